This design comes from an exercise in tuning for small area on the open sky130 flow, not from production work.
The RTL was checked by simulation tests, not by an equivalence proof against the original design.
The runs stand in the order in which they began. Some may have run side by side, so a run need not build on the results above it, and the first need not be the original design.
Not every run is shown, and edits may drop behaviour that the tests do not exercise.
Power is estimated from default activity; no workload was simulated.

<file path="config.mk">
export PLATFORM = sky130hd
export DESIGN_NAME = mbnet_core
export DESIGN_NICKNAME = mbnet_core
export VERILOG_FILES = /design/flow/design.v
export SDC_FILE = /design/flow/constraint.sdc
export NUM_CORES = 4
export LEC_CHECK = 0
export CAP_MARGIN = 20
export CORE_MARGIN = 2
export CORE_UTILIZATION = 40
export PLACE_DENSITY = 0.6
export SLEW_MARGIN = 20
</file>
<file path="constraint.sdc">
create_clock -name core_clock -period 10.0 [get_ports {clk}]
set_input_delay 2.0000 -clock core_clock [delete_from_list [all_inputs] [get_ports {clk}]]
set_output_delay 2.0000 -clock core_clock [all_outputs]
set_load 0.01 [all_outputs]
</file>
<file path="design.v">
module mbnet_rxq #(
    parameter DEPTH = 4,
    parameter AW    = 2
) (
    input  wire        clk,
    input  wire        rst,
    input  wire        push,
    input  wire [28:0] push_id,
    input  wire [3:0]  push_dlc,
    input  wire [63:0] push_data,
    input  wire        pop,
    output wire        empty,
    output wire [28:0] head_id,
    output wire [3:0]  head_dlc,
    output wire [63:0] head_data
);
    reg [28:0] mem_id   [0:DEPTH-1];
    reg [3:0]  mem_dlc  [0:DEPTH-1];
    reg [63:0] mem_data [0:DEPTH-1];
    reg [AW-1:0] rd_ptr;
    reg [AW-1:0] wr_ptr;
    reg [AW:0]   count;
    wire full    = (count == DEPTH);
    wire do_pop  = pop && (count != 0);
    wire do_push = push && !full;
    assign empty     = (count == 0);
    assign head_id   = mem_id[rd_ptr];
    assign head_dlc  = mem_dlc[rd_ptr];
    assign head_data = mem_data[rd_ptr];
    always @(posedge clk) begin
        if (rst) begin
            rd_ptr <= 0;
            wr_ptr <= 0;
            count  <= 0;
        end else begin
            if (do_push) begin
                mem_id[wr_ptr]   <= push_id;
                mem_dlc[wr_ptr]  <= push_dlc;
                mem_data[wr_ptr] <= push_data;
                wr_ptr <= wr_ptr + 1'b1;
            end
            if (do_pop)
                rd_ptr <= rd_ptr + 1'b1;
            count <= count + {{AW{1'b0}}, do_push} - {{AW{1'b0}}, do_pop};
        end
    end
endmodule
module mbnet_core (
    input  wire        clk,
    input  wire        rst,
    input  wire        cmd_valid,
    output wire        cmd_ready,
    input  wire [63:0] cmd,
    input  wire [63:0] cmd_data,
    output reg         res_valid,
    output reg  [3:0]  res_status,
    output reg  [7:0]  res_id,
    output reg  [3:0]  res_dlc,
    output reg  [1:0]  res_tos,
    output reg  [63:0] res_data,
    output reg         tx_valid,
    input  wire        tx_ready,
    output reg  [28:0] tx_id,
    output reg  [3:0]  tx_dlc,
    output reg  [63:0] tx_data,
    input  wire        rx_valid,
    input  wire        rx_ide,
    input  wire        rx_rtr,
    input  wire [28:0] rx_id,
    input  wire [3:0]  rx_dlc,
    input  wire [63:0] rx_data,
    output reg         call_valid,
    output reg  [2:0]  call_kind,
    output wire [6:0]  call_master,
    output reg  [1:0]  call_tos,
    output reg  [15:0] call_control,
    output reg  [3:0]  call_dlc,
    output reg  [63:0] call_data,
    input  wire        call_ret,
    output reg         log_valid,
    output reg  [28:0] log_id
);
    localparam [9:0] ACK_POLL_BUDGET  = 10'd1000;
    localparam       CAPACITY         = 8;
    localparam [6:0] SCAN_FIRST       = 7'h08;
    localparam [6:0] SCAN_LAST        = 7'h27;
    localparam       NCAND            = 32;
    localparam [2:0] SCAN_RETRY_LIMIT = 3'd3;
    localparam [3:0] OP_INIT        = 4'h0;
    localparam [3:0] OP_NODEID_SET  = 4'h1;
    localparam [3:0] OP_NODEID_GET  = 4'h2;
    localparam [3:0] OP_SEND_REQ    = 4'h3;
    localparam [3:0] OP_SEND_AGAIN  = 4'h4;
    localparam [3:0] OP_WAIT_ACK_NB = 4'h5;
    localparam [3:0] OP_WAIT_ACK    = 4'h6;
    localparam [3:0] OP_SEND_ACK    = 4'h7;
    localparam [3:0] OP_SLAVE_INFO  = 4'h8;
    localparam [3:0] OP_HANDLER     = 4'h9;
    localparam [3:0] ST_SUCCESS   = 4'h0;
    localparam [3:0] ST_PENDING   = 4'h1;
    localparam [3:0] ST_RETRY     = 4'h2;
    localparam [3:0] ST_TIMEOUT   = 4'h3;
    localparam [3:0] ST_NOTCONF   = 4'h4;
    localparam [3:0] ST_NOTMASTER = 4'h5;
    localparam [3:0] ST_SEQERR    = 4'h6;
    localparam [3:0] ST_BADTARGET = 4'h7;
    localparam [3:0] ST_BADID     = 4'h8;
    localparam [3:0] ST_RANGE     = 4'h9;
    localparam [3:0] ST_NOTFOUND  = 4'hA;
    localparam [3:0] ST_BADLEN    = 4'hB;
    localparam [3:0] ST_ILLEGAL   = 4'hC;
    localparam [1:0] TAG_UNRES  = 2'd0;
    localparam [1:0] TAG_FOUND  = 2'd1;
    localparam [1:0] TAG_ABSENT = 2'd2;
    localparam [2:0] S_IDLE  = 3'd0;
    localparam [2:0] S_EXEC  = 3'd1;
    localparam [2:0] S_TX    = 3'd2;
    localparam [2:0] S_POLL  = 3'd3;
    localparam [2:0] H_SCAN  = 3'd4;
    localparam [2:0] H_DRAIN = 3'd5;
    localparam [2:0] H_CALL  = 3'd6;
    localparam [2:0] H_REPLY = 3'd7;
    localparam [2:0] A_FIN       = 3'd0;  
    localparam [2:0] A_PEND_FIN  = 3'd1;  
    localparam [2:0] A_PEND_POLL = 3'd2;  
    localparam [2:0] A_POLL      = 3'd3;  
    localparam [2:0] A_DRAIN     = 3'd4;  
    function [28:0] pack_id;
        input [15:0] control;
        input [1:0]  tos;
        input [2:0]  ms;
        input [6:0]  node;
        input        ack;
        pack_id = {control, tos, ms, node, ack};
    endfunction
    function [63:0] mask_msg;
        input [63:0] msg;
        input [3:0]  dlc;
        integer k;
        begin
            for (k = 0; k < 8; k = k + 1)
                mask_msg[8*k +: 8] = (dlc > k) ? msg[8*k +: 8] : 8'h00;
        end
    endfunction
    function [6:0] scan_succ;
        input [6:0] c;
        scan_succ = (c == SCAN_LAST) ? SCAN_FIRST : c + 7'd1;
    endfunction
    reg [2:0]  state;
    reg        depth;           
    reg [3:0]  c_op;
    reg [7:0]  c_id;
    reg [1:0]  c_tos;
    reg [15:0] c_ctrl;
    reg [3:0]  c_dlc;
    reg [63:0] c_data;
    reg        configured;
    reg [6:0]  node_id;
    reg        pend_valid;
    reg [6:0]  pend_slave;
    reg [28:0] pend_fid;
    reg [63:0] pend_msg;
    reg [3:0]  pend_dlc;
    reg [1:0]  idx_tag [0:NCAND-1];
    reg [2:0]  idx_val [0:NCAND-1];
    reg        rec_valid [0:CAPACITY-1];
    reg [63:0] rec_pong  [0:CAPACITY-1];
    reg [6:0]  cursor;
    reg [2:0]  tx_act;
    reg        wait_nb;
    reg        probe;
    reg [6:0]  wslave;
    reg [9:0]  budget;
    reg        locked;
    reg [2:0]  locked_ms;
    reg [2:0]  h_ms;
    reg        h_reply;
    reg [1:0]  h_reply_tos;
    wire rx_accept = rx_valid && configured && rx_ide && !rx_rtr &&
                     (rx_id[7:1] == node_id);
    wire [63:0] rx_payload = mask_msg(rx_data, rx_dlc);
    wire        rq_empty, aq_empty;
    wire [28:0] rq_id, aq_id;
    wire [3:0]  rq_dlc, aq_dlc;
    wire [63:0] rq_data, aq_data;
    wire        rq_pop = (state == H_DRAIN) && !rq_empty;
    wire        aq_pop = (state == S_POLL) && !aq_empty;
    mbnet_rxq u_rq (
        .clk(clk), .rst(rst),
        .push(rx_accept && !rx_id[0]), .push_id(rx_id), .push_dlc(rx_dlc),
        .push_data(rx_payload),
        .pop(rq_pop), .empty(rq_empty),
        .head_id(rq_id), .head_dlc(rq_dlc), .head_data(rq_data)
    );
    mbnet_rxq u_aq (
        .clk(clk), .rst(rst),
        .push(rx_accept && rx_id[0]), .push_id(rx_id), .push_dlc(rx_dlc),
        .push_data(rx_payload),
        .pop(aq_pop), .empty(aq_empty),
        .head_id(aq_id), .head_dlc(aq_dlc), .head_data(aq_data)
    );
    assign cmd_ready   = (state == S_IDLE) || (state == H_CALL);
    assign call_master = {h_ms, 4'b0000};
    wire       is_master = configured && (node_id[3:0] == 4'd0);
    wire [4:0] info_idx  = c_id[4:0] - SCAN_FIRST[4:0];
    wire       info_in_range = (c_id[6:0] >= SCAN_FIRST) && (c_id[6:0] <= SCAN_LAST);
    wire [6:0] scan_c    = (cursor == node_id) ? scan_succ(cursor) : cursor;
    wire [4:0] scan_idx  = scan_c[4:0] - SCAN_FIRST[4:0];
    reg  [4:0] probe_idx;
    wire       ack_from_slave = (aq_id[28:13] == {9'd0, wslave});
    wire [1:0] ack_tos        = aq_id[12:11];
    reg        rec_free_any;
    reg [2:0]  rec_free_idx;
    integer    fi;
    always @(*) begin
        rec_free_any = 1'b0;
        rec_free_idx = 3'd0;
        for (fi = CAPACITY - 1; fi >= 0; fi = fi - 1)
            if (!rec_valid[fi]) begin
                rec_free_any = 1'b1;
                rec_free_idx = fi[2:0];
            end
    end
    wire [1:0] rq_tos  = rq_id[12:11];
    wire [2:0] rq_ms   = rq_id[10:8];
    wire [7:0] rq_etos = rq_id[20:13];
    reg        fin;
    reg [3:0]  fin_status;
    reg [7:0]  fin_id;
    reg [3:0]  fin_dlc;
    reg [1:0]  fin_tos;
    reg [63:0] fin_data;
    reg        probe_fail;
    reg        probe_ok;
    reg [2:0]  n_next;
    integer    i;
    always @(posedge clk) begin
        fin        = 1'b0;
        fin_status = ST_SUCCESS;
        fin_id     = 8'd0;
        fin_dlc    = 4'd0;
        fin_tos    = 2'd0;
        fin_data   = 64'd0;
        probe_fail = 1'b0;
        probe_ok   = 1'b0;
        n_next     = 3'd0;
        if (rst) begin
            state       <= S_IDLE;
            depth       <= 1'b0;
            configured  <= 1'b0;
            node_id     <= 7'd0;
            pend_valid  <= 1'b0;
            pend_slave  <= 7'd0;
            pend_fid    <= 29'd0;
            pend_msg    <= 64'd0;
            pend_dlc    <= 4'd0;
            for (i = 0; i < NCAND; i = i + 1) begin
                idx_tag[i] <= TAG_UNRES;
                idx_val[i] <= 3'd0;
            end
            for (i = 0; i < CAPACITY; i = i + 1) begin
                rec_valid[i] <= 1'b0;
                rec_pong[i]  <= 64'd0;
            end
            cursor       <= SCAN_FIRST;
            res_valid    <= 1'b0;
            res_status   <= 4'd0;
            res_id       <= 8'd0;
            res_dlc      <= 4'd0;
            res_tos      <= 2'd0;
            res_data     <= 64'd0;
            tx_valid     <= 1'b0;
            tx_id        <= 29'd0;
            tx_dlc       <= 4'd0;
            tx_data      <= 64'd0;
            tx_act       <= A_FIN;
            wait_nb      <= 1'b0;
            probe        <= 1'b0;
            wslave       <= 7'd0;
            budget       <= 10'd0;
            probe_idx    <= 5'd0;
            locked       <= 1'b0;
            locked_ms    <= 3'd0;
            h_ms         <= 3'd0;
            h_reply      <= 1'b0;
            h_reply_tos  <= 2'd0;
            call_valid   <= 1'b0;
            call_kind    <= 3'd0;
            call_tos     <= 2'd0;
            call_control <= 16'd0;
            call_dlc     <= 4'd0;
            call_data    <= 64'd0;
            log_valid    <= 1'b0;
            log_id       <= 29'd0;
        end else begin
            res_valid <= 1'b0;
            log_valid <= 1'b0;
            case (state)
            S_IDLE: begin
                if (cmd_valid) begin
                    c_op   <= cmd[3:0];
                    c_dlc  <= cmd[7:4];
                    c_id   <= cmd[15:8];
                    c_tos  <= cmd[17:16];
                    c_ctrl <= cmd[47:32];
                    c_data <= cmd_data;
                    depth  <= 1'b0;
                    state  <= S_EXEC;
                end
            end
            H_CALL: begin
                if (cmd_valid) begin
                    c_op   <= cmd[3:0];
                    c_dlc  <= cmd[7:4];
                    c_id   <= cmd[15:8];
                    c_tos  <= cmd[17:16];
                    c_ctrl <= cmd[47:32];
                    c_data <= cmd_data;
                    depth  <= 1'b1;
                    state  <= S_EXEC;
                end else if (call_ret) begin
                    call_valid <= 1'b0;
                    state      <= h_reply ? H_REPLY : H_DRAIN;
                end
            end
            S_EXEC: begin
                case (c_op)
                OP_INIT: begin
                    if (depth) begin
                        fin = 1'b1; fin_status = ST_ILLEGAL;
                    end else begin
                        configured <= 1'b0;
                        node_id    <= 7'd0;
                        pend_valid <= 1'b0;
                        pend_slave <= 7'd0;
                        pend_fid   <= 29'd0;
                        pend_msg   <= 64'd0;
                        pend_dlc   <= 4'd0;
                        for (i = 0; i < NCAND; i = i + 1) begin
                            idx_tag[i] <= TAG_UNRES;
                            idx_val[i] <= 3'd0;
                        end
                        for (i = 0; i < CAPACITY; i = i + 1) begin
                            rec_valid[i] <= 1'b0;
                            rec_pong[i]  <= 64'd0;
                        end
                        cursor <= SCAN_FIRST;
                        fin = 1'b1;
                    end
                end
                OP_NODEID_SET: begin
                    fin = 1'b1;
                    if (c_id[7]) begin
                        fin_status = ST_BADID;
                    end else begin
                        node_id    <= c_id[6:0];
                        configured <= 1'b1;
                    end
                end
                OP_NODEID_GET: begin
                    fin = 1'b1;
                    if (!configured) begin
                        fin_status = ST_NOTCONF;
                        fin_id     = 8'hFF;
                    end else begin
                        fin_id = {1'b0, node_id};
                    end
                end
                OP_SEND_REQ: begin
                    if (!configured) begin
                        fin = 1'b1; fin_status = ST_NOTCONF;
                    end else if (node_id[3:0] != 4'd0) begin
                        fin = 1'b1; fin_status = ST_NOTMASTER;
                    end else if (c_dlc > 4'd8) begin
                        fin = 1'b1; fin_status = ST_BADLEN;
                    end else begin
                        tx_valid <= 1'b1;
                        tx_id    <= pack_id(c_ctrl, c_tos, node_id[6:4], c_id[6:0], 1'b0);
                        tx_dlc   <= c_dlc;
                        tx_data  <= mask_msg(c_data, c_dlc);
                        tx_act   <= A_PEND_FIN;
                        state    <= S_TX;
                    end
                end
                OP_SEND_AGAIN: begin
                    if (!configured) begin
                        fin = 1'b1; fin_status = ST_NOTCONF;
                    end else if (node_id[3:0] != 4'd0) begin
                        fin = 1'b1; fin_status = ST_NOTMASTER;
                    end else if (!pend_valid || pend_slave != c_id[6:0]) begin
                        fin = 1'b1; fin_status = ST_SEQERR;
                    end else begin
                        tx_valid <= 1'b1;
                        tx_id    <= pend_fid;
                        tx_dlc   <= pend_dlc;
                        tx_data  <= pend_msg;
                        tx_act   <= A_FIN;
                        state    <= S_TX;
                    end
                end
                OP_WAIT_ACK_NB: begin
                    wait_nb <= 1'b1;
                    probe   <= 1'b0;
                    wslave  <= c_id[6:0];
                    state   <= S_POLL;
                end
                OP_WAIT_ACK: begin
                    wait_nb <= 1'b0;
                    probe   <= 1'b0;
                    wslave  <= c_id[6:0];
                    budget  <= ACK_POLL_BUDGET;
                    state   <= S_POLL;
                end
                OP_SEND_ACK: begin
                    if (!configured) begin
                        fin = 1'b1; fin_status = ST_NOTCONF;
                    end else if (c_id[3:0] != 4'd0) begin
                        fin = 1'b1; fin_status = ST_BADTARGET;
                    end else if (c_dlc > 4'd8) begin
                        fin = 1'b1; fin_status = ST_BADLEN;
                    end else begin
                        tx_valid <= 1'b1;
                        tx_id    <= pack_id({9'd0, node_id}, c_tos, 3'd0, c_id[6:0], 1'b1);
                        tx_dlc   <= c_dlc;
                        tx_data  <= mask_msg(c_data, c_dlc);
                        tx_act   <= A_FIN;
                        state    <= S_TX;
                    end
                end
                OP_SLAVE_INFO: begin
                    fin = 1'b1;
                    if (!configured)
                        fin_status = ST_NOTCONF;
                    else if (node_id[3:0] != 4'd0)
                        fin_status = ST_NOTMASTER;
                    else if (!info_in_range)
                        fin_status = ST_RANGE;
                    else if (idx_tag[info_idx] != TAG_FOUND)
                        fin_status = ST_NOTFOUND;
                    else
                        fin_data = rec_pong[idx_val[info_idx]];
                end
                OP_HANDLER: begin
                    if (depth) begin
                        fin = 1'b1; fin_status = ST_ILLEGAL;
                    end else begin
                        state <= H_SCAN;
                    end
                end
                default: begin
                    fin = 1'b1; fin_status = ST_ILLEGAL;
                end
                endcase
            end
            S_TX: begin
                if (tx_ready) begin
                    tx_valid <= 1'b0;
                    if (tx_act == A_PEND_FIN || tx_act == A_PEND_POLL) begin
                        pend_valid <= 1'b1;
                        pend_slave <= tx_id[7:1];
                        pend_fid   <= tx_id;
                        pend_msg   <= tx_data;
                        pend_dlc   <= tx_dlc;
                    end
                    case (tx_act)
                    A_FIN, A_PEND_FIN: fin = 1'b1;
                    A_PEND_POLL, A_POLL: begin
                        budget <= ACK_POLL_BUDGET;
                        state  <= S_POLL;
                    end
                    default: state <= H_DRAIN;
                    endcase
                end
            end
            S_POLL: begin
                if (!aq_empty && ack_from_slave && ack_tos == 2'd2) begin
                    if (wait_nb) begin
                        fin = 1'b1; fin_status = ST_RETRY;
                    end else if (!configured) begin
                        if (probe) probe_fail = 1'b1;
                        else begin fin = 1'b1; fin_status = ST_NOTCONF; end
                    end else if (node_id[3:0] != 4'd0) begin
                        if (probe) probe_fail = 1'b1;
                        else begin fin = 1'b1; fin_status = ST_NOTMASTER; end
                    end else if (!pend_valid || pend_slave != wslave) begin
                        if (probe) probe_fail = 1'b1;
                        else begin fin = 1'b1; fin_status = ST_SEQERR; end
                    end else begin
                        tx_valid <= 1'b1;
                        tx_id    <= pend_fid;
                        tx_dlc   <= pend_dlc;
                        tx_data  <= pend_msg;
                        tx_act   <= A_POLL;
                        state    <= S_TX;
                    end
                end else if (!aq_empty && ack_from_slave) begin
                    if (probe) begin
                        probe_ok = 1'b1;
                    end else begin
                        fin      = 1'b1;
                        fin_dlc  = aq_dlc;
                        fin_tos  = ack_tos;
                        fin_data = aq_data;
                    end
                end else begin
                    if (!aq_empty) begin
                        log_valid <= 1'b1;
                        log_id    <= aq_id;
                    end
                    if (wait_nb) begin
                        fin = 1'b1; fin_status = ST_PENDING;
                    end else if (budget == 10'd1) begin
                        if (probe) probe_fail = 1'b1;
                        else begin fin = 1'b1; fin_status = ST_TIMEOUT; end
                    end else begin
                        budget <= budget - 10'd1;
                    end
                end
                if (probe_ok) begin
                    if (rec_free_any) begin
                        rec_valid[rec_free_idx] <= 1'b1;
                        rec_pong[rec_free_idx]  <= aq_data;
                        idx_tag[probe_idx]      <= TAG_FOUND;
                        idx_val[probe_idx]      <= rec_free_idx;
                    end else begin
                        idx_tag[probe_idx] <= TAG_ABSENT;
                        idx_val[probe_idx] <= 3'd0;
                    end
                    state <= H_DRAIN;
                end
                if (probe_fail) begin
                    n_next = idx_val[probe_idx] + 3'd1;
                    if (n_next >= SCAN_RETRY_LIMIT) begin
                        idx_tag[probe_idx] <= TAG_ABSENT;
                        idx_val[probe_idx] <= 3'd0;
                    end else begin
                        idx_val[probe_idx] <= n_next;
                    end
                    state <= H_DRAIN;
                end
            end
            H_SCAN: begin
                locked <= 1'b0;
                if (!is_master) begin
                    state <= H_DRAIN;
                end else begin
                    cursor <= scan_succ(scan_c);
                    if (scan_c == node_id || idx_tag[scan_idx] != TAG_UNRES) begin
                        state <= H_DRAIN;
                    end else begin
                        probe_idx <= scan_idx;
                        wslave    <= scan_c;
                        probe     <= 1'b1;
                        wait_nb   <= 1'b0;
                        tx_valid  <= 1'b1;
                        tx_id     <= pack_id(16'h0000, 2'd3, node_id[6:4], scan_c, 1'b0);
                        tx_dlc    <= 4'd0;
                        tx_data   <= 64'd0;
                        tx_act    <= A_PEND_POLL;
                        state     <= S_TX;
                    end
                end
            end
            H_DRAIN: begin
                if (rq_empty) begin
                    if (!locked) begin
                        fin = 1'b1;
                    end
                end else begin
                    h_ms         <= rq_ms;
                    h_reply      <= 1'b0;
                    call_tos     <= rq_tos;
                    call_control <= rq_id[28:13];
                    call_dlc     <= rq_dlc;
                    call_data    <= rq_data;
                    if (locked && rq_ms != locked_ms) begin
                        h_reply_tos <= 2'd2;            
                        state       <= H_REPLY;
                    end else if (rq_tos != 2'd0) begin
                        call_kind  <= 3'd0;             
                        call_valid <= 1'b1;
                        state      <= H_CALL;
                    end else begin
                        case (rq_etos)
                        8'h00: begin
                            locked      <= 1'b1;
                            locked_ms   <= rq_ms;
                            h_reply_tos <= 2'd0;
                            state       <= H_REPLY;
                        end
                        8'h01: begin
                            locked      <= 1'b0;
                            h_reply_tos <= 2'd0;
                            state       <= H_REPLY;
                        end
                        8'h04: begin
                            call_kind   <= 3'd1;            
                            call_valid  <= 1'b1;
                            h_reply     <= 1'b1;
                            h_reply_tos <= 2'd0;
                            state       <= H_CALL;
                        end
                        8'h06, 8'h07, 8'h08, 8'h09, 8'h0a: begin
                            if ((rq_etos == 8'h06 && rq_dlc == 4'd3) ||
                                (rq_etos == 8'h07 && rq_dlc == 4'd1) ||
                                (rq_etos == 8'h08 && rq_dlc == 4'd2) ||
                                (rq_etos == 8'h09 && rq_dlc == 4'd2) ||
                                (rq_etos == 8'h0a && rq_dlc == 4'd3)) begin
                                call_kind   <= rq_etos[2:0] - 3'd4;   
                                call_valid  <= 1'b1;
                                h_reply     <= 1'b1;
                                h_reply_tos <= 2'd0;
                                state       <= H_CALL;
                            end else begin
                                h_reply_tos <= 2'd3;        
                                state       <= H_REPLY;
                            end
                        end
                        8'h02, 8'h03, 8'h05, 8'h0b, 8'h0c, 8'h0d, 8'h0e, 8'h0f: begin
                            h_reply_tos <= 2'd3;
                            state       <= H_REPLY;
                        end
                        default: begin
                            call_kind  <= 3'd0;             
                            call_valid <= 1'b1;
                            state      <= H_CALL;
                        end
                        endcase
                    end
                end
            end
            H_REPLY: begin
                if (!configured) begin
                    state <= H_DRAIN;
                end else begin
                    tx_valid <= 1'b1;
                    tx_id    <= pack_id({9'd0, node_id}, h_reply_tos, 3'd0, {h_ms, 4'b0000}, 1'b1);
                    tx_dlc   <= 4'd0;
                    tx_data  <= 64'd0;
                    tx_act   <= A_DRAIN;
                    state    <= S_TX;
                end
            end
            default: state <= S_IDLE;
            endcase
            if (fin) begin
                res_valid  <= 1'b1;
                res_status <= fin_status;
                res_id     <= fin_id;
                res_dlc    <= fin_dlc;
                res_tos    <= fin_tos;
                res_data   <= fin_data;
                depth      <= 1'b0;
                state      <= depth ? H_CALL : S_IDLE;
            end
        end
    end
endmodule
</file>
<file path="run.sh">
#!/bin/bash
# synth_recipe.tcl (not shown) runs the flow's synth.tcl, then flattens the netlist and writes it again
# the make line also repeats each setting of config.mk as NAME=value (left out here)
make -C /OpenROAD-flow-scripts/flow DESIGN_CONFIG=/design/flow/config.mk WORK_HOME=/design/flow/orfs CLKGATE_MAP_FILE= SYNTH_SCRIPT=/design/flow/synth_recipe.tcl finish
</file>
==> run summary, run 1 <==
Most Frequent Cell on Critical Path buf_4; portion of synthesized cell area occupied by the leading cell type 0.554; worst hold endpoint pend_msg[43]; cell types with the largest area share after synthesis edfxtp_1 (55%), dfxtp_1 (12%), mux4_2 (5.1%), nand2_1 (4.1%), nor2_1 (3.1%); endpoint class of the critical path flop; critical register-to-register path endpoint rec_pong[3][29]; final WL 244000 um; delay-heaviest family, CP simple AND/OR/NAND/NOR gates; row count 166; startpoint type of the worst setup path flop; cells on worst reg2reg path 12; worst rel slew slack 0.225; number of different library cells in the post-synthesis netlist 84; area occupied by registers 55200 um^2; CTS tree built; WL per Instance 25.1 um; HP Start pend_msg[43]; crit-path max cell delay 0.75 ns; clk_skew 0.0420 ns; boundary pin count 542; maximum clock rate 163 MHz; final count of pins violating max slew 0; wire length of the first global-routing pass ~360000 um; via density per instance around 5.7; result of the run complete, no violations; maximum number of pins on one net before global-route repair 221; number of antenna violations at the first check in global routing 27; max_cap viols 0; GR Overflow Total 0; initial detailed-routing violation count 5807; Leak Pwr a little over 30 nW; cells after synthesis 6476; buffers added on ports slightly above 500; antenna-violating nets left 0; placed cell area 89800 um^2; clock-pin transition on the worst setup and hold timing paths 0.06 ns; most used flip-flop cell after synthesis edfxtp_1; largest fanout on the critical path 66; Hold-fix buffers, CTS 0; y dimension of the die 457 um; CTS resizes 0; power per standard cell area 202 nW/um^2; Synth async-reset ratio 0; Core ar. about 200000 um^2; worst voltage drop across the vdd grid 0.000198 V; die outline width 457 um; design area 96500 um^2; footprint of the multi-input gates 24900 um^2; setup total negative slack 0 ns; detailed-routing iteration count for the pre-antenna-repair pass 8; Tcrit/Tclk final 0.614; root buf cell clkbuf_16; unrepaired setup endpoints after global routing no; share of cells above drive strength 1 0.112; measured slew at the worst slew-check pin 1.16 ns; CP required about 10 ns; clock network latency to the later pin of the worst-skew pair between 0.8 and 0.9 ns; number of instances on the worst hold path 2; cell-by-cell trace of the critical path mux4_2 -> nor4_2 -> nand4_1 -> nor3_4 -> buf_4 -> nand2_2 -> nor3_2 -> inv_2 -> or4b_4 -> buf_4 -> nand2_4 -> buf_4; H-tree depth 4; area enclosed by the die boundary 209000 um^2; total of warnings raised by yosys 2; DRC violation count after routing 0; maximum count of clock buffers along a single path 3; clock period minus final worst setup slack 6.14 ns; GPL Wtd Cong slightly below 0.9; total power 19.5 mW; P&R area growth vs syn 17.7%; post-synthesis instance area 82000 um^2; layout filler cell count approximately 18k; all-layer global routing usage 0.227; register bit count reported by yosys roughly 2k; worst path arrival time 6.60 ns; hold violation total from the final report 0; starting utilization of the core area 0.402; type of the most critical hold path reg2reg; Clock Sink Count 2000; number of vias in the routed layout 55.4k; cell type of the slowest stage on the worst timing path dfxtp_4; number of global-route vias before repair 53.6k; Total Nets Final 7072; final hold slack 0.451 ns; number of flops mapped to enable cells by yosys 1514; setup fix buffers added after clock tree synthesis 0; Setup violations, final 0; kind of critical path reg2reg; detailed-placement wirelength estimate 148000 um; internal reg-to-reg setup slack just under 4 ns; Buf+Inv Stages, Crit Path 4; synthesized area per cell ~13 um^2; cell type contributing the most total cell area after synthesis edfxtp_1; total CTS buffers 205; portion of the post-synthesis area used by sequential elements 0.673
-- per-layer routing --
metal | GRT usage | vias up | part of all wire
li1 | - | 24700 | -
met2 | 0.366 | 2212 | 0.48
met4 | 0.0933 | 14 | 0.041
met1 | 0.300 | 28100 | 0.41
met5 | 0 | - | 0.00037
met3 | 0.0450 | 406 | 0.077
-- where the power goes --
group          switching [mW]  internal [mW]
Sequential              0.227           9.29
Clock                    3.28           4.33
Combinational            1.50          0.865
-- sequential cells by signal, summed over array words and instances (netlist names), 84 cells and up, named ones only --
signal         count
idx_val           96
rec_pong         512
u_aq.mem_data    256
u_aq.mem_id      116
u_rq.mem_data    256
u_rq.mem_id       84
-- worst reg2reg max path: stages, from the launching register on --
cell,delay (ns)
dfxtp_4,0.75
mux4_2,0.64
nor4_2,0.49
nand4_1,0.22
nor3_4,0.19
buf_4,0.26
nand2_2,0.15
nor3_2,0.63
inv_2,0.13
or4b_4,0.53
buf_4,0.45
nand2_4,0.59
buf_4,0.69
-- stage by stage --
step	setup WS, ns	util	std cells
final	3.86	0.473	9703
after detailed placement	3.40	0.440	9296
after global placement	3.48	0.440	9296
after global routing	3.53	0.473	9701
after CTS	3.78	0.472	9684
after floorplan	4.33	-	6479
-- Yosys cell counts (67+ instances only) --
| master | number |
|---|---|
| a31oi_1 | 76 |
| mux2i_1 | 82 |
| nor2_1 | 683 |
| a311oi_1 | 74 |
| a22oi_1 | 92 |
| nor2b_1 | 71 |
| clkbuf_1 | 399 |
| dfxtp_1 | 486 |
| mux4_2 | 186 |
| o21ai_0 | 155 |
| nand2_1 | 898 |
| edfxtp_1 | 1514 |
| nor3_1 | 122 |
| a211oi_1 | 235 |
| nand3_1 | 128 |
| and2_1 | 159 |
| mux2_2 | 67 |
| a21oi_1 | 451 |
-- layout make-up --
type / count / area share
Inverter: 42 / 0.00166
Antenna cell: 18 / 0.000467
Clock inverter: 102 / 0.0106
Timing Repair Buffer: 637 / 0.0634
Tap cell: 2688 / 0.0348
Sequential cell: 2000 / 0.572
Clock buffer: 286 / 0.0589
Multi-Input combinational cell: 3930 / 0.258
-- cell usage in the layout (no fill, tap or decap), drive strengths merged, types with 11 or more instances in the layout --
cell           count
mux2              67
diode             18
clkbuf           286
nor2b             71
nand3            128
dfxtp            486
and3              25
nor2             713
mux4             186
o221ai            65
clkdlybuf4s50    506
nand4             21
o21ai            176
xnor2             55
nand2b            13
ha                21
a211oi           235
or4               11
a22oi             92
bufinv            13
a31oi             76
mux2i             82
inv               50
buf              131
nor4              13
edfxtp          1514
nand3b            15
a311oi            74
clkinv            78
xor2              12
nand2            899
a21oi            451
nor3             125
and2             160
-- cell families after synthesis --
group | count (synthesis) | synth area share
adders and majority gates | 23 | 0.00369
DFF | 2000 | 0.673
xor gates and xnor gates | 67 | 0.00715
muxes | 335 | 0.0703
other | 1 | 0.0000457
AOI/OAI and AO/OA | 1266 | 0.0992
buffers and inverters | 549 | 0.0268
and+or+nand+nor | 2235 | 0.120
-- how the worst max path moves through the flow --
stage | end | cells past startpoint
after global placement | rec_pong[3][31] | 9
after global routing | rec_pong[3][29] | 12
after detailed placement | rec_pong[3][32] | 9
final | rec_pong[3][29] | 12
after CTS | rec_pong[3][29] | 12
after floorplan | u_aq.mem_data[1][0] | 5
==> run 2: changes to the inputs <==
==> design.v (replaced) <==
module mbnet_rxq #(
    parameter W = 97
) (
    input  wire         clk,
    input  wire         rst,
    input  wire         push,
    input  wire [W-1:0] push_data,
    input  wire         pop,
    output wire         empty,
    output wire [W-1:0] head
);
    reg [W-1:0] mem [0:3];
    reg [1:0]   rd_ptr;
    reg [1:0]   wr_ptr;
    reg         full;
    assign empty = (rd_ptr == wr_ptr) && !full;
    assign head  = mem[rd_ptr];
    wire do_push = push && !full;
    wire do_pop  = pop && !empty;
    always @(posedge clk) begin
        if (do_push)
            mem[wr_ptr] <= push_data;
    end
    always @(posedge clk) begin
        if (rst) begin
            rd_ptr <= 2'd0;
            wr_ptr <= 2'd0;
            full   <= 1'b0;
        end else begin
            if (do_push) wr_ptr <= wr_ptr + 2'd1;
            if (do_pop)  rd_ptr <= rd_ptr + 2'd1;
            if (do_push && !do_pop && (wr_ptr + 2'd1 == rd_ptr))
                full <= 1'b1;
            else if (do_pop)
                full <= 1'b0;
        end
    end
endmodule
module mbnet_core (
    input  wire        clk,
    input  wire        rst,
    input  wire        cmd_valid,
    output wire        cmd_ready,
    input  wire [63:0] cmd,
    input  wire [63:0] cmd_data,
    output reg         res_valid,
    output reg  [3:0]  res_status,
    output wire [7:0]  res_id,
    output reg  [3:0]  res_dlc,
    output reg  [1:0]  res_tos,
    output wire [63:0] res_data,
    output wire        tx_valid,
    input  wire        tx_ready,
    output wire [28:0] tx_id,
    output wire [3:0]  tx_dlc,
    output wire [63:0] tx_data,
    input  wire        rx_valid,
    input  wire        rx_ide,
    input  wire        rx_rtr,
    input  wire [28:0] rx_id,
    input  wire [3:0]  rx_dlc,
    input  wire [63:0] rx_data,
    output wire        call_valid,
    output wire [2:0]  call_kind,
    output wire [6:0]  call_master,
    output reg  [1:0]  call_tos,
    output reg  [15:0] call_control,
    output reg  [3:0]  call_dlc,
    output reg  [63:0] call_data,
    input  wire        call_ret,
    output reg         log_valid,
    output wire [28:0] log_id
);
    localparam [9:0] ACK_POLL_BUDGET = 10'd1000;
    localparam [3:0] OP_INIT        = 4'h0;
    localparam [3:0] OP_NODEID_SET  = 4'h1;
    localparam [3:0] OP_NODEID_GET  = 4'h2;
    localparam [3:0] OP_SEND_REQ    = 4'h3;
    localparam [3:0] OP_SEND_AGAIN  = 4'h4;
    localparam [3:0] OP_WAIT_ACK_NB = 4'h5;
    localparam [3:0] OP_WAIT_ACK    = 4'h6;
    localparam [3:0] OP_SEND_ACK    = 4'h7;
    localparam [3:0] OP_SLAVE_INFO  = 4'h8;
    localparam [3:0] OP_HANDLER     = 4'h9;
    localparam [3:0] ST_SUCCESS   = 4'h0;
    localparam [3:0] ST_PENDING   = 4'h1;
    localparam [3:0] ST_RETRY     = 4'h2;
    localparam [3:0] ST_TIMEOUT   = 4'h3;
    localparam [3:0] ST_NOTCONF   = 4'h4;
    localparam [3:0] ST_NOTMASTER = 4'h5;
    localparam [3:0] ST_SEQERR    = 4'h6;
    localparam [3:0] ST_BADTARGET = 4'h7;
    localparam [3:0] ST_BADID     = 4'h8;
    localparam [3:0] ST_RANGE     = 4'h9;
    localparam [3:0] ST_NOTFOUND  = 4'hA;
    localparam [3:0] ST_BADLEN    = 4'hB;
    localparam [3:0] ST_ILLEGAL   = 4'hC;
    localparam [2:0] S_IDLE  = 3'd0;
    localparam [2:0] S_EXEC  = 3'd1;
    localparam [2:0] S_TX    = 3'd2;
    localparam [2:0] S_POLL  = 3'd3;
    localparam [2:0] H_SCAN  = 3'd4;
    localparam [2:0] H_DRAIN = 3'd5;
    localparam [2:0] H_CALL  = 3'd6;
    localparam [2:0] H_REPLY = 3'd7;
    localparam [1:0] K_PFIN  = 2'd0;  
    localparam [1:0] K_PPOLL = 2'd1;  
    localparam [1:0] K_ACK   = 2'd2;  
    localparam [1:0] K_REPLY = 2'd3;  
    function [63:0] mask_msg;
        input [63:0] msg;
        input [3:0]  dlc;
        integer k;
        begin
            for (k = 0; k < 8; k = k + 1)
                mask_msg[8*k +: 8] = (dlc > k) ? msg[8*k +: 8] : 8'h00;
        end
    endfunction
    reg [2:0]  state;
    reg        depth;
    reg [1:0]  tx_k;
    reg [3:0]  c_op;
    reg [7:0]  c_id;
    reg [1:0]  c_tos;
    reg [3:0]  c_dlc;
    reg        configured;
    reg [6:0]  node_id;
    reg        pend_valid;
    reg [15:0] pend_ctrl;
    reg [1:0]  pend_tos;
    reg [2:0]  pend_ms;
    reg [6:0]  pend_node;
    reg [3:0]  pend_dlc;
    reg [63:0] pend_msg;
    reg [1:0]  cand_st  [0:31];    
    reg [4:0]  rec_cand [0:7];
    reg [63:0] rec_pong [0:7];
    reg [3:0]  nrec;
    reg [4:0]  cursor;             
    reg        wait_nb;
    reg        probe;
    reg [9:0]  budget;
    reg        locked;
    reg [2:0]  locked_ms;
    reg [2:0]  h_ms;
    reg [1:0]  h_reply_tos;
    reg        res_get;
    reg [63:0] xd;
    reg [28:1] log_idr;
    wire rx_accept = rx_valid && configured && rx_ide && !rx_rtr &&
                     (rx_id[7:1] == node_id);
    wire [63:0] rx_payload = mask_msg(rx_data, rx_dlc);
    wire        rq_empty, aq_empty;
    wire [88:0] rq_head;
    wire [95:0] aq_head;
    wire        rq_pop = (state == H_DRAIN);
    wire        aq_pop = (state == S_POLL);
    mbnet_rxq #(.W(89)) u_rq (
        .clk(clk), .rst(rst),
        .push(rx_accept && !rx_id[0]),
        .push_data({rx_id[28:8], rx_dlc, rx_payload}),
        .pop(rq_pop), .empty(rq_empty), .head(rq_head)
    );
    mbnet_rxq #(.W(96)) u_aq (
        .clk(clk), .rst(rst),
        .push(rx_accept && rx_id[0]),
        .push_data({rx_id[28:1], rx_dlc, rx_payload}),
        .pop(aq_pop), .empty(aq_empty), .head(aq_head)
    );
    wire [20:0] rq_id   = rq_head[88:68];    
    wire [3:0]  rq_dlc  = rq_head[67:64];
    wire [63:0] rq_data = rq_head[63:0];
    wire [1:0]  rq_tos  = rq_id[4:3];
    wire [2:0]  rq_ms   = rq_id[2:0];
    wire [7:0]  rq_etos = rq_id[12:5];
    wire [27:0] aq_id   = aq_head[95:68];    
    wire [3:0]  aq_dlc  = aq_head[67:64];
    wire [63:0] aq_data = aq_head[63:0];
    wire        ack_from_slave = (aq_id[27:12] == {9'd0, c_id[6:0]});
    wire [1:0]  ack_tos        = aq_id[11:10];
    assign cmd_ready   = (state == S_IDLE) || (state == H_CALL);
    assign call_valid  = (state == H_CALL) || depth;
    assign call_master = {h_ms, 4'b0000};
    assign call_kind   = (call_tos != 2'd0 || call_control[7:4] != 4'd0) ? 3'd0 :
                         (call_control[3:0] == 4'h4) ? 3'd1 :
                         (call_control[2:0] - 3'd4);
    wire   h_reply     = (call_kind != 3'd0);
    assign res_id   = res_get ? (configured ? {1'b0, node_id} : 8'hFF) : 8'h00;
    assign res_data = xd;
    assign log_id   = {log_idr, 1'b1};
    wire from_pend = !tx_k[1];
    assign tx_valid = (state == S_TX);
    assign tx_id    = from_pend ? {pend_ctrl, pend_tos, pend_ms, pend_node, 1'b0} :
                      {9'd0, node_id, (tx_k[0] ? h_reply_tos : c_tos), 3'd0,
                       (tx_k[0] ? {h_ms, 4'b0000} : c_id[6:0]), 1'b1};
    assign tx_dlc   = from_pend ? pend_dlc : (tx_k[0] ? 4'd0 : c_dlc);
    assign tx_data  = xd | (pend_msg & {64{from_pend}});
    wire       is_master = configured && (node_id[3:0] == 4'd0);
    wire [4:0] cidx      = c_id[4:0] - 5'd8;
    wire       in_range  = (c_id[6:0] >= 7'h08) && (c_id[6:0] <= 7'h27);
    reg        hit_any;
    reg [63:0] hit_data;
    integer    ri;
    always @(*) begin
        hit_any  = 1'b0;
        hit_data = 64'd0;
        for (ri = 0; ri < 8; ri = ri + 1)
            if (ri < nrec && rec_cand[ri] == cidx) begin
                hit_any  = 1'b1;
                hit_data = hit_data | rec_pong[ri];
            end
    end
    wire [4:0] node_ci  = node_id[4:0] - 5'd8;
    wire       node_in  = (node_id >= 7'h08) && (node_id <= 7'h27);
    wire [4:0] scan_ci  = (node_in && cursor == node_ci) ? cursor + 5'd1 : cursor;
    wire [6:0] scan_c   = {2'b00, scan_ci} + 7'h08;
    wire        take     = cmd_valid && cmd_ready;
    wire [3:0]  n_op     = cmd[3:0];
    wire [3:0]  n_dlc    = cmd[7:4];
    wire [63:0] n_msg    = mask_msg(cmd_data, n_dlc);
    wire        req_ok   = is_master && (n_dlc <= 4'd8);
    reg        fin;
    reg [3:0]  fin_status;
    reg        fin_aq;      
    reg        fin_hit;     
    reg        x_hold;
    reg        probe_fail;
    reg        probe_ok;
    integer    i;
    always @(posedge clk) begin
        fin        = 1'b0;
        fin_status = ST_SUCCESS;
        fin_aq     = 1'b0;
        fin_hit    = 1'b0;
        x_hold     = 1'b0;
        probe_fail = 1'b0;
        probe_ok   = 1'b0;
        if (rst) begin
            state      <= S_IDLE;
            depth      <= 1'b0;
            configured <= 1'b0;
            pend_valid <= 1'b0;
            for (i = 0; i < 32; i = i + 1)
                cand_st[i] <= 2'd0;
            nrec       <= 4'd0;
            cursor     <= 5'd0;
            res_valid  <= 1'b0;
            log_valid  <= 1'b0;
        end else begin
            res_valid <= 1'b0;
            log_valid <= 1'b0;
            case (state)
            S_IDLE, H_CALL: begin
                if (cmd_valid) begin
                    c_op  <= n_op;
                    c_dlc <= n_dlc;
                    c_id  <= cmd[15:8];
                    c_tos <= cmd[17:16];
                    depth <= (state == H_CALL);
                    state <= S_EXEC;
                    if (n_op == OP_SEND_REQ && req_ok) begin
                        pend_valid <= 1'b1;
                        pend_ctrl  <= cmd[47:32];
                        pend_tos   <= cmd[17:16];
                        pend_ms    <= node_id[6:4];
                        pend_node  <= cmd[14:8];
                        pend_dlc   <= n_dlc;
                        pend_msg   <= n_msg;
                    end
                end else if (state == H_CALL && call_ret) begin
                    state <= h_reply ? H_REPLY : H_DRAIN;
                    if (h_reply) h_reply_tos <= 2'd0;
                end
            end
            S_EXEC: begin
                case (c_op)
                OP_INIT: begin
                    fin = 1'b1;
                    if (depth) begin
                        fin_status = ST_ILLEGAL;
                    end else begin
                        configured <= 1'b0;
                        pend_valid <= 1'b0;
                        for (i = 0; i < 32; i = i + 1)
                            cand_st[i] <= 2'd0;
                        nrec   <= 4'd0;
                        cursor <= 5'd0;
                    end
                end
                OP_NODEID_SET: begin
                    fin = 1'b1;
                    if (c_id[7]) begin
                        fin_status = ST_BADID;
                    end else begin
                        node_id    <= c_id[6:0];
                        configured <= 1'b1;
                    end
                end
                OP_NODEID_GET: begin
                    fin = 1'b1;
                    if (!configured) fin_status = ST_NOTCONF;
                end
                OP_SEND_REQ: begin
                    if (!configured) begin
                        fin = 1'b1; fin_status = ST_NOTCONF;
                    end else if (node_id[3:0] != 4'd0) begin
                        fin = 1'b1; fin_status = ST_NOTMASTER;
                    end else if (c_dlc > 4'd8) begin
                        fin = 1'b1; fin_status = ST_BADLEN;
                    end else begin
                        tx_k  <= K_PFIN;
                        state <= S_TX;
                    end
                end
                OP_SEND_AGAIN: begin
                    if (!configured) begin
                        fin = 1'b1; fin_status = ST_NOTCONF;
                    end else if (node_id[3:0] != 4'd0) begin
                        fin = 1'b1; fin_status = ST_NOTMASTER;
                    end else if (!pend_valid || pend_node != c_id[6:0]) begin
                        fin = 1'b1; fin_status = ST_SEQERR;
                    end else begin
                        tx_k  <= K_PFIN;
                        state <= S_TX;
                    end
                end
                OP_WAIT_ACK_NB: begin
                    wait_nb <= 1'b1;
                    probe   <= 1'b0;
                    state   <= S_POLL;
                end
                OP_WAIT_ACK: begin
                    wait_nb <= 1'b0;
                    probe   <= 1'b0;
                    budget  <= ACK_POLL_BUDGET;
                    state   <= S_POLL;
                end
                OP_SEND_ACK: begin
                    if (!configured) begin
                        fin = 1'b1; fin_status = ST_NOTCONF;
                    end else if (c_id[3:0] != 4'd0) begin
                        fin = 1'b1; fin_status = ST_BADTARGET;
                    end else if (c_dlc > 4'd8) begin
                        fin = 1'b1; fin_status = ST_BADLEN;
                    end else begin
                        x_hold = 1'b1;
                        tx_k  <= K_ACK;
                        state <= S_TX;
                    end
                end
                OP_SLAVE_INFO: begin
                    fin = 1'b1;
                    if (!configured)
                        fin_status = ST_NOTCONF;
                    else if (node_id[3:0] != 4'd0)
                        fin_status = ST_NOTMASTER;
                    else if (!in_range)
                        fin_status = ST_RANGE;
                    else if (!hit_any)
                        fin_status = ST_NOTFOUND;
                    else
                        fin_hit = 1'b1;
                end
                OP_HANDLER: begin
                    if (depth) begin
                        fin = 1'b1; fin_status = ST_ILLEGAL;
                    end else begin
                        state <= H_SCAN;
                    end
                end
                default: begin
                    fin = 1'b1; fin_status = ST_ILLEGAL;
                end
                endcase
            end
            S_TX: begin
                if (tx_ready) begin
                    case (tx_k)
                    K_PFIN, K_ACK: fin = 1'b1;
                    K_PPOLL: begin
                        budget <= ACK_POLL_BUDGET;
                        state  <= S_POLL;
                    end
                    default: state <= H_DRAIN;
                    endcase
                end else begin
                    x_hold = 1'b1;
                end
            end
            S_POLL: begin
                if (!aq_empty && ack_from_slave && ack_tos == 2'd2) begin
                    if (wait_nb) begin
                        fin = 1'b1; fin_status = ST_RETRY;
                    end else if (!probe && !configured) begin
                        fin = 1'b1; fin_status = ST_NOTCONF;
                    end else if (!probe && node_id[3:0] != 4'd0) begin
                        fin = 1'b1; fin_status = ST_NOTMASTER;
                    end else if (!probe && (!pend_valid || pend_node != c_id[6:0])) begin
                        fin = 1'b1; fin_status = ST_SEQERR;
                    end else begin
                        tx_k  <= K_PPOLL;
                        state <= S_TX;
                    end
                end else if (!aq_empty && ack_from_slave) begin
                    if (probe) begin
                        probe_ok = 1'b1;
                    end else begin
                        fin    = 1'b1;
                        fin_aq = 1'b1;
                    end
                end else begin
                    if (!aq_empty) begin
                        log_valid <= 1'b1;
                        log_idr   <= aq_id;
                    end
                    if (wait_nb) begin
                        fin = 1'b1; fin_status = ST_PENDING;
                    end else if (budget == 10'd1) begin
                        if (probe) probe_fail = 1'b1;
                        else begin fin = 1'b1; fin_status = ST_TIMEOUT; end
                    end else begin
                        budget <= budget - 10'd1;
                    end
                end
                if (probe_ok) begin
                    if (!nrec[3]) begin
                        rec_pong[nrec[2:0]] <= aq_data;
                        rec_cand[nrec[2:0]] <= cidx;
                        nrec <= nrec + 4'd1;
                    end
                    cand_st[cidx] <= 2'd3;
                    state <= H_DRAIN;
                end
                if (probe_fail) begin
                    cand_st[cidx] <= cand_st[cidx] + 2'd1;
                    state <= H_DRAIN;
                end
            end
            H_SCAN: begin
                locked <= 1'b0;
                if (!is_master) begin
                    state <= H_DRAIN;
                end else begin
                    cursor <= scan_ci + 5'd1;
                    if (cand_st[scan_ci] == 2'd3) begin
                        state <= H_DRAIN;
                    end else begin
                        c_id       <= {1'b0, scan_c};
                        probe      <= 1'b1;
                        wait_nb    <= 1'b0;
                        pend_valid <= 1'b1;
                        pend_ctrl  <= 16'h0000;
                        pend_tos   <= 2'd3;
                        pend_ms    <= node_id[6:4];
                        pend_node  <= scan_c;
                        pend_dlc   <= 4'd0;
                        pend_msg   <= 64'd0;
                        tx_k       <= K_PPOLL;
                        state      <= S_TX;
                    end
                end
            end
            H_DRAIN: begin
                if (rq_empty) begin
                    if (!locked) begin
                        fin = 1'b1;
                    end
                end else begin
                    h_ms         <= rq_ms;
                    call_tos     <= rq_tos;
                    call_control <= rq_id[20:5];
                    call_dlc     <= rq_dlc;
                    call_data    <= rq_data;
                    if (locked && rq_ms != locked_ms) begin
                        h_reply_tos <= 2'd2;            
                        state       <= H_REPLY;
                    end else if (rq_tos != 2'd0) begin
                        state <= H_CALL;                
                    end else begin
                        case (rq_etos)
                        8'h00: begin
                            locked      <= 1'b1;
                            locked_ms   <= rq_ms;
                            h_reply_tos <= 2'd0;
                            state       <= H_REPLY;
                        end
                        8'h01: begin
                            locked      <= 1'b0;
                            h_reply_tos <= 2'd0;
                            state       <= H_REPLY;
                        end
                        8'h04: begin
                            state <= H_CALL;            
                        end
                        8'h06, 8'h07, 8'h08, 8'h09, 8'h0a: begin
                            if ((rq_etos == 8'h06 && rq_dlc == 4'd3) ||
                                (rq_etos == 8'h07 && rq_dlc == 4'd1) ||
                                (rq_etos == 8'h08 && rq_dlc == 4'd2) ||
                                (rq_etos == 8'h09 && rq_dlc == 4'd2) ||
                                (rq_etos == 8'h0a && rq_dlc == 4'd3)) begin
                                state <= H_CALL;        
                            end else begin
                                h_reply_tos <= 2'd3;    
                                state       <= H_REPLY;
                            end
                        end
                        8'h02, 8'h03, 8'h05, 8'h0b, 8'h0c, 8'h0d, 8'h0e, 8'h0f: begin
                            h_reply_tos <= 2'd3;
                            state       <= H_REPLY;
                        end
                        default: begin
                            state <= H_CALL;            
                        end
                        endcase
                    end
                end
            end
            H_REPLY: begin
                if (!configured) begin
                    state <= H_DRAIN;
                end else begin
                    tx_k  <= K_REPLY;
                    state <= S_TX;
                end
            end
            default: state <= S_IDLE;
            endcase
            if (fin) begin
                res_valid  <= 1'b1;
                res_status <= fin_status;
                res_get    <= (state == S_EXEC) && (c_op == OP_NODEID_GET);
                res_dlc    <= fin_aq ? aq_dlc : 4'd0;
                res_tos    <= fin_aq ? ack_tos : 2'd0;
                depth      <= 1'b0;
                state      <= depth ? H_CALL : S_IDLE;
            end
            if (take && n_op == OP_SEND_ACK)
                xd <= n_msg;
            else if (x_hold)
                xd <= xd;
            else if (fin_aq)
                xd <= aq_data;
            else if (fin_hit)
                xd <= hit_data;
            else
                xd <= 64'd0;
        end
    end
endmodule
==> run 2 against run 1 <==
Critical path type unchanged; total power decreased by 19%; synthesized cell count decreased by 41%; die area decreased by 17%; via count decreased by 32%; hold slack improved by 0.078 ns; clock skew decreased by 0.015 ns; highest routed layer unchanged; still clean; core utilization increased by 0.79 points; global-route usage decreased by 1.8 points; first-iteration DRC count decreased by 30%.
==> run summary, run 2 <==
y dimension of the die 416 um; number of antenna violations at the first check in global routing 11; portion of synthesized cell area occupied by the leading cell type 0.748; portion of the post-synthesis area used by sequential elements 0.758; CP required 10.43 ns; max_cap viols 0; total of warnings raised by yosys 3; number of placed instances, taps included about 6.4k; setup fix buffers added after clock tree synthesis 0; via density per instance approximately 5.6; kind of critical path reg2reg; type of the most critical hold path reg2reg; number of global-route vias before repair 37.4k; final setup slack of the worst path 4.19 ns; number of flops mapped to enable cells by yosys approximately 1.7k; all-layer global routing usage 0.209; number of instances on the worst hold path 2; Total Nets Final about 4.6k; hold violation total from the final report 0; unrepaired setup endpoints after global routing no; Clock Sink Count 1720; Setup violations, final 0; area occupied by registers approximately 51000 um^2; CTS resizes 0; clock-pin transition on the worst setup and hold timing paths 0.06 ns; detailed-placement wirelength estimate 115000 um; endpoint class of the critical path flop; synthesized area per cell 17.7 um^2; GR Overflow Total 0; pre-CTS WS about 3.6 ns; Core ar. 169000 um^2; starting utilization of the core area 0.401; flip-flop count of the largest register, all copies and words added 512; most congested layer reported by global routing met2; share of cells above drive strength 1 0.142; commonest non-fill, non-tap cell in the layout edfxtp_1; CTS tree built; met2 routing resource usage after global routing 0.326; die outline width just over 400 um; footprint of the multi-input gates between 15000 and 20000 um^2; final count of pins violating max slew 0; maximum clock rate 172 MHz; Synth top cells by count edfxtp_1 (1689), mux4_2 (208), clkbuf_1 (168); clock network latency to the later pin of the worst-skew pair 0.83 ns; cells on worst reg2reg path 10; clk_skew 0.0272 ns; Leak Pwr 25.6 nW; Tcrit/Tclk final 0.581; clock period minus final worst setup slack 5.81 ns; result of the run complete, no violations; antenna-violating nets left 0; final WL around 180000 um; highest-count cells in the layout ignoring fill and taps edfxtp_1 (1689), clkdlybuf4s50_1 (505), mux4_2 (208), clkbuf_16 (181), nor2_1 (156); power per standard cell area about 190 nW/um^2; DRC violation count after routing 0; GPL Wtd Cong 0.912; worst path arrival time between 6 and 7 ns; startpoint type of the worst setup path flop; buffers added on ports 506; area enclosed by the die boundary approximately 170000 um^2; fraction of met3 tracks used by global routing 0.0357; Synth async-reset ratio 0; number of vias in the routed layout 38.0k; total CTS buffers approximately 180; root buf cell clkbuf_16; WL per Instance approximately 27 um; largest fanout on the critical path 50; cell type contributing the most total cell area after synthesis edfxtp_1; row count 151; boundary pin count 542; maximum count of clock buffers along a single path 3; worst rel slew slack 0.217; total power 15.8 mW; register bit count reported by yosys 1720; met1 track utilization from global routing 0.300; setup total negative slack 0 ns; Hold-fix buffers, CTS 0; most used flip-flop cell after synthesis edfxtp_1; cells after synthesis 3836; wire length of the first global-routing pass ~260000 um; P&R area growth vs syn 19.8%; layout filler cell count around 14k; maximum number of pins on one net before global-route repair 74; Post-Layout Cell Count approximately 6.7k; worst voltage drop across the vdd grid 0.000191 V; number of different library cells in the post-synthesis netlist 99; most numerous cell in the Yosys netlist edfxtp_1; measured slew at the worst slew-check pin 1.17 ns; cell types with the largest area share after synthesis edfxtp_1 (75%), mux4_2 (6.9%), a22oi_1 (1.5%), a21oi_1 (1.1%), clkbuf_1 (0.93%); H-tree depth 4; share of the core filled with cells in the final layout 0.481; initial detailed-routing violation count 4042; post-synthesis instance area roughly 68000 um^2; detailed-routing iteration count for the pre-antenna-repair pass 6
==> run 2: changes by cell type in the layout (fill, tap and decap cells not counted), moves of 59 or more <==
cell      before   now
a311oi_1      74     5
dfxtp_1      481    27
and2_1       153    45
nor3_1       120    23
mux2i_1       80    14
nor2_1       680   156
o221ai_1      65     1
a221oi_1       6    65
a211oi_1     234    13
a21o_1         4    68
edfxtp_1    1514  1689
a21oi_1      450   144
o21ai_0      148    84
nand2_1      884   142
==> run 2: path summary, 6_finish.rpt <==
path / startpoint / endpoint / slack [ns]
setup / recovery: flop / rec_pong[6][48] / 4.19
hold / removal: u_aq.full / u_aq.full / 0.53
setup reg to reg: flop / rec_pong[6][48] / 4.19
hold reg to reg: u_aq.full / u_aq.full / 0.53
==> run 2: cell type report <==
type,instances,share of cell area
Antenna cell,6,0.000185
Clock buffer,218,0.0575
Clock inverter,120,0.0143
Inverter,36,0.00166
Multi-Input combinational cell,1845,0.190
Sequential cell,1720,0.632
Tap cell,2218,0.0342
Timing Repair Buffer,585,0.0696
==> run 2: metal layers <==
layer | vias to the layer above | part of all wire
met4 | 2 | 0.024
met3 | 247 | 0.063
li1 | 16600 | -
met1 | 19800 | 0.44
met5 | - | 0.000087
met2 | 1368 | 0.47
==> run 2: worst max-delay path, cell delays in order (launching register included) <==
cell	delay, ns
dfxtp_4	0.46
buf_4	0.61
mux4_2	0.47
nor4_1	0.78
nand4_2	0.43
nor3_2	0.39
nand2_1	0.23
or2_1	0.31
nor3_1	0.21
and3_2	0.64
buf_4	0.77
==> run 2: cells by family (layout without fill, tap and decap cells) <==
family                   after synthesis  count (layout)  share of synthesized area
AND/OR/NAND/NOR                      740             740                     0.0572
XOR/XNOR                              95              95                     0.0123
flip-flops                          1720            1720                      0.758
other                                  2              11                   0.000111
multiplexers                         233             233                     0.0735
adder cells (fa/ha/maj)               23              23                    0.00425
buffers and inverters                274             959                     0.0176
AO/OA/AOI/OAI                        749             749                     0.0775
==> run 2: per-stage QoR <==
step	area (um^2)	hold slack [ns]
after floorplan	67800	0.429
after global placement	75300	0.507
after detailed placement	75300	0.506
after CTS	81200	0.519
after global routing	81200	0.585
final	81200	0.529
==> run 2: report_power, final <==
group,switching [mW],internal (mW)
Sequential,0.0922,8.04
Clock,2.83,3.79
Combinational,0.574,0.426
Total,3.50,12.3
==> run 3: changes to the inputs <==
removed: run.sh
==> design.v (replaced) <==
module mbnet_rxq #(
    parameter W = 97
) (
    input  wire         clk,
    input  wire         rst,
    input  wire         push,
    input  wire [W-1:0] push_data,
    input  wire         pop,
    output wire         empty,
    output wire [W-1:0] head
);
    reg [W-1:0] mem0, mem1, mem2, mem3;
    reg [3:0]   rd_oh;
    reg [3:0]   wr_oh;
    reg         full;
    wire same = |(rd_oh & wr_oh);
    assign empty = same && !full;
    assign head  = ({W{rd_oh[0]}} & mem0) | ({W{rd_oh[1]}} & mem1) |
                   ({W{rd_oh[2]}} & mem2) | ({W{rd_oh[3]}} & mem3);
    wire do_push = push && !full;
    wire do_pop  = pop && !empty;
    wire [3:0] wr_nx = {wr_oh[2:0], wr_oh[3]};
    always @(posedge clk) begin
        if (do_push && wr_oh[0]) mem0 <= push_data;
        if (do_push && wr_oh[1]) mem1 <= push_data;
        if (do_push && wr_oh[2]) mem2 <= push_data;
        if (do_push && wr_oh[3]) mem3 <= push_data;
    end
    always @(posedge clk) begin
        if (rst) begin
            rd_oh <= 4'b0001;
            wr_oh <= 4'b0001;
            full  <= 1'b0;
        end else begin
            if (do_push) wr_oh <= wr_nx;
            if (do_pop)  rd_oh <= {rd_oh[2:0], rd_oh[3]};
            if (do_push && !do_pop && |(wr_nx & rd_oh))
                full <= 1'b1;
            else if (do_pop)
                full <= 1'b0;
        end
    end
endmodule
module mbnet_core (
    input  wire        clk,
    input  wire        rst,
    input  wire        cmd_valid,
    output wire        cmd_ready,
    input  wire [63:0] cmd,
    input  wire [63:0] cmd_data,
    output reg         res_valid,
    output reg  [3:0]  res_status,
    output wire [7:0]  res_id,
    output reg  [3:0]  res_dlc,
    output reg  [1:0]  res_tos,
    output wire [63:0] res_data,
    output wire        tx_valid,
    input  wire        tx_ready,
    output wire [28:0] tx_id,
    output wire [3:0]  tx_dlc,
    output wire [63:0] tx_data,
    input  wire        rx_valid,
    input  wire        rx_ide,
    input  wire        rx_rtr,
    input  wire [28:0] rx_id,
    input  wire [3:0]  rx_dlc,
    input  wire [63:0] rx_data,
    output wire        call_valid,
    output wire [2:0]  call_kind,
    output wire [6:0]  call_master,
    output reg  [1:0]  call_tos,
    output reg  [15:0] call_control,
    output reg  [3:0]  call_dlc,
    output reg  [63:0] call_data,
    input  wire        call_ret,
    output reg         log_valid,
    output wire [28:0] log_id
);
    localparam [9:0] ACK_POLL_BUDGET = 10'd1000;
    localparam [3:0] OP_INIT        = 4'h0;
    localparam [3:0] OP_NODEID_SET  = 4'h1;
    localparam [3:0] OP_NODEID_GET  = 4'h2;
    localparam [3:0] OP_SEND_REQ    = 4'h3;
    localparam [3:0] OP_SEND_AGAIN  = 4'h4;
    localparam [3:0] OP_WAIT_ACK_NB = 4'h5;
    localparam [3:0] OP_WAIT_ACK    = 4'h6;
    localparam [3:0] OP_SEND_ACK    = 4'h7;
    localparam [3:0] OP_SLAVE_INFO  = 4'h8;
    localparam [3:0] OP_HANDLER     = 4'h9;
    localparam [3:0] ST_SUCCESS   = 4'h0;
    localparam [3:0] ST_PENDING   = 4'h1;
    localparam [3:0] ST_RETRY     = 4'h2;
    localparam [3:0] ST_TIMEOUT   = 4'h3;
    localparam [3:0] ST_NOTCONF   = 4'h4;
    localparam [3:0] ST_NOTMASTER = 4'h5;
    localparam [3:0] ST_SEQERR    = 4'h6;
    localparam [3:0] ST_BADTARGET = 4'h7;
    localparam [3:0] ST_BADID     = 4'h8;
    localparam [3:0] ST_RANGE     = 4'h9;
    localparam [3:0] ST_NOTFOUND  = 4'hA;
    localparam [3:0] ST_BADLEN    = 4'hB;
    localparam [3:0] ST_ILLEGAL   = 4'hC;
    localparam [2:0] S_IDLE  = 3'd0;
    localparam [2:0] S_EXEC  = 3'd1;
    localparam [2:0] S_TX    = 3'd2;
    localparam [2:0] S_POLL  = 3'd3;
    localparam [2:0] H_SCAN  = 3'd4;
    localparam [2:0] H_DRAIN = 3'd5;
    localparam [2:0] H_CALL  = 3'd6;
    localparam [2:0] H_REPLY = 3'd7;
    localparam [1:0] K_PFIN  = 2'd0;  
    localparam [1:0] K_PPOLL = 2'd1;  
    localparam [1:0] K_ACK   = 2'd2;  
    localparam [1:0] K_REPLY = 2'd3;  
    function [63:0] mask_msg;
        input [63:0] msg;
        input [3:0]  dlc;
        integer k;
        begin
            for (k = 0; k < 8; k = k + 1)
                mask_msg[8*k +: 8] = (dlc > k) ? msg[8*k +: 8] : 8'h00;
        end
    endfunction
    reg [2:0]  state;
    reg        depth;
    reg [1:0]  tx_k;
    reg [3:0]  c_op;
    reg [7:0]  c_id;
    reg [1:0]  c_tos;
    reg [3:0]  c_dlc;
    reg        configured;
    reg [6:0]  node_id;
    reg        pend_valid;
    reg [15:0] pend_ctrl;
    reg [1:0]  pend_tos;
    reg [2:0]  pend_ms;
    reg [6:0]  pend_node;
    reg [3:0]  pend_dlc;
    reg [63:0] pend_msg;
    reg [1:0]  cand_st  [0:31];    
    reg [4:0]  rec_cand [0:7];
    reg [63:0] rec_pong [0:7];
    reg [3:0]  nrec;
    reg [4:0]  cursor;             
    reg [9:0]  budget;
    reg        locked;
    reg [2:0]  locked_ms;
    reg [2:0]  h_ms;
    reg [1:0]  h_reply_tos;
    reg        res_get;
    reg [63:0] xd;
    reg [28:1] log_idr;
    wire       wait_nb = (c_op == OP_WAIT_ACK_NB);
    wire       probe   = c_op[3];
    wire rx_accept = rx_valid && configured && rx_ide && !rx_rtr &&
                     (rx_id[7:1] == node_id);
    wire [63:0] rx_payload = mask_msg(rx_data, rx_dlc);
    wire        rq_empty, aq_empty;
    wire [88:0] rq_head;
    wire [95:0] aq_head;
    wire        rq_pop = (state == H_DRAIN);
    wire        aq_pop = (state == S_POLL);
    mbnet_rxq #(.W(89)) u_rq (
        .clk(clk), .rst(rst),
        .push(rx_accept && !rx_id[0]),
        .push_data({rx_id[28:8], rx_dlc, rx_payload}),
        .pop(rq_pop), .empty(rq_empty), .head(rq_head)
    );
    mbnet_rxq #(.W(96)) u_aq (
        .clk(clk), .rst(rst),
        .push(rx_accept && rx_id[0]),
        .push_data({rx_id[28:1], rx_dlc, rx_payload}),
        .pop(aq_pop), .empty(aq_empty), .head(aq_head)
    );
    wire [20:0] rq_id   = rq_head[88:68];    
    wire [3:0]  rq_dlc  = rq_head[67:64];
    wire [63:0] rq_data = rq_head[63:0];
    wire [1:0]  rq_tos  = rq_id[4:3];
    wire [2:0]  rq_ms   = rq_id[2:0];
    wire [7:0]  rq_etos = rq_id[12:5];
    wire [27:0] aq_id   = aq_head[95:68];    
    wire [3:0]  aq_dlc  = aq_head[67:64];
    wire [63:0] aq_data = aq_head[63:0];
    wire        ack_from_slave = (aq_id[27:12] == {9'd0, c_id[6:0]});
    wire [1:0]  ack_tos        = aq_id[11:10];
    assign cmd_ready   = (state == S_IDLE) || (state == H_CALL);
    assign call_valid  = (state == H_CALL) || depth;
    assign call_master = {h_ms, 4'b0000};
    assign call_kind   = (call_tos != 2'd0 || call_control[7:4] != 4'd0) ? 3'd0 :
                         (call_control[3:0] == 4'h4) ? 3'd1 :
                         (call_control[2:0] - 3'd4);
    wire   h_reply     = (call_kind != 3'd0);
    assign res_id   = res_get ? (configured ? {1'b0, node_id} : 8'hFF) : 8'h00;
    assign res_data = xd;
    assign log_id   = {log_idr, 1'b1};
    wire from_pend = !tx_k[1];
    assign tx_valid = (state == S_TX);
    assign tx_id    = from_pend ? {pend_ctrl, pend_tos, pend_ms, pend_node, 1'b0} :
                      {9'd0, node_id, (tx_k[0] ? h_reply_tos : c_tos), 3'd0,
                       (tx_k[0] ? {h_ms, 4'b0000} : c_id[6:0]), 1'b1};
    assign tx_dlc   = from_pend ? pend_dlc : (tx_k[0] ? 4'd0 : c_dlc);
    assign tx_data  = xd | (pend_msg & {64{from_pend}});
    wire       is_master = configured && (node_id[3:0] == 4'd0);
    wire [4:0] cidx      = c_id[4:0] - 5'd8;
    wire       in_range  = (c_id[6:0] >= 7'h08) && (c_id[6:0] <= 7'h27);
    reg        hit_any;
    reg [63:0] hit_data;
    integer    ri;
    always @(*) begin
        hit_any  = 1'b0;
        hit_data = 64'd0;
        for (ri = 0; ri < 8; ri = ri + 1)
            if (ri < nrec && rec_cand[ri] == cidx) begin
                hit_any  = 1'b1;
                hit_data = hit_data | rec_pong[ri];
            end
    end
    wire [4:0] node_ci  = node_id[4:0] - 5'd8;
    wire       node_in  = (node_id >= 7'h08) && (node_id <= 7'h27);
    wire [4:0] scan_ci  = (node_in && cursor == node_ci) ? cursor + 5'd1 : cursor;
    wire [6:0] scan_c   = {2'b00, scan_ci} + 7'h08;
    wire [1:0] scan_st  = cand_st[scan_ci];
    wire        take     = cmd_valid && cmd_ready;
    wire [3:0]  n_op     = cmd[3:0];
    wire [3:0]  n_dlc    = cmd[7:4];
    wire [63:0] n_msg    = mask_msg(cmd_data, n_dlc);
    wire        new_req  = take && n_op == OP_SEND_REQ && is_master && n_dlc <= 4'd8;
    reg [2:0]  state_nx;
    reg [1:0]  tx_k_nx;
    reg        fin;
    reg [3:0]  fin_status;
    reg        fin_aq;       
    reg        fin_hit;      
    reg        x_hold;       
    reg        probe_ok;
    reg        probe_fail;
    reg        do_init;
    reg        do_setid;
    reg        ld_budget;
    reg        dec_budget;
    reg        do_probe;     
    reg        do_scan;      
    reg        dispatch;     
    reg        set_lock;
    reg        clr_lock;
    reg        set_rtos;
    reg [1:0]  rtos_nx;
    reg        log_nx;
    always @(*) begin
        state_nx   = state;
        tx_k_nx    = tx_k;
        fin        = 1'b0;
        fin_status = ST_SUCCESS;
        fin_aq     = 1'b0;
        fin_hit    = 1'b0;
        x_hold     = 1'b0;
        probe_ok   = 1'b0;
        probe_fail = 1'b0;
        do_init    = 1'b0;
        do_setid   = 1'b0;
        ld_budget  = 1'b0;
        dec_budget = 1'b0;
        do_probe   = 1'b0;
        do_scan    = 1'b0;
        dispatch   = 1'b0;
        set_lock   = 1'b0;
        clr_lock   = 1'b0;
        set_rtos   = 1'b0;
        rtos_nx    = 2'd0;
        log_nx     = 1'b0;
        case (state)
        S_IDLE, H_CALL: begin
            if (cmd_valid)
                state_nx = S_EXEC;
            else if (state == H_CALL && call_ret) begin
                state_nx = h_reply ? H_REPLY : H_DRAIN;
                set_rtos = h_reply;
            end
        end
        S_EXEC: begin
            case (c_op)
            OP_INIT: begin
                fin = 1'b1;
                if (depth) fin_status = ST_ILLEGAL;
                else       do_init = 1'b1;
            end
            OP_NODEID_SET: begin
                fin = 1'b1;
                if (c_id[7]) fin_status = ST_BADID;
                else         do_setid = 1'b1;
            end
            OP_NODEID_GET: begin
                fin = 1'b1;
                if (!configured) fin_status = ST_NOTCONF;
            end
            OP_SEND_REQ: begin
                if (!configured) begin
                    fin = 1'b1; fin_status = ST_NOTCONF;
                end else if (node_id[3:0] != 4'd0) begin
                    fin = 1'b1; fin_status = ST_NOTMASTER;
                end else if (c_dlc > 4'd8) begin
                    fin = 1'b1; fin_status = ST_BADLEN;
                end else begin
                    tx_k_nx = K_PFIN; state_nx = S_TX;
                end
            end
            OP_SEND_AGAIN: begin
                if (!configured) begin
                    fin = 1'b1; fin_status = ST_NOTCONF;
                end else if (node_id[3:0] != 4'd0) begin
                    fin = 1'b1; fin_status = ST_NOTMASTER;
                end else if (!pend_valid || pend_node != c_id[6:0]) begin
                    fin = 1'b1; fin_status = ST_SEQERR;
                end else begin
                    tx_k_nx = K_PFIN; state_nx = S_TX;
                end
            end
            OP_WAIT_ACK_NB: begin
                state_nx = S_POLL;
            end
            OP_WAIT_ACK: begin
                ld_budget = 1'b1;
                state_nx  = S_POLL;
            end
            OP_SEND_ACK: begin
                if (!configured) begin
                    fin = 1'b1; fin_status = ST_NOTCONF;
                end else if (c_id[3:0] != 4'd0) begin
                    fin = 1'b1; fin_status = ST_BADTARGET;
                end else if (c_dlc > 4'd8) begin
                    fin = 1'b1; fin_status = ST_BADLEN;
                end else begin
                    x_hold = 1'b1;
                    tx_k_nx = K_ACK; state_nx = S_TX;
                end
            end
            OP_SLAVE_INFO: begin
                fin = 1'b1;
                if (!configured)
                    fin_status = ST_NOTCONF;
                else if (node_id[3:0] != 4'd0)
                    fin_status = ST_NOTMASTER;
                else if (!in_range)
                    fin_status = ST_RANGE;
                else if (!hit_any)
                    fin_status = ST_NOTFOUND;
                else
                    fin_hit = 1'b1;
            end
            OP_HANDLER: begin
                if (depth) begin
                    fin = 1'b1; fin_status = ST_ILLEGAL;
                end else begin
                    state_nx = H_SCAN;
                end
            end
            default: begin
                fin = 1'b1; fin_status = ST_ILLEGAL;
            end
            endcase
        end
        S_TX: begin
            if (tx_ready) begin
                case (tx_k)
                K_PFIN, K_ACK: fin = 1'b1;
                K_PPOLL: begin
                    ld_budget = 1'b1;
                    state_nx  = S_POLL;
                end
                default: state_nx = H_DRAIN;
                endcase
            end else begin
                x_hold = 1'b1;
            end
        end
        S_POLL: begin
            if (!aq_empty && ack_from_slave && ack_tos == 2'd2) begin
                if (wait_nb) begin
                    fin = 1'b1; fin_status = ST_RETRY;
                end else if (!probe && !configured) begin
                    fin = 1'b1; fin_status = ST_NOTCONF;
                end else if (!probe && node_id[3:0] != 4'd0) begin
                    fin = 1'b1; fin_status = ST_NOTMASTER;
                end else if (!probe && (!pend_valid || pend_node != c_id[6:0])) begin
                    fin = 1'b1; fin_status = ST_SEQERR;
                end else begin
                    tx_k_nx = K_PPOLL; state_nx = S_TX;
                end
            end else if (!aq_empty && ack_from_slave) begin
                if (probe) begin
                    probe_ok = 1'b1;
                    state_nx = H_DRAIN;
                end else begin
                    fin    = 1'b1;
                    fin_aq = 1'b1;
                end
            end else begin
                log_nx = !aq_empty;
                if (wait_nb) begin
                    fin = 1'b1; fin_status = ST_PENDING;
                end else if (budget == 10'd1) begin
                    if (probe) begin
                        probe_fail = 1'b1;
                        state_nx   = H_DRAIN;
                    end else begin
                        fin = 1'b1; fin_status = ST_TIMEOUT;
                    end
                end else begin
                    dec_budget = 1'b1;
                end
            end
        end
        H_SCAN: begin
            clr_lock = 1'b1;
            if (!is_master) begin
                state_nx = H_DRAIN;
            end else begin
                do_scan = 1'b1;
                if (scan_st == 2'd3) begin
                    state_nx = H_DRAIN;
                end else begin
                    do_probe = 1'b1;
                    tx_k_nx  = K_PPOLL;
                    state_nx = S_TX;
                end
            end
        end
        H_DRAIN: begin
            if (rq_empty) begin
                if (!locked) fin = 1'b1;
            end else begin
                dispatch = 1'b1;
                if (locked && rq_ms != locked_ms) begin
                    set_rtos = 1'b1; rtos_nx = 2'd2;      
                    state_nx = H_REPLY;
                end else if (rq_tos != 2'd0) begin
                    state_nx = H_CALL;                    
                end else begin
                    case (rq_etos)
                    8'h00: begin
                        set_lock = 1'b1;
                        set_rtos = 1'b1; rtos_nx = 2'd0;
                        state_nx = H_REPLY;
                    end
                    8'h01: begin
                        clr_lock = 1'b1;
                        set_rtos = 1'b1; rtos_nx = 2'd0;
                        state_nx = H_REPLY;
                    end
                    8'h04: begin
                        state_nx = H_CALL;                
                    end
                    8'h06, 8'h07, 8'h08, 8'h09, 8'h0a: begin
                        if ((rq_etos == 8'h06 && rq_dlc == 4'd3) ||
                            (rq_etos == 8'h07 && rq_dlc == 4'd1) ||
                            (rq_etos == 8'h08 && rq_dlc == 4'd2) ||
                            (rq_etos == 8'h09 && rq_dlc == 4'd2) ||
                            (rq_etos == 8'h0a && rq_dlc == 4'd3)) begin
                            state_nx = H_CALL;            
                        end else begin
                            set_rtos = 1'b1; rtos_nx = 2'd3;    
                            state_nx = H_REPLY;
                        end
                    end
                    8'h02, 8'h03, 8'h05, 8'h0b, 8'h0c, 8'h0d, 8'h0e, 8'h0f: begin
                        set_rtos = 1'b1; rtos_nx = 2'd3;
                        state_nx = H_REPLY;
                    end
                    default: begin
                        state_nx = H_CALL;                
                    end
                    endcase
                end
            end
        end
        default: begin
            if (!configured) begin
                state_nx = H_DRAIN;
            end else begin
                tx_k_nx  = K_REPLY;
                state_nx = S_TX;
            end
        end
        endcase
        if (fin)
            state_nx = depth ? H_CALL : S_IDLE;
    end
    integer i;
    always @(posedge clk) begin
        if (rst) begin
            state      <= S_IDLE;
            depth      <= 1'b0;
            configured <= 1'b0;
            pend_valid <= 1'b0;
            for (i = 0; i < 32; i = i + 1)
                cand_st[i] <= 2'd0;
            nrec       <= 4'd0;
            cursor     <= 5'd0;
            res_valid  <= 1'b0;
            log_valid  <= 1'b0;
        end else begin
            state     <= state_nx;
            res_valid <= fin;
            log_valid <= log_nx;
            if (take)
                depth <= (state == H_CALL);
            else if (fin)
                depth <= 1'b0;
            if (do_init)
                configured <= 1'b0;
            else if (do_setid)
                configured <= 1'b1;
            if (do_init)
                pend_valid <= 1'b0;
            else if (new_req || do_probe)
                pend_valid <= 1'b1;
            if (do_init) begin
                for (i = 0; i < 32; i = i + 1)
                    cand_st[i] <= 2'd0;
            end else if (probe_ok) begin
                cand_st[cidx] <= 2'd3;
            end else if (probe_fail) begin
                cand_st[cidx] <= c_tos + 2'd1;
            end
            if (do_init)
                nrec <= 4'd0;
            else if (probe_ok && !nrec[3])
                nrec <= nrec + 4'd1;
            if (do_init)
                cursor <= 5'd0;
            else if (do_scan)
                cursor <= scan_ci + 5'd1;
        end
    end
    always @(posedge clk) begin
        tx_k <= tx_k_nx;
        if (take) begin
            c_op  <= n_op;
            c_dlc <= n_dlc;
        end
        if (take)
            c_id <= cmd[15:8];
        else if (do_probe)
            c_id <= {1'b0, scan_c};
        if (take)
            c_tos <= cmd[17:16];
        else if (do_probe)
            c_tos <= scan_st;
        if (do_setid)
            node_id <= c_id[6:0];
        if (new_req) begin
            pend_ctrl <= cmd[47:32];
            pend_tos  <= cmd[17:16];
            pend_ms   <= node_id[6:4];
            pend_node <= cmd[14:8];
            pend_dlc  <= n_dlc;
            pend_msg  <= n_msg;
        end else if (do_probe) begin
            pend_ctrl <= 16'h0000;
            pend_tos  <= 2'd3;
            pend_ms   <= node_id[6:4];
            pend_node <= scan_c;
            pend_dlc  <= 4'd0;
            pend_msg  <= 64'd0;
        end
        if (probe_ok && !nrec[3]) begin
            rec_pong[nrec[2:0]] <= aq_data;
            rec_cand[nrec[2:0]] <= cidx;
        end
        if (ld_budget)
            budget <= ACK_POLL_BUDGET;
        else if (dec_budget)
            budget <= budget - 10'd1;
        if (set_lock) begin
            locked    <= 1'b1;
            locked_ms <= rq_ms;
        end else if (clr_lock) begin
            locked    <= 1'b0;
        end
        if (set_rtos)
            h_reply_tos <= rtos_nx;
        if (dispatch) begin
            h_ms         <= rq_ms;
            call_tos     <= rq_tos;
            call_control <= rq_id[20:5];
            call_dlc     <= rq_dlc;
            call_data    <= rq_data;
        end
        res_status <= fin_status;
        res_get    <= (state == S_EXEC) && (c_op == OP_NODEID_GET);
        res_dlc    <= fin_aq ? aq_dlc : 4'd0;
        res_tos    <= fin_aq ? ack_tos : 2'd0;
        log_idr    <= aq_id;
        if (take && n_op == OP_SEND_ACK)
            xd <= n_msg;
        else if (x_hold)
            xd <= xd;
        else if (fin_aq)
            xd <= aq_data;
        else if (fin_hit)
            xd <= hit_data;
        else
            xd <= 64'd0;
    end
endmodule
==> flow/run.sh (new file) <==
#!/bin/bash
# Standard ORFS layout (standard.sh, unchanged synthesis), with
# the smallest buffer on the ports and CTS sink clusters of up to 25
# flip-flops, without dummy loads.
set -euo pipefail
export BUFFER_PORTS_ARGS="-buffer_cell sky130_fd_sc_hd__buf_1"
export CTS_ARGS="-sink_clustering_enable -repair_clock_nets -sink_clustering_size 25 -sink_clustering_max_diameter 100 -dont_use_dummy_load"
bash standard.sh > standard.log 2>&1
==> standard.sh (new file) <==
#!/bin/bash
# synth_recipe.tcl (not shown) runs the flow's synth.tcl, then flattens the netlist and writes it again
# the make line also repeats each setting of config.mk as NAME=value (left out here)
make -C /OpenROAD-flow-scripts/flow DESIGN_CONFIG=/design/flow/config.mk WORK_HOME=/design/flow/orfs CLKGATE_MAP_FILE= SYNTH_SCRIPT=/design/flow/synth_recipe.tcl "${@:-finish}"
--- a/config.mk
+++ b/config.mk
@@ -8,5 +8,7 @@
 export CAP_MARGIN = 20
 export CORE_MARGIN = 2
 export CORE_UTILIZATION = 40
+export CTS_CLUSTER_DIAMETER = 100
+export CTS_CLUSTER_SIZE = 25
 export PLACE_DENSITY = 0.6
 export SLEW_MARGIN = 20
==> run 3 against run 2 <==
Register-to-register slack worse by 0.48 ns; die area down 2.0%; total power down 19%; fmax down 7.6%; clock power down 45%; combinational power down 4%; routed wire length up 0.19%; sequential power about the same; via count up 2.3%; area after synthesis down 2.1%.
==> run summary, run 3 <==
number of global-route vias before repair 37.3k; wire length of the first global-routing pass 262000 um; setup total negative slack 0 ns; cell types with the largest area share after synthesis edfxtp_1 (74%), a22oi_1 (6.2%), dfxtp_1 (2.6%), nand2_1 (2.0%), clkbuf_1 (1.2%); worst path arrival time 6.64 ns; CTS tree built; worst voltage drop across the vdd grid 0.000128 V; Setup violations, final 0; buffers added on ports about 500; highest-count cells in the layout ignoring fill and taps edfxtp_1 (1637), a22oi_1 (549), buf_1 (506), nand2_1 (358), nor2_1 (203); via density per instance approximately 5.7; Core ar. 165000 um^2; crit-path max cell delay 0.92 ns; clock period minus final worst setup slack about 6.3 ns; share of the core filled with cells in the final layout 0.442; clock network latency to the later pin of the worst-skew pair 0.74 ns; endpoint class of the critical path flop; Tcrit/Tclk final 0.628; die outline width 411 um; total of warnings raised by yosys 3; synthesized area per cell between 15 and 20 um^2; type of the most critical hold path reg2reg; GR Overflow Total 0; y dimension of the die approximately 410 um; commonest non-fill, non-tap cell in the layout edfxtp_1; total CTS buffers 82; maximum count of clock buffers along a single path 3; cell-by-cell trace of the critical path buf_4 -> a22oi_1 -> nand2_1 -> xor2_1 -> or4_1 -> nor2_1 -> nand2_1 -> nor3_1 -> nand2_1 -> nor2_4 -> buf_4; final hold slack 0.484 ns; DRC violation count after routing 0; result of the run complete, no violations; Buf+Inv Stages, Crit Path 2; post-synthesis instance area 66400 um^2; cells after synthesis 4257; worst rel slew slack 0.237; total power roughly 13 mW; CTS resizes 0; most used flip-flop cell after synthesis edfxtp_1; all-layer global routing usage 0.210; kind of critical path reg2reg; Clock Sink Count around 1.7k; Total Nets Final 4906; number of vias in the routed layout 38.9k; starting utilization of the core area 0.403; measured slew at the worst slew-check pin 1.14 ns; share of cells above drive strength 1 0.0558; largest fanout on the critical path 63; cell type of the slowest stage on the worst timing path nor2_4; startpoint type of the worst setup path flop; Synth async-reset ratio 0; P&R area growth vs syn 9.74%; delay-heaviest family, CP simple AND/OR/NAND/NOR gates; boundary pin count 542; antenna-violating nets left 0; portion of the post-synthesis area used by sequential elements 0.766; number of antenna violations at the first check in global routing 5; H-tree depth 3; most numerous cell in the Yosys netlist edfxtp_1; maximum number of pins on one net before global-route repair 69; Most Frequent Cell on Critical Path nand2_1; flip-flop count of the largest register, all copies and words added 512; register bit count reported by yosys 1722; row count 149; maximum clock rate 159 MHz; Synth top cells by count edfxtp_1 (1637), a22oi_1 (549), nand2_1 (359); root buf cell clkbuf_16; number of different library cells in the post-synthesis netlist between 80 and 90; Hold-fix buffers, CTS 0; area enclosed by the die boundary 169000 um^2; detailed-placement wirelength estimate 116000 um; initial detailed-routing violation count 4333; clock-pin transition on the worst setup and hold timing paths 0.10 ns; power per standard cell area ~170 nW/um^2; final count of pins violating max slew 0; WL per Instance 26.8 um; cell type contributing the most total cell area after synthesis edfxtp_1; final WL 184000 um; max_cap viols 0; hold violation total from the final report 0; setup fix buffers added after clock tree synthesis 0; GPL Wtd Cong ~0.86; Leak Pwr between 20 and 25 nW; portion of synthesized cell area occupied by the leading cell type 0.741; detailed-routing iteration count for the pre-antenna-repair pass 6; clk_skew about 0.097 ns; number of flops mapped to enable cells by yosys 1637; CP required 10.36 ns; unrepaired setup endpoints after global routing no
==> run 3: cells by family after synthesis <==
group | after synthesis | synth area share
buf+inv | 312 | 0.0185
other cells | 2 | 0.000113
flops | 1722 | 0.766
fa+ha+maj | 14 | 0.00264
simple gates | 986 | 0.0712
compound gates | 1086 | 0.118
mux | 54 | 0.0121
xor+xnor | 81 | 0.0107
==> run 3: cell type report <==
cell class	instances	area, um^2
Tap cell	2189	2740
Sequential cell	1722	50900
Clock buffer	82	2050
Antenna cell	9	22.5
Inverter	43	164
Timing Repair Buffer	584	2480
Fill cell	14700	92000
Multi-Input combinational cell	2226	14500
==> run 3: metrics by stage <==
| stage | cell area [um^2] | instances | setup slack (ns) |
|---|---|---|---|
| 5_1_grt | 72800 | 6846 | 3.40 |
| 3_5_place_dp | 70800 | 6764 | 3.65 |
| 4_1_cts | 72800 | 6846 | 3.66 |
| 3_3_place_gp | 70800 | 6764 | 3.78 |
| 2_1_floorplan | 66400 | 4260 | 1.90 |
| 6_report | 72800 | 6855 | 3.72 |
==> run 3: metal layers <==
layer,GRT usage,wire [um],vias to the layer above
met1,0.312,83600,19800
met2,0.329,84500,1449
li1,-,-,17400
met3,0.0250,11800,182
met5,0,0,-
met4,0.0530,3910,0
==> run 3: worst paths after layout <==
check	from	to	slack [ns]	cells past startpoint
min	u_rq.mem3[88]	call_control[15]	0.48	2
max	u_aq.rd_oh[3]	rec_pong[4][46]	3.72	11
min reg2reg	u_rq.mem3[88]	call_control[15]	0.48	2
max reg2reg	u_aq.rd_oh[3]	rec_pong[4][46]	3.72	11
==> run 3: power by group <==
part           internal (mW)  leakage, nW  total [mW]  switching [mW]
sequential              7.99         15.6        8.12           0.135
clock                   1.47         1.01        3.61            2.14
combinational          0.306         6.26       0.964           0.658
total                   9.76         22.8        12.7            2.93
==> run 3: worst reg2reg max path, cell delays in order, from the launching register on <==
cell	delay, ns
dfxtp_4	0.51
buf_4	0.71
a22oi_1	0.19
nand2_1	0.27
xor2_1	0.10
or4_1	0.65
nor2_1	0.41
nand2_1	0.27
nor3_1	0.72
nand2_1	0.41
nor2_4	0.92
buf_4	0.75
==> run 4: changes to the inputs <==
==> run.sh (new file) <==
#!/bin/bash
# synth_recipe.tcl (not shown) runs the flow's synth.tcl, then flattens the netlist and writes it again
# the make line also repeats each setting of config.mk as NAME=value (left out here)
make -C /OpenROAD-flow-scripts/flow DESIGN_CONFIG=/design/flow/config.mk WORK_HOME=/design/flow/orfs CLKGATE_MAP_FILE= SYNTH_SCRIPT=/design/flow/synth_recipe.tcl finish
removed: flow/run.sh
removed: standard.sh
==> run 4 against run 3 <==
The layout now fails its checks (antenna rules); combinational power increased by 23%; hold slack worse by 0.0055 ns; total power up 3.5%; via count grew 0.75%; setup slack better by 0.038 ns; critical path type unchanged; clock power rose by 5.8%; routed wire length shrank 0.15%.
==> run summary, run 4 <==
result of the run complete, but fails checks; Fail Reasons antenna rules; maximum number of pins on one net before global-route repair 74; kind of critical path reg2reg; number of global-route vias before repair 37.4k; highest-count cells in the layout ignoring fill and taps edfxtp_1 (1637), a22oi_1 (549), clkdlybuf4s50_1 (506), nand2_1 (358), nor2_1 (203); Leak Pwr 24.3 nW; Setup violations, final 0; number of vias in the routed layout 39.1k; type of the most critical hold path reg2reg; initial detailed-routing violation count approximately 4.6k; register bit count reported by yosys between 1.5k and 2k; share of cells above drive strength 1 0.0578; all-layer global routing usage 0.210; worst voltage drop across the vdd grid 0.000124 V; fraction of the mapped netlist area in simple logic gates 0.0712; boundary pin count 542; portion of the post-synthesis area used by sequential elements 0.766; starting utilization of the core area 0.403; maximum count of clock buffers along a single path 3; most used flip-flop cell after synthesis edfxtp_1; Core ar. 165000 um^2; total CTS buffers 82; largest family of logic cells by synthesized area compound AO/OA/AOI/OAI gates; internal reg-to-reg setup slack 3.76 ns; CTS tree built; detailed-routing iteration count for the pre-antenna-repair pass 6; Synth top cells by count edfxtp_1 (1637), a22oi_1 (549), nand2_1 (359); cell type contributing the most total cell area after synthesis edfxtp_1; measured slew at the worst slew-check pin approximately 1.1 ns; cell-by-cell trace of the critical path inv_1 -> ha_1 -> xor2_1 -> nand4_1 -> or4_2 -> o21a_1 -> nor2_2 -> nor2_1 -> o32a_1 -> o211ai_2 -> nand3_1 -> nand2_4 -> buf_4; post-synthesis xor/xnor area fraction 0.0107; clock-pin transition on the worst setup and hold timing paths 0.10 ns; portion of synthesized cell area occupied by the leading cell type 0.741; worst rel slew slack 0.274; unrepaired setup endpoints after global routing no; setup total negative slack 0 ns; commonest non-fill, non-tap cell in the layout edfxtp_1; post-synthesis instance area 66400 um^2; area enclosed by the die boundary 169000 um^2; delay-heaviest family, CP simple AND/OR/NAND/NOR gates; clock network latency to the later pin of the worst-skew pair 0.73 ns; final hold slack approximately 0.48 ns; crit-path max cell delay 1.03 ns; share of synthesized area spent on multiplexers 0.0121; antenna-violating nets left 1; total of warnings raised by yosys 3; flip-flop count of the largest register, all copies and words added 512; number of different library cells in the post-synthesis netlist 85; setup fix buffers added after clock tree synthesis 0; max_cap viols 0; placed cell area 73900 um^2; cells after synthesis 4257; Synth async-reset ratio 0; GPL Wtd Cong 0.869; Tcrit/Tclk final 0.624; cell types with the largest area share after synthesis edfxtp_1 (74%), a22oi_1 (6.2%), dfxtp_1 (2.6%), nand2_1 (2.0%), clkbuf_1 (1.2%); design area 76300 um^2; WL per Instance 26.7 um; startpoint type of the worst setup path flop; die outline width 411 um; CP required a little over 10 ns; detailed-placement wirelength estimate 116000 um; clock period minus final worst setup slack 6.24 ns; number of antenna violations at the first check in global routing 9; maximum clock rate roughly 160 MHz; GR Overflow Total 0; y dimension of the die just over 400 um; Clock Sink Count 1722; CTS resizes 0; via density per instance 5.69; wire length of the first global-routing pass 263000 um; worst path arrival time 6.61 ns; most numerous cell in the Yosys netlist edfxtp_1; DRC violation count after routing 0; Total Nets Final just under 5k; root buf cell clkbuf_16; Buf+Inv Stages, Crit Path 2; number of flops mapped to enable cells by yosys 1637; Hold-fix buffers, CTS 0; buffers added on ports 506; H-tree depth 3; area fraction in compound gates after synthesis 0.118; cell type of the slowest stage on the worst timing path or4_2; hold violation total from the final report 0; final count of pins violating max slew 0; endpoint class of the critical path flop; power per standard cell area 172 nW/um^2; final WL ~180000 um; clk_skew 0.0455 ns; row count 149; P&R area growth vs syn 15.0%; fraction of the mapped netlist area in adder cells 0.00264; synthesized area per cell about 16 um^2; largest fanout on the critical path 62
run 4: worst reg2reg max path: stages (launching register included):
cell and delay, ns:
edfxtp_1 0.73, inv_1 0.22, ha_1 0.35, xor2_1 0.14, nand4_1 0.22, or4_2 1.03
o21a_1 0.36, nor2_2 0.21, nor2_1 0.11, o32a_1 0.42, o211ai_2 0.34, nand3_1 0.30
nand2_4 0.75, buf_4 0.67
run 4: final timing paths:
check / to / cells after the start / start
worst max-delay path: pend_msg[52] / 13 / node_id[3]
worst min-delay path: log_idr[5] / 2 / u_aq.mem1[72]
worst min register to register: log_idr[5] / 2 / u_aq.mem1[72]
worst max register to register: pend_msg[52] / 13 / node_id[3]
run 4: through the flow:
stage / setup slack (ns) / instances / util / power [mW]
6_report: 3.76 / 6884 / 0.463 / 13.1
5_1_grt: 3.38 / 6879 / 0.463 / 13.6
4_1_cts: 3.60 / 6877 / 0.463 / 13.2
3_5_place_dp: 3.63 / 6760 / 0.448 / 9.48
3_3_place_gp: 3.68 / 6759 / 0.448 / 9.46
2_1_floorplan: 1.90 / 4260 / - / 8.82
run 4: area by class of cell:
cell class                      count  area (um^2)
Inverter                           43          164
Tap cell                         2189         2740
Sequential cell                  1722        50900
Timing Repair Buffer              580         5630
Antenna cell                        7         17.5
Clock inverter                     13          200
Multi-Input combinational cell   2226        14500
Fill cell                       14300        88500
Clock buffer                      104         2180
run 4: kinds of logic after synthesis:
| group | Yosys count |
|---|---|
| adders and majority gates | 14 |
| and+or+nand+nor | 986 |
| other | 2 |
| xor gates and xnor gates | 81 |
| buffers and inverters | 312 |
| muxes | 54 |
| AOI/OAI and AO/OA | 1086 |
| DFF | 1722 |
run 4: metal layers:
| metal | up-vias | GRT usage | share of wire |
|---|---|---|---|
| met1 | 20000 | 0.312 | 0.45 |
| li1 | 17500 | - | - |
| met3 | 160 | 0.0320 | 0.071 |
| met2 | 1522 | 0.325 | 0.46 |
| met4 | 4 | 0.0512 | 0.019 |
| met5 | - | 0 | 0.00015 |
run 4: power by group:
| part | internal (mW) | switching [mW] |
|---|---|---|
| registers | 7.99 | 0.132 |
| clock network | 1.58 | 2.25 |
| logic | 0.528 | 0.664 |
| total | 10.1 | 3.04 |
==> run 5: changes to the inputs <==
--- a/design.v
+++ b/design.v
@@ -138,8 +138,12 @@
     reg [3:0]  pend_dlc;
     reg [63:0] pend_msg;
     reg [1:0]  cand_st  [0:31];    
-    reg [4:0]  rec_cand [0:7];
-    reg [63:0] rec_pong [0:7];
+    reg [7:0]  rv;                 
+    reg [4:0]  rc [0:7];           
+    reg [63:0] rp [0:7];           
+    reg        hv;                 
+    reg [4:0]  hc;
+    reg [63:0] hp;
     reg [3:0]  nrec;
     reg [4:0]  cursor;             
     reg [9:0]  budget;
@@ -207,12 +211,12 @@
     reg [63:0] hit_data;
     integer    ri;
     always @(*) begin
-        hit_any  = 1'b0;
-        hit_data = 64'd0;
+        hit_any  = hv && hc == cidx;
+        hit_data = {64{hit_any}} & hp;
         for (ri = 0; ri < 8; ri = ri + 1)
-            if (ri < nrec && rec_cand[ri] == cidx) begin
+            if (rv[ri] && rc[ri] == cidx) begin
                 hit_any  = 1'b1;
-                hit_data = hit_data | rec_pong[ri];
+                hit_data = hit_data | rp[ri];
             end
     end
     wire [4:0] node_ci  = node_id[4:0] - 5'd8;
@@ -485,6 +489,10 @@
         if (fin)
             state_nx = depth ? H_CALL : S_IDLE;
     end
+    wire new_rec    = probe_ok && !nrec[3];
+    wire flush_h    = hv && !rv[7];
+    wire rec_direct = new_rec && !hv && !rv[7];
+    wire rec_to_h   = new_rec && !rec_direct;
     integer i;
     always @(posedge clk) begin
         if (rst) begin
@@ -495,6 +503,8 @@
             for (i = 0; i < 32; i = i + 1)
                 cand_st[i] <= 2'd0;
             nrec       <= 4'd0;
+            rv         <= 8'd0;
+            hv         <= 1'b0;
             cursor     <= 5'd0;
             res_valid  <= 1'b0;
             log_valid  <= 1'b0;
@@ -524,8 +534,15 @@
             end
             if (do_init)
                 nrec <= 4'd0;
-            else if (probe_ok && !nrec[3])
+            else if (new_rec)
                 nrec <= nrec + 4'd1;
+            rv <= {rv[6:0], rv[7] | flush_h | rec_direct} & {8{!do_init}};
+            if (do_init)
+                hv <= 1'b0;
+            else if (rec_to_h)
+                hv <= 1'b1;
+            else if (flush_h)
+                hv <= 1'b0;
             if (do_init)
                 cursor <= 5'd0;
             else if (do_scan)
@@ -563,9 +580,23 @@
             pend_dlc  <= 4'd0;
             pend_msg  <= 64'd0;
         end
-        if (probe_ok && !nrec[3]) begin
-            rec_pong[nrec[2:0]] <= aq_data;
-            rec_cand[nrec[2:0]] <= cidx;
+        for (i = 1; i < 8; i = i + 1) begin
+            rc[i] <= rc[i-1];
+            rp[i] <= rp[i-1];
+        end
+        if (flush_h) begin
+            rc[0] <= hc;
+            rp[0] <= hp;
+        end else if (rec_direct) begin
+            rc[0] <= cidx;
+            rp[0] <= aq_data;
+        end else begin
+            rc[0] <= rc[7];
+            rp[0] <= rp[7];
+        end
+        if (rec_to_h) begin
+            hc <= cidx;
+            hp <= aq_data;
         end
         if (ld_budget)
             budget <= ACK_POLL_BUDGET;
==> flow/run.sh (new file) <==
#!/bin/bash
# Standard ORFS layout (standard.sh, unchanged synthesis), with
# the smallest buffer on the ports and CTS sink clusters of up to 25
# flip-flops, without dummy loads.
set -euo pipefail
export BUFFER_PORTS_ARGS="-buffer_cell sky130_fd_sc_hd__buf_1"
export CTS_ARGS="-sink_clustering_enable -repair_clock_nets -sink_clustering_size 25 -sink_clustering_max_diameter 100 -dont_use_dummy_load"
bash standard.sh > standard.log 2>&1
==> standard.sh (new file) <==
#!/bin/bash
# synth_recipe.tcl (not shown) runs the flow's synth.tcl, then flattens the netlist and writes it again
# the make line also repeats each setting of config.mk as NAME=value (left out here)
make -C /OpenROAD-flow-scripts/flow DESIGN_CONFIG=/design/flow/config.mk WORK_HOME=/design/flow/orfs CLKGATE_MAP_FILE= SYNTH_SCRIPT=/design/flow/synth_recipe.tcl "${@:-finish}"
removed: run.sh
==> run 5 against run 4 <==
Now clean on timing, DRC and antenna; area after synthesis down 2.8%; clock skew up 0.056 ns; via count up 1.8%; setup slack better by 0.18 ns; register-to-register slack better by 0.18 ns; total power down 2.8%; die area down 2.7%; largest power group unchanged.
==> run summary, run 5 <==
via density per instance 5.60; number of antenna violations at the first check in global routing 19; worst path arrival time about 6.4 ns; GPL Wtd Cong between 0.8 and 0.9; total of warnings raised by yosys 5; setup fix buffers added after clock tree synthesis 0; total CTS buffers 82; Leak Pwr 23.6 nW; flip-flop count of the largest register, all copies and words added 512; Setup violations, final 0; cell type contributing the most total cell area after synthesis edfxtp_1; result of the run complete, no violations; P&R area growth vs syn 9.53%; root buf cell clkbuf_16; max_cap viols 0; y dimension of the die 406 um; synthesized area per cell 14.0 um^2; Synth top cells by count edfxtp_1 (1154), dfxtp_1 (646), a22oi_1 (499); unrepaired setup endpoints after global routing no; post-synthesis instance area 64500 um^2; worst rel slew slack 0.203; WL per Instance between 20 and 25 um; post-synthesis xor/xnor area fraction 0.0123; Core ar. 160000 um^2; delay-heaviest family, CP simple AND/OR/NAND/NOR gates; initial detailed-routing violation count approximately 4.4k; CTS resizes 0; share of cells above drive strength 1 0.0468; final setup slack of the worst path roughly 3.9 ns; largest family of logic cells by synthesized area compound AO/OA/AOI/OAI gates; CP required 10.32 ns; number of different library cells in the post-synthesis netlist 87; H-tree depth 3; CTS tree built; maximum number of pins on one net before global-route repair 77; setup total negative slack 0 ns; row count 147; clock period minus final worst setup slack 6.07 ns; clock network latency to the later pin of the worst-skew pair around 0.73 ns; detailed-placement wirelength estimate 108000 um; share of synthesized area spent on multiplexers 0.0224; antenna-violating nets left 0; maximum count of clock buffers along a single path 3; pre-CTS WS 3.77 ns; crit-path max cell delay ~0.85 ns; most numerous cell in the Yosys netlist edfxtp_1; detailed-routing iteration count for the pre-antenna-repair pass 6; fraction of the mapped netlist area in simple logic gates 0.0750; Total Nets Final 5205; largest fanout on the critical path 53; number of vias in the routed layout 39.9k; DRC violation count after routing 0; endpoint class of the critical path flop; portion of the post-synthesis area used by sequential elements 0.737; starting utilization of the core area 0.402; fraction of the mapped netlist area in adder cells 0.00268; portion of synthesized cell area occupied by the leading cell type 0.537; number of global-route vias before repair between 30k and 40k; highest-count cells in the layout ignoring fill and taps edfxtp_1 (1154), dfxtp_1 (637), buf_1 (506), a22oi_1 (499), nand2_1 (429); Most Frequent Cell on Critical Path buf_4; final count of pins violating max slew 0; most used flip-flop cell after synthesis edfxtp_1; GR Overflow Total 0; area fraction in compound gates after synthesis 0.130; cell type of the slowest stage on the worst timing path xnor2_1; commonest non-fill, non-tap cell in the layout edfxtp_1; clock-pin transition on the worst setup and hold timing paths 0.10 ns; cell-by-cell trace of the critical path inv_1 -> ha_1 -> nand4_1 -> a221oi_2 -> nor4_4 -> buf_4 -> xnor2_1 -> inv_2 -> nand2_1 -> a311oi_1 -> o32a_1 -> o21ai_2 -> nand3_1 -> nand2_4 -> buf_4; power per standard cell area 181 nW/um^2; Buf+Inv Stages, Crit Path 4; area enclosed by the die boundary 165000 um^2; final WL 175000 um; register bit count reported by yosys 1800; worst voltage drop across the vdd grid around 0.00013 V; boundary pin count between 500 and 600; number of flops mapped to enable cells by yosys 1154; Clock Sink Count between 1.5k and 2k; cells after synthesis ~4.6k; hold violation total from the final report 0; Hold-fix buffers, CTS 0; die outline width 406 um; type of the most critical hold path reg2reg; startpoint type of the worst setup path flop; wire length of the first global-routing pass 253000 um; all-layer global routing usage 0.206; maximum clock rate 165 MHz; Tcrit/Tclk final 0.607; measured slew at the worst slew-check pin ~1.2 ns; cell types with the largest area share after synthesis edfxtp_1 (54%), dfxtp_1 (20%), a22oi_1 (5.8%), nand2_1 (2.5%), o21ai_0 (2.3%); kind of critical path reg2reg; Synth async-reset ratio 0; clk_skew 0.102 ns; buffers added on ports between 500 and 600
## run 5: cell count changes in the layout (fill, tap and decap cells not counted), moves of 64 or more
cell / previous run / this run
nand2_1: 358 / 429
dfxtp_1: 76 / 637
clkdlybuf4s50_1: 506 / 0
o21ai_0: 80 / 291
edfxtp_1: 1637 / 1154
a222oi_1: 0 / 64
mux2i_1: 24 / 103
buf_1: 0 / 506
## run 5: layout make-up
class                      instances  area, um^2
sequential                      1800       47600
multi-input combinational       2471       15800
timing repair buffer             568        2360
clock buffer                      82        2050
tap                             2160        2700
inverter                          36         136
antenna                            7        17.5
fill                           14500       89700
## run 5: worst register-to-register path, cell delays in order, from the launching register on
cell and delay, ns:
edfxtp_1 0.60, inv_1 0.21, ha_1 0.17, nand4_1 0.09, a221oi_2 0.56, nor4_4 0.10
buf_4 0.26, xnor2_1 0.86, inv_2 0.22, nand2_1 0.13, a311oi_1 0.10, o32a_1 0.42
o21ai_2 0.27, nand3_1 0.29, nand2_4 0.77, buf_4 0.64
## run 5: layer usage
layer / global-route usage / vias up / share of wire
li1: - / 18100 / -
met1: 0.310 / 20200 / 0.46
met2: 0.312 / 1445 / 0.45
met3: 0.0306 / 176 / 0.070
met4: 0.0481 / 8 / 0.019
met5: 0 / - / 0.00031
## run 5: path summary, 6_finish.rpt
check,slack [ns],to,startpoint,depth (start not counted)
max,3.93,pend_msg[59],node_id[3],15
min,0.30,rp[1][4],rp[0][4],0
max reg2reg,3.93,pend_msg[59],node_id[3],15
min reg2reg,0.30,rp[1][4],rp[0][4],0
## run 5: metrics by stage
| stage | utilization | hold WS, ns | instances | power [mW] | instance area [um^2] |
|---|---|---|---|---|---|
| after floorplan | - | 0.330 | 4608 | 8.85 | 64600 |
| after global placement | 0.428 | 0.332 | 7035 | 9.27 | 68600 |
| after detailed placement | 0.428 | 0.336 | 7035 | 9.28 | 68600 |
| after CTS | 0.441 | 0.284 | 7117 | 12.9 | 70700 |
| after global routing | 0.441 | 0.308 | 7119 | 13.2 | 70700 |
| final | 0.441 | 0.302 | 7124 | 12.8 | 70700 |
## run 5: power breakdown
group	switching [mW]	leakage, nW	internal (mW)
clock network	2.19	1.01	1.47
registers	0.106	15.7	7.99
logic	0.692	6.84	0.322
## run 5: logic make-up after synthesis
logic type,count (synthesis)
flops,1800
compound gates,1181
simple gates,1053
buf+inv,337
mux,127
xor+xnor,91
fa+ha+maj,14
other cells,2
==> run 6: changes to the inputs <==
--- a/config.mk
+++ b/config.mk
@@ -5,10 +5,10 @@
 export SDC_FILE = /design/flow/constraint.sdc
 export NUM_CORES = 4
 export LEC_CHECK = 0
-export CAP_MARGIN = 20
+export CAP_MARGIN = 0
 export CORE_MARGIN = 2
 export CORE_UTILIZATION = 40
 export CTS_CLUSTER_DIAMETER = 100
 export CTS_CLUSTER_SIZE = 25
 export PLACE_DENSITY = 0.6
-export SLEW_MARGIN = 20
+export SLEW_MARGIN = 0
==> run 6 against run 5 <==
Register-to-register slack worse by 0.03 ns; clock skew down 0.028 ns; non-clock buffer count unchanged; critical path type unchanged.
==> run summary, run 6 <==
number of global-route vias before repair 37.9k; Leak Pwr 23.6 nW; cell-internal power 9.80 mW; number of vias in the routed layout around 40k; boundary pin count roughly 540; cell-by-cell trace of the critical path inv_1 -> ha_1 -> nand4_1 -> a221oi_2 -> nor4_4 -> buf_4 -> xnor2_1 -> inv_2 -> nand2_1 -> a311oi_1 -> o32a_1 -> o21ai_2 -> nand3_1 -> nand2_4 -> buf_4; cells after synthesis about 4.6k; antenna-violating nets left 0; commonest non-fill, non-tap cell in the layout edfxtp_1; share of the core filled with cells in the final layout 0.441; clock period minus final worst setup slack 6.10 ns; most numerous cell in the Yosys netlist edfxtp_1; crit-path max cell delay 0.88 ns; Tcrit/Tclk final 0.610; via density per instance between 5 and 6; GPL Wtd Cong 0.852; result of the run complete, no violations; H-tree depth 3; Hold-fix buffers, CTS 0; largest fanout on the critical path 53; worst rel slew slack 0.132; register bit count reported by yosys about 1.8k; row count 147; Most Frequent Cell on Critical Path buf_4; switching power as a share of total power 0.233; starting utilization of the core area 0.402; buffers added on ports 506; cell type contributing the most total cell area after synthesis edfxtp_1; detailed-placement wirelength estimate 108000 um; synthesized area per cell 14.0 um^2; startpoint type of the worst setup path flop; kind of critical path reg2reg; net switching power figure about 3 mW; CP required 10.34 ns; number of instances on the worst hold path 0; power per standard cell area 181 nW/um^2; y dimension of the die around 400 um; setup total negative slack 0 ns; all-layer global routing usage 0.206; Total Nets Final around 5.2k; cell type of the slowest stage on the worst timing path xnor2_1; worst path arrival time 6.43 ns; measured slew at the worst slew-check pin 1.29 ns; post-synthesis instance area 64500 um^2; cells on worst reg2reg path 15; design area about 70000 um^2; number of antenna violations at the first check in global routing 16; Core ar. 160000 um^2; Synth top cells by count edfxtp_1 (1154), dfxtp_1 (646), a22oi_1 (499); GR Overflow Total 0; worst voltage drop across the vdd grid 0.000131 V; type of the most critical hold path reg2reg; setup fix buffers added after clock tree synthesis 0; highest-count cells in the layout ignoring fill and taps edfxtp_1 (1154), dfxtp_1 (637), buf_1 (506), a22oi_1 (499), nand2_1 (429); cell types with the largest area share after synthesis edfxtp_1 (54%), dfxtp_1 (20%), a22oi_1 (5.8%), nand2_1 (2.5%), o21ai_0 (2.3%); WL per Instance 24.6 um; clock network latency to the later pin of the worst-skew pair 0.72 ns; endpoint class of the critical path flop; wire length of the first global-routing pass 252000 um; initial detailed-routing violation count 4192; root buf cell clkbuf_16; flip-flop count of the largest register, all copies and words added 512; maximum number of pins on one net before global-route repair 77; total of warnings raised by yosys 5; clk_skew 0.0738 ns; maximum clock rate 164 MHz; Clock Sink Count roughly 1.8k; area enclosed by the die boundary 165000 um^2; number of different library cells in the post-synthesis netlist 87; maximum count of clock buffers along a single path 3; portion of the post-synthesis area used by sequential elements 0.737; hold violation total from the final report 0; die outline width 406 um; DRC violation count after routing 0; final WL 175000 um; final count of pins violating max slew 0; most used flip-flop cell after synthesis edfxtp_1; Reg power frac 0.634; unrepaired setup endpoints after global routing no; total CTS buffers 83; Setup violations, final 0; Synth async-reset ratio 0; P&R area growth vs syn 9.55%; max_cap viols 0; number of flops mapped to enable cells by yosys 1154; power share of the clock group 0.287; portion of synthesized cell area occupied by the leading cell type 0.537; clock-pin transition on the worst setup and hold timing paths ~0.1 ns; share of cells above drive strength 1 0.0466; placed cell area about 70000 um^2; CTS resizes 0; part of the power in combinational logic 0.079; detailed-routing iteration count for the pre-antenna-repair pass 8; layout filler cell count 14.5k; CTS tree built
-- run 6: final timing paths --
kind	from	to	slack (ns)
setup / recovery	node_id[3]	pend_msg[22]	3.90
hold / removal	rp[0][4]	rp[1][4]	0.32
setup reg to reg	node_id[3]	pend_msg[22]	3.90
hold reg to reg	rp[0][4]	rp[1][4]	0.32
-- run 6: power groups by stage --
stage | logic, mW | registers, mW | clock network, mW
2_1_floorplan | 0.616 | 8.23 | 0
3_3_place_gp | 1.00 | 8.26 | 0
3_5_place_dp | 1.01 | 8.27 | 0
4_1_cts | 1.01 | 8.10 | 3.77
5_1_grt | 1.10 | 8.11 | 4.00
6_report | 1.01 | 8.10 | 3.67
-- run 6: kinds of logic after synthesis --
family,after synthesis,share of synthesized area
AO/OA/AOI/OAI,1181,0.130
XOR/XNOR,91,0.0123
adder cells (fa/ha/maj),14,0.00268
buffers and inverters,337,0.0204
flip-flops,1800,0.737
multiplexers,127,0.0224
other,2,0.000116
AND/OR/NAND/NOR,1053,0.0750
-- run 6: cell type report --
| class | count | area [um^2] | area share |
|---|---|---|---|
| clock buffers | 83 | 2080 | 0.0294 |
| flip-flops and latches | 1800 | 47600 | 0.673 |
| multi-input cells | 2471 | 15800 | 0.223 |
| inverters | 36 | 136 | 0.00193 |
| diodes | 10 | 25.0 | 0.000354 |
| well taps | 2160 | 2700 | 0.0382 |
| repair buffers | 568 | 2360 | 0.0334 |
-- run 6: layer usage --
metal,share of wire,GRT usage
met5,0.00026,0
met1,0.46,0.309
met3,0.075,0.0308
met2,0.45,0.314
met4,0.018,0.0457
-- run 6: metrics by stage --
step / worst slack (ns) / hold WS (ns) / instances / power [mW]
3_5_place_dp: 3.77 / 0.336 / 7035 / 9.28
2_1_floorplan: 3.77 / 0.330 / 4608 / 8.85
6_report: 3.90 / 0.316 / 7128 / 12.8
4_1_cts: 3.96 / 0.313 / 7118 / 12.9
5_1_grt: 3.57 / 0.325 / 7118 / 13.2
3_3_place_gp: 3.80 / 0.332 / 7035 / 9.27
-- run 6: worst max-delay path: cells and delay by family, from the launching register on --
kind                     cells  cell delay, ns
buffers and inverters        4            1.32
adder cells (fa/ha/maj)      1            0.17
flip-flops                   1            0.60
AO/OA/AOI/OAI                4            1.33
AND/OR/NAND/NOR              5            1.40
XOR/XNOR                     1            0.88
==> run 7: changes to the inputs <==
--- a/design.v
+++ b/design.v
@@ -241,7 +241,6 @@
     reg        do_init;
     reg        do_setid;
     reg        ld_budget;
-    reg        dec_budget;
     reg        do_probe;     
     reg        do_scan;      
     reg        dispatch;     
@@ -263,7 +262,6 @@
         do_init    = 1'b0;
         do_setid   = 1'b0;
         ld_budget  = 1'b0;
-        dec_budget = 1'b0;
         do_probe   = 1'b0;
         do_scan    = 1'b0;
         dispatch   = 1'b0;
@@ -409,8 +407,6 @@
                     end else begin
                         fin = 1'b1; fin_status = ST_TIMEOUT;
                     end
-                end else begin
-                    dec_budget = 1'b1;
                 end
             end
         end
@@ -600,7 +596,7 @@
         end
         if (ld_budget)
             budget <= ACK_POLL_BUDGET;
-        else if (dec_budget)
+        else
             budget <= budget - 10'd1;
         if (set_lock) begin
             locked    <= 1'b1;
==> flow/run.sh (replaced) <==
#!/bin/bash
# Standard ORFS layout (standard.sh, unchanged synthesis), with
# the smallest buffer on the ports and CTS sink clusters of up to 30
# flip-flops, without dummy loads.
set -euo pipefail
export BUFFER_PORTS_ARGS="-buffer_cell sky130_fd_sc_hd__buf_1"
export CTS_ARGS="-sink_clustering_enable -repair_clock_nets -sink_clustering_size 30 -sink_clustering_max_diameter 80 -dont_use_dummy_load"
bash standard.sh > standard.log 2>&1
==> config.mk (replaced) <==
export PLATFORM = sky130hd
export DESIGN_NAME = mbnet_core
export DESIGN_NICKNAME = mbnet_core
export VERILOG_FILES = /design/flow/design.v
export SDC_FILE = /design/flow/constraint.sdc
export NUM_CORES = 4
export LEC_CHECK = 0
export CAP_MARGIN = 20
export CORE_MARGIN = 2
export CORE_UTILIZATION = 55
export CTS_CLUSTER_DIAMETER = 80
export CTS_CLUSTER_SIZE = 30
export PLACE_DENSITY = 0.75
export SLEW_MARGIN = 20
==> run 7 against run 6 <==
Clock power fell by 5.4%; fmax rose by 7.2%; routed wire length fell by 4.6%; setup slack improved by 0.41 ns; register-to-register slack improved by 0.41 ns; cell count fell by 10%; sequential cell count did not move; synthesized cell count fell by 1.6%; still clean on timing, DRC and antenna; sequential power barely moved; sequential share of layout area rose by 0.98 points; core utilization rose by 16 points; design area fell by 1.4%.
==> run summary, run 7 <==
result of the run complete, no violations; row count 125; final count of pins violating max slew 0; clock period minus final worst setup slack 5.69 ns; unrepaired setup endpoints after global routing no; Setup violations, final 0; antenna-violating nets left 0; cell types with the largest area share after synthesis edfxtp_1 (54%), dfxtp_1 (20%), a22oi_1 (5.8%), nand2_1 (2.5%), mux2i_1 (1.4%); met1 track utilization from global routing 0.396; net switching power figure 2.83 mW; maximum number of pins on one net before global-route repair 72; detailed-placement wirelength estimate 104000 um; fraction of met3 tracks used by global routing 0.0413; GPL Wtd Cong 0.924; all-layer global routing usage 0.271; cell-internal power 9.64 mW; wire length of the first global-routing pass 247000 um; startpoint type of the worst setup path flop; number of global-route vias before repair 39.4k; worst hold endpoint rp[7][7]; cells on worst reg2reg path 14; endpoint class of the critical path flop; total CTS buffers 75; CTS tree built; Tcrit/Tclk final 0.569; via density per instance 6.30; number of antenna violations at the first check in global routing 8; commonest non-fill, non-tap cell in the layout edfxtp_1; detailed-routing iteration count for the pre-antenna-repair pass 10; most congested layer reported by global routing met2; H-tree depth 3; pre-CTS WS 3.90 ns; max_cap viols 0; P&R area growth vs syn 7.68%; most used flip-flop cell after synthesis edfxtp_1; portion of the post-synthesis area used by sequential elements 0.735; synthesized area per cell between 10 and 15 um^2; y dimension of the die 347 um; internal reg-to-reg setup slack 4.31 ns; portion of synthesized cell area occupied by the leading cell type 0.535; DRC violation count after routing 0; setup total negative slack 0 ns; Synth top cells by count edfxtp_1 (1154), dfxtp_1 (646), a22oi_1 (497); number of different library cells in the post-synthesis netlist 81; flip-flop count of the largest register, all copies and words added just over 500; Clock Sink Count 1800; Core ar. ~120000 um^2; number of instances on the worst hold path 0; number of vias in the routed layout 40.4k; largest fanout on the critical path 60; boundary pin count 542; hold violation total from the final report 0; most numerous cell in the Yosys netlist edfxtp_1; kind of critical path reg2reg; area occupied by registers about 48000 um^2; worst voltage drop across the vdd grid 0.000145 V; met2 routing resource usage after global routing 0.419; final setup slack of the worst path approximately 4.3 ns; post-synthesis instance area 64700 um^2; Leak Pwr 24.3 nW; measured slew at the worst slew-check pin 1.05 ns; highest-count cells in the layout ignoring fill and taps edfxtp_1 (1154), dfxtp_1 (637), buf_1 (506), a22oi_1 (497), nand2_1 (426); register bit count reported by yosys about 1.8k; footprint of the multi-input gates 15800 um^2; Total Nets Final 5124; Reg power frac 0.651; switching power as a share of total power 0.227; cells after synthesis 4531; clk_skew 0.116 ns; worst rel slew slack 0.292; setup fix buffers added after clock tree synthesis 0; Hold-fix buffers, CTS 0; starting utilization of the core area 0.555; critical register-to-register path endpoint pend_ctrl[15]; power per standard cell area 179 nW/um^2; worst path arrival time 5.89 ns; final WL 167000 um; Synth async-reset ratio 0; root buf cell clkbuf_16; GR Overflow Total 0; share of the core filled with cells in the final layout 0.598; die outline width between 300 and 400 um; WL per Instance 26.0 um; total of warnings raised by yosys 5; share of cells above drive strength 1 0.0486; HP Start rp[6][7]; cell type contributing the most total cell area after synthesis edfxtp_1; number of flops mapped to enable cells by yosys 1154; type of the most critical hold path reg2reg; initial detailed-routing violation count 5301; layout filler cell count between 8k and 9k; CP required roughly 10 ns; Reg2Reg Launch Point node_id[3]; CTS resizes 0; area enclosed by the die boundary 120000 um^2; clock network latency to the later pin of the worst-skew pair approximately 0.7 ns; clock-pin transition on the worst setup and hold timing paths 0.11 ns; power share of the clock group 0.278; buffers added on ports about 500; maximum clock rate 176 MHz; part of the power in combinational logic 0.071; maximum count of clock buffers along a single path 3
## run 7: cell count changes in the layout (fill, tap and decap cells not counted), sizes merged, moves of 6 or more
cell	before	now
mux4	13	28
a21oi	53	64
xor2	44	38
o21a	4	11
o21ai	294	134
a211oi	13	3
mux2i	103	91
a21o	70	97
o221ai	9	27
buf	568	561
o22ai	5	35
clkbuf	83	75
## run 7: final cells by class
cell class,count,area share
antenna,10,0.000359
clock buffer,75,0.0269
inverter,34,0.00185
multi-input combinational,2406,0.227
sequential,1800,0.683
tap,1524,0.0274
timing repair buffer,561,0.0332
## run 7: metal layers
layer	vias up	share of wire
li1	17900	-
met1	20300	0.42
met2	1974	0.46
met3	222	0.089
met4	0	0.029
met5	-	0
## run 7: metrics by stage
stage / power (mW) / instances / area, um^2 / hold WS (ns)
floorplan: 8.80 / 4534 / 64700 / 0.330
global placement: 9.13 / 6325 / 67800 / 0.332
detailed placement: 9.15 / 6325 / 67800 / 0.336
CTS: 12.5 / 6400 / 69700 / 0.322
global route: 12.8 / 6405 / 69700 / 0.335
finish: 12.5 / 6410 / 69700 / 0.318
## run 7: cells by family (layout without fill, tap and decap cells)
group           Yosys count  after routing  share of synthesized area
other cells               2             15                   0.000116
buf+inv                 328            670                     0.0220
xor+xnor                 88             88                     0.0120
simple gates           1063           1063                     0.0762
flops                  1800           1800                      0.735
compound gates         1104           1104                      0.126
fa+ha+maj                14             14                    0.00267
mux                     132            132                     0.0261
## run 7: worst max path at each step
| stage | startpoint | endpoint | slack, ns | depth (start not counted) |
|---|---|---|---|---|
| detailed placement | cmd_valid | pend_msg[28] | 3.90 | 8 |
| CTS | node_id[3] | pend_ctrl[15] | 4.39 | 12 |
| finish | node_id[3] | pend_ctrl[15] | 4.31 | 14 |
| global route | node_id[3] | pend_ctrl[15] | 3.84 | 14 |
| floorplan | u_aq.rd_oh[0] | hc[0] | 0.94 | 8 |
| global placement | cmd_valid | pend_msg[29] | 4.05 | 8 |
## run 7: power groups by stage
stage          sequential (mW)  combinational, mW  clock [mW]
3_5_place_dp              8.28              0.864           0
5_1_grt                   8.13              0.950        3.76
2_1_floorplan             8.24              0.562           0
6_report                  8.12              0.879        3.47
4_1_cts                   8.11              0.869        3.52
3_3_place_gp              8.28              0.847           0
## run 7: worst max-delay path: stages, from the launching register on
cell	delay, ns
edfxtp_1	0.63
inv_1	0.18
ha_1	0.36
xnor2_1	0.13
nor3_1	0.24
o31ai_2	0.12
buf_4	0.21
nor3_1	0.31
xnor2_2	0.20
inv_1	0.19
a2111oi_0	0.48
o32ai_1	0.34
a21oi_1	0.43
or2_4	0.64
buf_4	0.73
==> run 8: changes to the inputs <==
==> flow/run.sh (replaced) <==
#!/bin/bash
# Standard ORFS layout (standard.sh, unchanged synthesis), with
# the smallest buffer on the ports and CTS sink clusters of up to 30
# flip-flops, without dummy loads.
set -euo pipefail
export BUFFER_PORTS_ARGS="-buffer_cell sky130_fd_sc_hd__buf_1"
export CTS_ARGS="-sink_clustering_enable -repair_clock_nets -sink_clustering_size 30 -sink_clustering_max_diameter 70 -dont_use_dummy_load"
bash standard.sh > standard.log 2>&1
--- a/config.mk
+++ b/config.mk
@@ -7,8 +7,8 @@
 export LEC_CHECK = 0
 export CAP_MARGIN = 20
 export CORE_MARGIN = 2
-export CORE_UTILIZATION = 55
-export CTS_CLUSTER_DIAMETER = 80
+export CORE_UTILIZATION = 70
+export CTS_CLUSTER_DIAMETER = 70
 export CTS_CLUSTER_SIZE = 30
-export PLACE_DENSITY = 0.75
+export PLACE_DENSITY = 0.85
 export SLEW_MARGIN = 20
==> run 8 against run 7 <==
Sequential power about the same; hold slack better by 0.010 ns; via count up 2.2%; clock-buffer cell count down 1; combinational power up 0.6%; cell count down 5.4%; area after synthesis unchanged; core utilization up 16 points; non-clock buffer count up 4; routed wire length down 2.5%; critical endpoint is now pend_msg[41].
==> run summary, run 8 <==
result of the run complete, no violations; Leak Pwr roughly 24 nW; Total Nets Final 5127; hold violation total from the final report 0; buffers added on ports 506; unrepaired setup endpoints after global routing no; startpoint of the worst setup timing path node_id[3]; final count of pins violating max slew 0; post-synthesis instance area 64700 um^2; row count around 110; die outline width 308 um; part of the power in combinational logic 0.071; flip-flop count of the largest register, all copies and words added ~510; clock period minus final worst setup slack 5.69 ns; number of antenna violations at the first check in global routing 5; Core ar. 91700 um^2; endpoint class of the critical path flop; cell-internal power roughly 9.6 mW; root buf cell clkbuf_16; most used flip-flop cell after synthesis edfxtp_1; all-layer global routing usage 0.337; number of different library cells in the post-synthesis netlist around 80; GPL Wtd Cong 0.942; clock network latency to the later pin of the worst-skew pair 0.67 ns; total of warnings raised by yosys 5; cell type contributing the most total cell area after synthesis edfxtp_1; boundary pin count ~540; sum of met2 wire segment lengths after detailed routing roughly 75000 um; register bit count reported by yosys 1800; total power 12.4 mW; share of synthesized area spent on multiplexers 0.0261; wire length of the first global-routing pass 241000 um; internal reg-to-reg setup slack 4.31 ns; commonest non-fill, non-tap cell in the layout edfxtp_1; worst path arrival time 5.98 ns; area fraction in compound gates after synthesis 0.126; portion of the post-synthesis area used by sequential elements 0.735; post-synthesis xor/xnor area fraction 0.0120; footprint of the multi-input gates 15800 um^2; fraction of the mapped netlist area in adder cells 0.00267; P&R area growth vs syn 7.00%; power per standard cell area 179 nW/um^2; highest-count cells in the layout ignoring fill and taps edfxtp_1 (1154), dfxtp_1 (637), buf_1 (506), a22oi_1 (497), nand2_1 (426); total CTS buffers 74; antenna-violating nets left 0; cells after synthesis 4531; net switching power figure 2.79 mW; Setup violations, final 0; WL per Instance 26.8 um; Reg power frac 0.654; maximum count of clock buffers along a single path 3; DRC violation count after routing 0; setup total negative slack 0 ns; critical register-to-register path endpoint pend_msg[41]; portion of synthesized cell area occupied by the leading cell type 0.535; largest family of logic cells by synthesized area compound AO/OA/AOI/OAI gates; clock-pin transition on the worst setup and hold timing paths roughly 0.11 ns; final hold slack about 0.33 ns; number of flops mapped to enable cells by yosys ~1.2k; Tcrit/Tclk final 0.569; measured slew at the worst slew-check pin 1.13 ns; share of cells above drive strength 1 0.0494; kind of critical path reg2reg; H-tree depth 3; GR Overflow Total 0; clk_skew 0.0832 ns; met3 WL post-DR 19000 um; cell types with the largest area share after synthesis edfxtp_1 (54%), dfxtp_1 (20%), a22oi_1 (5.8%), nand2_1 (2.5%), mux2i_1 (1.4%); type of the most critical hold path reg2reg; most numerous cell in the Yosys netlist edfxtp_1; initial detailed-routing violation count roughly 5.7k; detailed-placement wirelength estimate 101000 um; top sig layer met5; area occupied by registers 47600 um^2; number of global-route vias before repair 40.0k; number of vias in the routed layout 41.2k; switching power as a share of total power 0.225; worst voltage drop across the vdd grid 0.000157 V; startpoint type of the worst setup path flop; setup fix buffers added after clock tree synthesis 0; starting utilization of the core area 0.706; met1 layer wirelength in the final routing roughly 63000 um; largest fanout on the critical path 62; critical path capture point pend_msg[41]; CP required 10.29 ns; Clock Sink Count 1800; fraction of the mapped netlist area in simple logic gates 0.0762; y dimension of the die between 300 and 400 um; layout filler cell count about 5.5k; max_cap viols 0; area enclosed by the die boundary 94900 um^2; via density per instance 6.80; Synth top cells by count edfxtp_1 (1154), dfxtp_1 (646), a22oi_1 (497); power share of the clock group 0.274; CTS resizes 0; worst rel slew slack 0.246; Reg2Reg Launch Point node_id[3]; cells on worst reg2reg path 12; final WL 163000 um; Hold-fix buffers, CTS 0; detailed-routing iteration count for the pre-antenna-repair pass 7; synthesized area per cell 14.3 um^2; Synth async-reset ratio 0; maximum clock rate 176 MHz; number of instances on the worst hold path 0; maximum number of pins on one net before global-route repair between 70 and 80; CTS tree built
-- run 8: cell count changes in the layout (fill, tap and decap cells not counted), sizes merged --
cell and delta:
diode -8, clkinv -1, buf +3, inv +1
-- run 8: cells by family after synthesis --
logic type,count (synthesis)
XOR/XNOR,88
adder cells (fa/ha/maj),14
flip-flops,1800
other,2
buffers and inverters,328
AO/OA/AOI/OAI,1104
multiplexers,132
AND/OR/NAND/NOR,1063
-- run 8: worst min path at each step --
stage	startpoint	end	slack, ns
floorplan	rp[1][11]	rp[2][11]	0.33
CTS	rp[3][56]	rp[4][56]	0.34
global route	rp[4][62]	rp[5][62]	0.34
detailed placement	rp[4][37]	rp[5][37]	0.34
global placement	rp[2][42]	rp[3][42]	0.33
finish	rp[3][56]	rp[4][56]	0.33
-- run 8: metrics by stage --
stage | area (um^2) | utilization | instances | setup slack [ns]
after CTS | 69200 | 0.755 | 6064 | 4.44
after global routing | 69200 | 0.755 | 6065 | 4.10
after global placement | 67400 | 0.735 | 5990 | 3.98
after floorplan | 64700 | - | 4534 | 0.941
final | 69200 | 0.755 | 6067 | 4.31
after detailed placement | 67400 | 0.735 | 5990 | 3.87
-- run 8: power groups by stage --
stage / Sequential [mW] / Clock, mW / Combinational (mW)
4_1_cts: 8.12 / 3.41 / 0.867
3_3_place_gp: 8.28 / 0 / 0.839
2_1_floorplan: 8.24 / 0 / 0.562
6_report: 8.12 / 3.40 / 0.884
5_1_grt: 8.14 / 3.64 / 0.953
3_5_place_dp: 8.29 / 0 / 0.861
-- run 8: cell type report --
class | instances | share of cell area
inverter | 34 | 0.00184
multi-input combinational | 2406 | 0.228
sequential | 1800 | 0.688
tap | 1186 | 0.0214
timing repair buffer | 565 | 0.0338
clock buffer | 74 | 0.0267
antenna | 2 | 0.0000723
-- run 8: per-layer routing --
metal / global-route usage / vias to the layer above
li1: - / 17900
met1: 0.488 / 20300
met2: 0.520 / 2656
met3: 0.0586 / 341
met4: 0.126 / 2
met5: 0 / -
-- run 8: critical path, cell delays in order (launching register included) --
cell and delay [ns]:
edfxtp_1 0.61, inv_1 0.19, ha_1 0.35, xnor2_1 0.13, nor3_1 0.25, o31a_1 0.56
nand2_1 0.41, mux2_2 0.40, o2111ai_1 0.18, a32oi_1 0.26, a21oi_1 0.49, or2_4 0.65
buf_4 0.75
==> run 9: changes to the inputs <==
--- a/design.v
+++ b/design.v
@@ -7,7 +7,9 @@
     input  wire [W-1:0] push_data,
     input  wire         pop,
     output wire         empty,
-    output wire [W-1:0] head
+    output wire [W-1:0] head,
+    output wire [4*W-1:0] slots,
+    output wire [3:0]     rd_sel
 );
     reg [W-1:0] mem0, mem1, mem2, mem3;
     reg [3:0]   rd_oh;
@@ -17,6 +19,8 @@
     assign empty = same && !full;
     assign head  = ({W{rd_oh[0]}} & mem0) | ({W{rd_oh[1]}} & mem1) |
                    ({W{rd_oh[2]}} & mem2) | ({W{rd_oh[3]}} & mem3);
+    assign slots  = {mem3, mem2, mem1, mem0};
+    assign rd_sel = rd_oh;
     wire do_push = push && !full;
     wire do_pop  = pop && !empty;
     wire [3:0] wr_nx = {wr_oh[2:0], wr_oh[3]};
@@ -112,6 +116,10 @@
     localparam [1:0] K_PPOLL = 2'd1;  
     localparam [1:0] K_ACK   = 2'd2;  
     localparam [1:0] K_REPLY = 2'd3;  
+    function [88:0] rq_ent;
+        input [88:0] e;
+        rq_ent = {e[70:68], e[72:71], e[88:73], e[67:64], e[63:0]};
+    endfunction
     function [63:0] mask_msg;
         input [63:0] msg;
         input [3:0]  dlc;
@@ -162,19 +170,23 @@
     wire        rq_empty, aq_empty;
     wire [88:0] rq_head;
     wire [95:0] aq_head;
+    wire [355:0] rq_slots;
+    wire [3:0]   rq_rd;
     wire        rq_pop = (state == H_DRAIN);
     wire        aq_pop = (state == S_POLL);
     mbnet_rxq #(.W(89)) u_rq (
         .clk(clk), .rst(rst),
         .push(rx_accept && !rx_id[0]),
         .push_data({rx_id[28:8], rx_dlc, rx_payload}),
-        .pop(rq_pop), .empty(rq_empty), .head(rq_head)
+        .pop(rq_pop), .empty(rq_empty), .head(rq_head),
+        .slots(rq_slots), .rd_sel(rq_rd)
     );
     mbnet_rxq #(.W(96)) u_aq (
         .clk(clk), .rst(rst),
         .push(rx_accept && rx_id[0]),
         .push_data({rx_id[28:1], rx_dlc, rx_payload}),
-        .pop(aq_pop), .empty(aq_empty), .head(aq_head)
+        .pop(aq_pop), .empty(aq_empty), .head(aq_head),
+        .slots(), .rd_sel()
     );
     wire [20:0] rq_id   = rq_head[88:68];    
     wire [3:0]  rq_dlc  = rq_head[67:64];
@@ -561,35 +573,18 @@
             c_tos <= scan_st;
         if (do_setid)
             node_id <= c_id[6:0];
-        if (new_req) begin
-            pend_ctrl <= cmd[47:32];
-            pend_tos  <= cmd[17:16];
-            pend_ms   <= node_id[6:4];
-            pend_node <= cmd[14:8];
-            pend_dlc  <= n_dlc;
-            pend_msg  <= n_msg;
-        end else if (do_probe) begin
-            pend_ctrl <= 16'h0000;
-            pend_tos  <= 2'd3;
-            pend_ms   <= node_id[6:4];
-            pend_node <= scan_c;
-            pend_dlc  <= 4'd0;
-            pend_msg  <= 64'd0;
-        end
+        {pend_ctrl, pend_tos, pend_ms, pend_node, pend_dlc, pend_msg} <=
+            ({96{new_req}} & {cmd[47:32], cmd[17:16], node_id[6:4], cmd[14:8], n_dlc, n_msg}) |
+            ({96{do_probe}} & {16'h0000, 2'd3, node_id[6:4], scan_c, 4'd0, 64'd0}) |
+            ({96{!new_req && !do_probe}} & {pend_ctrl, pend_tos, pend_ms, pend_node, pend_dlc, pend_msg});
         for (i = 1; i < 8; i = i + 1) begin
             rc[i] <= rc[i-1];
             rp[i] <= rp[i-1];
         end
-        if (flush_h) begin
-            rc[0] <= hc;
-            rp[0] <= hp;
-        end else if (rec_direct) begin
-            rc[0] <= cidx;
-            rp[0] <= aq_data;
-        end else begin
-            rc[0] <= rc[7];
-            rp[0] <= rp[7];
-        end
+        rc[0] <= ({5{flush_h}} & hc) | ({5{rec_direct}} & cidx) |
+                 ({5{!flush_h && !rec_direct}} & rc[7]);
+        rp[0] <= ({64{flush_h}} & hp) | ({64{rec_direct}} & aq_data) |
+                 ({64{!flush_h && !rec_direct}} & rp[7]);
         if (rec_to_h) begin
             hc <= cidx;
             hp <= aq_data;
@@ -606,27 +601,20 @@
         end
         if (set_rtos)
             h_reply_tos <= rtos_nx;
-        if (dispatch) begin
-            h_ms         <= rq_ms;
-            call_tos     <= rq_tos;
-            call_control <= rq_id[20:5];
-            call_dlc     <= rq_dlc;
-            call_data    <= rq_data;
-        end
+        {h_ms, call_tos, call_control, call_dlc, call_data} <=
+            ({89{dispatch && rq_rd[0]}} & rq_ent(rq_slots[88:0])) |
+            ({89{dispatch && rq_rd[1]}} & rq_ent(rq_slots[177:89])) |
+            ({89{dispatch && rq_rd[2]}} & rq_ent(rq_slots[266:178])) |
+            ({89{dispatch && rq_rd[3]}} & rq_ent(rq_slots[355:267])) |
+            ({89{!dispatch}} & {h_ms, call_tos, call_control, call_dlc, call_data});
         res_status <= fin_status;
         res_get    <= (state == S_EXEC) && (c_op == OP_NODEID_GET);
         res_dlc    <= fin_aq ? aq_dlc : 4'd0;
         res_tos    <= fin_aq ? ack_tos : 2'd0;
         log_idr    <= aq_id;
-        if (take && n_op == OP_SEND_ACK)
-            xd <= n_msg;
-        else if (x_hold)
-            xd <= xd;
-        else if (fin_aq)
-            xd <= aq_data;
-        else if (fin_hit)
-            xd <= hit_data;
-        else
-            xd <= 64'd0;
+        xd <= ({64{take && n_op == OP_SEND_ACK}} & n_msg) |
+              ({64{x_hold}}  & xd) |
+              ({64{fin_aq}}  & aq_data) |
+              ({64{fin_hit}} & hit_data);
     end
 endmodule
==> flow/run.sh (replaced) <==
#!/bin/bash
# Standard ORFS layout (standard.sh, unchanged synthesis), with
# the smallest buffer on the ports and CTS sink clusters of up to 30
# flip-flops, without dummy loads.
set -euo pipefail
export BUFFER_PORTS_ARGS="-buffer_cell sky130_fd_sc_hd__buf_1"
export CTS_ARGS="-sink_clustering_enable -repair_clock_nets -sink_clustering_size 30 -sink_clustering_max_diameter 80 -dont_use_dummy_load"
bash standard.sh > standard.log 2>&1
--- a/config.mk
+++ b/config.mk
@@ -7,8 +7,8 @@
 export LEC_CHECK = 0
 export CAP_MARGIN = 20
 export CORE_MARGIN = 2
-export CORE_UTILIZATION = 70
-export CTS_CLUSTER_DIAMETER = 70
+export CORE_UTILIZATION = 55
+export CTS_CLUSTER_DIAMETER = 80
 export CTS_CLUSTER_SIZE = 30
-export PLACE_DENSITY = 0.85
+export PLACE_DENSITY = 0.75
 export SLEW_MARGIN = 20
==> run 9 against run 8 <==
Still clean; die area increased by 25%; sequential share of layout area decreased by 3.1 points; synthesized cell count increased by 6.5%; clock power increased by 3%; clock-buffer cell count increased by 2; via count increased by 3.4%; first-iteration DRC count increased by 0.66%; cell count increased by 9.5%; largest power group unchanged.
==> run summary, run 9 <==
number of global-route vias before repair between 40k and 50k; detailed-placement wirelength estimate between 100000 and 150000 um; total CTS buffers 76; worst rel slew slack 0.237; antenna-violating nets left 0; die outline width 344 um; CP required 10.52 ns; endpoint class of the critical path flop; DRC violation count after routing 0; cell type of the slowest stage on the worst timing path nand4_1; worst path arrival time about 6.3 ns; Synth async-reset ratio 0; synthesized area per cell 13.2 um^2; largest fanout on the critical path 54; Setup violations, final 0; final WL 172000 um; measured slew at the worst slew-check pin 1.15 ns; number of antenna violations at the first check in global routing 8; initial detailed-routing violation count 5755; final count of pins violating max slew 0; Clock Sink Count 1800; number of flops mapped to enable cells by yosys 905; WL per Instance 25.8 um; GPL Wtd Cong 0.901; power per standard cell area 179 nW/um^2; footprint of the multi-input gates 17300 um^2; Core ar. 115000 um^2; Tcrit/Tclk final 0.573; register bit count reported by yosys 1800; commonest non-fill, non-tap cell in the layout edfxtp_1; GR Overflow Total 0; Hold-fix buffers, CTS 0; maximum count of clock buffers along a single path 3; CTS tree built; cell-by-cell trace of the critical path inv_1 -> ha_1 -> xnor2_1 -> nor4_1 -> nand4_1 -> nor2_1 -> xor2_1 -> a211o_1 -> nand3_1 -> o211ai_4 -> buf_4 -> and2_1 -> mux2_4; flip-flop count of the largest register, all copies and words added 512; H-tree depth 3; type of the most critical hold path reg2reg; hold violation total from the final report 0; CTS resizes 0; setup fix buffers added after clock tree synthesis 0; startpoint type of the worst setup path flop; via density per instance 6.41; share of the core filled with cells in the final layout 0.599; area occupied by registers 45100 um^2; delay-heaviest family, CP simple AND/OR/NAND/NOR gates; most used flip-flop cell after synthesis edfxtp_1; all-layer global routing usage 0.279; worst voltage drop across the vdd grid between 0.0001 and 0.00015 V; root buf cell clkbuf_16; max_cap viols 0; Synth top cells by count edfxtp_1 (905), dfxtp_1 (895), a22oi_1 (504), nand2_1 (504), nand3_1 (319); portion of synthesized cell area occupied by the leading cell type 0.426; starting utilization of the core area 0.556; Leak Pwr approximately 24 nW; maximum number of pins on one net before global-route repair 75; number of vias in the routed layout roughly 43k; maximum clock rate roughly 170 MHz; setup total negative slack 0 ns; cell type contributing the most total cell area after synthesis edfxtp_1; highest-count cells in the layout ignoring fill and taps edfxtp_1 (905), dfxtp_1 (889), buf_1 (506), a22oi_1 (504), nand2_1 (504); cell types with the largest area share after synthesis edfxtp_1 (43%), dfxtp_1 (28%), a22oi_1 (5.9%), nand2_1 (3.0%), nand3_1 (2.5%); final hold slack 0.275 ns; post-synthesis instance area around 64000 um^2; crit-path max cell delay 0.90 ns; row count 124; kind of critical path reg2reg; result of the run complete, no violations; P&R area growth vs syn 7.76%; wire length of the first global-routing pass 250000 um; y dimension of the die 344 um; clk_skew 0.106 ns; area enclosed by the die boundary 119000 um^2; number of different library cells in the post-synthesis netlist 92; Total Nets Final around 5.4k; clock-pin transition on the worst setup and hold timing paths approximately 0.11 ns; buffers added on ports 506; clock period minus final worst setup slack between 5 and 6 ns; layout filler cell count about 9k; unrepaired setup endpoints after global routing no; detailed-routing iteration count for the pre-antenna-repair pass 7; share of cells above drive strength 1 0.0460; Buf+Inv Stages, Crit Path 2; clock network latency to the later pin of the worst-skew pair about 0.7 ns; most numerous cell in the Yosys netlist edfxtp_1; total of warnings raised by yosys 5; cells after synthesis 4825; boundary pin count about 540; portion of the post-synthesis area used by sequential elements 0.707
[run 9: cell count changes in the layout (fill, tap and decap cells not counted), moves of 62 or more]
cell	previous run	this run
nand3_1	91	319
a221o_1	6	72
nand2_1	426	504
a32o_1	1	65
edfxtp_1	1154	905
o21ai_1	66	4
dfxtp_1	637	889
[run 9: per-stage QoR]
step | power (mW) | setup slack (ns) | cell area [um^2] | cells
2_1_floorplan | 8.61 | 0.958 | 63800 | 4828
3_3_place_gp | 8.92 | 4.13 | 66800 | 6562
3_5_place_dp | 8.94 | 4.05 | 66800 | 6562
4_1_cts | 12.3 | 4.44 | 68700 | 6638
5_1_grt | 12.6 | 3.86 | 68700 | 6643
6_report | 12.3 | 4.27 | 68700 | 6644
[run 9: routing by layer]
layer	track usage	routed length, um	vias up
met1	0.404	72300	21300
met5	0	12	-
met2	0.430	77600	2266
met4	0.0998	5690	2
met3	0.0452	16000	294
li1	-	-	18800
[run 9: logic make-up (layout without fill, tap and decap cells)]
| family | after synthesis | after routing | share of synthesized area |
|---|---|---|---|
| compound gates | 1176 | 1176 | 0.144 |
| simple gates | 1306 | 1306 | 0.0958 |
| flops | 1800 | 1800 | 0.707 |
| xor+xnor | 90 | 90 | 0.0125 |
| other cells | 2 | 11 | 0.000118 |
| mux | 64 | 64 | 0.0142 |
| buf+inv | 374 | 672 | 0.0236 |
| fa+ha+maj | 13 | 13 | 0.00255 |
[run 9: power by group]
group	internal, mW	switching, mW	total (mW)
Sequential	7.83	0.106	7.93
Clock	1.37	2.12	3.49
Combinational	0.273	0.589	0.862
Total	9.47	2.82	12.3
[run 9: path summary, 6_finish.rpt]
| check | start | endpoint | slack (ns) | cells after the start |
|---|---|---|---|---|
| worst max register to register | node_id[3] | pend_ms[1] | 4.27 | 13 |
| worst min-delay path | rc[2][2] | rc[3][2] | 0.27 | 0 |
| worst max-delay path | node_id[3] | pend_ms[1] | 4.27 | 13 |
| worst min register to register | rc[2][2] | rc[3][2] | 0.27 | 0 |
[run 9: worst register-to-register path, stage by stage (launching register included)]
cell	delay [ns]
edfxtp_1	0.60
inv_1	0.21
ha_1	0.37
xnor2_1	0.13
nor4_1	0.38
nand4_1	0.90
nor2_1	0.38
xor2_1	0.60
a211o_1	0.27
nand3_1	0.15
o211ai_4	0.12
buf_4	0.58
and2_1	0.58
mux2_4	0.35
[run 9: cell type report]
| cell class | instances | area share |
|---|---|---|
| inverter | 33 | 0.00180 |
| sequential | 1800 | 0.657 |
| multi-input combinational | 2654 | 0.252 |
| timing repair buffer | 563 | 0.0339 |
| tap | 1512 | 0.0275 |
| clock buffer | 76 | 0.0277 |
| antenna | 6 | 0.000219 |
==> run 10: changes to the inputs <==
--- a/design.v
+++ b/design.v
@@ -1,47 +1,44 @@
 module mbnet_rxq #(
     parameter W = 97
 ) (
-    input  wire         clk,
-    input  wire         rst,
-    input  wire         push,
-    input  wire [W-1:0] push_data,
-    input  wire         pop,
-    output wire         empty,
-    output wire [W-1:0] head,
+    input  wire           clk,
+    input  wire           rst,
+    input  wire           push,
+    input  wire [W-1:0]   push_data,
+    input  wire           pop,
+    output wire           empty,
+    output wire [W-1:0]   head,
     output wire [4*W-1:0] slots,
     output wire [3:0]     rd_sel
 );
     reg [W-1:0] mem0, mem1, mem2, mem3;
     reg [3:0]   rd_oh;
     reg [3:0]   wr_oh;
-    reg         full;
-    wire same = |(rd_oh & wr_oh);
-    assign empty = same && !full;
-    assign head  = ({W{rd_oh[0]}} & mem0) | ({W{rd_oh[1]}} & mem1) |
-                   ({W{rd_oh[2]}} & mem2) | ({W{rd_oh[3]}} & mem3);
+    reg [3:0]   v;
+    wire full = &v;
+    assign empty  = ~|v;
+    assign head   = ({W{rd_oh[0]}} & mem0) | ({W{rd_oh[1]}} & mem1) |
+                    ({W{rd_oh[2]}} & mem2) | ({W{rd_oh[3]}} & mem3);
     assign slots  = {mem3, mem2, mem1, mem0};
     assign rd_sel = rd_oh;
-    wire do_push = push && !full;
-    wire do_pop  = pop && !empty;
-    wire [3:0] wr_nx = {wr_oh[2:0], wr_oh[3]};
+    wire       do_push = push && !full;
+    wire       do_pop  = pop && !empty;
+    wire [3:0] we      = {4{do_push}} & wr_oh;
     always @(posedge clk) begin
-        if (do_push && wr_oh[0]) mem0 <= push_data;
-        if (do_push && wr_oh[1]) mem1 <= push_data;
-        if (do_push && wr_oh[2]) mem2 <= push_data;
-        if (do_push && wr_oh[3]) mem3 <= push_data;
+        mem0 <= ({W{we[0]}} & push_data) | ({W{v[0]}} & mem0);
+        mem1 <= ({W{we[1]}} & push_data) | ({W{v[1]}} & mem1);
+        mem2 <= ({W{we[2]}} & push_data) | ({W{v[2]}} & mem2);
+        mem3 <= ({W{we[3]}} & push_data) | ({W{v[3]}} & mem3);
     end
     always @(posedge clk) begin
         if (rst) begin
             rd_oh <= 4'b0001;
             wr_oh <= 4'b0001;
-            full  <= 1'b0;
+            v     <= 4'b0000;
         end else begin
-            if (do_push) wr_oh <= wr_nx;
+            if (do_push) wr_oh <= {wr_oh[2:0], wr_oh[3]};
             if (do_pop)  rd_oh <= {rd_oh[2:0], rd_oh[3]};
-            if (do_push && !do_pop && |(wr_nx & rd_oh))
-                full <= 1'b1;
-            else if (do_pop)
-                full <= 1'b0;
+            v <= (v & ~({4{do_pop}} & rd_oh)) | we;
         end
     end
 endmodule
@@ -497,6 +494,9 @@
         if (fin)
             state_nx = depth ? H_CALL : S_IDLE;
     end
+    wire       cand_clr = rst || do_init;
+    wire       cand_wr  = probe_ok || probe_fail;
+    wire [1:0] cand_val = probe_ok ? 2'd3 : c_tos + 2'd1;
     wire new_rec    = probe_ok && !nrec[3];
     wire flush_h    = hv && !rv[7];
     wire rec_direct = new_rec && !hv && !rv[7];
@@ -508,8 +508,6 @@
             depth      <= 1'b0;
             configured <= 1'b0;
             pend_valid <= 1'b0;
-            for (i = 0; i < 32; i = i + 1)
-                cand_st[i] <= 2'd0;
             nrec       <= 4'd0;
             rv         <= 8'd0;
             hv         <= 1'b0;
@@ -532,14 +530,6 @@
                 pend_valid <= 1'b0;
             else if (new_req || do_probe)
                 pend_valid <= 1'b1;
-            if (do_init) begin
-                for (i = 0; i < 32; i = i + 1)
-                    cand_st[i] <= 2'd0;
-            end else if (probe_ok) begin
-                cand_st[cidx] <= 2'd3;
-            end else if (probe_fail) begin
-                cand_st[cidx] <= c_tos + 2'd1;
-            end
             if (do_init)
                 nrec <= 4'd0;
             else if (new_rec)
@@ -585,10 +575,11 @@
                  ({5{!flush_h && !rec_direct}} & rc[7]);
         rp[0] <= ({64{flush_h}} & hp) | ({64{rec_direct}} & aq_data) |
                  ({64{!flush_h && !rec_direct}} & rp[7]);
-        if (rec_to_h) begin
-            hc <= cidx;
-            hp <= aq_data;
-        end
+        hc <= ({5{rec_to_h}} & cidx) | ({5{hv && !flush_h}} & hc);
+        hp <= ({64{rec_to_h}} & aq_data) | ({64{hv && !flush_h}} & hp);
+        for (i = 0; i < 32; i = i + 1)
+            cand_st[i] <= ({2{cand_wr && cidx == i && !cand_clr}} & cand_val) |
+                          ({2{!(cand_wr && cidx == i) && !cand_clr}} & cand_st[i]);
         if (ld_budget)
             budget <= ACK_POLL_BUDGET;
         else
==> run 10 against run 9 <==
Design area decreased by 1.8%; critical path depth increased by 5; non-clock buffer count increased by 48; clock power about the same; sequential cell count increased by 6; area after synthesis decreased by 1.3%; combinational power increased by 2%; global-route usage increased by 3.7 points; critical path type unchanged.
==> run summary, run 10 <==
result of the run complete, no violations; WL per Instance 23.9 um; Core ar. approximately 110000 um^2; y dimension of the die about 340 um; number of instances on the worst hold path 0; worst voltage drop across the vdd grid 0.000144 V; HP Start rp[5][13]; total power between 10 and 15 mW; CTS resizes 0; GPL Wtd Cong 0.924; kind of critical path reg2reg; wire length of the first global-routing pass 291000 um; highest-count cells in the layout ignoring fill and taps dfxtp_1 (1762), nand2_1 (1009), o21ai_0 (702), buf_1 (506), a22o_1 (366); clock period minus final worst setup slack 6.73 ns; clock-pin transition on the worst setup and hold timing paths 0.11 ns; number of antenna violations at the first check in global routing 12; initial detailed-routing violation count 5988; synthesized area per cell 9.74 um^2; power share of the clock group 0.297; H-tree depth 3; Tcrit/Tclk final 0.673; commonest non-fill, non-tap cell in the layout dfxtp_1; worst rel slew slack 0.0822; setup total negative slack 0 ns; cell-internal power 8.88 mW; Synth async-reset ratio 0; measured slew at the worst slew-check pin ~1.4 ns; die outline width around 340 um; startpoint type of the worst setup path flop; Setup violations, final 0; final count of pins violating max slew 0; maximum clock rate 149 MHz; clk_skew 0.0735 ns; detailed-placement wirelength estimate 120000 um; flip-flop count of the largest register, all copies and words added 512; share of the core filled with cells in the final layout 0.592; pre-CTS WS 3.50 ns; number of vias in the routed layout 51.6k; Total Nets Final 6844; all-layer global routing usage 0.317; detailed-routing iteration count for the pre-antenna-repair pass 9; setup fix buffers added after clock tree synthesis 0; number of global-route vias before repair 48.5k; number of different library cells in the post-synthesis netlist 81; unrepaired setup endpoints after global routing no; power per standard cell area roughly 170 nW/um^2; clock network latency to the later pin of the worst-skew pair 0.69 ns; Reg power frac 0.628; switching power as a share of total power 0.244; final setup slack of the worst path 3.27 ns; total CTS buffers 74; part of the power in combinational logic 0.075; DRC violation count after routing 0; number of flops mapped to enable cells by yosys 32; Reg2Reg Launch Point node_id[0]; portion of the post-synthesis area used by sequential elements 0.579; cell type contributing the most total cell area after synthesis dfxtp_1; hold violation total from the final report 0; worst path arrival time 7.32 ns; endpoint class of the critical path flop; total of warnings raised by yosys 6; Synth top cells by count dfxtp_1 (1774), nand2_1 (1018), o21ai_0 (703); P&R area growth vs syn 7.17%; Clock Sink Count 1806; cells after synthesis ~6.5k; maximum number of pins on one net before global-route repair 90; register bit count reported by yosys roughly 1.8k; net switching power figure 2.87 mW; CTS tree built; worst hold endpoint rp[6][13]; type of the most critical hold path reg2reg; CP required 10.59 ns; row count 124; final hold slack 0.306 ns; starting utilization of the core area 0.553; share of cells above drive strength 1 0.0408; most numerous cell in the Yosys netlist dfxtp_1; max_cap viols 0; maximum count of clock buffers along a single path 3; antenna-violating nets left 0; internal reg-to-reg setup slack approximately 3.3 ns; Leak Pwr 24.8 nW; Hold-fix buffers, CTS 0; area enclosed by the die boundary 117000 um^2; boundary pin count 542; cell types with the largest area share after synthesis dfxtp_1 (56%), nand2_1 (6.1%), o21ai_0 (5.6%), a22o_1 (5.1%), a22oi_1 (3.7%); final WL around 190000 um; via density per instance 6.37; post-synthesis instance area 63000 um^2; critical register-to-register path endpoint pend_ctrl[7]; portion of synthesized cell area occupied by the leading cell type 0.564; cells on worst reg2reg path 18; GR Overflow Total 0; most used flip-flop cell after synthesis dfxtp_1; root buf cell clkbuf_16; largest fanout on the critical path 66; buffers added on ports 506
run 10: critical path, cell delays in order, from the launching register on:
cell	delay, ns
edfxtp_1	0.59
or3_4	0.49
o31a_1	0.31
a2111oi_2	0.46
mux2i_1	0.65
inv_1	0.15
ha_1	0.44
nor2b_1	0.25
ha_1	0.22
nor2_1	0.21
o41ai_1	0.11
a211oi_1	0.24
o2111ai_1	0.22
or3_1	0.34
a41oi_1	0.35
o22a_4	0.56
buf_4	0.65
nand3_1	0.14
nand2_1	0.09
run 10: power groups by stage:
stage / clock network (mW) / registers (mW) / logic [mW]
2_1_floorplan: 0 / 7.49 / 0.570
3_3_place_gp: 0 / 7.54 / 0.841
3_5_place_dp: 0 / 7.54 / 0.857
4_1_cts: 3.54 / 7.37 / 0.861
5_1_grt: 3.78 / 7.39 / 0.941
6_report: 3.49 / 7.38 / 0.878
run 10: cells by family after synthesis:
| family | synth area share |
|---|---|
| AOI/OAI and AO/OA | 0.230 |
| xor gates and xnor gates | 0.0125 |
| adders and majority gates | 0.00298 |
| buffers and inverters | 0.0368 |
| DFF | 0.579 |
| muxes | 0.0121 |
| other | 0.000119 |
| and+or+nand+nor | 0.126 |
run 10: area by class of cell:
cell class,instances,area (um^2)
Antenna cell,5,12.5
Clock buffer,74,1850
Fill cell,9897,46400
Inverter,40,151
Multi-Input combinational cell,4063,24400
Sequential cell,1806,36500
Tap cell,1512,1890
Timing Repair Buffer,611,2690
run 10: worst max path at each step:
| stage | startpoint | to |
|---|---|---|
| final | node_id[0] | pend_ctrl[7] |
| after global routing | node_id[3] | pend_msg[54] |
| after CTS | node_id[0] | pend_ctrl[7] |
| after detailed placement | node_id[0] | pend_msg[56] |
| after global placement | node_id[0] | pend_dlc[3] |
| after floorplan | node_id[0] | c_id[0] |
run 10: metrics by stage:
step           area, um^2  instances
6_report            67500       8111
5_1_grt             67500       8109
4_1_cts             67400       8100
3_5_place_dp        65600       8026
3_3_place_gp        65500       8024
2_1_floorplan       63000       6465
run 10: routing by layer:
metal,track usage,routed length [um],up-vias
met1,0.446,82600,25200
met4,0.0972,5610,10
met3,0.0726,20500,313
li1,-,-,23500
met5,0,66,-
met2,0.482,84700,2553

port drivers added, routing unchanged:
The results above use ideal ports. As a check the final layouts listed here were re-extracted and re-timed, cells and wires unchanged.
Step 1 sets driving cells, clkbuf_16 on the clock port and buf_2 on the other inputs (assumed; they add their load-dependent delay and slew).
Step 2 adds t to the input delays and takes it off the output delays; t is the mean of the earliest and latest rising clock arrival at the registers after step 1. Input paths then give back, and output paths get back, about the clock's delay inside the block.
a / b / c = ideal ports / drivers / drivers and shift; a / b = the first two.
run | t, ns | slack for setup (ns) | hold slack, ns
run 1 | 0.933 | 3.863 / 3.863 / 3.355 | 0.451 / 0.451 / 0.451
run 2 | 0.894 | 4.194 / 4.194 / 3.588 | 0.529 / 0.529 / 0.529
run 3 | 0.766 | 3.719 / 3.719 / 3.719 | 0.484 / 0.484 / 0.484
run 4 | 0.784 | 3.757 / 3.757 / 3.757 | 0.478 / 0.478 / 0.478
run 5 | 0.762 | 3.933 / 3.933 / 3.859 | 0.302 / 0.302 / 0.302
run 6 | 0.764 | 3.905 / 3.905 / 3.892 | 0.316 / 0.316 / 0.316
run 7 | 0.714 | 4.313 / 4.313 / 3.775 | 0.318 / 0.318 / 0.318
run 8 | 0.699 | 4.308 / 4.308 / 4.075 | 0.328 / 0.328 / 0.328
run 9 | 0.728 | 4.267 / 4.267 / 4.016 | 0.275 / 0.275 / 0.275
run 10 | 0.733 | 3.268 / 3.268 / 3.268 | 0.306 / 0.306 / 0.306
The setup slack of run 2, which loses most, moves by 0.000 ns with the drivers and by -0.606 ns with both steps.
